This is an optimization exercise on Yosys and OpenROAD, whose aim is small area, not a production implementation.
RTL that was checked went through simulation tests only; none was proved equivalent to the original.
Order is by start time. A run may have started before the one above it ended, and the first run may already hold edits.
Some runs may be left out. An edit can pass the tests and still lose a function that they never use.
No functional check of the RTL was part of runs 6 to 8.

===== run.sh =====
#!/bin/bash
# synth_recipe.tcl (not shown) runs the flow's synth.tcl, then flattens the netlist and writes it again
# the make line also repeats each setting of config.mk as NAME=value (left out here)
make -C /OpenROAD-flow-scripts/flow DESIGN_CONFIG=/design/flow/config.mk WORK_HOME=/design/flow/orfs CLKGATE_MAP_FILE= SYNTH_SCRIPT=/design/flow/synth_recipe.tcl finish

===== config.mk =====
export PLATFORM = sky130hd
export DESIGN_NAME = sfr_top
export DESIGN_NICKNAME = sfr_top
export VERILOG_FILES = /design/flow/design.v
export SDC_FILE = /design/flow/constraint.sdc
export NUM_CORES = 4
export LEC_CHECK = 0
export CAP_MARGIN = 20
export CORE_MARGIN = 2
export CORE_UTILIZATION = 40
export SLEW_MARGIN = 20

===== constraint.sdc =====
create_clock -name core_clock -period 10.0 [get_ports {clk}]
set_input_delay 2.0000 -clock core_clock [delete_from_list [all_inputs] [get_ports {clk}]]
set_output_delay 2.0000 -clock core_clock [all_outputs]
set_load 0.01 [all_outputs]

===== design.v =====
module sfr_div (
    input  wire        clk,
    input  wire        rst,
    input  wire        start,
    input  wire [31:0] num,
    input  wire [25:0] den,
    output reg         busy,
    output wire [31:0] quo
);
    reg [31:0] q;        
    reg [31:0] r;        
    reg [5:0]  n;        
    reg [25:0] d;
    wire [32:0] trial = {r[31:0], q[31]} - {7'd0, d};
    assign quo = q;
    always @(posedge clk) begin
        if (rst) begin
            busy <= 1'b0;
            q    <= 32'd0;
            r    <= 32'd0;
            n    <= 6'd0;
            d    <= 26'd0;
        end else if (start) begin
            busy <= 1'b1;
            q    <= num + {6'd0, den} - 32'd1;
            r    <= 32'd0;
            n    <= 6'd32;
            d    <= den;
        end else if (busy) begin
            if (!trial[32]) begin
                r <= trial[31:0];
                q <= {q[30:0], 1'b1};
            end else begin
                r <= {r[30:0], q[31]};
                q <= {q[30:0], 1'b0};
            end
            n <= n - 6'd1;
            if (n == 6'd1)
                busy <= 1'b0;
        end
    end
endmodule
module sfr_top (
    input  wire        clk,
    input  wire        rst,
    input  wire        evt_valid,
    input  wire [31:0] evt_data,
    output wire        evt_ready,
    output reg         rec_valid,
    output reg  [2:0]  rec_port,
    output reg         rec_last,
    output reg  [7:0]  rec_data,
    output wire [15:0] status,
    output wire [31:0] config_word,
    output wire [31:0] baud_word,
    output wire [31:0] stage_word
);
    localparam integer MAX_LGE  = 64;
    localparam integer BUF      = MAX_LGE + 2;
    localparam integer TICK_HZ  = 9600;
    localparam integer CNT_W    = 16;
    localparam [7:0] STX = 8'h02;
    localparam [2:0] P_STD = 3'd0, P_BCAST = 3'd1, P_SPEC = 3'd2, P_ANY = 3'd3, P_TXP = 3'd4;
    localparam [1:0] RX_START = 2'd0, RX_LEN = 2'd1, RX_BODY = 2'd2;
    localparam [1:0] TX_IDLE = 2'd0, TX_WAIT = 2'd1, TX_SEND = 2'd2;
    localparam [2:0] R_NONE = 3'd0, R_OK = 3'd1, R_BCC = 3'd2, R_LEN = 3'd3,
                     R_LINE = 3'd4, R_TIMEOUT = 3'd5;
    localparam [1:0] F_TX_BUSY = 2'd1, F_CONFIG = 2'd2, F_ILLEGAL = 2'd3;
    localparam [2:0] S_IDLE = 3'd0, S_DIV_LEN = 3'd1, S_DIV_START = 3'd2,
                     S_CLASS = 3'd3, S_DIV_RESP = 3'd4, S_ANY = 3'd5, S_TX = 3'd6;
    reg        run;
    reg [1:0]  rx_state;
    reg [7:0]  body_count;
    reg        resid_armed;
    reg [CNT_W-1:0] resid_cnt;
    reg [1:0]  tx_state;
    reg [8:0]  tx_len;
    reg [CNT_W-1:0] resp_cnt;
    reg [2:0]  last_result;
    reg        fault;
    reg [1:0]  fault_cause;
    reg [4:0]  cfg_node;
    reg [3:0]  cfg_en;
    reg [23:0] cfg_baud;
    reg [23:0] baud_stage;
    reg [8*BUF-1:0] rxb;
    reg [8*BUF-1:0] txb;
    reg [2:0]  seq;
    reg [7:0]  bcc_acc;       
    reg [8:0]  idx;           
    reg [2:0]  cls_port;      
    reg        any_pending;
    reg [4:0]  start_node;
    reg [3:0]  start_en;
    assign evt_ready = (seq == S_IDLE);
    wire accept = evt_valid && evt_ready;
    assign status      = {5'd0, fault_cause, fault, last_result, run, tx_state, rx_state};
    assign config_word = {20'd0, cfg_en, 3'd0, cfg_node};
    assign baud_word   = {8'd0, cfg_baud};
    assign stage_word  = {8'd0, baud_stage};
    wire [3:0] op = evt_data[31:28];
    wire [7:0] d  = evt_data[7:0];
    reg legal;
    always @(*) begin
        case (op)
            4'h1:    legal = (evt_data[27:8] == 20'd0);
            4'h2:    legal = (evt_data[27:2] == 26'd0) && (evt_data[1:0] != 2'd3);
            4'h3:    legal = (evt_data[27:0] == 28'd0);
            4'h4:    legal = (evt_data[27:0] == 28'd0);
            4'h5:    legal = (evt_data[27:24] == 4'd0);
            4'h6:    legal = (evt_data[27:12] == 16'd0) && (evt_data[7:5] == 3'd0);
            4'h7:    legal = (evt_data[27:0] == 28'd0);
            default: legal = 1'b0;
        endcase
    end
    wire [7:0] lge = rxb[15:8];
    wire [7:0] adr = rxb[23:16];
    wire [8:0] frame_len = {1'b0, lge} + 9'd2;
    wire is_last_body = (body_count + 8'd1 == lge);
    reg         div_start;
    reg  [31:0] div_num;
    reg  [25:0] div_den;
    wire        div_busy;
    wire [31:0] div_q;
    sfr_div u_div (
        .clk   (clk),
        .rst   (rst),
        .start (div_start),
        .num   (div_num),
        .den   (div_den),
        .busy  (div_busy),
        .quo   (div_q)
    );
    wire [31:0] load_full = div_q + 32'd1;
    always @(posedge clk) begin
        if (rst) begin
            run         <= 1'b0;
            rx_state    <= RX_START;
            body_count  <= 8'd0;
            resid_armed <= 1'b0;
            resid_cnt   <= {CNT_W{1'b0}};
            tx_state    <= TX_IDLE;
            tx_len      <= 9'd0;
            resp_cnt    <= {CNT_W{1'b0}};
            last_result <= R_NONE;
            fault       <= 1'b0;
            fault_cause <= 2'd0;
            cfg_node    <= 5'd0;
            cfg_en      <= 4'd0;
            cfg_baud    <= 24'd0;
            baud_stage  <= 24'd0;
            seq         <= S_IDLE;
            bcc_acc     <= 8'd0;
            idx         <= 9'd0;
            cls_port    <= 3'd0;
            any_pending <= 1'b0;
            start_node  <= 5'd0;
            start_en    <= 4'd0;
            div_start   <= 1'b0;
            div_num     <= 32'd0;
            div_den     <= 26'd0;
            rec_valid   <= 1'b0;
            rec_port    <= 3'd0;
            rec_last    <= 1'b0;
            rec_data    <= 8'd0;
        end else begin
            div_start <= 1'b0;
            rec_valid <= 1'b0;
            rec_last  <= 1'b0;
            case (seq)
            S_IDLE: if (accept && !fault) begin
                if (!legal) begin
                    fault       <= 1'b1;
                    fault_cause <= F_ILLEGAL;
                end else begin
                    case (op)
                    4'h1: if (run) begin
                        case (rx_state)
                        RX_START: if (d == STX) begin
                            rxb[7:0] <= d;
                            rx_state <= RX_LEN;
                        end
                        RX_LEN: if (d >= 8'd2 && d <= MAX_LGE) begin
                            rxb[15:8]  <= d;
                            body_count <= 8'd0;
                            bcc_acc    <= STX ^ d;
                            div_num    <= 33 * TICK_HZ * {24'd0, d};
                            div_den    <= {1'b0, cfg_baud, 1'b0};
                            div_start  <= 1'b1;
                            seq        <= S_DIV_LEN;
                        end else begin
                            last_result <= R_LEN;
                            rx_state    <= RX_START;
                            body_count  <= 8'd0;
                            resid_armed <= 1'b0;
                            resid_cnt   <= {CNT_W{1'b0}};
                        end
                        default: begin  
                            rxb[8*(2 + body_count) +: 8] <= d;
                            body_count <= body_count + 8'd1;
                            if (!is_last_body) begin
                                bcc_acc <= bcc_acc ^ d;
                            end else begin
                                rx_state    <= RX_START;
                                body_count  <= 8'd0;
                                resid_armed <= 1'b0;
                                resid_cnt   <= {CNT_W{1'b0}};
                                if (bcc_acc != d) begin
                                    last_result <= R_BCC;
                                end else begin
                                    last_result <= R_OK;
                                    any_pending <= cfg_en[3];
                                    idx         <= 9'd0;
                                    if (adr[7]) begin
                                        cls_port <= P_SPEC;
                                        seq      <= cfg_en[2] ? S_CLASS : S_ANY;
                                    end else if (adr[6] && adr[4:0] == cfg_node) begin
                                        if (tx_state != TX_IDLE) begin
                                            fault       <= 1'b1;
                                            fault_cause <= F_TX_BUSY;
                                        end else begin
                                            txb <= rxb;
                                            txb[8*(2 + body_count) +: 8] <= d;
                                            tx_len    <= frame_len;
                                            div_num   <= 22 * TICK_HZ * 2;
                                            div_den   <= {1'b0, cfg_baud, 1'b0};
                                            div_start <= 1'b1;
                                            seq       <= S_DIV_RESP;
                                        end
                                    end else if (adr[5]) begin
                                        cls_port <= P_BCAST;
                                        seq      <= cfg_en[1] ? S_CLASS : S_ANY;
                                    end else if (adr[4:0] == cfg_node) begin
                                        cls_port <= P_STD;
                                        seq      <= cfg_en[0] ? S_CLASS : S_ANY;
                                    end else begin
                                        seq      <= S_ANY;
                                    end
                                end
                            end
                        end
                        endcase
                    end
                    4'h2: if (run) begin
                        if (rx_state != RX_START)
                            last_result <= R_LINE;
                        rx_state    <= RX_START;
                        body_count  <= 8'd0;
                        resid_armed <= 1'b0;
                        resid_cnt   <= {CNT_W{1'b0}};
                    end
                    4'h3: begin
                        if (resid_armed) begin
                            resid_cnt <= resid_cnt - 1'b1;
                            if (resid_cnt == 1) begin
                                last_result <= R_TIMEOUT;
                                rx_state    <= RX_START;
                                body_count  <= 8'd0;
                                resid_armed <= 1'b0;
                                resid_cnt   <= {CNT_W{1'b0}};
                            end
                        end
                        if (tx_state == TX_WAIT) begin
                            resp_cnt <= resp_cnt - 1'b1;
                            if (resp_cnt == 1) begin
                                tx_state <= TX_SEND;
                                idx      <= 9'd0;
                                seq      <= S_TX;
                            end
                        end
                    end
                    4'h4: if (tx_state == TX_SEND)
                        tx_state <= TX_IDLE;
                    4'h5: baud_stage <= evt_data[23:0];
                    4'h6: begin
                        run         <= 1'b0;
                        rx_state    <= RX_START;
                        body_count  <= 8'd0;
                        resid_armed <= 1'b0;
                        resid_cnt   <= {CNT_W{1'b0}};
                        if (tx_state == TX_WAIT) begin
                            tx_state <= TX_IDLE;
                            resp_cnt <= {CNT_W{1'b0}};
                        end
                        if (baud_stage == 24'd0) begin
                            fault       <= 1'b1;
                            fault_cause <= F_CONFIG;
                        end else begin
                            start_node <= evt_data[4:0];
                            start_en   <= evt_data[11:8];
                            div_num    <= 33 * TICK_HZ * MAX_LGE;
                            div_den    <= {1'b0, baud_stage, 1'b0};
                            div_start  <= 1'b1;
                            seq        <= S_DIV_START;
                        end
                    end
                    default: begin
                        run         <= 1'b0;
                        rx_state    <= RX_START;
                        body_count  <= 8'd0;
                        resid_armed <= 1'b0;
                        resid_cnt   <= {CNT_W{1'b0}};
                        if (tx_state == TX_WAIT) begin
                            tx_state <= TX_IDLE;
                            resp_cnt <= {CNT_W{1'b0}};
                        end
                    end
                    endcase
                end
            end
            S_DIV_LEN: if (!div_start && !div_busy) begin
                resid_cnt   <= load_full[CNT_W-1:0];
                resid_armed <= 1'b1;
                rx_state    <= RX_BODY;
                seq         <= S_IDLE;
            end
            S_DIV_START: if (!div_start && !div_busy) begin
                if (load_full > {{(32-CNT_W){1'b0}}, {CNT_W{1'b1}}}) begin
                    fault       <= 1'b1;
                    fault_cause <= F_CONFIG;
                end else begin
                    cfg_node    <= start_node;
                    cfg_en      <= start_en;
                    cfg_baud    <= baud_stage;
                    last_result <= R_NONE;
                    run         <= 1'b1;
                end
                seq <= S_IDLE;
            end
            S_DIV_RESP: if (!div_start && !div_busy) begin
                resp_cnt <= load_full[CNT_W-1:0];
                tx_state <= TX_WAIT;
                seq      <= S_ANY;
            end
            S_CLASS: begin
                rec_valid <= 1'b1;
                rec_port  <= cls_port;
                rec_data  <= rxb[8*idx +: 8];
                rec_last  <= (idx == frame_len - 9'd1);
                if (idx == frame_len - 9'd1) begin
                    idx <= 9'd0;
                    seq <= S_ANY;
                end else begin
                    idx <= idx + 9'd1;
                end
            end
            S_ANY: begin
                if (!any_pending) begin
                    seq <= S_IDLE;
                end else begin
                    rec_valid <= 1'b1;
                    rec_port  <= P_ANY;
                    rec_data  <= rxb[8*idx +: 8];
                    rec_last  <= (idx == frame_len - 9'd1);
                    if (idx == frame_len - 9'd1) begin
                        idx         <= 9'd0;
                        any_pending <= 1'b0;
                        seq         <= S_IDLE;
                    end else begin
                        idx <= idx + 9'd1;
                    end
                end
            end
            S_TX: begin
                rec_valid <= 1'b1;
                rec_port  <= P_TXP;
                rec_data  <= txb[8*idx +: 8];
                rec_last  <= (idx == tx_len - 9'd1);
                if (idx == tx_len - 9'd1) begin
                    idx <= 9'd0;
                    seq <= S_IDLE;
                end else begin
                    idx <= idx + 9'd1;
                end
            end
            default: seq <= S_IDLE;
            endcase
        end
    end
endmodule

==> metrics.md, run 1 <==
| Metric | Value |
|---|---|
| ANT nets after route | `0` |
| Count leader, synth | `edfxtp_1` |
| Tot GR Track Use | `0.218` |
| Global route total overflow | `0` |
| Worst Tran Pin Value | `about 1.2 ns` |
| Top post-synthesis cells by count | `edfxtp_1, mux2_2, nand2_1` |
| Outcome | `no timing/DRC/antenna violations` |
| Clock latency (worst-skew pair) | `approximately 0.83 ns` |
| Final wirelength | `a little under 200,000 um` |
| Reg2Reg Capture Point | `txb[79]` |
| CTS H-tree depth | `4` |
| Min-delay src | `div_num[19]` |
| Yosys reg bits | `1,359` |
| Startpoint Class | `input pin` |
| Crit path max fanout | `between 60 and 70` |
| Num CTS Buffers | `between 150 and 200` |
| Setup Buffers After CTS | `0` |
| Post-synthesis async set-or-reset flop share | `0` |
| DRC | `0` |
| CP endpoint kind | `flip-flop` |
| Syn Inst Count | `5,414` |
| Final Critical Period | `6.40 ns` |
| Worst hold-check path type | `flip-flop to flip-flop` |
| Syn avg cell area | `12.6 um^2` |
| Setup crit end | `div_num[24]` |
| IO buf count | `about 120` |
| CP startpoint | `evt_data[2]` |
| Hold-fix buffers at CTS | `0` |
| Final instance area | `approximately 76,000 um^2` |
| Drt pass-1 iters | `6` |
| Starting Density | `0.403` |
| Core Util, Final | `0.450` |
| Fraction of layout cells with a size suffix above 1 | `0.193` |
| Crit Path Category | `input pin to flip-flop` |
| Synth area leaders | `edfxtp_1, dfxtp_1, mux2_2` |
| WHS Path Cells | `2` |
| Layout net count | `approximately 5,600` |
| Vias in the first global route | `about 44,000` |
| Slew margin rel. | `0.224` |
| Leading area contributor after synthesis | `edfxtp_1` |
| Post-synthesis sequential area ratio | `0.552` |
| Final GP Congestion | `0.894` |
| Antenna diode count | `0` |
| CTS clk-pin slew, worst paths | `approximately 0.050 ns` |
| DR WL/cell | `24.9 um` |
| Initial antenna violation count | `10` |
| Cell variety after synth | `97` |
| Max-cap viol count | `0` |
| Root cell of the clock tree | `clkbuf_16` |
| DP Wirelength | `about 120,000 um` |
| Iteration-0 DRC count of the detailed router | `4,901` |
| Via density per instance | `between 5 and 6` |
| Area growth from synthesis to layout | `11.7%` |
| Worst EP required | `about 11 ns` |
| Clock buffer depth | `3` |
| Final Setup Violations | `0` |
| CTS Sinks | `1,359` |
| Clk_skew | `0.0531 ns` |
| RSZ-0062 raised after global routing | `no` |
| Die area | `between 150,000 and 200,000 um^2` |
| Vias | `45,426` |
| Post-synth EDFFs | `~1,100` |
| Reg-to-Reg Start | `body_count[2]` |
| Global-route wire length before repair | `288,000 um` |
| Fin. max-slew vios | `0` |
| Die width | `~420 um` |
| Setup TNS | `0 ns` |
| R2R depth | `11` |
| Post_cts resized | `0` |
| Placed cell area | `71,600 um^2` |
| Filler cells | `15,284` |
| Pin count of the biggest net entering global routing | `around 150` |
| Io pins | `around 160` |
| Fin. Hold Viols | `0` |
| Synthesized area | `between 60,000 and 70,000 um^2` |
| Share of the synthesized area in the top cell type | `0.464` |
| Arrival @ worst endpoint | `7.05 ns` |
| Row Count | `roughly 150` |
| TritonCTS clock tree | `done` |
| Fin crit share | `0.640` |
| Most used DFF post-synth | `edfxtp_1` |
| Die H | `around 420 um` |
| R2R setup slack | `around 4.8 ns` |
| Core ar. | `around 170,000 um^2` |
| Syn. warnings | `2` |
| Max Fclk | `about 160 MHz` |
==> layer usage <==
layer	vias up	part of all wire	global-route usage
met4	10	0.024	0.0579
met5	-	0.00035	0
li1	20414	-	-
met2	1541	0.46	0.339
met1	23192	0.45	0.313
met3	269	0.070	0.0396
==> final cells by class <==
| class | count | area (um^2) | area share |
|---|---|---|---|
| clock inverters | 72 | 713 | 0.00934 |
| flip-flops and latches | 1359 | 37800 | 0.495 |
| repair buffers | 190 | 1840 | 0.0241 |
| well taps | 2218 | 2780 | 0.0363 |
| clock buffers | 207 | 4110 | 0.0538 |
| inverters | 240 | 908 | 0.0119 |
| multi-input cells | 3490 | 28200 | 0.370 |
==> placed cells by master, fill, tap and decap left out, drive strengths merged, types with 15 or more instances in the layout <==
master and n:
ha 149, a311oi 30, a211oi 81, o21ai 253
fa 23, o211ai 25, and3 15, nand3 84
xnor2 95, clkbuf 208, mux4 203, and2 18
nand4 31, xor2 63, a21oi 268, o221ai 61
edfxtp 1056, mux2i 225, or2 17, nor4 41
o22ai 51, conb 44, or3 16, buf 81
o31ai 17, a31oi 30, mux2 453, nor3 77
nor2 393, a21o 35, clkinv 56, o21a 23
nor2b 46, nand2b 31, dfxtp 303, nand2 409
inv 247, clkdlybuf4s50 108
==> state kept, by name, summed over array words and instances, names as in the netlist, 5 cells and up <==
signal      flops
div_den        24
body_count      8
start_node      5
u_div.n         6
u_div.r        32
cfg_node        5
div_num        20
txb           528
baud_stage     24
rec_data        8
cfg_baud       24
idx             9
resp_cnt       16
u_div.d        24
bcc_acc         8
rxb           528
u_div.q        32
tx_len          9
resid_cnt      16
==> per-stage QoR <==
stage / setup slack, ns / cells / hold WS, ns
global placement: 2.90 / 7496 / 0.445
global route: 3.28 / 7776 / 0.478
finish: 3.60 / 7776 / 0.456
CTS: 3.71 / 7776 / 0.457
floorplan: -1.97 / 5457 / 0.432
detailed placement: 2.86 / 7497 / 0.450
==> worst max-delay path: stages <==
cell	delay, ns
buf_4	0.21
buf_4	0.87
inv_1	0.50
ha_1	0.50
ha_1	0.30
ha_1	0.28
ha_1	0.18
inv_1	0.07
fa_1	0.45
nor2b_1	0.11
o21ai_0	0.13
a211oi_1	0.35
o21ai_0	0.19
a211oi_1	0.26
a21oi_1	0.10
nor3b_1	0.15
o31ai_1	0.25
a31oi_1	0.10
==> kinds of logic after synthesis <==
group,Yosys count,synth area share
multiplexers,881,0.174
XOR/XNOR,159,0.0207
adder cells (fa/ha/maj),172,0.0340
AO/OA/AOI/OAI,995,0.0927
AND/OR/NAND/NOR,1239,0.0873
flip-flops,1359,0.552
other,1,0.0000548
buffers and inverters,608,0.0384
==> how the worst min path moves through the flow <==
stage                       end  slack, ns
detailed placement  div_num[19]       0.45
global route        div_num[26]       0.48
CTS                 div_num[19]       0.46
finish              div_num[19]       0.46
global placement     div_num[8]       0.44
floorplan            div_num[8]       0.43
Power of run 1 is not shown: the default activity estimate is doubtful for this run.
==> run 2, diff against run 1 <==
==> design.v (replaced) <==
module sfr_div (
    input  wire clk,
    input  wire en,       
    input  wire first,    
    input  wire cin0,     
    input  wire a,
    input  wire k,
    output wire sum,
    output wire cout
);
    reg  cy;
    wire ci = first ? cin0 : cy;
    assign sum  = a ^ k ^ ci;
    assign cout = (a & k) | (a & ci) | (k & ci);
    always @(posedge clk)
        if (en) cy <= cout;
endmodule
module sfr_top (
    input  wire        clk,
    input  wire        rst,
    input  wire        evt_valid,
    input  wire [31:0] evt_data,
    output wire        evt_ready,
    output wire        rec_valid,
    output wire [2:0]  rec_port,
    output wire        rec_last,
    output wire [7:0]  rec_data,
    output wire [15:0] status,
    output wire [31:0] config_word,
    output wire [31:0] baud_word,
    output wire [31:0] stage_word
);
    localparam [7:0] STX = 8'h02;
    localparam [2:0] P_ANY = 3'd3, P_TXP = 3'd4;
    localparam [1:0] RX_START = 2'd0, RX_LEN = 2'd1, RX_BODY = 2'd2;
    localparam [1:0] TX_IDLE = 2'd0, TX_WAIT = 2'd1, TX_SEND = 2'd2;
    localparam [2:0] R_NONE = 3'd0, R_OK = 3'd1, R_BCC = 3'd2, R_LEN = 3'd3,
                     R_LINE = 3'd4, R_TIMEOUT = 3'd5;
    localparam [1:0] F_TX_BUSY = 2'd1, F_CONFIG = 2'd2, F_ILLEGAL = 2'd3;
    localparam [23:0] C_RESID = 24'd158400;
    localparam [23:0] K_RESP  = 24'd211199;
    localparam [3:0] S_IDLE = 4'd0, S_MUL = 4'd1, S_TICK = 4'd2, S_RBL = 4'd3,
                     S_WR = 4'd4, S_EMW = 4'd5, S_EMH = 4'd6, S_EMA = 4'd7,
                     S_EMB = 4'd8;
    reg        run;
    reg [1:0]  rx_state;
    reg [6:0]  body_count;
    reg        resid_armed;
    reg [1:0]  tx_state;
    reg [2:0]  last_result;
    reg        fault;
    reg [1:0]  fault_cause;
    reg [4:0]  cfg_node;
    reg [3:0]  cfg_en;
    reg [23:0] cfg_baud;
    reg [23:0] baud_stage;
    reg [6:0]  lge;
    reg [6:0]  tx_len;
    reg        tx_adr5;
    reg [7:0]  bcc_acc;
    reg [2:0]  cls;         
    reg [3:0]  seq;
    reg [2:0]  pp;          
    reg [4:0]  p;           
    reg [5:0]  q;           
    reg        pa;          
    reg        r_exp, s_exp;
    reg [23:0] ra, rb;      
    reg [8*63-1:0] rxr, txr;
    assign status      = {5'd0, fault_cause, fault, last_result, run, tx_state, rx_state};
    assign config_word = {20'd0, cfg_en, 3'd0, cfg_node};
    assign baud_word   = {8'd0, cfg_baud};
    assign stage_word  = {8'd0, baud_stage};
    wire [3:0] op = evt_data[31:28];
    wire [7:0] d  = evt_data[7:0];
    reg legal;
    always @(*) begin
        case (op)
            4'h1:    legal = (evt_data[27:8] == 20'd0);
            4'h2:    legal = (evt_data[27:2] == 26'd0) && (evt_data[1:0] != 2'd3);
            4'h3:    legal = (evt_data[27:0] == 28'd0);
            4'h4:    legal = (evt_data[27:0] == 28'd0);
            4'h5:    legal = (evt_data[27:24] == 4'd0);
            4'h6:    legal = (evt_data[27:12] == 16'd0) && (evt_data[7:5] == 3'd0);
            4'h7:    legal = (evt_data[27:0] == 28'd0);
            default: legal = 1'b0;
        endcase
    end
    wire is_last_body = ({1'b0, body_count} + 8'd1 == {1'b0, lge});
    assign evt_ready  = (seq == S_IDLE);
    wire accept = evt_valid && evt_ready;
    wire [7:0] rx_out = rxr[8*62 +: 8];
    wire [7:0] rx_raw = rx_out ^ ((seq == S_EMA) ? (STX ^ {1'b0, lge}) : rxr[7:0]);
    wire [7:0] tx_out = txr[8*62 +: 8];
    wire       src_tx = (pp == P_TXP);
    wire [6:0] len    = src_tx ? tx_len : lge;
    wire       em_last = ({1'b0, q} + 7'd1 == len) || (q == 6'd0 && len[6]);
    wire       emitting = (seq == S_EMW && q == 6'd61) || seq == S_EMH ||
                          seq == S_EMA || seq == S_EMB;
    reg  [7:0] em_byte;
    always @(*) begin
        case (seq)
            S_EMW:   em_byte = STX;
            S_EMH:   em_byte = {1'b0, len};
            S_EMA:   em_byte = src_tx ? {2'b01, tx_adr5, cfg_node} : rx_raw;
            default: em_byte = src_tx ? tx_out : (em_last ? bcc_acc : rx_raw);
        endcase
    end
    assign rec_valid = emitting && (pp != P_ANY || cfg_en[3]);
    assign rec_port  = pp;
    assign rec_last  = (seq == S_EMB) && em_last;
    assign rec_data  = em_byte;
    wire rx_wr = (seq == S_WR) && q == body_count[5:0];
    wire tx_cp = (seq == S_EMA || seq == S_EMB) && pp == P_ANY && cls[2];
    wire [7:0] rx_in = rx_wr ? bcc_acc : rx_out;
    wire [7:0] tx_in = tx_cp ? em_byte : tx_out;
    always @(posedge clk) begin
        rxr <= {rxr[8*62-1:0], rx_in};
        txr <= {txr[8*62-1:0], tx_in};
    end
    wire in_pass = (seq == S_MUL) || (seq == S_TICK) || (seq == S_RBL);
    wire p0      = (p == 5'd0);
    wire go      = in_pass && (pa || p0);
    wire pdone   = go && (p == 5'd23);
    wire b       = cfg_baud[p];
    wire mul     = (seq == S_MUL);
    wire ra_en   = go && (mul || (seq == S_TICK && resid_armed && !r_exp));
    wire rb_en   = go && (seq == S_TICK) && tx_state == TX_WAIT && !s_exp;
    wire ra_sum, ra_co, rb_sum, rb_co;
    sfr_div u_ra (.clk(clk), .en(go), .first(p0), .cin0(!mul),
                  .a(ra[0] | (mul && body_count == 7'd0)),
                  .k(mul ? C_RESID[p] : !b), .sum(ra_sum), .cout(ra_co));
    sfr_div u_rb (.clk(clk), .en(go), .first(p0), .cin0(1'b1),
                  .a(rb[0]), .k(!b), .sum(rb_sum), .cout(rb_co));
    always @(posedge clk) begin
        ra <= {ra_en ? ra_sum : ra[0], ra[23:1]};
        rb <= {(go && seq == S_RBL) ? K_RESP[p] : rb_en ? rb_sum : rb[0], rb[23:1]};
        pa <= go && !pdone;
    end
    wire mir = cls[2];
    always @(posedge clk) begin
        if (rst) begin
            run         <= 1'b0;
            rx_state    <= RX_START;
            body_count  <= 7'd0;
            resid_armed <= 1'b0;
            tx_state    <= TX_IDLE;
            last_result <= R_NONE;
            fault       <= 1'b0;
            fault_cause <= 2'd0;
            cfg_node    <= 5'd0;
            cfg_en      <= 4'd0;
            cfg_baud    <= 24'd0;
            baud_stage  <= 24'd0;
            seq         <= S_IDLE;
            p           <= 5'd0;
            q           <= 6'd0;
        end else begin
            p <= (p == 5'd23) ? 5'd0 : p + 5'd1;
            q <= (q == 6'd62) ? 6'd0 : q + 6'd1;
            case (seq)
            S_IDLE: if (accept && !fault) begin
                if (!legal) begin
                    fault       <= 1'b1;
                    fault_cause <= F_ILLEGAL;
                end else begin
                    case (op)
                    4'h1: if (run) begin
                        case (rx_state)
                        RX_START: if (d == STX) rx_state <= RX_LEN;
                        RX_LEN: if (d >= 8'd2 && d <= 8'd64) begin
                            lge        <= d[6:0];
                            body_count <= 7'd0;
                            bcc_acc    <= STX ^ d;
                            r_exp      <= 1'b0;
                            resid_armed <= 1'b1;
                            rx_state   <= RX_BODY;
                            seq        <= S_MUL;
                        end else begin
                            last_result <= R_LEN;
                            rx_state    <= RX_START;
                            body_count  <= 7'd0;
                            resid_armed <= 1'b0;
                        end
                        default: if (!is_last_body) begin
                            bcc_acc    <= bcc_acc ^ d;
                            seq        <= S_WR;
                            if (body_count == 7'd0) begin
                                if (d[7])                              cls <= 3'd2;
                                else if (d[6] && d[4:0] == cfg_node)   cls <= {2'b10, d[5]};
                                else if (d[5])                         cls <= 3'd1;
                                else if (d[4:0] == cfg_node)           cls <= 3'd0;
                                else                                   cls <= 3'd3;
                            end
                        end else begin
                            rx_state    <= RX_START;
                            body_count  <= 7'd0;
                            resid_armed <= 1'b0;
                            if (bcc_acc != d) begin
                                last_result <= R_BCC;
                            end else begin
                                last_result <= R_OK;
                                if (mir && tx_state != TX_IDLE) begin
                                    fault       <= 1'b1;
                                    fault_cause <= F_TX_BUSY;
                                end else begin
                                    if (mir) begin
                                        tx_state <= TX_WAIT;
                                        tx_len   <= lge;
                                        tx_adr5  <= cls[0];
                                        s_exp    <= 1'b0;
                                    end
                                    if (!mir && cls != 3'd3 && cfg_en[cls[1:0]]) begin
                                        pp  <= cls;
                                        seq <= S_EMW;
                                    end else if (mir || cfg_en[3]) begin
                                        pp  <= P_ANY;
                                        seq <= S_EMW;
                                    end
                                end
                            end
                        end
                        endcase
                    end
                    4'h2: if (run) begin
                        if (rx_state != RX_START)
                            last_result <= R_LINE;
                        rx_state    <= RX_START;
                        body_count  <= 7'd0;
                        resid_armed <= 1'b0;
                    end
                    4'h3: begin
                        if (resid_armed && r_exp) begin
                            last_result <= R_TIMEOUT;
                            rx_state    <= RX_START;
                            body_count  <= 7'd0;
                            resid_armed <= 1'b0;
                        end
                        if (tx_state == TX_WAIT && s_exp) begin
                            tx_state <= TX_SEND;
                            pp       <= P_TXP;
                            seq      <= S_EMW;
                        end else begin
                            seq      <= S_TICK;
                        end
                    end
                    4'h4: if (tx_state == TX_SEND) tx_state <= TX_IDLE;
                    4'h5: baud_stage <= evt_data[23:0];
                    4'h6: begin
                        run         <= 1'b0;
                        rx_state    <= RX_START;
                        body_count  <= 7'd0;
                        resid_armed <= 1'b0;
                        if (tx_state == TX_WAIT) tx_state <= TX_IDLE;
                        if (baud_stage < 24'd155) begin
                            fault       <= 1'b1;
                            fault_cause <= F_CONFIG;
                        end else begin
                            cfg_node    <= evt_data[4:0];
                            cfg_en      <= evt_data[11:8];
                            cfg_baud    <= baud_stage;
                            last_result <= R_NONE;
                            run         <= 1'b1;
                        end
                    end
                    default: begin
                        run         <= 1'b0;
                        rx_state    <= RX_START;
                        body_count  <= 7'd0;
                        resid_armed <= 1'b0;
                        if (tx_state == TX_WAIT) tx_state <= TX_IDLE;
                    end
                    endcase
                end
            end
            S_MUL: if (pdone) begin
                if (is_last_body) begin
                    body_count <= 7'd0;
                    seq        <= S_IDLE;
                end else begin
                    body_count <= body_count + 7'd1;
                end
            end
            S_TICK: if (pdone) begin
                if (ra_en) r_exp <= !ra_co;
                if (rb_en) s_exp <= !rb_co;
                seq <= S_IDLE;
            end
            S_RBL: if (pdone) seq <= S_IDLE;
            S_WR: if (rx_wr) begin
                body_count <= body_count + 7'd1;
                seq        <= S_IDLE;
            end
            S_EMW: if (q == 6'd61) seq <= S_EMH;
            S_EMH: seq <= S_EMA;
            S_EMA: seq <= S_EMB;
            S_EMB: if (em_last) begin
                if (src_tx) begin
                    seq <= S_TICK;
                end else if (pp != P_ANY && cfg_en[3]) begin
                    pp  <= P_ANY;
                    seq <= S_EMW;
                end else if (pp == P_ANY && mir) begin
                    seq <= S_RBL;
                end else begin
                    seq <= S_IDLE;
                end
            end
            default: seq <= S_IDLE;
            endcase
        end
    end
endmodule
==> run 2 against run 1 <==
Net effect: core utilization increased by 3.1 points; cell count decreased by 59%; via count decreased by 69%; critical path type is now flip-flop to primary output; largest cell class unchanged.
==> metrics.md, run 2 <==
| Metric | Value |
|---|---|
| Critical path's most frequent cell | `nor3_1` |
| Startpoint Class | `flip-flop` |
| R2R depth | `8 (-3)` |
| Synthesized-area fraction occupied by adder cells | `0.00521 (-0.0288)` |
| WHS Path Cells | `0 (-2)` |
| Num CTS Buffers | `106 (-30%)` |
| CTS Sinks | `1,181 (-13%)` |
| Initial antenna violation count | `0 (-10)` |
| DR WL/cell | `16.2 um (-35%)` |
| Share of the synthesized area in the top cell type | `0.785 (+0.321)` |
| Crit path max fanout | `20 (-69%)` |
| Top post-synthesis cells by count | `dfxtp_1, nor2_1, mux2i_1` |
| Global route total overflow | `0 (unchanged)` |
| Core ar. | `72,700 um^2 (-57%)` |
| Worst Hold End | `rxr[348]` |
| Clock latency (worst-skew pair) | `0.67 ns (-0.16 ns)` |
| Largest family of logic cells by synthesized area | `simple AND/OR/NAND/NOR gates` |
| R2R setup slack | `6.04 ns (+1.24 ns)` |
| Max incr delay on CP | `0.79 ns (-0.08 ns)` |
| Post-synthesis sequential area ratio | `0.819 (+0.266)` |
| Area growth from synthesis to layout | `19.4%` |
| Via density per instance | `4.41 (-24%)` |
| Worst Path Buf+Inv | `1 (-3)` |
| Vias | `14,216 (-69%)` |
| Synth area leaders | `dfxtp_1, edfxtp_1, mux2i_1` |
| Outcome | `no timing/DRC/antenna violations` |
| Largest registers | `rxr (504), txr (504)` |
| CTS H-tree depth | `3 (-1)` |
| Syn avg cell area | `14.6 um^2 (+16%)` |
| TritonCTS clock tree | `done` |
| Vias in the first global route | `14,453 (-67%)` |
| Io pins | `161 (unchanged)` |
| Final Setup Violations | `0 (unchanged)` |
| Simple-gate share of the synthesized area | `0.0616 (-0.0257)` |
| ANT nets after route | `0 (unchanged)` |
| Slew margin rel. | `0.380 (+0.156)` |
| Max-cap viol count | `0 (unchanged)` |
| CTS clk-pin slew, worst paths | `0.06 ns (about the same)` |
| Worst path slowest cell | `or3b_1` |
| Count leader, synth | `dfxtp_1` |
| Syn Inst Count | `2,005 (-63%)` |
| Layout net count | `2,220 (-61%)` |
| Fin. Hold Viols | `0 (unchanged)` |
| Leading area contributor after synthesis | `dfxtp_1` |
| Final GP Congestion | `0.830 (-7.2%)` |
| Reg2Reg Capture Point | `seq[2]` |
| Max Fclk | `140 MHz (-10%)` |
| CP endpoint kind | `primary output` |
| Min-delay src | `rxr[340]` |
| Complex-gate fraction of the synthesized area | `0.0383 (-0.0544)` |
| Row Count | `99 (-34%)` |
| Yosys reg bits | `1,181 (-13%)` |
| Post-synth EDFFs | `33 (-97%)` |
| IO buf count | `116 (unchanged)` |
| Worst hold-check path type | `flip-flop to flip-flop` |
| Setup TNS | `0 ns (unchanged)` |
| Post-synthesis async set-or-reset flop share | `0 (unchanged)` |
| CP top delay family | `compound AO/OA/AOI/OAI gates` |
| Commonest non-fill, non-tap cells in the layout | `dfxtp_1, nor2_1, clkdlybuf4s50_1` |
| Worst EP required | `8.00 ns (-2.65 ns)` |
| Fraction of layout cells with a size suffix above 1 | `0.0960 (-0.0969)` |
| CP cell instances | `or3b_1, mux2i_1, xor2_1, nor3_1, a21oi_1, o2111a_1, nor3_1, o21ai_0, clkdlybuf4s50_1` |
| Hold slack | `0.309 ns (-0.147 ns)` |
| Pin count of the biggest net entering global routing | `70 (-53%)` |
| Tot GR Track Use | `0.140 (-0.0774)` |
| Post-synthesis mux area share | `0.0359 (-0.139)` |
| Xor-xnor portion of the synthesized cell area | `0.0170 (-0.00363)` |
| Syn. warnings | `2 (unchanged)` |
| Fin crit share | `0.712 (+0.0714)` |
| Final wirelength | `52,100 um (-73%)` |
| Cell variety after synth | `75 (-23%)` |
| Antenna diode count | `0 (unchanged)` |
| DRC | `0 (unchanged)` |
| Fin. max-slew vios | `0 (unchanged)` |
| Starting Density | `0.403 (about the same)` |
| Die width | `275 um (-34%)` |
| Drt pass-1 iters | `7 (+1)` |
| Arrival @ worst endpoint | `5.12 ns (-1.93 ns)` |
| Root cell of the clock tree | `clkbuf_16` |
| Setup Buffers After CTS | `0 (unchanged)` |
| Reg-to-Reg Start | `pp[0]` |
| Die area | `75,400 um^2 (-57%)` |
| RSZ-0062 raised after global routing | `no` |
| Die H | `275 um (-34%)` |
| Hold-fix buffers at CTS | `0 (unchanged)` |
| Final Critical Period | `7.12 ns (+0.714 ns)` |
| Synthesized area | `29,300 um^2 (-57%)` |
| Clock buffer depth | `3 (unchanged)` |
| Most common cell after layout, fill and taps aside | `dfxtp_1` |
| Iteration-0 DRC count of the detailed router | `777 (-84%)` |
| Global-route wire length before repair | `82,100 um (-72%)` |
| Post_cts resized | `0 (unchanged)` |
| DP Wirelength | `32,900 um (-74%)` |
| Worst Tran Pin Value | `0.920 ns (-0.240 ns)` |
| Clk_skew | `0.0211 ns (-0.0320 ns)` |
| Crit Path Category | `flip-flop to primary output` |
| Most used DFF post-synth | `dfxtp_1` |
## run 2: cell count changes after synthesis, moves of 60 or more
cell / previous run / this run
nand3_1: 83 / 23
inv_1: 238 / 21
edfxtp_1: 1056 / 33
a211oi_1: 81 / 6
mux2_2: 453 / 10
a21oi_1: 268 / 42
nand2_1: 407 / 70
dfxtp_1: 303 / 1148
clkbuf_1: 229 / 46
o21ai_0: 251 / 43
mux2i_1: 225 / 79
nor2_1: 343 / 131
mux4_2: 203 / 6
ha_1: 149 / 9
## run 2: final cells by class
type / count / area, um^2
Inverter: 21 / 78.8
Sequential cell: 1181 / 24000
Clock inverter: 53 / 676
Timing Repair Buffer: 125 / 1220
Tap cell: 959 / 1200
Fill cell: 6205 / 37700
Clock buffer: 142 / 3010
Multi-Input combinational cell: 739 / 4800
## run 2: how the worst max path moves through the flow
stage	from	to	slack [ns]	cells past startpoint
floorplan	evt_data[29]	lge[0]	5.47	7
global placement	pp[0]	rec_data[4]	3.88	9
detailed placement	pp[0]	rec_data[4]	3.79	9
CTS	pp[0]	rec_data[4]	3.04	9
global route	pp[0]	rec_data[4]	2.54	9
finish	pp[0]	rec_data[2]	2.88	9
## run 2: cells by family (layout without fill, tap and decap cells)
group	count (synthesis)	in the layout
AO/OA/AOI/OAI	171	171
XOR/XNOR	57	57
adder cells (fa/ha/maj)	11	11
buffers and inverters	128	341
flip-flops	1181	1181
multiplexers	96	96
other	1	44
AND/OR/NAND/NOR	360	360
## run 2: routing by layer
| metal | vias up | routed length, um | track usage |
|---|---|---|---|
| li1 | 6903 | - | - |
| met5 | - | 0 | 0 |
| met2 | 387 | 21800 | 0.206 |
| met3 | 134 | 3120 | 0.0396 |
| met4 | 0 | 2010 | 0.0628 |
| met1 | 6792 | 25200 | 0.193 |
## run 2: stage by stage
stage	cells	area, um^2	setup WS (ns)	util
2_1_floorplan	2048	29400	5.47	-
3_3_place_gp	3025	31300	3.88	0.430
3_5_place_dp	3025	31300	3.79	0.430
4_1_cts	3220	35000	3.04	0.481
5_1_grt	3220	35000	2.54	0.481
6_report	3220	35000	2.88	0.481
Power of run 2 is not shown: the default activity estimate is doubtful for this run.
==> run 3, diff against run 2 <==
==> flow/run.sh (new file) <==
#!/bin/bash
# Standard ORFS layout (standard.sh, standard synthesis unchanged) with
# two placement/CTS options changed:
#  - port buffers use the smallest buffer (buf_1) instead of the default pick;
#  - CTS uses larger sink clusters and no dummy loads.
# All tool output goes to standard.log here; ORFS's own per-step logs stay
# under orfs/logs.
set -euo pipefail
cd "$(dirname "$0")/.."
CTS="-sink_clustering_enable -repair_clock_nets -dont_use_dummy_load"
CTS="$CTS -buf_list sky130_fd_sc_hd__clkbuf_8 -sink_clustering_size 16 -sink_clustering_max_diameter 60"
bash standard.sh \
  "BUFFER_PORTS_ARGS=-buffer_cell sky130_fd_sc_hd__buf_1" \
  "CTS_ARGS=$CTS" \
  finish > standard.log 2>&1
==> standard.sh (new file) <==
#!/bin/bash
# synth_recipe.tcl (not shown) runs the flow's synth.tcl, then flattens the netlist and writes it again
# the make line also repeats each setting of config.mk as NAME=value (left out here)
make -C /OpenROAD-flow-scripts/flow DESIGN_CONFIG=/design/flow/config.mk WORK_HOME=/design/flow/orfs CLKGATE_MAP_FILE= SYNTH_SCRIPT=/design/flow/synth_recipe.tcl "${@:-finish}"
--- a/config.mk
+++ b/config.mk
@@ -7,5 +7,5 @@
 export LEC_CHECK = 0
 export CAP_MARGIN = 20
 export CORE_MARGIN = 2
-export CORE_UTILIZATION = 40
+export CORE_UTILIZATION = 70
 export SLEW_MARGIN = 20
removed: run.sh
==> run 3 against run 2 <==
Net effect: critical endpoint is now rec_data[3]; first-iteration DRC count up 22%; highest routed layer unchanged; synthesized cell count unchanged; area after synthesis unchanged; non-clock buffer count up 2; hold slack worse by 0.031 ns; sequential share of layout area up 8.2 points.
==> metrics.md, run 3 <==
| Metric | Value |
|---|---|
| Pre-CTS WS | `4.54 ns (+0.746 ns)` |
| Synth area leaders | `dfxtp_1, edfxtp_1, mux2i_1` |
| Antenna diode count | `0 (unchanged)` |
| Hold slack | `0.278 ns (-0.0312 ns)` |
| Clock latency (worst-skew pair) | `0.67 ns (about the same)` |
| TritonCTS clock tree | `done` |
| CTS Sinks | `1,181 (unchanged)` |
| Post-Place Cells | `2,600 (-14%)` |
| Die width | `209 um (-24%)` |
| Vias in the first global route | `14,269 (-1.3%)` |
| Crit Path Category | `flip-flop to primary output` |
| Final cell count without fillers | `2,686 (-17%)` |
| Synthesized area | `29,300 um^2 (unchanged)` |
| Global-route wire length before repair | `82,000 um (about the same)` |
| CTS H-tree depth | `3 (unchanged)` |
| Num CTS Buffers | `86 (-19%)` |
| Layout net count | `2,202 (-0.81%)` |
| Share of the synthesized area in the top cell type | `0.785 (unchanged)` |
| Fin crit share | `0.622 (-0.0898)` |
| Fraction of layout cells with a size suffix above 1 | `0.0585 (-0.0375)` |
| Tot GR Track Use | `0.246 (+0.106)` |
| Leading area contributor after synthesis | `dfxtp_1` |
| Post-synthesis async set-or-reset flop share | `0 (unchanged)` |
| CTS clk-pin slew, worst paths | `0.09 ns (+0.03 ns)` |
| Pin count of the biggest net entering global routing | `87 (+24%)` |
| Most used DFF post-synth | `dfxtp_1` |
| Top post-synthesis cells by count | `dfxtp_1, nor2_1, mux2i_1` |
| Setup Buffers After CTS | `0 (unchanged)` |
| Clock buffer depth | `3 (unchanged)` |
| Cell variety after synth | `75 (unchanged)` |
| Post-synth EDFFs | `33 (unchanged)` |
| Max Fclk | `161 MHz (+14%)` |
| Row Count | `74 (-25%)` |
| Post_cts resized | `0 (unchanged)` |
| Count leader, synth | `dfxtp_1` |
| Root cell of the clock tree | `clkbuf_8` |
| Post-synthesis sequential area ratio | `0.819 (unchanged)` |
| RSZ-0062 raised after global routing | `no` |
| Yosys reg bits | `1,181 (unchanged)` |
| Iteration-0 DRC count of the detailed router | `947 (+22%)` |
| DR WL/cell | `19.6 um (+21%)` |
| Fin. max-slew vios | `0 (unchanged)` |
| Setup TNS | `0 ns (unchanged)` |
| Global route total overflow | `0 (unchanged)` |
| Clk_skew | `0.0851 ns (+0.0640 ns)` |
| Core ar. | `41,000 um^2 (-44%)` |
| Drt pass-1 iters | `5 (-2)` |
| Max-cap viol count | `0 (unchanged)` |
| Worst EP required | `8.00 ns (about the same)` |
| Startpoint Class | `flip-flop` |
| Final Setup Violations | `0 (unchanged)` |
| Final GP Congestion | `0.943 (+14%)` |
| Crit path max fanout | `20 (unchanged)` |
| Worst Tran Pin Value | `1.01 ns (+0.0889 ns)` |
| Io pins | `161 (unchanged)` |
| Starting Density | `0.714 (+0.311)` |
| Final wirelength | `52,600 um (+0.78%)` |
| Initial antenna violation count | `0 (unchanged)` |
| Commonest non-fill, non-tap cells in the layout | `dfxtp_1, nor2_1, buf_1` |
| Syn Inst Count | `2,005 (unchanged)` |
| Worst setup margin | `3.78 ns (+0.898 ns)` |
| Via density per instance | `5.22 (+18%)` |
| DRC | `0 (unchanged)` |
| Final Critical Period | `6.22 ns (-0.898 ns)` |
| Largest registers | `rxr (504), txr (504)` |
| Die H | `209 um (-24%)` |
| Most common cell after layout, fill and taps aside | `dfxtp_1` |
| Worst hold-check path type | `flip-flop to flip-flop` |
| DP Wirelength | `33,400 um (+1.3%)` |
| Hold-fix buffers at CTS | `0 (unchanged)` |
| Arrival @ worst endpoint | `4.22 ns (-0.90 ns)` |
| Syn. warnings | `2 (unchanged)` |
| CP endpoint kind | `primary output` |
| ANT nets after route | `0 (unchanged)` |
| Fin. Hold Viols | `0 (unchanged)` |
| Vias | `14,013 (-1.4%)` |
| Die area | `43,500 um^2 (-42%)` |
| Area growth from synthesis to layout | `6.63%` |
| Outcome | `no timing/DRC/antenna violations` |
| IO buf count | `116 (unchanged)` |
| Syn avg cell area | `14.6 um^2 (unchanged)` |
| Slew margin rel. | `0.327 (-0.0528)` |
## run 3: final timing paths
path	start	to	slack, ns	depth (start not counted)
setup / recovery	pp[0]	rec_data[3]	3.78	10
hold / removal	txr[2]	txr[10]	0.28	0
setup reg to reg	body_count[0]	body_count[2]	6.00	8
hold reg to reg	txr[2]	txr[10]	0.28	0
## run 3: area by class of cell
class	instances	area (um^2)
fillers	2349	9790
repair buffers	127	519
inverters	21	78.8
flip-flops and latches	1181	24000
clock buffers	86	1180
well taps	532	666
multi-input cells	739	4800
## run 3: cells by family after synthesis
group | count (synthesis) | share of synthesized area
other cells | 1 | 0.000128
xor+xnor | 57 | 0.0170
mux | 96 | 0.0359
compound gates | 171 | 0.0383
simple gates | 360 | 0.0616
flops | 1181 | 0.819
buf+inv | 128 | 0.0232
fa+ha+maj | 11 | 0.00521
## run 3: worst max-delay path, cell delays in order, from the launching register on
cell and delay (ns):
edfxtp_1 0.49, or3b_1 0.40, buf_4 0.23, mux2i_1 0.33
xor2_1 0.18, nor3_1 0.07, a21oi_1 0.71, o21ai_0 0.20
nor3b_1 0.18, o21ai_0 0.56, buf_1 0.22
## run 3: layer usage
metal  vias to the layer above  wire length (um)  global-route usage  part of all wire
li1                       6767                 -                   -                 -
met1                      6753             22900               0.327              0.44
met2                       398             25600               0.414              0.49
met3                        95              2580              0.0472             0.049
met4                         0              1390              0.0762             0.026
met5                         -                 0                   0                 0
## run 3: metrics by stage
step                utilization  area, um^2
global placement          0.732       30000
global route              0.761       31200
floorplan                     -       29400
detailed placement        0.732       30000
CTS                       0.761       31200
finish                    0.761       31200
Power of run 3 is not shown: the default activity estimate is doubtful for this run.
==> run 4, diff against run 3 <==
--- a/design.v
+++ b/design.v
@@ -45,7 +45,6 @@
     reg        run;
     reg [1:0]  rx_state;
     reg [6:0]  body_count;
-    reg        resid_armed;
     reg [1:0]  tx_state;
     reg [2:0]  last_result;
     reg        fault;
@@ -86,6 +85,7 @@
             default: legal = 1'b0;
         endcase
     end
+    wire resid_armed  = (rx_state == RX_BODY);
     wire is_last_body = ({1'b0, body_count} + 8'd1 == {1'b0, lge});
     assign evt_ready  = (seq == S_IDLE);
     wire accept = evt_valid && evt_ready;
@@ -142,8 +142,6 @@
         if (rst) begin
             run         <= 1'b0;
             rx_state    <= RX_START;
-            body_count  <= 7'd0;
-            resid_armed <= 1'b0;
             tx_state    <= TX_IDLE;
             last_result <= R_NONE;
             fault       <= 1'b0;
@@ -173,15 +171,12 @@
                             body_count <= 7'd0;
                             bcc_acc    <= STX ^ d;
                             r_exp      <= 1'b0;
-                            resid_armed <= 1'b1;
                             rx_state   <= RX_BODY;
                             seq        <= S_MUL;
                         end else begin
                             last_result <= R_LEN;
                             rx_state    <= RX_START;
-                            body_count  <= 7'd0;
-                            resid_armed <= 1'b0;
-                        end
+                                        end
                         default: if (!is_last_body) begin
                             bcc_acc    <= bcc_acc ^ d;
                             seq        <= S_WR;
@@ -194,9 +189,7 @@
                             end
                         end else begin
                             rx_state    <= RX_START;
-                            body_count  <= 7'd0;
-                            resid_armed <= 1'b0;
-                            if (bcc_acc != d) begin
+                                            if (bcc_acc != d) begin
                                 last_result <= R_BCC;
                             end else begin
                                 last_result <= R_OK;
@@ -226,16 +219,12 @@
                         if (rx_state != RX_START)
                             last_result <= R_LINE;
                         rx_state    <= RX_START;
-                        body_count  <= 7'd0;
-                        resid_armed <= 1'b0;
-                    end
+                                end
                     4'h3: begin
                         if (resid_armed && r_exp) begin
                             last_result <= R_TIMEOUT;
                             rx_state    <= RX_START;
-                            body_count  <= 7'd0;
-                            resid_armed <= 1'b0;
-                        end
+                                        end
                         if (tx_state == TX_WAIT && s_exp) begin
                             tx_state <= TX_SEND;
                             pp       <= P_TXP;
@@ -249,9 +238,7 @@
                     4'h6: begin
                         run         <= 1'b0;
                         rx_state    <= RX_START;
-                        body_count  <= 7'd0;
-                        resid_armed <= 1'b0;
-                        if (tx_state == TX_WAIT) tx_state <= TX_IDLE;
+                                    if (tx_state == TX_WAIT) tx_state <= TX_IDLE;
                         if (baud_stage < 24'd155) begin
                             fault       <= 1'b1;
                             fault_cause <= F_CONFIG;
@@ -266,9 +253,7 @@
                     default: begin
                         run         <= 1'b0;
                         rx_state    <= RX_START;
-                        body_count  <= 7'd0;
-                        resid_armed <= 1'b0;
-                        if (tx_state == TX_WAIT) tx_state <= TX_IDLE;
+                                    if (tx_state == TX_WAIT) tx_state <= TX_IDLE;
                     end
                     endcase
                 end
==> run 4 against run 3 <==
Net effect: maximum frequency decreased by 1.8%; synthesized cell count decreased by 3.2%; wire length decreased by 5.2%; via count decreased by 3.7%; area after synthesis decreased by 0.80%; setup slack got worse by 0.12 ns; cell count decreased by 2.3%; register-to-register slack improved by 0.09 ns; critical path depth decreased by 1; highest routed layer unchanged.
==> metrics.md, run 4 <==
| Metric | Value |
|---|---|
| Num CTS Buffers | `85 (-1.2%)` |
| CP endpoint kind | `primary output` |
| Final GP Congestion | `0.890 (-5.6%)` |
| Clock latency (worst-skew pair) | `0.67 ns (about the same)` |
| Drt pass-1 iters | `6 (+1)` |
| Max incr delay on CP | `0.53 ns (-0.18 ns)` |
| Vias in the first global route | `13,928 (-2.4%)` |
| Setup TNS | `0 ns (unchanged)` |
| Initial antenna violation count | `0 (unchanged)` |
| CTS Sinks | `1,180 (-0.085%)` |
| Hold-fix buffers at CTS | `0 (unchanged)` |
| Slew margin rel. | `0.288 (-0.0394)` |
| DR WL/cell | `19.0 um (-2.9%)` |
| Crit path max fanout | `23 (+15%)` |
| Fin crit share | `0.634 (+0.0117)` |
| Syn avg cell area | `15.0 um^2 (+2.5%)` |
| TritonCTS clock tree | `done` |
| Row Count | `74 (unchanged)` |
| Vias | `13,500 (-3.7%)` |
| Max-cap viol count | `0 (unchanged)` |
| Worst Path Buf+Inv | `2 (unchanged)` |
| Worst setup margin | `3.66 ns (-0.117 ns)` |
| Most common cell after layout, fill and taps aside | `dfxtp_1` |
| Synth area leaders | `dfxtp_1, edfxtp_1, mux2i_1` |
| Hold slack | `0.294 ns (+0.0162 ns)` |
| Tot GR Track Use | `0.235 (-0.0112)` |
| DP Wirelength | `30,900 um (-7.4%)` |
| Layout net count | `2,139 (-2.9%)` |
| Cell variety after synth | `72 (-4.0%)` |
| Worst Tran Pin Value | `1.04 ns (+0.0321 ns)` |
| Filler cells | `2,358 (+0.38%)` |
| Starting Density | `0.710 (-0.00413)` |
| Max Fclk | `158 MHz (-1.8%)` |
| Setup Buffers After CTS | `0 (unchanged)` |
| Post-synthesis async set-or-reset flop share | `0 (unchanged)` |
| Post-synth EDFFs | `40 (+21%)` |
| Post_cts resized | `0 (unchanged)` |
| Yosys reg bits | `1,180 (-0.085%)` |
| Syn Inst Count | `1,941 (-3.2%)` |
| Top post-synthesis cells by count | `dfxtp_1, nor2_1, mux2i_1` |
| Leading area contributor after synthesis | `dfxtp_1` |
| Global-route wire length before repair | `78,900 um (-3.7%)` |
| Worst EP required | `8.00 ns (about the same)` |
| Placed cell area | `29,800 um^2 (-0.75%)` |
| Area growth from synthesis to layout | `6.65% (about the same)` |
| Fin. Hold Viols | `0 (unchanged)` |
| Pin count of the biggest net entering global routing | `84 (-3.4%)` |
| Global route total overflow | `0 (unchanged)` |
| Fin. max-slew vios | `0 (unchanged)` |
| Syn. warnings | `2 (unchanged)` |
| Startpoint Class | `flip-flop` |
| Largest registers | `rxr (504), txr (504)` |
| Antenna diode count | `0 (unchanged)` |
| CTS clk-pin slew, worst paths | `0.10 ns (about the same)` |
| Final Setup Violations | `0 (unchanged)` |
| Final wirelength | `49,800 um (-5.2%)` |
| Most used DFF post-synth | `dfxtp_1` |
| Worst hold-check path type | `flip-flop to flip-flop` |
| Die width | `208 um (-0.39%)` |
| Core ar. | `40,900 um^2 (-0.23%)` |
| Clk_skew | `0.0751 ns (-0.0100 ns)` |
| Outcome | `no timing/DRC/antenna violations` |
| Worst path slowest cell | `edfxtp_1` |
| Synthesized area | `29,000 um^2 (-0.80%)` |
| IO buf count | `116 (unchanged)` |
| CP cell instances | `or3b_1, buf_4, mux2i_2, xnor3_1, or3_1, o21ai_1, mux2_2, o311ai_1, buf_1` |
| Final Critical Period | `6.34 ns (+0.117 ns)` |
| Via density per instance | `5.15 (-1.3%)` |
| Fraction of layout cells with a size suffix above 1 | `0.0626 (+0.00415)` |
| Crit Path Category | `flip-flop to primary output` |
| Commonest non-fill, non-tap cells in the layout | `dfxtp_1, nor2_1, buf_1` |
| ANT nets after route | `0 (unchanged)` |
| Count leader, synth | `dfxtp_1` |
| Die area | `43,100 um^2 (-0.78%)` |
| CTS H-tree depth | `3 (unchanged)` |
| Io pins | `161 (unchanged)` |
| Root cell of the clock tree | `clkbuf_8` |
| Pre-CTS WS | `4.07 ns (-0.470 ns)` |
| Share of the synthesized area in the top cell type | `0.786 (+0.000842)` |
| Arrival @ worst endpoint | `4.34 ns (+0.12 ns)` |
| Die H | `208 um (-0.39%)` |
| Final instance area | `31,000 um^2 (-0.79%)` |
| DRC | `0 (unchanged)` |
| CP top delay family | `compound AO/OA/AOI/OAI gates` |
| Post-synthesis sequential area ratio | `0.827 (+0.00835)` |
| Iteration-0 DRC count of the detailed router | `1,067 (+13%)` |
| Clock buffer depth | `3 (unchanged)` |
| RSZ-0062 raised after global routing | `no` |
run 4: routing by layer:
metal	GRT usage	routed length, um
met4	0.0854	1600
met1	0.316	22100
met2	0.387	23700
met5	0	0
met3	0.0434	2490
run 4: layout make-up:
type | count | area (um^2) | area share
clock buffer | 85 | 1170 | 0.0378
tap | 532 | 666 | 0.0215
inverter | 17 | 63.8 | 0.00206
multi-input combinational | 684 | 4550 | 0.147
timing repair buffer | 125 | 504 | 0.0163
sequential | 1180 | 24000 | 0.775
run 4: final timing paths:
path                            startpoint     endpoint  slack [ns]  cells after the start
worst max-delay path                 pp[0]  rec_data[6]        3.66                      9
worst min-delay path                rxr[1]       rxr[9]        0.29                      0
worst max register to register       pp[0]        pp[2]        6.09                      8
worst min register to register      rxr[1]       rxr[9]        0.29                      0
run 4: logic make-up after synthesis:
kind of cell / after synthesis / share of synthesized area
xor+xnor: 58 / 0.0180
buf+inv: 120 / 0.0222
other cells: 1 / 0.000129
fa+ha+maj: 11 / 0.00526
compound gates: 143 / 0.0320
simple gates: 317 / 0.0537
mux: 111 / 0.0417
flops: 1180 / 0.827
run 4: metrics by stage:
step                      utilization  instances
after floorplan                     -       1984
after global placement          0.728       2538
after detailed placement        0.728       2538
after CTS                       0.757       2623
after global routing            0.757       2623
final                           0.757       2623
run 4: worst register-to-register path: stages, from the launching register on:
cell	delay, ns
edfxtp_1	0.53
or3b_1	0.41
buf_4	0.25
mux2i_2	0.30
xnor3_1	0.35
or3_1	0.33
o21ai_1	0.47
nor2_1	0.21
nor4b_1	0.69
Power of run 4 is not shown: the default activity estimate is doubtful for this run.
==> run 5, diff against run 4 <==
--- a/config.mk
+++ b/config.mk
@@ -7,5 +7,6 @@
 export LEC_CHECK = 0
 export CAP_MARGIN = 20
 export CORE_MARGIN = 2
-export CORE_UTILIZATION = 70
+export CORE_UTILIZATION = 85
+export PLACE_DENSITY = 0.9
 export SLEW_MARGIN = 20
==> run 5 against run 4 <==
Net effect: the run now fails in detailed placement; area after synthesis unchanged; synthesized cell count stayed put.
==> metrics.md, run 5 <==
| Metric | Value |
|---|---|
| Largest family of logic cells by synthesized area | `simple AND/OR/NAND/NOR gates` |
| IO buf count | `116 (unchanged)` |
| Syn. warnings | `2 (unchanged)` |
| Syn Inst Count | `1,941 (unchanged)` |
| Leading area contributor after synthesis | `dfxtp_1` |
| DP Wirelength | `46,300 um (+50%)` |
| Post-synthesis mux area share | `0.0417 (unchanged)` |
| Final GP Congestion | `0.894 (+0.44%)` |
| Count leader, synth | `dfxtp_1` |
| Synthesized area | `29,000 um^2 (unchanged)` |
| Row Count | `67 (-9.5%)` |
| Outcome | `stopped before the end` |
| Tool error | `[ERROR DPL-0033] detailed placement checks failed during check placement.` |
| Complex-gate fraction of the synthesized area | `0.0320 (unchanged)` |
| Cell variety after synth | `72 (unchanged)` |
| Io pins | `161 (unchanged)` |
| Top post-synthesis cells by count | `dfxtp_1, nor2_1, mux2i_1` |
| Share of the synthesized area in the top cell type | `0.786 (unchanged)` |
| Yosys reg bits | `1,180 (unchanged)` |
| Simple-gate share of the synthesized area | `0.0537 (unchanged)` |
| Syn avg cell area | `15.0 um^2 (unchanged)` |
| Synthesized-area fraction occupied by adder cells | `0.00526 (unchanged)` |
| Starting Density | `0.864 (+0.154)` |
| Post-synth EDFFs | `40 (unchanged)` |
| Xor-xnor portion of the synthesized cell area | `0.0180 (unchanged)` |
| Exit stage | `detailed placement` |
| Synth area leaders | `dfxtp_1, edfxtp_1, mux2i_1` |
| Most used DFF post-synth | `dfxtp_1` |
| Die width | `189 um (-9.1%)` |
| Die H | `189 um (-9.1%)` |
| Post-synthesis sequential area ratio | `0.827 (unchanged)` |
| Post-synthesis async set-or-reset flop share | `0 (unchanged)` |
run 5: logic make-up after synthesis:
logic type | after synthesis
AOI/OAI and AO/OA | 143
xor gates and xnor gates | 58
adders and majority gates | 11
buffers and inverters | 120
DFF | 1180
muxes | 111
other | 1
and+or+nand+nor | 317
run 5: worst max-delay path by stage:
stage | endpoint | cells after the start
after global placement | tx_len[3] | 8
after floorplan | body_count[0] | 8
run 5: metrics by stage:
stage	area, um^2	hold slack [ns]	instances	worst slack, ns
global placement	29700	0.311	2452	4.29
floorplan	29200	0.310	1984	4.45
==> run 6, diff against run 5 <==
--- a/design.v
+++ b/design.v
@@ -55,7 +55,6 @@
     reg [23:0] baud_stage;
     reg [6:0]  lge;
     reg [6:0]  tx_len;
-    reg        tx_adr5;
     reg [7:0]  bcc_acc;
     reg [2:0]  cls;         
     reg [3:0]  seq;
@@ -90,9 +89,10 @@
     assign evt_ready  = (seq == S_IDLE);
     wire accept = evt_valid && evt_ready;
     wire [7:0] rx_out = rxr[8*62 +: 8];
-    wire [7:0] rx_raw = rx_out ^ ((seq == S_EMA) ? (STX ^ {1'b0, lge}) : rxr[7:0]);
     wire [7:0] tx_out = txr[8*62 +: 8];
     wire       src_tx = (pp == P_TXP);
+    wire [7:0] cur    = src_tx ? tx_out : rx_out;
+    wire [7:0] prev   = src_tx ? txr[7:0] : rxr[7:0];
     wire [6:0] len    = src_tx ? tx_len : lge;
     wire       em_last = ({1'b0, q} + 7'd1 == len) || (q == 6'd0 && len[6]);
     wire       emitting = (seq == S_EMW && q == 6'd61) || seq == S_EMH ||
@@ -102,8 +102,8 @@
         case (seq)
             S_EMW:   em_byte = STX;
             S_EMH:   em_byte = {1'b0, len};
-            S_EMA:   em_byte = src_tx ? {2'b01, tx_adr5, cfg_node} : rx_raw;
-            default: em_byte = src_tx ? tx_out : (em_last ? bcc_acc : rx_raw);
+            S_EMA:   em_byte = cur ^ STX ^ {1'b0, len};
+            default: em_byte = em_last ? prev : (cur ^ prev);
         endcase
     end
     assign rec_valid = emitting && (pp != P_ANY || cfg_en[3]);
@@ -113,7 +113,7 @@
     wire rx_wr = (seq == S_WR) && q == body_count[5:0];
     wire tx_cp = (seq == S_EMA || seq == S_EMB) && pp == P_ANY && cls[2];
     wire [7:0] rx_in = rx_wr ? bcc_acc : rx_out;
-    wire [7:0] tx_in = tx_cp ? em_byte : tx_out;
+    wire [7:0] tx_in = tx_cp ? rx_out : tx_out;
     always @(posedge clk) begin
         rxr <= {rxr[8*62-1:0], rx_in};
         txr <= {txr[8*62-1:0], tx_in};
@@ -182,7 +182,7 @@
                             seq        <= S_WR;
                             if (body_count == 7'd0) begin
                                 if (d[7])                              cls <= 3'd2;
-                                else if (d[6] && d[4:0] == cfg_node)   cls <= {2'b10, d[5]};
+                                else if (d[6] && d[4:0] == cfg_node)   cls <= 3'd4;
                                 else if (d[5])                         cls <= 3'd1;
                                 else if (d[4:0] == cfg_node)           cls <= 3'd0;
                                 else                                   cls <= 3'd3;
@@ -200,7 +200,6 @@
                                     if (mir) begin
                                         tx_state <= TX_WAIT;
                                         tx_len   <= lge;
-                                        tx_adr5  <= cls[0];
                                         s_exp    <= 1'b0;
                                     end
                                     if (!mir && cls != 3'd3 && cfg_en[cls[1:0]]) begin
--- a/config.mk
+++ b/config.mk
@@ -5,8 +5,8 @@
 export SDC_FILE = /design/flow/constraint.sdc
 export NUM_CORES = 4
 export LEC_CHECK = 0
+export ABC_AREA = 1
 export CAP_MARGIN = 20
 export CORE_MARGIN = 2
-export CORE_UTILIZATION = 85
-export PLACE_DENSITY = 0.9
+export CORE_UTILIZATION = 70
 export SLEW_MARGIN = 20
==> run 6 against run 5 <==
Net effect: the run now finishes clean; area after synthesis rose by 1.1%; synthesized cell count rose by 19%.
==> metrics.md, run 6 <==
| Metric | Value |
|---|---|
| Arrival @ worst endpoint | `approximately 3.9 ns` |
| Clock latency (worst-skew pair) | `about 0.7 ns` |
| Die H | `209 um (+11%)` |
| Critical path's most frequent cell | `nand2_1` |
| Starting Density | `0.705 (-0.159)` |
| Filler cells | `about 2,400` |
| CTS Sinks | `around 1,200` |
| Row Count | `75 (+12%)` |
| Crit path max fanout | `39` |
| Reg2Reg Capture Point | `body_count[0]` |
| Post-synth EDFFs | `39 (-2.5%)` |
| Post-synthesis async set-or-reset flop share | `0 (unchanged)` |
| Worst hold-check path type | `flip-flop to flip-flop` |
| Max-cap viol count | `0` |
| TritonCTS clock tree | `done` |
| Most common cell after layout, fill and taps aside | `dfxtp_1` |
| Outcome | `no timing/DRC/antenna violations` |
| Die width | `209 um (+11%)` |
| Count leader, synth | `dfxtp_1` |
| ANT nets after route | `0` |
| Fin. Hold Viols | `0` |
| Commonest non-fill, non-tap cells in the layout | `dfxtp_1, nand2_1, inv_1` |
| Leading area contributor after synthesis | `dfxtp_1` |
| Share of the synthesized area in the top cell type | `0.777 (-0.00840)` |
| CP top delay family | `simple AND/OR/NAND/NOR gates` |
| Fraction of layout cells with a size suffix above 1 | `0.0423` |
| Final Setup Violations | `0` |
| Startpoint Class | `flip-flop` |
| Worst Tran Pin Value | `~1.1 ns` |
| Num CTS Buffers | `85` |
| Initial antenna violation count | `1` |
| Tot GR Track Use | `0.287` |
| Synth area leaders | `dfxtp_1, edfxtp_1, nand2_1` |
| CTS H-tree depth | `3` |
| Post_cts resized | `0` |
| Syn Inst Count | `2,316 (+19%)` |
| Final wirelength | `between 60,000 and 70,000 um` |
| Setup Buffers After CTS | `0` |
| Top post-synthesis cells by count | `dfxtp_1, nand2_1, inv_1` |
| R2R depth | `8` |
| CP cell instances | `nor2_1, nand2_1, buf_4, nand2_1, nand2_1, nand2_1, nand2_1, nand2_1, nor2_1, nand2_1, nand2_1, nor2_1, xor2_1, nand2_1, nand2_1, buf_1` |
| Root cell of the clock tree | `clkbuf_8` |
| Final GP Congestion | `0.918 (+2.6%)` |
| Iteration-0 DRC count of the detailed router | `~1,300` |
| Worst EP required | `roughly 8.0 ns` |
| Yosys reg bits | `1,179 (-0.085%)` |
| Global route total overflow | `0` |
| Worst Hold End | `ra[3]` |
| Max Fclk | `approximately 170 MHz` |
| Io pins | `161 (unchanged)` |
| Slew margin rel. | `0.258` |
| CP endpoint kind | `primary output` |
| Vias | `15,887` |
| R2R setup slack | `approximately 6.7 ns` |
| Complex-gate fraction of the synthesized area | `0.0476 (+0.0155)` |
| Fin crit share | `0.586` |
| Core ar. | `41,700 um^2` |
| CTS clk-pin slew, worst paths | `roughly 0.1 ns` |
| Global-route wire length before repair | `95,200 um` |
| Min-delay src | `ra[4]` |
| Via density per instance | `around 5.3` |
| Cell variety after synth | `50 (-31%)` |
| Simple-gate share of the synthesized area | `0.0838 (+0.0301)` |
| Worst Path Buf+Inv | `2` |
| Fin. max-slew vios | `0` |
| Clock buffer depth | `3` |
| DP Wirelength | `40,100 um (-13%)` |
| Xor-xnor portion of the synthesized cell area | `0.00567 (-0.0123)` |
| Most used DFF post-synth | `dfxtp_1` |
| Reg-to-Reg Start | `seq[0]` |
| IO buf count | `116 (unchanged)` |
| Layout net count | `2,529` |
| Hold-fix buffers at CTS | `0` |
| Max incr delay on CP | `roughly 0.63 ns` |
| DRC | `0` |
| Post-synthesis mux area share | `0.000682 (-0.0410)` |
| Vias in the first global route | `between 15,000 and 20,000` |
| Clk_skew | `0.0920 ns` |
| Pin count of the biggest net entering global routing | `70` |
| Antenna diode count | `0` |
| Syn avg cell area | `12.7 um^2 (-15%)` |
| Multi-input gate area | `about 4400 um^2` |
| Largest family of logic cells by synthesized area | `simple AND/OR/NAND/NOR gates` |
| RSZ-0062 raised after global routing | `no` |
| Area growth from synthesis to layout | `6.72%` |
| Worst path slowest cell | `nor2_1` |
| Largest registers | `rxr (504), txr (504)` |
| Drt pass-1 iters | `5` |
| Crit Path Category | `flip-flop to primary output` |
| Synthesized area | `29,400 um^2 (+1.1%)` |
| Syn. warnings | `2 (unchanged)` |
| Synthesized-area fraction occupied by adder cells | `0.00520 (-0.0000562)` |
| Die area | `roughly 44,000 um^2` |
| Register Area | `24,000 um^2` |
| Setup TNS | `0 ns` |
| DR WL/cell | `around 20 um` |
| Post-synthesis sequential area ratio | `0.817 (-0.00987)` |
| Final Critical Period | `5.86 ns` |
| WHS Path Cells | `0` |
-- run 6: changes by cell type after synthesis, moves of 22 or more --
cell	before	now
nand2_1	47	303
inv_1	17	167
o21ai_0	25	125
mux2i_1	88	2
nand3_1	15	74
a21oi_1	43	100
clkbuf_1	53	23
xnor2_1	35	6
nor2_1	133	155
-- run 6: cell families (layout without fill, tap and decap cells) --
logic type,after synthesis,after routing
compound gates,260,260
xor+xnor,19,19
fa+ha+maj,11,11
buf+inv,254,376
flops,1179,1179
mux,2,2
other cells,1,44
simple gates,590,590
-- run 6: layout make-up --
cell class	instances	share of cell area
Inverter	170	0.0204
Clock buffer	85	0.0373
Multi-Input combinational cell	926	0.140
Timing Repair Buffer	121	0.0155
Sequential cell	1179	0.766
Tap cell	539	0.0215
-- run 6: stage by stage --
step           hold slack [ns]  setup slack [ns]  area [um^2]  cells  utilization
3_3_place_gp             0.312              5.13        30100   2934        0.723
4_1_cts                  0.276              4.08        31300   3019        0.752
3_5_place_dp             0.312              4.90        30100   2934        0.723
2_1_floorplan            0.310              5.78        29500   2359            -
6_report                 0.272              4.14        31300   3020        0.752
5_1_grt                  0.271              3.84        31300   3020        0.752
-- run 6: worst max-delay path by stage --
stage                  from       endpoint  slack (ns)  cells after the start
2_1_floorplan  evt_data[31]  body_count[0]        5.78                     10
3_3_place_gp          pp[0]    rec_data[4]        5.13                     16
3_5_place_dp          pp[0]    rec_data[4]        4.90                     16
4_1_cts               pp[0]    rec_data[4]        4.08                     16
5_1_grt               pp[0]    rec_data[4]        3.84                     16
6_report              pp[0]    rec_data[4]        4.14                     16
-- run 6: worst reg2reg max path: stages, from the launching register on --
cell and delay (ns):
dfxtp_1 0.44, nor2_1 0.16, nand2_1 0.35, inv_1 0.36
a21oi_1 0.29, o21ai_0 0.16, a21oi_1 0.15, o211ai_1 0.10
a211oi_1 0.93
-- run 6: metal layers --
metal  wire (um)  global-route usage  part of all wire  up-vias
li1            -                   -                 -     7509
met1       24900               0.359              0.40     7531
met2       30300               0.495              0.49      681
met3        3580              0.0481             0.058      166
met4        2720               0.128             0.044        0
met5           0                   0                 0        -
Power of run 6 is not shown: the default activity estimate is doubtful for this run.
==> run 7, diff against run 6 <==
--- a/flow/run.sh
+++ b/flow/run.sh
@@ -8,7 +8,7 @@
 set -euo pipefail
 cd "$(dirname "$0")/.."
 CTS="-sink_clustering_enable -repair_clock_nets -dont_use_dummy_load"
-CTS="$CTS -buf_list sky130_fd_sc_hd__clkbuf_8 -sink_clustering_size 16 -sink_clustering_max_diameter 60"
+CTS="$CTS -buf_list sky130_fd_sc_hd__clkbuf_4 -sink_clustering_size 10 -sink_clustering_max_diameter 30"
 bash standard.sh \
   "BUFFER_PORTS_ARGS=-buffer_cell sky130_fd_sc_hd__buf_1" \
   "CTS_ARGS=$CTS" \
--- a/config.mk
+++ b/config.mk
@@ -5,8 +5,7 @@
 export SDC_FILE = /design/flow/constraint.sdc
 export NUM_CORES = 4
 export LEC_CHECK = 0
-export ABC_AREA = 1
 export CAP_MARGIN = 20
 export CORE_MARGIN = 2
-export CORE_UTILIZATION = 70
+export CORE_UTILIZATION = 75
 export SLEW_MARGIN = 20
==> run 7 against run 6 <==
Net effect: count of clock-buffer cells in the layout up 64; final area down 0.89%; global-route usage up 1.4 points; maximum frequency down 9.9%; clock skew up 0.020 ns; still clean on timing, DRC and antenna; wire length down 2.0%; register-to-register slack worse by 0.42 ns.
==> metrics.md, run 7 <==
| Metric | Value |
|---|---|
| Via density per instance | `5.55 (+5.5%)` |
| Fin. Hold Viols | `0 (unchanged)` |
| Clk_skew | `0.112 ns (+0.0201 ns)` |
| Core Util, Final | `0.805 (+0.0534)` |
| Most common cell after layout, fill and taps aside | `dfxtp_1` |
| Final Setup Violations | `0 (unchanged)` |
| Top post-synthesis cells by count | `dfxtp_1, nand2_1, a21oi_1` |
| Commonest non-fill, non-tap cells in the layout | `dfxtp_1, nand2_1, clkbuf_4` |
| Starting Density | `0.758 (+0.0528)` |
| CTS H-tree depth | `4 (+1)` |
| Tot GR Track Use | `0.302 (+0.0144)` |
| Max-cap viol count | `0 (unchanged)` |
| Startpoint Class | `flip-flop` |
| Worst hold-check path type | `flip-flop to flip-flop` |
| Initial antenna violation count | `5 (+4)` |
| ANT nets after route | `0 (unchanged)` |
| Core ar. | `38,600 um^2 (-7.5%)` |
| Syn avg cell area | `14.4 um^2 (+13%)` |
| Syn. warnings | `2 (unchanged)` |
| Clock buffer depth | `3 (unchanged)` |
| Post-synthesis async set-or-reset flop share | `0 (unchanged)` |
| Largest registers | `rxr (504), txr (504)` |
| Clock latency (worst-skew pair) | `0.87 ns (+0.18 ns)` |
| Arrival @ worst endpoint | `4.50 ns (+0.64 ns)` |
| Worst Tran Pin Value | `1.21 ns (+0.107 ns)` |
| Share of the synthesized area in the top cell type | `0.781 (+0.00406)` |
| Setup Buffers After CTS | `0 (unchanged)` |
| DR WL/cell | `21.8 um (+7.3%)` |
| Setup TNS | `0 ns (unchanged)` |
| CTS clk-pin slew, worst paths | `0.10 ns (about the same)` |
| Hold-fix buffers at CTS | `0 (unchanged)` |
| CTS Sinks | `1,179 (unchanged)` |
| Crit path max fanout | `18 (-54%)` |
| Vias in the first global route | `16,117 (-1.9%)` |
| Vias | `15,303 (-3.7%)` |
| Die width | `201 um (-3.6%)` |
| Area growth from synthesis to layout | `6.33%` |
| Max Fclk | `154 MHz (-9.9%)` |
| Leading area contributor after synthesis | `dfxtp_1` |
| DP Wirelength | `37,100 um (-7.5%)` |
| Syn Inst Count | `2,033 (-12%)` |
| Synthesized area | `29,200 um^2 (-0.52%)` |
| Die area | `40,500 um^2 (-7.0%)` |
| Post_cts resized | `0 (unchanged)` |
| IO buf count | `116 (unchanged)` |
| Root cell of the clock tree | `clkbuf_4` |
| Outcome | `no timing/DRC/antenna violations` |
| Global route total overflow | `0 (unchanged)` |
| Io pins | `161 (unchanged)` |
| Hold slack | `0.264 ns (-0.00778 ns)` |
| Pre-CTS WS | `4.36 ns (-0.540 ns)` |
| Fin crit share | `0.650 (+0.0643)` |
| Yosys reg bits | `1,179 (unchanged)` |
| Fin. max-slew vios | `0 (unchanged)` |
| DRC | `0 (unchanged)` |
| Die H | `201 um (-3.6%)` |
| Fraction of layout cells with a size suffix above 1 | `0.0902 (+0.0479)` |
| Count leader, synth | `dfxtp_1` |
| Cell variety after synth | `79 (+58%)` |
| Global-route wire length before repair | `92,500 um (-2.8%)` |
| Row Count | `72 (-4.0%)` |
| RSZ-0062 raised after global routing | `no` |
| Crit Path Category | `flip-flop to primary output` |
| Worst EP required | `8.00 ns (about the same)` |
| Post-synth EDFFs | `39 (unchanged)` |
| Num CTS Buffers | `149 (+75%)` |
| Iteration-0 DRC count of the detailed router | `1,062 (-19%)` |
| Worst setup margin | `3.50 ns (-0.643 ns)` |
| TritonCTS clock tree | `done` |
| Post-synthesis sequential area ratio | `0.821 (+0.00427)` |
| Synth area leaders | `dfxtp_1, edfxtp_1, nand2_1` |
| Final wirelength | `60,200 um (-2.0%)` |
| Pin count of the biggest net entering global routing | `80 (+14%)` |
| Final Critical Period | `6.50 ns (+0.643 ns)` |
| Slew margin rel. | `0.183 (-0.0753)` |
| CP endpoint kind | `primary output` |
| Drt pass-1 iters | `6 (+1)` |
| Most used DFF post-synth | `dfxtp_1` |
| Final GP Congestion | `0.950 (+3.5%)` |
| Layout net count | `2,287 (-9.6%)` |
-- run 7: layout make-up --
| type | count | area [um^2] |
|---|---|---|
| antenna | 1 | 2.50 |
| multi-input combinational | 762 | 4700 |
| clock buffer | 149 | 1120 |
| fill | 1997 | 7500 |
| timing repair buffer | 125 | 502 |
| sequential | 1179 | 24000 |
| tap | 518 | 648 |
| inverter | 24 | 90.1 |
-- run 7: layer usage --
layer  global-route usage  vias to the layer above  wire [um]
li1                     -                     7015          -
met1                0.374                     7365      23800
met2                0.489                      721      29200
met3               0.0842                      198       4660
met4                0.153                        4       2610
met5                    0                        -         23
-- run 7: final timing paths --
path | from | end | slack, ns | cells after the start
setup / recovery | pp[0] | rec_data[1] | 3.50 | 9
hold / removal | rxr[313] | rxr[321] | 0.26 | 0
hold reg to reg | rxr[313] | rxr[321] | 0.26 | 0
setup reg to reg | pp[0] | seq[1] | 6.26 | 8
-- run 7: cell families (layout without fill, tap and decap cells) --
kind of cell             Yosys count  in the layout  share of synthesized area
buffers and inverters            135            298                     0.0240
XOR/XNOR                          59             59                     0.0182
AO/OA/AOI/OAI                    224            224                     0.0485
AND/OR/NAND/NOR                  373            373                     0.0616
multiplexers                      51             51                     0.0209
flip-flops                      1179           1179                      0.821
other                              1             45                   0.000128
adder cells (fa/ha/maj)           11             11                    0.00523
-- run 7: per-stage QoR --
stage / area [um^2] / std cells
5_1_grt: 31100 / 2758
3_3_place_gp: 29900 / 2607
4_1_cts: 31000 / 2756
3_5_place_dp: 29900 / 2607
2_1_floorplan: 29400 / 2076
6_report: 31100 / 2758
-- run 7: critical path, cell delays in order (launching register included) --
cell and delay, ns:
edfxtp_1 0.46, or3b_2 0.80, mux2i_1 0.61, xor2_1 0.18, nor4_1 0.31, buf_4 0.29, a31oi_1 0.15, xnor2_1 0.21
a221oi_1 0.39, buf_1 0.27
Power of run 7 is not shown: the default activity estimate is doubtful for this run.
==> run 8, diff against run 7 <==
--- a/flow/run.sh
+++ b/flow/run.sh
@@ -8,7 +8,7 @@
 set -euo pipefail
 cd "$(dirname "$0")/.."
 CTS="-sink_clustering_enable -repair_clock_nets -dont_use_dummy_load"
-CTS="$CTS -buf_list sky130_fd_sc_hd__clkbuf_4 -sink_clustering_size 10 -sink_clustering_max_diameter 30"
+CTS="$CTS -buf_list sky130_fd_sc_hd__clkbuf_8 -sink_clustering_size 20 -sink_clustering_max_diameter 40"
 bash standard.sh \
   "BUFFER_PORTS_ARGS=-buffer_cell sky130_fd_sc_hd__buf_1" \
   "CTS_ARGS=$CTS" \
==> run 8 against run 7 <==
Net effect: synthesized cell count stayed put; wire length is 6.8% lower; first-iteration DRC count is 3.9% lower; setup slack better by 0.0058 ns; die area stayed put; cell count is 2.1% lower; count of clock-buffer cells in the layout is 59 lower; maximum frequency hardly changed; hold slack worse by 0.0046 ns.
==> metrics.md, run 8 <==
| Metric | Value |
|---|---|
| Post-synthesis async set-or-reset flop share | `0 (unchanged)` |
| Post-synth EDFFs | `39 (unchanged)` |
| Crit path max fanout | `18 (unchanged)` |
| DP Wirelength | `37,100 um (unchanged)` |
| Post-Place Cells | `2,607 (unchanged)` |
| Setup Buffers After CTS | `0 (unchanged)` |
| Pin count of the biggest net entering global routing | `80 (unchanged)` |
| CTS H-tree depth | `3 (-1)` |
| Synth area leaders | `dfxtp_1, edfxtp_1, nand2_1` |
| Arrival @ worst endpoint | `4.49 ns (about the same)` |
| Io pins | `161 (unchanged)` |
| R2R setup slack | `5.99 ns (-0.27 ns)` |
| Max-cap viol count | `0 (unchanged)` |
| Syn. warnings | `2 (unchanged)` |
| Syn Inst Count | `2,033 (unchanged)` |
| Core ar. | `38,600 um^2 (unchanged)` |
| Fraction of layout cells with a size suffix above 1 | `0.0651 (-0.0251)` |
| Most common cell after layout, fill and taps aside | `dfxtp_1` |
| Final cell count without fillers | `2,701 (-2.1%)` |
| Max Fclk | `154 MHz (about the same)` |
| Final instance area | `31,200 um^2 (+0.38%)` |
| Hold-fix buffers at CTS | `0 (unchanged)` |
| Area growth from synthesis to layout | `6.73%` |
| WHS Path Cells | `0 (unchanged)` |
| Top post-synthesis cells by count | `dfxtp_1, nand2_1, a21oi_1` |
| Slew margin rel. | `0.238 (+0.0545)` |
| Count leader, synth | `dfxtp_1` |
| Fin. Hold Viols | `0 (unchanged)` |
| Syn avg cell area | `14.4 um^2 (unchanged)` |
| DR WL/cell | `20.8 um (-4.8%)` |
| Root cell of the clock tree | `clkbuf_8` |
| Fin. max-slew vios | `0 (unchanged)` |
| Global route total overflow | `0 (unchanged)` |
| CTS clk-pin slew, worst paths | `0.08 ns (-0.02 ns)` |
| Post-synthesis sequential area ratio | `0.821 (unchanged)` |
| Share of the synthesized area in the top cell type | `0.781 (unchanged)` |
| Cell variety after synth | `79 (unchanged)` |
| Worst EP required | `8.00 ns (about the same)` |
| Hold slack | `0.259 ns (-0.00460 ns)` |
| Fin crit share | `0.649 (about the same)` |
| Leading area contributor after synthesis | `dfxtp_1` |
| Vias | `14,815 (-3.2%)` |
| Die width | `201 um (unchanged)` |
| Layout net count | `2,229 (-2.5%)` |
| DRC | `0 (unchanged)` |
| Drt pass-1 iters | `5 (-1)` |
| Final Setup Violations | `0 (unchanged)` |
| Tot GR Track Use | `0.281 (-0.0208)` |
| Worst Tran Pin Value | `1.13 ns (-0.0809 ns)` |
| Vias in the first global route | `15,085 (-6.4%)` |
| Commonest non-fill, non-tap cells in the layout | `dfxtp_1, nand2_1, buf_1` |
| Final wirelength | `56,100 um (-6.8%)` |
| IO buf count | `116 (unchanged)` |
| Outcome | `no timing/DRC/antenna violations` |
| Yosys reg bits | `1,179 (unchanged)` |
| Final GP Congestion | `0.950 (unchanged)` |
| Final Critical Period | `6.49 ns (-0.00584 ns)` |
| Num CTS Buffers | `90 (-40%)` |
| CTS Sinks | `1,179 (unchanged)` |
| Global-route wire length before repair | `86,800 um (-6.2%)` |
| Row Count | `72 (unchanged)` |
| Via density per instance | `5.49 (-1.1%)` |
| Largest registers | `rxr (504), txr (504)` |
| Placed cell area | `29,900 um^2 (unchanged)` |
| Clock latency (worst-skew pair) | `0.69 ns (-0.18 ns)` |
| Post_cts resized | `0 (unchanged)` |
| TritonCTS clock tree | `done` |
| Multi-input gate area | `4690 um^2 (-0.24%)` |
| Setup TNS | `0 ns (unchanged)` |
| CP endpoint kind | `primary output` |
| Crit Path Category | `flip-flop to primary output` |
| Register Area | `24,000 um^2 (unchanged)` |
| R2R depth | `7 (-1)` |
| Worst hold-check path type | `flip-flop to flip-flop` |
| Filler cells | `1,949 (-2.4%)` |
| RSZ-0062 raised after global routing | `no` |
| Iteration-0 DRC count of the detailed router | `1,021 (-3.9%)` |
| Die H | `201 um (unchanged)` |
| Starting Density | `0.758 (unchanged)` |
| Most used DFF post-synth | `dfxtp_1` |
| Die area | `40,500 um^2 (unchanged)` |
| Startpoint Class | `flip-flop` |
| Synthesized area | `29,200 um^2 (unchanged)` |
| Clock buffer depth | `3 (unchanged)` |
| ANT nets after route | `0 (unchanged)` |
| Initial antenna violation count | `3 (-2)` |
| Clk_skew | `0.0924 ns (-0.0196 ns)` |
-- run 8: cell counts after synthesis --
Identical to the previous run, type by type.
-- run 8: worst paths after layout --
path	start	endpoint
max	pp[0]	rec_data[6]
min reg2reg	rxr[411]	rxr[419]
max reg2reg	pp[0]	seq[1]
min	rxr[411]	rxr[419]
-- run 8: cells by family (layout without fill, tap and decap cells) --
group                    count (synthesis)  count (layout)  synth area share
flip-flops                            1179            1179             0.821
multiplexers                            51              51            0.0209
AO/OA/AOI/OAI                          224             224            0.0485
AND/OR/NAND/NOR                        373             373            0.0616
buffers and inverters                  135             240            0.0240
XOR/XNOR                                59              59            0.0182
other                                    1              46          0.000128
adder cells (fa/ha/maj)                 11              11           0.00523
-- run 8: layout make-up --
type                    count  area share
inverters                  24     0.00289
well taps                 518      0.0208
flip-flops and latches   1179       0.770
clock buffers              90      0.0397
repair buffers            126      0.0163
diodes                      2    0.000161
multi-input cells         762       0.150
-- run 8: layer usage --
layer / GRT usage / part of all wire / vias to the layer above
met4: 0.129 / 0.043 / 0
li1: - / - / 6867
met3: 0.0651 / 0.077 / 168
met5: 0 / 0 / -
met2: 0.445 / 0.47 / 709
met1: 0.372 / 0.41 / 7071
-- run 8: stage by stage --
stage | worst slack [ns] | util
CTS | 3.56 | 0.808
global placement | 4.42 | 0.776
detailed placement | 4.36 | 0.776
floorplan | 4.95 | -
global route | 3.47 | 0.808
finish | 3.51 | 0.809
-- run 8: critical path, stage by stage, from the launching register on --
cell and delay, ns:
edfxtp_1 0.47, or3b_2 0.80, a21oi_1 0.35, o21ai_0 0.15
o21bai_1 0.90, a311oi_1 0.34, xor2_1 0.24, a22oi_1 0.37
buf_1 0.20
Power of run 8 is not shown: the default activity estimate is doubtful for this run.
==> run 9, diff against run 8 <==
--- a/design.v
+++ b/design.v
@@ -44,7 +44,7 @@
                      S_EMB = 4'd8;
     reg        run;
     reg [1:0]  rx_state;
-    reg [6:0]  body_count;
+    reg [5:0]  body_count;
     reg [1:0]  tx_state;
     reg [2:0]  last_result;
     reg        fault;
@@ -53,8 +53,8 @@
     reg [3:0]  cfg_en;
     reg [23:0] cfg_baud;
     reg [23:0] baud_stage;
-    reg [6:0]  lge;
-    reg [6:0]  tx_len;
+    reg [5:0]  lge;         
+    reg [5:0]  tx_len;
     reg [7:0]  bcc_acc;
     reg [2:0]  cls;         
     reg [3:0]  seq;
@@ -85,7 +85,7 @@
         endcase
     end
     wire resid_armed  = (rx_state == RX_BODY);
-    wire is_last_body = ({1'b0, body_count} + 8'd1 == {1'b0, lge});
+    wire is_last_body = (body_count + 6'd1 == lge);
     assign evt_ready  = (seq == S_IDLE);
     wire accept = evt_valid && evt_ready;
     wire [7:0] rx_out = rxr[8*62 +: 8];
@@ -93,16 +93,18 @@
     wire       src_tx = (pp == P_TXP);
     wire [7:0] cur    = src_tx ? tx_out : rx_out;
     wire [7:0] prev   = src_tx ? txr[7:0] : rxr[7:0];
-    wire [6:0] len    = src_tx ? tx_len : lge;
-    wire       em_last = ({1'b0, q} + 7'd1 == len) || (q == 6'd0 && len[6]);
+    wire [5:0] len    = src_tx ? tx_len : lge;
+    wire       len64  = (len == 6'd0);
+    wire [7:0] lenb   = {1'b0, len64, len};
+    wire       em_last = (q + 6'd1 == len) || (q == 6'd0 && len64);
     wire       emitting = (seq == S_EMW && q == 6'd61) || seq == S_EMH ||
                           seq == S_EMA || seq == S_EMB;
     reg  [7:0] em_byte;
     always @(*) begin
         case (seq)
             S_EMW:   em_byte = STX;
-            S_EMH:   em_byte = {1'b0, len};
-            S_EMA:   em_byte = cur ^ STX ^ {1'b0, len};
+            S_EMH:   em_byte = lenb;
+            S_EMA:   em_byte = cur ^ STX ^ lenb;
             default: em_byte = em_last ? prev : (cur ^ prev);
         endcase
     end
@@ -110,7 +112,7 @@
     assign rec_port  = pp;
     assign rec_last  = (seq == S_EMB) && em_last;
     assign rec_data  = em_byte;
-    wire rx_wr = (seq == S_WR) && q == body_count[5:0];
+    wire rx_wr = (seq == S_WR) && q == body_count;
     wire tx_cp = (seq == S_EMA || seq == S_EMB) && pp == P_ANY && cls[2];
     wire [7:0] rx_in = rx_wr ? bcc_acc : rx_out;
     wire [7:0] tx_in = tx_cp ? rx_out : tx_out;
@@ -128,7 +130,7 @@
     wire rb_en   = go && (seq == S_TICK) && tx_state == TX_WAIT && !s_exp;
     wire ra_sum, ra_co, rb_sum, rb_co;
     sfr_div u_ra (.clk(clk), .en(go), .first(p0), .cin0(!mul),
-                  .a(ra[0] | (mul && body_count == 7'd0)),
+                  .a(ra[0] | (mul && body_count == 6'd0)),
                   .k(mul ? C_RESID[p] : !b), .sum(ra_sum), .cout(ra_co));
     sfr_div u_rb (.clk(clk), .en(go), .first(p0), .cin0(1'b1),
                   .a(rb[0]), .k(!b), .sum(rb_sum), .cout(rb_co));
@@ -167,8 +169,8 @@
                         case (rx_state)
                         RX_START: if (d == STX) rx_state <= RX_LEN;
                         RX_LEN: if (d >= 8'd2 && d <= 8'd64) begin
-                            lge        <= d[6:0];
-                            body_count <= 7'd0;
+                            lge        <= d[5:0];
+                            body_count <= 6'd0;
                             bcc_acc    <= STX ^ d;
                             r_exp      <= 1'b0;
                             rx_state   <= RX_BODY;
@@ -180,7 +182,7 @@
                         default: if (!is_last_body) begin
                             bcc_acc    <= bcc_acc ^ d;
                             seq        <= S_WR;
-                            if (body_count == 7'd0) begin
+                            if (body_count == 6'd0) begin
                                 if (d[7])                              cls <= 3'd2;
                                 else if (d[6] && d[4:0] == cfg_node)   cls <= 3'd4;
                                 else if (d[5])                         cls <= 3'd1;
@@ -259,10 +261,10 @@
             end
             S_MUL: if (pdone) begin
                 if (is_last_body) begin
-                    body_count <= 7'd0;
+                    body_count <= 6'd0;
                     seq        <= S_IDLE;
                 end else begin
-                    body_count <= body_count + 7'd1;
+                    body_count <= body_count + 6'd1;
                 end
             end
             S_TICK: if (pdone) begin
@@ -272,7 +274,7 @@
             end
             S_RBL: if (pdone) seq <= S_IDLE;
             S_WR: if (rx_wr) begin
-                body_count <= body_count + 7'd1;
+                body_count <= body_count + 6'd1;
                 seq        <= S_IDLE;
             end
             S_EMW: if (q == 6'd61) seq <= S_EMH;
--- a/flow/run.sh
+++ b/flow/run.sh
@@ -8,7 +8,7 @@
 set -euo pipefail
 cd "$(dirname "$0")/.."
 CTS="-sink_clustering_enable -repair_clock_nets -dont_use_dummy_load"
-CTS="$CTS -buf_list sky130_fd_sc_hd__clkbuf_8 -sink_clustering_size 20 -sink_clustering_max_diameter 40"
+CTS="$CTS -buf_list sky130_fd_sc_hd__clkbuf_8 -sink_clustering_size 16 -sink_clustering_max_diameter 60"
 bash standard.sh \
   "BUFFER_PORTS_ARGS=-buffer_cell sky130_fd_sc_hd__buf_1" \
   "CTS_ARGS=$CTS" \
--- a/config.mk
+++ b/config.mk
@@ -7,5 +7,5 @@
 export LEC_CHECK = 0
 export CAP_MARGIN = 20
 export CORE_MARGIN = 2
-export CORE_UTILIZATION = 75
+export CORE_UTILIZATION = 70
 export SLEW_MARGIN = 20
==> run 9 against run 8 <==
Net effect: cell count is 0.93% lower; count of clock-buffer cells in the layout fell by 5; global-route usage shrank 4.1 points; core utilization fell by 5.3 points; die area rose by 6.5%; clock skew down 0.023 ns; wire length shrank 8.8%; sequential cell count down 3; non-clock buffer count shrank 3; via count shrank 6.6%; area after synthesis down 0.50%.
==> metrics.md, run 9 <==
| Metric | Value |
|---|---|
| Outcome | `no timing/DRC/antenna violations` |
| Synth area leaders | `dfxtp_1, edfxtp_1, nand2_1` |
| Hold-fix buffers at CTS | `0 (unchanged)` |
| CP cell instances | `nor3b_2, buf_4, mux2i_1, or3_1, nand4_1, o211ai_1, xnor2_1, a21oi_1, buf_1` |
| Setup Buffers After CTS | `0 (unchanged)` |
| DP Wirelength | `32,900 um (-11%)` |
| Row Count | `74 (+2.8%)` |
| Io pins | `161 (unchanged)` |
| Clock latency (worst-skew pair) | `0.67 ns (-0.02 ns)` |
| R2R setup slack | `6.20 ns (+0.21 ns)` |
| Crit path max fanout | `29 (+11)` |
| Startpoint Class | `flip-flop` |
| Clk_skew | `0.0698 ns (-0.0226 ns)` |
| Synthesized-area fraction occupied by adder cells | `0.00525 (+0.0000263)` |
| Max-cap viol count | `0 (unchanged)` |
| Worst Tran Pin Value | `1.02 ns (-0.110 ns)` |
| Core ar. | `40,900 um^2 (+6.1%)` |
| Post-synthesis mux area share | `0.0249 (+0.00398)` |
| DR WL/cell | `19.1 um (-7.9%)` |
| Max incr delay on CP | `0.50 ns (-0.40 ns)` |
| Critical Path Stages | `9 (+1)` |
| Fin. Hold Viols | `0 (unchanged)` |
| CTS clk-pin slew, worst paths | `0.09 ns (about the same)` |
| Leading area contributor after synthesis | `dfxtp_1` |
| Largest family of logic cells by synthesized area | `simple AND/OR/NAND/NOR gates` |
| Cell variety after synth | `75 (-5.1%)` |
| CTS Sinks | `1,176 (-0.25%)` |
| Final GP Congestion | `0.876 (-7.8%)` |
| Vias | `13,835 (-6.6%)` |
| Initial antenna violation count | `3 (unchanged)` |
| Starting Density | `0.710 (-0.0474)` |
| Worst hold-check path type | `flip-flop to flip-flop` |
| Global-route wire length before repair | `80,000 um (-7.8%)` |
| Antenna diode count | `0 (-2)` |
| Pin count of the biggest net entering global routing | `89 (+11%)` |
| Max Fclk | `171 MHz (+11%)` |
| Die area | `43,200 um^2 (+6.5%)` |
| Arrival @ worst endpoint | `3.85 ns (-0.64 ns)` |
| DRC | `0 (unchanged)` |
| R2R depth | `8 (+1)` |
| Fin crit share | `0.585 (-0.0644)` |
| Area growth from synthesis to layout | `6.44%` |
| Worst path slowest cell | `nand4_1` |
| Count leader, synth | `dfxtp_1` |
| Iteration-0 DRC count of the detailed router | `1,118 (+9.5%)` |
| Post-synth EDFFs | `36 (-7.7%)` |
| CP startpoint | `pp[0]` |
| Share of the synthesized area in the top cell type | `0.785 (+0.00394)` |
| Fraction of layout cells with a size suffix above 1 | `0.0602 (-0.00494)` |
| Syn Inst Count | `2,003 (-1.5%)` |
| CP endpoint kind | `primary output` |
| Complex-gate fraction of the synthesized area | `0.0403 (-0.00824)` |
| CP top delay family | `simple AND/OR/NAND/NOR gates` |
| Worst Path Buf+Inv | `2 (+1)` |
| Simple-gate share of the synthesized area | `0.0632 (+0.00156)` |
| Largest registers | `rxr (504), txr (504)` |
| Top post-synthesis cells by count | `dfxtp_1, nand2_1, nor2_1` |
| Met1 Usage GRT | `0.340 (-0.0328)` |
| Reg2Reg Capture Point | `pp[2]` |
| Most used DFF post-synth | `dfxtp_1` |
| Global route total overflow | `0 (unchanged)` |
| Worst EP required | `8.00 ns (about the same)` |
| M2 GR Usage | `0.374 (-0.0713)` |
| CTS H-tree depth | `3 (unchanged)` |
| Setup TNS | `0 ns (unchanged)` |
| Die width | `208 um (+3.2%)` |
| Num CTS Buffers | `85 (-5.6%)` |
| Fin. max-slew vios | `0 (unchanged)` |
| Synthesized area | `29,100 um^2 (-0.50%)` |
| Clock buffer depth | `3 (unchanged)` |
| Setup crit end | `rec_data[5]` |
| Most Crowded Layer GR | `met2` |
| Vias in the first global route | `14,126 (-6.4%)` |
| Drt pass-1 iters | `7 (+2)` |
| Commonest non-fill, non-tap cells in the layout | `dfxtp_1, nand2_1, buf_1` |
| Die H | `208 um (+3.2%)` |
| Syn avg cell area | `14.5 um^2 (+0.99%)` |
| Final wirelength | `51,200 um (-8.8%)` |
| Syn. warnings | `2 (unchanged)` |
| Layout net count | `2,192 (-1.7%)` |
| Post-synthesis sequential area ratio | `0.822 (+0.00104)` |
| Post_cts resized | `0 (unchanged)` |
| Core Util, Final | `0.756 (-0.0527)` |
| Root cell of the clock tree | `clkbuf_8` |
| Post-synthesis async set-or-reset flop share | `0 (unchanged)` |
| Reg-to-Reg Start | `pp[0]` |
| RSZ-0062 raised after global routing | `no` |
| TritonCTS clock tree | `done` |
| ANT nets after route | `0 (unchanged)` |
| Tot GR Track Use | `0.240 (-0.0411)` |
| Final Critical Period | `5.85 ns (-0.644 ns)` |
| Most common cell after layout, fill and taps aside | `dfxtp_1` |
| Met3 usage in global routing | `0.0513 (-0.0138)` |
| Via density per instance | `5.17 (-5.7%)` |
| Xor-xnor portion of the synthesized cell area | `0.0196 (+0.00143)` |
| Final Setup Violations | `0 (unchanged)` |
| Yosys reg bits | `1,176 (-0.25%)` |
| Slew margin rel. | `0.317 (+0.0797)` |
| Crit Path Category | `flip-flop to primary output` |
| IO buf count | `116 (unchanged)` |
-- run 9: cell count changes after synthesis, sizes merged, moves of 7 or more --
| cell | delta |
|---|---|
| nand2 | -48 |
| a21oi | -30 |
| nor2 | +26 |
| xnor2 | +21 |
| nand3 | +16 |
| o211ai | +16 |
| mux2i | +15 |
| xor2 | -14 |
| a311oi | -9 |
| o221ai | +7 |
| or4 | +7 |
-- run 9: cell type report --
type	instances	area [um^2]
Sequential cell	1176	23900
Fill cell	2387	9990
Multi-Input combinational cell	741	4630
Clock buffer	85	1170
Tap cell	532	666
Timing Repair Buffer	123	489
Inverter	19	71.3
-- run 9: worst reg2reg max path, stage by stage (launching register included) --
cell	delay (ns)
edfxtp_1	0.45
nor3b_2	0.19
buf_4	0.36
mux2i_1	0.41
or3_1	0.17
nand4_1	0.50
o211ai_1	0.70
nand2_1	0.10
nor4b_1	0.57
-- run 9: worst min path at each step --
stage          slack, ns  cells past startpoint        to  startpoint
2_1_floorplan       0.31                      0     ra[0]       ra[1]
3_3_place_gp        0.31                      0  rxr[427]    rxr[419]
3_5_place_dp        0.31                      0  rxr[195]    rxr[187]
4_1_cts             0.29                      0  rxr[497]    rxr[489]
5_1_grt             0.29                      0  rxr[497]    rxr[489]
6_report            0.28                      0  rxr[497]    rxr[489]
-- run 9: through the flow --
step                cells  instance area, um^2  setup WS (ns)  hold slack, ns
floorplan            2046                29200           5.13           0.310
global placement     2591                29800           4.58           0.310
detailed placement   2591                29800           4.40           0.312
CTS                  2676                30900           4.13           0.285
global route         2676                30900           3.75           0.287
finish               2676                30900           4.15           0.284
-- run 9: kinds of logic after synthesis --
logic type / after synthesis
compound gates: 183
mux: 65
flops: 1176
simple gates: 373
xor+xnor: 65
buf+inv: 129
other cells: 1
fa+ha+maj: 11
-- run 9: layer usage --
metal	part of all wire	wire length, um
met3	0.059	3040
met1	0.46	23400
met5	0.00021	11
met2	0.46	23400
met4	0.027	1400
Power of run 9 is not shown: the default activity estimate is doubtful for this run.
==> run 10, diff against run 9 <==
--- a/design.v
+++ b/design.v
@@ -41,7 +41,7 @@
     localparam [23:0] K_RESP  = 24'd211199;
     localparam [3:0] S_IDLE = 4'd0, S_MUL = 4'd1, S_TICK = 4'd2, S_RBL = 4'd3,
                      S_WR = 4'd4, S_EMW = 4'd5, S_EMH = 4'd6, S_EMA = 4'd7,
-                     S_EMB = 4'd8;
+                     S_EMB = 4'd8, S_INIT = 4'd9;
     reg        run;
     reg [1:0]  rx_state;
     reg [5:0]  body_count;
@@ -139,6 +139,10 @@
         rb <= {(go && seq == S_RBL) ? K_RESP[p] : rb_en ? rb_sum : rb[0], rb[23:1]};
         pa <= go && !pdone;
     end
+    wire start_ok = (seq == S_IDLE) && accept && !fault && legal && op == 4'h6 &&
+                    !(baud_stage < 24'd155);
+    always @(posedge clk)
+        if (seq == S_INIT || start_ok) cfg_baud <= baud_stage;
     wire mir = cls[2];
     always @(posedge clk) begin
         if (rst) begin
@@ -150,9 +154,8 @@
             fault_cause <= 2'd0;
             cfg_node    <= 5'd0;
             cfg_en      <= 4'd0;
-            cfg_baud    <= 24'd0;
             baud_stage  <= 24'd0;
-            seq         <= S_IDLE;
+            seq         <= S_INIT;
             p           <= 5'd0;
             q           <= 6'd0;
         end else begin
@@ -246,7 +249,6 @@
                         end else begin
                             cfg_node    <= evt_data[4:0];
                             cfg_en      <= evt_data[11:8];
-                            cfg_baud    <= baud_stage;
                             last_result <= R_NONE;
                             run         <= 1'b1;
                         end
--- a/flow/run.sh
+++ b/flow/run.sh
@@ -8,7 +8,7 @@
 set -euo pipefail
 cd "$(dirname "$0")/.."
 CTS="-sink_clustering_enable -repair_clock_nets -dont_use_dummy_load"
-CTS="$CTS -buf_list sky130_fd_sc_hd__clkbuf_8 -sink_clustering_size 16 -sink_clustering_max_diameter 60"
+CTS="$CTS -buf_list sky130_fd_sc_hd__clkbuf_4 -sink_clustering_size 10 -sink_clustering_max_diameter 30"
 bash standard.sh \
   "BUFFER_PORTS_ARGS=-buffer_cell sky130_fd_sc_hd__buf_1" \
   "CTS_ARGS=$CTS" \
--- a/config.mk
+++ b/config.mk
@@ -7,5 +7,5 @@
 export LEC_CHECK = 0
 export CAP_MARGIN = 20
 export CORE_MARGIN = 2
-export CORE_UTILIZATION = 70
+export CORE_UTILIZATION = 75
 export SLEW_MARGIN = 20
==> run 10 against run 9 <==
Net effect: non-clock buffer count down 1; count of clock-buffer cells in the layout is 67 higher; register-to-register slack improved by 0.29 ns; via count grew 0.20%; synthesized cell count decreased by 6.1%; sequential cell count is the same.
==> metrics.md, run 10 <==
| Metric | Value |
|---|---|
| Core ar. | `37,800 um^2 (-7.7%)` |
| Post-synthesis async set-or-reset flop share | `0 (unchanged)` |
| Met2 WL | `25,400 um (+8.4%)` |
| Yosys reg bits | `1,176 (unchanged)` |
| Hold-fix buffers at CTS | `0 (unchanged)` |
| Max-cap viol count | `0 (unchanged)` |
| Global-route wire length before repair | `79,900 um (-0.19%)` |
| Commonest non-fill, non-tap cells in the layout | `dfxtp_1, clkbuf_4, buf_1` |
| Clock buffer depth | `3 (unchanged)` |
| IO buf count | `116 (unchanged)` |
| Placed cell area | `29,500 um^2 (-0.81%)` |
| CTS clk-pin slew, worst paths | `0.09 ns (about the same)` |
| Filler cells | `1,952 (-18%)` |
| DP Wirelength | `32,800 um (-0.23%)` |
| Met1 WL | `21,300 um (-8.8%)` |
| Syn avg cell area | `15.3 um^2 (+5.5%)` |
| Worst Tran Pin Value | `0.919 ns (-0.102 ns)` |
| ANT nets after route | `0 (unchanged)` |
| Multi-input gate area | `4180 um^2 (-9.7%)` |
| Count leader, synth | `dfxtp_1` |
| Worst EP required | `8.00 ns (about the same)` |
| Synth area leaders | `dfxtp_1, edfxtp_1, mux2i_1` |
| Share of the synthesized area in the top cell type | `0.776 (-0.00905)` |
| Final Setup Violations | `0 (unchanged)` |
| Outcome | `no timing/DRC/antenna violations` |
| Tot GR Track Use | `0.270 (+0.0299)` |
| RSZ-0062 raised after global routing | `no` |
| Io pins | `161 (unchanged)` |
| R2R setup slack | `6.49 ns (+0.29 ns)` |
| DR WL/cell | `19.8 um (+3.5%)` |
| Arrival @ worst endpoint | `4.20 ns (+0.35 ns)` |
| Cell variety after synth | `76 (+1.3%)` |
| Row Count | `71 (-4.1%)` |
| Post-synthesis sequential area ratio | `0.839 (+0.0164)` |
| Leading area contributor after synthesis | `dfxtp_1` |
| Worst hold-check path type | `flip-flop to flip-flop` |
| Fin crit share | `0.620 (+0.0349)` |
| Die width | `200 um (-3.8%)` |
| Fin. max-slew vios | `0 (unchanged)` |
| Drt pass-1 iters | `5 (-2)` |
| Register Area | `24,100 um^2 (+1.0%)` |
| Vias in the first global route | `14,342 (+1.5%)` |
| Final Critical Period | `6.20 ns (+0.349 ns)` |
| Clk_skew | `0.0820 ns (+0.0122 ns)` |
| Crit path max fanout | `24 (-17%)` |
| Num CTS Buffers | `152 (+79%)` |
| CP endpoint kind | `primary output` |
| Final instance area | `30,700 um^2 (-0.84%)` |
| Syn. warnings | `2 (unchanged)` |
| CTS H-tree depth | `4 (+1)` |
| Fraction of layout cells with a size suffix above 1 | `0.0978 (+0.0376)` |
| DRC | `0 (unchanged)` |
| Top routing layer in use | `met4` |
| Post-synth EDFFs | `60 (+67%)` |
| Setup Buffers After CTS | `0 (unchanged)` |
| CTS Sinks | `1,176 (unchanged)` |
| Clock latency (worst-skew pair) | `0.85 ns (+0.18 ns)` |
| Startpoint Class | `flip-flop` |
| Pin count of the biggest net entering global routing | `64 (-28%)` |
| Final wirelength | `51,900 um (+1.4%)` |
| Starting Density | `0.762 (+0.0522)` |
| Most used DFF post-synth | `dfxtp_1` |
| Largest registers | `rxr (504), txr (504)` |
| Die area | `40,000 um^2 (-7.4%)` |
| Layout net count | `2,154 (-1.7%)` |
| Root cell of the clock tree | `clkbuf_4` |
| Synthesized area | `28,800 um^2 (-0.96%)` |
| Syn Inst Count | `1,881 (-6.1%)` |
| Post_cts resized | `0 (unchanged)` |
| Top post-synthesis cells by count | `dfxtp_1, nor2_1, nand2_1` |
| Vias | `13,862 (+0.20%)` |
| Slew margin rel. | `0.381 (+0.0632)` |
| TritonCTS clock tree | `done` |
| Setup TNS | `0 ns (unchanged)` |
| Crit Path Category | `flip-flop to primary output` |
| Initial antenna violation count | `3 (unchanged)` |
| Max Fclk | `161 MHz (-5.6%)` |
| Die H | `200 um (-3.8%)` |
| Iteration-0 DRC count of the detailed router | `783 (-30%)` |
| Area growth from synthesis to layout | `6.58%` |
| Global route total overflow | `0 (unchanged)` |
| Most common cell after layout, fill and taps aside | `dfxtp_1` |
| Met3 WL post-DR | `3920 um (+29%)` |
| Via density per instance | `5.29 (+2.3%)` |
| Fin. Hold Viols | `0 (unchanged)` |
| Final GP Congestion | `0.895 (+2.2%)` |
==> run 10: cells by family after synthesis <==
family | after synthesis | synth area share
fa+ha+maj | 11 | 0.00530
xor+xnor | 59 | 0.0189
mux | 66 | 0.0265
other cells | 1 | 0.000130
compound gates | 149 | 0.0346
flops | 1176 | 0.839
simple gates | 306 | 0.0541
buf+inv | 113 | 0.0217
==> run 10: final timing paths <==
path                               from          end  cells past startpoint
worst max-delay path              pp[0]  rec_data[7]                     10
worst min-delay path            rxr[10]      rxr[18]                      0
worst max register to register   seq[0]   bcc_acc[0]                      7
worst min register to register  rxr[10]      rxr[18]                      0
==> run 10: routing by layer <==
layer	vias up	GRT usage
met4	0	0.0999
li1	6549	-
met1	6601	0.338
met5	-	0
met3	120	0.0800
met2	592	0.447
==> run 10: layout make-up <==
type                            count  share of cell area
Timing Repair Buffer              122              0.0157
Antenna cell                        3            0.000245
Clock buffer                      152              0.0372
Sequential cell                  1176               0.787
Inverter                           21             0.00257
Tap cell                          511              0.0208
Multi-Input combinational cell    635               0.136
==> run 10: per-stage QoR <==
stage          hold slack (ns)  utilization  cells  worst slack, ns
5_1_grt                  0.273        0.812   2618             3.55
4_1_cts                  0.269        0.812   2616             3.78
3_3_place_gp             0.311        0.782   2464             4.60
3_5_place_dp             0.312        0.782   2464             4.44
2_1_floorplan            0.310            -   1924             5.36
6_report                 0.278        0.812   2620             3.80
==> run 10: critical path, stage by stage, from the launching register on <==
cell and delay (ns):
edfxtp_1 0.45, nor3b_4 0.20, buf_4 0.34, mux2i_1 0.39
and3_1 0.25, and3_1 0.49, a21oi_4 0.16, nand2_1 0.27
nor3_1 0.08, or4_1 0.58, buf_1 0.17
Power of run 10 is not shown: the default activity estimate is doubtful for this run.
==> run 11, diff against run 10 <==
--- a/flow/run.sh
+++ b/flow/run.sh
@@ -12,4 +12,5 @@
 bash standard.sh \
   "BUFFER_PORTS_ARGS=-buffer_cell sky130_fd_sc_hd__buf_1" \
   "CTS_ARGS=$CTS" \
+  SKIP_REPAIR_TIE_FANOUT=1 \
   finish > standard.log 2>&1
==> run 11 against run 10 <==
Net effect: still clean; maximum frequency rose by 2.4%; critical path depth unchanged; count of clock-buffer cells in the layout fell by 1; critical endpoint unchanged; sequential share of layout area increased by 0.46 points; largest cell class unchanged.
==> metrics.md, run 11 <==
| Metric | Value |
|---|---|
| Outcome | `no timing/DRC/antenna violations` |
| Post_cts resized | `0 (unchanged)` |
| Hold slack | `0.273 ns (-0.00449 ns)` |
| Hold-fix buffers at CTS | `0 (unchanged)` |
| Pre-CTS WS | `4.60 ns (+0.155 ns)` |
| Starting Density | `0.762 (unchanged)` |
| Post-synthesis sequential area ratio | `0.839 (unchanged)` |
| ANT nets after route | `0 (unchanged)` |
| Syn. warnings | `2 (unchanged)` |
| Post-Place Cells | `2,421 (-1.7%)` |
| Via density per instance | `5.31 (+0.34%)` |
| Initial antenna violation count | `3 (unchanged)` |
| CTS clk-pin slew, worst paths | `0.10 ns (about the same)` |
| Iteration-0 DRC count of the detailed router | `1,010 (+29%)` |
| CTS H-tree depth | `4 (unchanged)` |
| Top post-synthesis cells by count | `dfxtp_1, nor2_1, nand2_1` |
| DRC | `0 (unchanged)` |
| Final GP Congestion | `0.928 (+3.7%)` |
| Crit path max fanout | `24 (unchanged)` |
| Fin. max-slew vios | `0 (unchanged)` |
| Final Critical Period | `6.05 ns (-0.145 ns)` |
| Die area | `40,000 um^2 (unchanged)` |
| Cell variety after synth | `76 (unchanged)` |
| Arrival @ worst endpoint | `4.05 ns (-0.15 ns)` |
| CP endpoint kind | `primary output` |
| Final wirelength | `48,300 um (-7.0%)` |
| Min-delay src | `rxr[30]` |
| Yosys reg bits | `1,176 (unchanged)` |
| Setup TNS | `0 ns (unchanged)` |
| Startpoint Class | `flip-flop` |
| CP cell instances | `nor3b_4, buf_4, mux2i_1, and3_1, and3_1, a21oi_4, nand2_1, nor3_1, or4_1, buf_1` |
| Most used DFF post-synth | `dfxtp_1` |
| Critical path's most frequent cell | `and3_1` |
| Clock buffer depth | `3 (unchanged)` |
| Max Fclk | `165 MHz (+2.4%)` |
| RSZ-0062 raised after global routing | `no` |
| Worst hold-check path type | `flip-flop to flip-flop` |
| DR WL/cell | `18.7 um (-5.4%)` |
| TritonCTS clock tree | `done` |
| Num CTS Buffers | `151 (-0.66%)` |
| Fraction of layout cells with a size suffix above 1 | `0.0990 (+0.00117)` |
| Share of the synthesized area in the top cell type | `0.776 (unchanged)` |
| Reg-to-Reg Start | `body_count[0]` |
| Vias in the first global route | `14,153 (-1.3%)` |
| Syn Inst Count | `1,881 (unchanged)` |
| Global route total overflow | `0 (unchanged)` |
| Worst EP required | `8.00 ns (about the same)` |
| Synth area leaders | `dfxtp_1, edfxtp_1, mux2i_1` |
| R2R depth | `9 (+2)` |
| Row Count | `71 (unchanged)` |
| Commonest non-fill, non-tap cells in the layout | `dfxtp_1, clkbuf_4, buf_1` |
| Die H | `200 um (unchanged)` |
| Area growth from synthesis to layout | `5.96%` |
| Fin crit share | `0.605 (-0.0145)` |
| Core ar. | `37,800 um^2 (unchanged)` |
| Global-route wire length before repair | `75,800 um (-5.1%)` |
| Worst Hold End | `rxr[38]` |
| Worst Tran Pin Value | `1.07 ns (+0.151 ns)` |
| Layout net count | `2,109 (-2.1%)` |
| Io pins | `161 (unchanged)` |
| Setup Buffers After CTS | `0 (unchanged)` |
| Crit Path Category | `flip-flop to primary output` |
| R2R setup slack | `6.48 ns (about the same)` |
| IO buf count | `116 (unchanged)` |
| Max-cap viol count | `0 (unchanged)` |
| Worst setup margin | `3.95 ns (+0.145 ns)` |
| Leading area contributor after synthesis | `dfxtp_1` |
| Max incr delay on CP | `0.56 ns (-0.02 ns)` |
| Fin. Hold Viols | `0 (unchanged)` |
| Vias | `13,670 (-1.4%)` |
| CTS Sinks | `1,176 (unchanged)` |
| Clk_skew | `0.0827 ns (+0.000637 ns)` |
| Post-synthesis async set-or-reset flop share | `0 (unchanged)` |
| Synthesized area | `28,800 um^2 (unchanged)` |
| DP Wirelength | `30,800 um (-6.1%)` |
| Reg2Reg Capture Point | `pp[0]` |
| Post-synth EDFFs | `60 (unchanged)` |
| Root cell of the clock tree | `clkbuf_4` |
| Slew margin rel. | `0.286 (-0.0942)` |
| Worst path slowest cell | `or4_1` |
| Drt pass-1 iters | `6 (+1)` |
| Final cell count without fillers | `2,575 (-1.7%)` |
| Clock latency (worst-skew pair) | `0.81 ns (-0.04 ns)` |
| Die width | `200 um (unchanged)` |
| WHS Path Cells | `0 (unchanged)` |
| Largest registers | `rxr (504), txr (504)` |
| Most common cell after layout, fill and taps aside | `dfxtp_1` |
| Tot GR Track Use | `0.251 (-0.0182)` |
| Count leader, synth | `dfxtp_1` |
| Pin count of the biggest net entering global routing | `64 (unchanged)` |
| Final Setup Violations | `0 (unchanged)` |
| Syn avg cell area | `15.3 um^2 (unchanged)` |
run 11: kinds of logic (layout without fill, tap and decap cells):
| group | count (synthesis) | after routing | share of synthesized area |
|---|---|---|---|
| other cells | 1 | 4 | 0.000130 |
| fa+ha+maj | 11 | 11 | 0.00530 |
| mux | 66 | 66 | 0.0265 |
| xor+xnor | 59 | 59 | 0.0189 |
| simple gates | 306 | 306 | 0.0541 |
| compound gates | 149 | 149 | 0.0346 |
| buf+inv | 113 | 293 | 0.0217 |
| flops | 1176 | 1176 | 0.839 |
run 11: worst max-delay path, delay by kind of cell (launching register included):
| family | cells | cell delay (ns) |
|---|---|---|
| simple gates | 6 | 1.78 |
| compound gates | 1 | 0.15 |
| flops | 1 | 0.47 |
| buf+inv | 2 | 0.50 |
| mux | 1 | 0.38 |
run 11: layout make-up:
class | count | area (um^2)
fill | 2033 | 7260
antenna | 3 | 7.51
inverter | 21 | 78.8
tap | 511 | 639
clock buffer | 151 | 1130
sequential | 1176 | 24100
timing repair buffer | 121 | 474
multi-input combinational | 592 | 4020
run 11: stage by stage:
| stage | area [um^2] | util |
|---|---|---|
| 6_report | 30500 | 0.808 |
| 3_3_place_gp | 29300 | 0.777 |
| 4_1_cts | 30500 | 0.807 |
| 5_1_grt | 30500 | 0.808 |
| 2_1_floorplan | 28800 | - |
| 3_5_place_dp | 29300 | 0.777 |
run 11: per-layer routing:
metal,GRT usage,vias to the layer above,share of wire
met4,0.0820,0,0.016
li1,-,6512,-
met1,0.338,6518,0.44
met5,0,-,0
met2,0.402,568,0.47
met3,0.0684,72,0.077
run 11: worst max path at each step:
stage	startpoint	end	slack [ns]
final	pp[0]	rec_data[7]	3.95
after global placement	evt_data[30]	cfg_baud[14]	4.78
after floorplan	pp[0]	rec_data[7]	5.36
after CTS	pp[0]	rec_data[7]	3.86
after detailed placement	evt_data[30]	cfg_baud[12]	4.60
after global routing	pp[0]	rec_data[7]	3.67
Power of run 11 is not shown: the default activity estimate is doubtful for this run.
==> run 12, diff against run 11 <==
--- a/flow/run.sh
+++ b/flow/run.sh
@@ -8,9 +8,8 @@
 set -euo pipefail
 cd "$(dirname "$0")/.."
 CTS="-sink_clustering_enable -repair_clock_nets -dont_use_dummy_load"
-CTS="$CTS -buf_list sky130_fd_sc_hd__clkbuf_4 -sink_clustering_size 10 -sink_clustering_max_diameter 30"
+CTS="$CTS -buf_list sky130_fd_sc_hd__clkbuf_16 -sink_clustering_size 26 -sink_clustering_max_diameter 40"
 bash standard.sh \
   "BUFFER_PORTS_ARGS=-buffer_cell sky130_fd_sc_hd__buf_1" \
   "CTS_ARGS=$CTS" \
-  SKIP_REPAIR_TIE_FANOUT=1 \
   finish > standard.log 2>&1
==> run 12 against run 11 <==
Net effect: critical path depth is the same; sequential cell count is the same; die area is the same; via count grew 4.4%; final area grew 3.9%; area after synthesis is the same; clock skew shrank 0.016 ns; still clean on timing, DRC and antenna; global-route usage grew 5.2 points; setup slack lost 0.36 ns; hold slack lost 0.014 ns; sequential share of layout area shrank 3.0 points.
==> metrics.md, run 12 <==
| Metric | Value |
|---|---|
| Outcome | `no timing/DRC/antenna violations` |
| Reg2Reg Capture Point | `pp[1]` |
| ANT nets after route | `0 (unchanged)` |
| Pin count of the biggest net entering global routing | `64 (unchanged)` |
| CTS H-tree depth | `3 (-1)` |
| Syn. warnings | `2 (unchanged)` |
| DRC | `0 (unchanged)` |
| Setup Buffers After CTS | `0 (unchanged)` |
| CTS clk-pin slew, worst paths | `0.11 ns (about the same)` |
| Io pins | `161 (unchanged)` |
| Worst EP required | `8.00 ns (about the same)` |
| Fin. max-slew vios | `0 (unchanged)` |
| Reg-to-Reg Start | `pp[0]` |
| Initial antenna violation count | `1 (-2)` |
| Cell variety after synth | `76 (unchanged)` |
| CTS Sinks | `1,176 (unchanged)` |
| Global route total overflow | `0 (unchanged)` |
| TritonCTS clock tree | `done` |
| Synth area leaders | `dfxtp_1, edfxtp_1, mux2i_1` |
| Post-synth EDFFs | `60 (unchanged)` |
| Fin crit share | `0.642 (+0.0363)` |
| Slew margin rel. | `0.267 (-0.0190)` |
| Share of the synthesized area in the top cell type | `0.776 (unchanged)` |
| Clock buffer depth | `3 (unchanged)` |
| WHS Path Cells | `0 (unchanged)` |
| Die H | `200 um (unchanged)` |
| Root cell of the clock tree | `clkbuf_16` |
| Worst Tran Pin Value | `1.09 ns (+0.0170 ns)` |
| Fin. Hold Viols | `0 (unchanged)` |
| Via density per instance | `5.59 (+5.2%)` |
| Filler cells | `1,672 (-18%)` |
| Crit Path Category | `flip-flop to primary output` |
| Worst setup margin | `3.58 ns (-0.363 ns)` |
| Largest registers | `rxr (504), txr (504)` |
| Layout net count | `2,087 (-1.0%)` |
| Final wirelength | `58,500 um (+21%)` |
| IO buf count | `116 (unchanged)` |
| Max Fclk | `156 MHz (-5.7%)` |
| Die width | `200 um (unchanged)` |
| Count leader, synth | `dfxtp_1` |
| Syn Inst Count | `1,881 (unchanged)` |
| Commonest non-fill, non-tap cells in the layout | `dfxtp_1, buf_1, nor2_1, clkbuf_16, nand2_1` |
| Final Critical Period | `6.42 ns (+0.363 ns)` |
| CP endpoint kind | `primary output` |
| Post_cts resized | `0 (unchanged)` |
| Starting Density | `0.762 (unchanged)` |
| RSZ-0062 raised after global routing | `no` |
| Top post-synthesis cells by count | `dfxtp_1, nor2_1, nand2_1` |
| Iteration-0 DRC count of the detailed router | `1,169 (+16%)` |
| Min-delay src | `txr[322]` |
| Pre-CTS WS | `4.44 ns (-0.155 ns)` |
| Area growth from synthesis to layout | `10.1%` |
| Vias in the first global route | `15,034 (+6.2%)` |
| Drt pass-1 iters | `6 (unchanged)` |
| Clk_skew | `0.0667 ns (-0.0159 ns)` |
| Worst hold-check path type | `flip-flop to flip-flop` |
| Most common cell after layout, fill and taps aside | `dfxtp_1` |
| Syn avg cell area | `15.3 um^2 (unchanged)` |
| Global-route wire length before repair | `89,500 um (+18%)` |
| R2R setup slack | `6.19 ns (-0.29 ns)` |
| Final GP Congestion | `0.895 (-3.5%)` |
| DR WL/cell | `22.9 um (+22%)` |
| Final Setup Violations | `0 (unchanged)` |
| Post-synthesis sequential area ratio | `0.839 (unchanged)` |
| Setup TNS | `0 ns (unchanged)` |
| Hold-fix buffers at CTS | `0 (unchanged)` |
| DP Wirelength | `32,800 um (+6.5%)` |
| Yosys reg bits | `1,176 (unchanged)` |
| Arrival @ worst endpoint | `4.42 ns (+0.37 ns)` |
| Tot GR Track Use | `0.303 (+0.0517)` |
| Num CTS Buffers | `86 (-43%)` |
| Row Count | `71 (unchanged)` |
| Die area | `40,000 um^2 (unchanged)` |
| Leading area contributor after synthesis | `dfxtp_1` |
| Max-cap viol count | `0 (unchanged)` |
| Most used DFF post-synth | `dfxtp_1` |
| Synthesized area | `28,800 um^2 (unchanged)` |
| Startpoint Class | `flip-flop` |
| R2R depth | `8 (-1)` |
| Clock latency (worst-skew pair) | `0.62 ns (-0.19 ns)` |
| Core ar. | `37,800 um^2 (unchanged)` |
| Crit path max fanout | `24 (unchanged)` |
| Fraction of layout cells with a size suffix above 1 | `0.0687 (-0.0303)` |
| Vias | `14,265 (+4.4%)` |
| Post-synthesis async set-or-reset flop share | `0 (unchanged)` |
| Worst Hold End | `txr[330]` |
-- run 12: cell counts after synthesis --
No cell type changed its count.
-- run 12: per-layer routing --
layer,global-route usage,up-vias,share of wire,wire [um]
met3,0.0721,214,0.081,4740
met1,0.379,6840,0.38,22300
met5,0,-,0.00022,13
met2,0.512,815,0.49,28900
li1,-,6394,-,-
met4,0.123,2,0.043,2540
-- run 12: critical path, cell delays in order, from the launching register on --
cell and delay, ns:
edfxtp_1 0.45, nor3b_4 0.22, buf_4 0.37, mux2i_2 0.46, xnor3_1 0.45, nor3_2 0.14, and2_1 0.32, o311ai_0 0.71
o311a_1 0.35, o21ai_0 0.16, buf_1 0.21
-- run 12: cell families (layout without fill, tap and decap cells) --
logic type               count (synthesis)  after routing  synth area share
other                                    1             48          0.000130
adder cells (fa/ha/maj)                 11             11           0.00530
flip-flops                            1176           1176             0.839
buffers and inverters                  113            228            0.0217
AND/OR/NAND/NOR                        306            306            0.0541
AO/OA/AOI/OAI                          149            149            0.0346
multiplexers                            66             66            0.0265
XOR/XNOR                                59             59            0.0189
-- run 12: cell type report --
type                            count  area, um^2  share of cell area
Multi-Input combinational cell    635        4190               0.132
Timing Repair Buffer              121         474              0.0150
Sequential cell                  1176       24100               0.762
Clock buffer                       86        2150              0.0679
Antenna cell                        4        10.0            0.000316
Tap cell                          511         639              0.0202
Inverter                           21        78.8             0.00249
-- run 12: worst max-delay path by stage --
stage,startpoint,end,slack (ns),cells past startpoint
6_report,pp[0],rec_data[5],3.58,10
3_3_place_gp,evt_data[30],cfg_baud[22],4.60,6
2_1_floorplan,pp[0],rec_data[7],5.36,8
4_1_cts,pp[0],rec_data[7],3.75,10
5_1_grt,pp[0],rec_data[7],3.53,10
3_5_place_dp,evt_data[30],cfg_baud[22],4.44,6
-- run 12: per-stage QoR --
stage / cells / area [um^2] / hold slack (ns) / utilization
2_1_floorplan: 1924 / 28900 / 0.310 / -
3_3_place_gp: 2464 / 29500 / 0.311 / 0.782
3_5_place_dp: 2464 / 29500 / 0.312 / 0.782
4_1_cts: 2550 / 31700 / 0.262 / 0.839
5_1_grt: 2550 / 31700 / 0.271 / 0.839
6_report: 2554 / 31700 / 0.259 / 0.839
Power of run 12 is not shown: the default activity estimate is doubtful for this run.
==> run 13, diff against run 12 <==
==> flow/run.sh (replaced) <==
#!/bin/bash
# Standard ORFS layout (standard.sh, standard synthesis unchanged) with
# three placement/CTS options changed to save cell area:
#  - port buffers use the smallest buffer (buf_1) instead of the default pick;
#  - CTS builds small clusters of clkbuf_4 and inserts no dummy loads;
#  - the tie cell made by synthesis is not split into one per load.
# All tool output goes to standard.log here; ORFS's own per-step logs stay
# under orfs/logs.
set -euo pipefail
cd "$(dirname "$0")/.."
CTS="-sink_clustering_enable -repair_clock_nets -dont_use_dummy_load"
CTS="$CTS -buf_list sky130_fd_sc_hd__clkbuf_4 -sink_clustering_size 10 -sink_clustering_max_diameter 30"
bash standard.sh \
  "BUFFER_PORTS_ARGS=-buffer_cell sky130_fd_sc_hd__buf_1" \
  "CTS_ARGS=$CTS" \
  SKIP_REPAIR_TIE_FANOUT=1 \
  finish > standard.log 2>&1
==> run 13 against run 12 <==
Net effect: still clean on timing, DRC and antenna; core utilization is 3.1 points lower; cell count is 0.82% higher; via count is 4.2% lower; clock skew is 0.016 ns higher; hold slack better by 0.014 ns; sequential cell count stayed put; wire length is 17% lower; register-to-register slack better by 0.29 ns.
==> metrics.md, run 13 <==
| Metric | Value |
|---|---|
| Slew margin rel. | `0.286 (+0.0190)` |
| Max Fclk | `165 MHz (+6.0%)` |
| Final instance area | `30,500 um^2 (-3.7%)` |
| Largest registers | `rxr (504), txr (504)` |
| Row Count | `71 (unchanged)` |
| Syn Inst Count | `1,881 (unchanged)` |
| Most used DFF post-synth | `dfxtp_1` |
| Filler cells | `2,033 (+22%)` |
| Cell variety after synth | `76 (unchanged)` |
| Drt pass-1 iters | `6 (unchanged)` |
| TritonCTS clock tree | `done` |
| Iteration-0 DRC count of the detailed router | `1,010 (-14%)` |
| Pin count of the biggest net entering global routing | `64 (unchanged)` |
| Final wirelength | `48,300 um (-17%)` |
| Final Setup Violations | `0 (unchanged)` |
| Fin. max-slew vios | `0 (unchanged)` |
| DRC | `0 (unchanged)` |
| Commonest non-fill, non-tap cells in the layout | `dfxtp_1, clkbuf_4, buf_1` |
| Pre-CTS WS | `4.60 ns (+0.155 ns)` |
| Hold-fix buffers at CTS | `0 (unchanged)` |
| Crit Path Category | `flip-flop to primary output` |
| Via density per instance | `5.31 (-5.0%)` |
| Post_cts resized | `0 (unchanged)` |
| Max incr delay on CP | `0.56 ns (-0.15 ns)` |
| Most common cell after layout, fill and taps aside | `dfxtp_1` |
| Leading area contributor after synthesis | `dfxtp_1` |
| Die width | `200 um (unchanged)` |
| Starting Density | `0.762 (unchanged)` |
| Global-route wire length before repair | `75,800 um (-15%)` |
| Final Critical Period | `6.05 ns (-0.363 ns)` |
| Final cell count without fillers | `2,575 (+0.82%)` |
| Setup TNS | `0 ns (unchanged)` |
| Vias | `13,670 (-4.2%)` |
| Fin. Hold Viols | `0 (unchanged)` |
| Outcome | `no timing/DRC/antenna violations` |
| RSZ-0062 raised after global routing | `no` |
| CP endpoint kind | `primary output` |
| Post-synth EDFFs | `60 (unchanged)` |
| CTS clk-pin slew, worst paths | `0.10 ns (about the same)` |
| Post-synthesis async set-or-reset flop share | `0 (unchanged)` |
| DP Wirelength | `30,800 um (-6.1%)` |
| Placed cell area | `29,300 um^2 (-0.55%)` |
| Fin crit share | `0.605 (-0.0363)` |
| Clock buffer depth | `3 (unchanged)` |
| Worst path slowest cell | `or4_1` |
| Critical path's most frequent cell | `and3_1` |
| ANT nets after route | `0 (unchanged)` |
| Yosys reg bits | `1,176 (unchanged)` |
| Synth area leaders | `dfxtp_1, edfxtp_1, mux2i_1` |
| Worst setup margin | `3.95 ns (+0.363 ns)` |
| Global route total overflow | `0 (unchanged)` |
| Core ar. | `37,800 um^2 (unchanged)` |
| Setup Buffers After CTS | `0 (unchanged)` |
| Crit path max fanout | `24 (unchanged)` |
| Startpoint Class | `flip-flop` |
| Share of the synthesized area in the top cell type | `0.776 (unchanged)` |
| Worst Tran Pin Value | `1.07 ns (-0.0170 ns)` |
| Die area | `40,000 um^2 (unchanged)` |
| Clock latency (worst-skew pair) | `0.81 ns (+0.19 ns)` |
| Io pins | `161 (unchanged)` |
| Die H | `200 um (unchanged)` |
| Max-cap viol count | `0 (unchanged)` |
| Count leader, synth | `dfxtp_1` |
| Initial antenna violation count | `3 (+2)` |
| Final GP Congestion | `0.928 (+3.7%)` |
| Synthesized area | `28,800 um^2 (unchanged)` |
| Area growth from synthesis to layout | `5.96%` |
| Syn avg cell area | `15.3 um^2 (unchanged)` |
| Arrival @ worst endpoint | `4.05 ns (-0.37 ns)` |
| Post-synthesis sequential area ratio | `0.839 (unchanged)` |
| Worst hold-check path type | `flip-flop to flip-flop` |
| Vias in the first global route | `14,153 (-5.9%)` |
| Top post-synthesis cells by count | `dfxtp_1, nor2_1, nand2_1` |
| Syn. warnings | `2 (unchanged)` |
| CTS Sinks | `1,176 (unchanged)` |
| Post-Place Cells | `2,421 (-1.7%)` |
| Layout net count | `2,109 (+1.1%)` |
| IO buf count | `116 (unchanged)` |
| Root cell of the clock tree | `clkbuf_4` |
| Fraction of layout cells with a size suffix above 1 | `0.0990 (+0.0303)` |
| Tot GR Track Use | `0.251 (-0.0517)` |
| CTS H-tree depth | `4 (+1)` |
| DR WL/cell | `18.7 um (-18%)` |
| Clk_skew | `0.0827 ns (+0.0159 ns)` |
| Worst EP required | `8.00 ns (about the same)` |
| CP cell instances | `nor3b_4, buf_4, mux2i_1, and3_1, and3_1, a21oi_4, nand2_1, nor3_1, or4_1, buf_1` |
| Num CTS Buffers | `151 (+76%)` |
## run 13: cell counts after synthesis
No cell type changed its count.
## run 13: final timing paths
path	start	endpoint	slack, ns	depth (start not counted)
max reg2reg	body_count[0]	pp[0]	6.48	9
min reg2reg	rxr[30]	rxr[38]	0.27	0
max	pp[0]	rec_data[7]	3.95	10
min	rxr[30]	rxr[38]	0.27	0
## run 13: stage by stage
| step | hold WS [ns] | utilization |
|---|---|---|
| after floorplan | 0.310 | - |
| after global placement | 0.311 | 0.777 |
| after detailed placement | 0.312 | 0.777 |
| after CTS | 0.261 | 0.807 |
| after global routing | 0.257 | 0.808 |
| final | 0.273 | 0.808 |
## run 13: area by class of cell
type / instances / area, um^2 / share of cell area
diodes: 3 / 7.51 / 0.000246
clock buffers: 151 / 1130 / 0.0372
inverters: 21 / 78.8 / 0.00258
multi-input cells: 592 / 4020 / 0.132
flip-flops and latches: 1176 / 24100 / 0.792
well taps: 511 / 639 / 0.0210
repair buffers: 121 / 474 / 0.0155
## run 13: metal layers
layer	GRT usage	wire, um	vias to the layer above
met5	0	0	-
met3	0.0684	3730	72
met2	0.402	22700	568
li1	-	-	6512
met1	0.338	21100	6518
met4	0.0820	772	0
## run 13: logic make-up (layout without fill, tap and decap cells)
kind of cell	Yosys count	after routing	share of synthesized area
other	1	4	0.000130
DFF	1176	1176	0.839
buffers and inverters	113	293	0.0217
adders and majority gates	11	11	0.00530
xor gates and xnor gates	59	59	0.0189
muxes	66	66	0.0265
and+or+nand+nor	306	306	0.0541
AOI/OAI and AO/OA	149	149	0.0346
## run 13: critical path, delay by kind of cell, from the launching register on
family,cells,cell delay (ns)
DFF,1,0.47
AOI/OAI and AO/OA,1,0.15
muxes,1,0.38
and+or+nand+nor,6,1.78
buffers and inverters,2,0.50
Power of run 13 is not shown: the default activity estimate is doubtful for this run.
==> run 14, diff against run 13 <==
--- a/flow/run.sh
+++ b/flow/run.sh
@@ -9,7 +9,7 @@
 set -euo pipefail
 cd "$(dirname "$0")/.."
 CTS="-sink_clustering_enable -repair_clock_nets -dont_use_dummy_load"
-CTS="$CTS -buf_list sky130_fd_sc_hd__clkbuf_4 -sink_clustering_size 10 -sink_clustering_max_diameter 30"
+CTS="$CTS -buf_list sky130_fd_sc_hd__clkbuf_4 -sink_clustering_size 12 -sink_clustering_max_diameter 30"
 bash standard.sh \
   "BUFFER_PORTS_ARGS=-buffer_cell sky130_fd_sc_hd__buf_1" \
   "CTS_ARGS=$CTS" \
--- a/config.mk
+++ b/config.mk
@@ -7,5 +7,5 @@
 export LEC_CHECK = 0
 export CAP_MARGIN = 20
 export CORE_MARGIN = 2
-export CORE_UTILIZATION = 75
+export CORE_UTILIZATION = 80
 export SLEW_MARGIN = 20
==> run 14 against run 13 <==
Net effect: core utilization grew 4.7 points; largest cell class unchanged; maximum frequency shrank 2.7%; hold slack lost 0.0042 ns; critical path type unchanged; setup slack lost 0.17 ns; still clean on timing, DRC and antenna; wire length grew 12%; synthesized cell count is the same; count of clock-buffer cells in the layout shrank 14; clock skew shrank 0.0059 ns; global-route usage grew 4.3 points; register-to-register slack lost 0.35 ns; non-clock buffer count shrank 2; final area shrank 0.60%.
==> metrics.md, run 14 <==
| Metric | Value |
|---|---|
| Die width | `194 um (-3.1%)` |
| Starting Density | `0.811 (+0.0488)` |
| DP Wirelength | `36,100 um (+17%)` |
| Filler cells | `1,584 (-22%)` |
| Setup Buffers After CTS | `0 (unchanged)` |
| Post_cts resized | `0 (unchanged)` |
| Final Setup Violations | `0 (unchanged)` |
| Cell variety after synth | `76 (unchanged)` |
| Drt pass-1 iters | `27 (+21)` |
| Worst hold-check path type | `flip-flop to flip-flop` |
| Post-synthesis async set-or-reset flop share | `0 (unchanged)` |
| Share of the synthesized area in the top cell type | `0.776 (unchanged)` |
| TritonCTS clock tree | `done` |
| Synth area leaders | `dfxtp_1, edfxtp_1, mux2i_1` |
| Final Critical Period | `6.22 ns (+0.166 ns)` |
| Clk_skew | `0.0768 ns (-0.00588 ns)` |
| Row Count | `69 (-2.8%)` |
| Arrival @ worst endpoint | `4.22 ns (+0.17 ns)` |
| Via density per instance | `5.66 (+6.6%)` |
| ANT nets after route | `0 (unchanged)` |
| Most used DFF post-synth | `dfxtp_1` |
| Iteration-0 DRC count of the detailed router | `1,307 (+29%)` |
| Simple-gate share of the synthesized area | `0.0541 (unchanged)` |
| Complex-gate fraction of the synthesized area | `0.0346 (unchanged)` |
| Synthesized-area fraction occupied by adder cells | `0.00530 (unchanged)` |
| Multi-input gate area | `4030 um^2 (about the same)` |
| Core ar. | `35,500 um^2 (-6.0%)` |
| IO buf count | `116 (unchanged)` |
| CTS Sinks | `1,176 (unchanged)` |
| Crit path max fanout | `24 (unchanged)` |
| Clock buffer depth | `3 (unchanged)` |
| Worst Path Buf+Inv | `2 (unchanged)` |
| Top post-synthesis cells by count | `dfxtp_1, nor2_1, nand2_1` |
| Syn Inst Count | `1,881 (unchanged)` |
| Count leader, synth | `dfxtp_1` |
| Max-cap viol count | `0 (unchanged)` |
| Fraction of layout cells with a size suffix above 1 | `0.0924 (-0.00656)` |
| CP top delay family | `simple AND/OR/NAND/NOR gates` |
| CTS clk-pin slew, worst paths | `0.10 ns (about the same)` |
| Die H | `194 um (-3.1%)` |
| Register Area | `24,100 um^2 (unchanged)` |
| Worst EP required | `8.00 ns (about the same)` |
| Outcome | `no timing/DRC/antenna violations` |
| Commonest non-fill, non-tap cells in the layout | `dfxtp_1, clkbuf_4, buf_1` |
| Pin count of the biggest net entering global routing | `64 (unchanged)` |
| Max incr delay on CP | `0.50 ns (-0.06 ns)` |
| Die area | `37,500 um^2 (-6.1%)` |
| Leading area contributor after synthesis | `dfxtp_1` |
| Largest family of logic cells by synthesized area | `simple AND/OR/NAND/NOR gates` |
| Vias in the first global route | `14,809 (+4.6%)` |
| Startpoint Class | `flip-flop` |
| Tot GR Track Use | `0.295 (+0.0433)` |
| RSZ-0062 raised after global routing | `no` |
| Most common cell after layout, fill and taps aside | `dfxtp_1` |
| Crit Path Category | `flip-flop to primary output` |
| Post-synth EDFFs | `60 (unchanged)` |
| DRC | `0 (unchanged)` |
| Post-synthesis sequential area ratio | `0.839 (unchanged)` |
| Io pins | `161 (unchanged)` |
| Global-route wire length before repair | `83,800 um (+11%)` |
| Core Util, Final | `0.854 (+0.0465)` |
| Vias | `14,189 (+3.8%)` |
| Largest registers | `rxr (504), txr (504)` |
| Num CTS Buffers | `137 (-9.3%)` |
| Yosys reg bits | `1,176 (unchanged)` |
| CP cell instances | `nor3b_4, buf_4, mux2i_2, xnor3_1, nor3_2, and2_1, nor3_1, xor2_1, o22ai_1, buf_1` |
| Worst path slowest cell | `edfxtp_1` |
| Synthesized area | `28,800 um^2 (unchanged)` |
| CP endpoint kind | `primary output` |
| Fin crit share | `0.622 (+0.0166)` |
| Area growth from synthesis to layout | `5.33%` |
| Slew margin rel. | `0.292 (+0.00556)` |
| Clock latency (worst-skew pair) | `0.84 ns (+0.03 ns)` |
| DR WL/cell | `21.5 um (+15%)` |
| Max Fclk | `161 MHz (-2.7%)` |
| Layout net count | `2,093 (-0.76%)` |
| Hold-fix buffers at CTS | `0 (unchanged)` |
| Syn. warnings | `2 (unchanged)` |
| CTS H-tree depth | `4 (unchanged)` |
| Xor-xnor portion of the synthesized cell area | `0.0189 (unchanged)` |
| Worst Tran Pin Value | `1.06 ns (-0.00980 ns)` |
| Syn avg cell area | `15.3 um^2 (unchanged)` |
| Post-synthesis mux area share | `0.0265 (unchanged)` |
| Setup TNS | `0 ns (unchanged)` |
| Fin. Hold Viols | `0 (unchanged)` |
| Worst setup margin | `3.78 ns (-0.166 ns)` |
| Final GP Congestion | `0.945 (+1.9%)` |
| Final wirelength | `53,900 um (+12%)` |
| Root cell of the clock tree | `clkbuf_4` |
| Fin. max-slew vios | `0 (unchanged)` |
| Initial antenna violation count | `4 (+1)` |
| Pre-CTS WS | `4.61 ns (+0.0123 ns)` |
| Global route total overflow | `0 (unchanged)` |
==> run 14: stage by stage <==
stage          std cells  instance area [um^2]  hold slack, ns
4_1_cts             2506                 30300           0.287
2_1_floorplan       1881                 28800           0.310
3_5_place_dp        2369                 29300           0.312
6_report            2507                 30300           0.269
5_1_grt             2507                 30300           0.275
3_3_place_gp        2369                 29300           0.312
==> run 14: path summary, 6_finish.rpt <==
path	start	endpoint	slack (ns)	cells after the start
worst max-delay path	pp[1]	rec_data[1]	3.78	10
worst min-delay path	rb[3]	rb[2]	0.27	0
worst max register to register	seq[0]	bcc_acc[2]	6.13	6
worst min register to register	rb[3]	rb[2]	0.27	0
==> run 14: kinds of logic (layout without fill, tap and decap cells) <==
kind of cell,count (synthesis),after routing
AOI/OAI and AO/OA,149,149
xor gates and xnor gates,59,59
adders and majority gates,11,11
buffers and inverters,113,277
DFF,1176,1176
muxes,66,66
other,1,2
and+or+nand+nor,306,306
==> run 14: metal layers <==
metal	global-route usage	vias to the layer above	wire length, um
li1	-	6469	-
met1	0.366	6690	20800
met2	0.486	838	26100
met3	0.0918	188	5050
met4	0.118	4	1970
met5	0	-	23
==> run 14: area by class of cell <==
type / count / area share
diodes: 1 / 0.0000825
clock buffers: 137 / 0.0339
multi-input cells: 592 / 0.133
flip-flops and latches: 1176 / 0.796
inverters: 21 / 0.00260
well taps: 461 / 0.0190
repair buffers: 119 / 0.0151
Power of run 14 is not shown: the default activity estimate is doubtful for this run.
==> run 15, diff against run 14 <==
--- a/flow/run.sh
+++ b/flow/run.sh
@@ -9,7 +9,7 @@
 set -euo pipefail
 cd "$(dirname "$0")/.."
 CTS="-sink_clustering_enable -repair_clock_nets -dont_use_dummy_load"
-CTS="$CTS -buf_list sky130_fd_sc_hd__clkbuf_4 -sink_clustering_size 12 -sink_clustering_max_diameter 30"
+CTS="$CTS -buf_list sky130_fd_sc_hd__clkbuf_4 -sink_clustering_size 10 -sink_clustering_max_diameter 30"
 bash standard.sh \
   "BUFFER_PORTS_ARGS=-buffer_cell sky130_fd_sc_hd__buf_1" \
   "CTS_ARGS=$CTS" \
==> run 15 against run 14 <==
Net effect: via count up 0.39%; area after synthesis unchanged; synthesized cell count unchanged; sequential cell count unchanged; first-iteration DRC count up 7.0%; die area unchanged.
==> metrics.md, run 15 <==
| Metric | Value |
|---|---|
| Outcome | `no timing/DRC/antenna violations` |
| Post-synthesis sequential area ratio | `0.839 (unchanged)` |
| Met1 Usage GRT | `0.375 (+0.00922)` |
| Setup TNS | `0 ns (unchanged)` |
| Num CTS Buffers | `147 (+7.3%)` |
| CP endpoint kind | `primary output` |
| Most Crowded Layer GR | `met2` |
| Final GP Congestion | `0.945 (unchanged)` |
| Post-synth EDFFs | `60 (unchanged)` |
| Cell variety after synth | `76 (unchanged)` |
| Hold-fix buffers at CTS | `0 (unchanged)` |
| Tot GR Track Use | `0.299 (+0.00391)` |
| Syn. warnings | `2 (unchanged)` |
| Vias in the first global route | `15,000 (+1.3%)` |
| Fin crit share | `0.624 (+0.00190)` |
| Complex-gate fraction of the synthesized area | `0.0346 (unchanged)` |
| CTS H-tree depth | `4 (unchanged)` |
| Crit path max fanout | `24 (unchanged)` |
| Die area | `37,500 um^2 (unchanged)` |
| Iteration-0 DRC count of the detailed router | `1,399 (+7.0%)` |
| CTS Sinks | `1,176 (unchanged)` |
| Simple-gate share of the synthesized area | `0.0541 (unchanged)` |
| TritonCTS clock tree | `done` |
| Slew margin rel. | `0.292 (-0.000304)` |
| Final instance area | `30,400 um^2 (+0.26%)` |
| Synthesized area | `28,800 um^2 (unchanged)` |
| Max Fclk | `160 MHz (-0.30%)` |
| Drt pass-1 iters | `7 (-74%)` |
| Global-route wire length before repair | `84,900 um (+1.2%)` |
| Worst hold-check path type | `flip-flop to flip-flop` |
| Row Count | `69 (unchanged)` |
| Leading area contributor after synthesis | `dfxtp_1` |
| Post_cts resized | `0 (unchanged)` |
| Clk_skew | `0.0766 ns (-0.000206 ns)` |
| Setup Buffers After CTS | `0 (unchanged)` |
| Max-cap viol count | `0 (unchanged)` |
| Root cell of the clock tree | `clkbuf_4` |
| Syn Inst Count | `1,881 (unchanged)` |
| Largest registers | `rxr (504), txr (504)` |
| DR WL/cell | `21.7 um (+1.0%)` |
| Pin count of the biggest net entering global routing | `64 (unchanged)` |
| Area growth from synthesis to layout | `5.59%` |
| Global route total overflow | `0 (unchanged)` |
| Synthesized-area fraction occupied by adder cells | `0.00530 (unchanged)` |
| Vias | `14,244 (+0.39%)` |
| Io pins | `161 (unchanged)` |
| DRC | `0 (unchanged)` |
| Final Setup Violations | `0 (unchanged)` |
| Post-synthesis mux area share | `0.0265 (unchanged)` |
| Core ar. | `35,500 um^2 (unchanged)` |
| Most used DFF post-synth | `dfxtp_1` |
| Final wirelength | `54,700 um (+1.5%)` |
| Worst EP required | `8.00 ns (about the same)` |
| Final Critical Period | `6.24 ns (+0.0190 ns)` |
| Filler cells | `1,548 (-2.3%)` |
| Placed cell area | `29,300 um^2 (unchanged)` |
| Count leader, synth | `dfxtp_1` |
| Synth area leaders | `dfxtp_1, edfxtp_1, mux2i_1` |
| Syn avg cell area | `15.3 um^2 (unchanged)` |
| Worst Tran Pin Value | `1.06 ns (-0.00200 ns)` |
| DP Wirelength | `36,100 um (unchanged)` |
| Top post-synthesis cells by count | `dfxtp_1, nor2_1, nand2_1` |
| Crit Path Category | `flip-flop to primary output` |
| Post-synthesis async set-or-reset flop share | `0 (unchanged)` |
| IO buf count | `116 (unchanged)` |
| Most common cell after layout, fill and taps aside | `dfxtp_1` |
| Die width | `194 um (unchanged)` |
| Yosys reg bits | `1,176 (unchanged)` |
| Arrival @ worst endpoint | `4.24 ns (+0.02 ns)` |
| Clock buffer depth | `3 (unchanged)` |
| Fin. max-slew vios | `0 (unchanged)` |
| Fraction of layout cells with a size suffix above 1 | `0.0968 (+0.00442)` |
| Initial antenna violation count | `3 (-1)` |
| Starting Density | `0.811 (unchanged)` |
| M2 GR Usage | `0.489 (+0.00317)` |
| Share of the synthesized area in the top cell type | `0.776 (unchanged)` |
| Die H | `194 um (unchanged)` |
| CTS clk-pin slew, worst paths | `0.10 ns (about the same)` |
| ANT nets after route | `0 (unchanged)` |
| Startpoint Class | `flip-flop` |
| Layout net count | `2,103 (+0.48%)` |
| Via density per instance | `5.66 (about the same)` |
| RSZ-0062 raised after global routing | `no` |
| Fin. Hold Viols | `0 (unchanged)` |
| Met3 usage in global routing | `0.0840 (-0.00783)` |
| Commonest non-fill, non-tap cells in the layout | `dfxtp_1, clkbuf_4, buf_1` |
| Clock latency (worst-skew pair) | `0.84 ns (about the same)` |
| Xor-xnor portion of the synthesized cell area | `0.0189 (unchanged)` |
| Largest family of logic cells by synthesized area | `simple AND/OR/NAND/NOR gates` |
[run 15: layer usage]
metal / vias to the layer above / routed length, um
li1: 6486 / -
met1: 6702 / 21000
met2: 848 / 26400
met3: 206 / 5020
met4: 2 / 2250
met5: - / 13
[run 15: cell type report]
type / instances / area, um^2 / area share
Tap cell: 461 / 577 / 0.0190
Inverter: 21 / 78.8 / 0.00259
Timing Repair Buffer: 119 / 459 / 0.0151
Sequential cell: 1176 / 24100 / 0.794
Multi-Input combinational cell: 592 / 4030 / 0.132
Antenna cell: 2 / 5.00 / 0.000165
Clock buffer: 147 / 1100 / 0.0363
[run 15: worst paths after layout]
kind	from	cells after the start	end	slack, ns
max	pp[1]	10	rec_data[7]	3.76
min	rb[15]	0	rb[14]	0.28
max reg2reg	seq[0]	6	bcc_acc[2]	6.13
min reg2reg	rb[15]	0	rb[14]	0.28
[run 15: cell families (layout without fill, tap and decap cells)]
logic type | after synthesis | after routing
xor+xnor | 59 | 59
other cells | 1 | 3
fa+ha+maj | 11 | 11
mux | 66 | 66
simple gates | 306 | 306
compound gates | 149 | 149
flops | 1176 | 1176
buf+inv | 113 | 287
[run 15: worst max-delay path, stage by stage, from the launching register on]
cell,delay [ns]
edfxtp_1,0.49
nor3b_4,0.21
buf_4,0.37
mux2i_1,0.39
and3_1,0.27
and3_1,0.48
a21oi_4,0.18
nand2_1,0.24
nor3_1,0.07
or4_1,0.56
buf_1,0.17
[run 15: through the flow]
stage | hold slack [ns] | utilization | worst slack (ns) | cells
after global placement | 0.312 | 0.825 | 4.72 | 2369
after global routing | 0.285 | 0.856 | 3.53 | 2517
after CTS | 0.283 | 0.856 | 3.80 | 2516
final | 0.278 | 0.857 | 3.76 | 2518
after floorplan | 0.310 | - | 5.36 | 1881
after detailed placement | 0.312 | 0.825 | 4.61 | 2369
Power of run 15 is not shown: the default activity estimate is doubtful for this run.

what the ideal ports hide:
Ports are ideal in the flow. The routed layouts listed here were re-timed in OpenROAD.
Step 1: set_driving_cell puts a clkbuf_16 on clk and a buf_2 on each other input, an assumption about the parent block.
Step 2 times the ports against the registers' clock, not the clock port: input delays grow and output delays shrink by t, the midpoint of the rising clock arrivals with the driver on.
a / b / c = ideal / step 1 / step 2; a / b = the first two.
run	shift t [ns]	setup WS [ns]	worst register clock-pin slew, ns
run 1	0.887	3.596 / 3.630 / 2.743	0.06 / 0.06
run 2	0.716	2.882 / 2.820 / 3.536	0.07 / 0.07
run 3	0.679	3.781 / 3.728 / 4.407	0.10 / 0.10
run 4	0.684	3.664 / 3.612 / 3.943	0.10 / 0.10
run 6	0.702	4.143 / 4.086 / 4.788	0.11 / 0.11
run 7	0.877	3.500 / 3.443 / 4.321	0.12 / 0.12
run 8	0.700	3.506 / 3.451 / 4.150	0.12 / 0.12
run 9	0.687	4.150 / 4.097 / 4.369	0.10 / 0.10
run 10	0.861	3.800 / 3.749 / 4.428	0.12 / 0.12
run 11	0.831	3.945 / 3.891 / 4.687	0.11 / 0.11
run 12	0.656	3.582 / 3.523 / 4.179	0.11 / 0.11
run 13	0.831	3.945 / 3.891 / 4.687	0.11 / 0.11
run 14	0.857	3.779 / 3.721 / 4.458	0.12 / 0.12
run 15	0.852	3.760 / 3.710 / 4.403	0.11 / 0.11
After both steps setup and hold are still met in every run listed. The setup slack of run 1, which loses most, moves by +0.034 ns with the drivers and by -0.853 ns with both steps.
